This is an optimization exercise on Yosys and OpenROAD, whose aim is small area, a short achievable clock period and few clock cycles per item, not a production implementation.
At most, simulation tests tie the RTL to the original design; equivalence was not proved.
Order is by start time. A run may have started before the one above it ended, and the first run may already hold edits.
The series may have gaps, and a smaller design here may also do less where the tests do not look.
Function not checked in run 1: the RTL went through the layout flow alone.
Power figures rest on the tool's default switching activity, not on a simulated workload.

[flow/design.v]
module fp_round (
    input  wire        sign,
    input  wire signed [12:0] exp,
    input  wire [63:0] mant,
    output reg  [31:0] y
);
    reg [6:0]  lz;
    reg [63:0] mn;
    reg signed [12:0] e;
    reg [12:0] sh;
    reg [127:0] wide;
    reg [63:0] ms;
    reg        lost, g, s;
    reg [24:0] q;
    reg [32:0] pk;
    integer k;
    always @* begin
        lz = 7'd0;
        for (k = 0; k < 64; k = k + 1)
            if (mant[k]) lz = 7'd63 - k[6:0];
        mn = mant << lz;
        e  = exp - {6'd0, lz};
        if (e < 1) begin
            sh = 13'd1 - e;
            if (sh > 13'd64) sh = 13'd64;
            e  = 13'sd1;
        end else begin
            sh = 13'd0;
        end
        wide = {mn, 64'd0} >> sh;
        ms   = wide[127:64];
        lost = |wide[63:0];
        g    = ms[39];
        s    = (|ms[38:0]) | lost;
        q    = {1'b0, ms[63:40]} + {24'd0, g & (s | ms[40])};
        pk = 33'd0;
        if (e >= 13'sd255) begin
            y = {sign, 8'hFF, 23'd0};
        end else begin
            pk = ({20'd0, e[12:0]} - 33'd1 << 23) + {8'd0, q};
            if (pk[30:23] == 8'hFF)
                y = {sign, 8'hFF, 23'd0};
            else
                y = {sign, pk[30:0]};
        end
    end
endmodule
module fp_add (
    input  wire [31:0] a,
    input  wire [31:0] b,
    output reg  [31:0] y
);
    wire a_nan = (a[30:23] == 8'hFF) && (a[22:0] != 0);
    wire b_nan = (b[30:23] == 8'hFF) && (b[22:0] != 0);
    wire a_inf = (a[30:23] == 8'hFF) && (a[22:0] == 0);
    wire b_inf = (b[30:23] == 8'hFF) && (b[22:0] == 0);
    wire        swap = b[30:0] > a[30:0];
    wire [31:0] x = swap ? b : a;
    wire [31:0] z = swap ? a : b;
    wire [23:0] mx = {x[30:23] != 0, x[22:0]};
    wire [23:0] mz = {z[30:23] != 0, z[22:0]};
    wire [7:0]  ex = (x[30:23] == 0) ? 8'd1 : x[30:23];
    wire [7:0]  ez = (z[30:23] == 0) ? 8'd1 : z[30:23];
    wire [7:0]  d  = ex - ez;
    wire [6:0]  sh = (d > 8'd51) ? 7'd51 : d[6:0];
    wire [100:0] wide = {mz, 26'd0, 51'd0} >> sh;
    wire [49:0]  zs   = {wide[100:52], wide[51] | (|wide[50:0])};
    wire [49:0]  xs   = {mx, 26'd0};
    wire         sub  = x[31] ^ z[31];
    wire [50:0]  sum  = sub ? ({1'b0, xs} - {1'b0, zs}) : ({1'b0, xs} + {1'b0, zs});
    wire [31:0] r;
    fp_round u_round (
        .sign(x[31]),
        .exp({5'd0, ex} + 13'sd1),
        .mant({sum, 13'd0}),
        .y(r)
    );
    always @* begin
        if (a_nan || b_nan || (a_inf && b_inf && (a[31] != b[31])))
            y = 32'h7FC00000;
        else if (a_inf)
            y = a;
        else if (b_inf)
            y = b;
        else if (sum == 0)
            y = {(a[31] & b[31]), 31'd0};
        else
            y = r;
    end
endmodule
module fp_mul (
    input  wire [31:0] a,
    input  wire [31:0] b,
    output reg  [31:0] y
);
    wire a_nan  = (a[30:23] == 8'hFF) && (a[22:0] != 0);
    wire b_nan  = (b[30:23] == 8'hFF) && (b[22:0] != 0);
    wire a_inf  = (a[30:23] == 8'hFF) && (a[22:0] == 0);
    wire b_inf  = (b[30:23] == 8'hFF) && (b[22:0] == 0);
    wire a_zero = (a[30:0] == 0);
    wire b_zero = (b[30:0] == 0);
    wire sign   = a[31] ^ b[31];
    wire [23:0] ma = {a[30:23] != 0, a[22:0]};
    wire [23:0] mb = {b[30:23] != 0, b[22:0]};
    wire [7:0]  ea = (a[30:23] == 0) ? 8'd1 : a[30:23];
    wire [7:0]  eb = (b[30:23] == 0) ? 8'd1 : b[30:23];
    wire [47:0] p  = ma * mb;
    wire [31:0] r;
    fp_round u_round (
        .sign(sign),
        .exp({5'd0, ea} + {5'd0, eb} - 13'sd126),
        .mant({p, 16'd0}),
        .y(r)
    );
    always @* begin
        if (a_nan || b_nan || (a_inf && b_zero) || (b_inf && a_zero))
            y = 32'h7FC00000;
        else if (a_inf || b_inf)
            y = {sign, 8'hFF, 23'd0};
        else if (a_zero || b_zero)
            y = {sign, 31'd0};
        else
            y = r;
    end
endmodule
module fp_div (
    input  wire        clk,
    input  wire        rst,
    input  wire        start,
    input  wire [31:0] a,
    input  wire [31:0] b,
    output reg         done,
    output wire [31:0] y
);
    reg  [31:0] ra, rb;
    reg  [24:0] rem;
    reg  [23:0] dv;
    reg  [26:0] q;
    reg  [4:0]  cnt;
    reg         busy;
    reg signed [12:0] qexp;
    wire a_nan  = (ra[30:23] == 8'hFF) && (ra[22:0] != 0);
    wire b_nan  = (rb[30:23] == 8'hFF) && (rb[22:0] != 0);
    wire a_inf  = (ra[30:23] == 8'hFF) && (ra[22:0] == 0);
    wire b_inf  = (rb[30:23] == 8'hFF) && (rb[22:0] == 0);
    wire a_zero = (ra[30:0] == 0);
    wire b_zero = (rb[30:0] == 0);
    wire sign   = ra[31] ^ rb[31];
    wire [23:0] ma = {a[30:23] != 0, a[22:0]};
    wire [23:0] mb = {b[30:23] != 0, b[22:0]};
    wire [7:0]  ea = (a[30:23] == 0) ? 8'd1 : a[30:23];
    wire [7:0]  eb = (b[30:23] == 0) ? 8'd1 : b[30:23];
    reg  [4:0]  lza, lzb;
    integer k;
    always @* begin
        lza = 5'd0;
        lzb = 5'd0;
        for (k = 0; k < 24; k = k + 1) begin
            if (ma[k]) lza = 5'd23 - k[4:0];
            if (mb[k]) lzb = 5'd23 - k[4:0];
        end
    end
    wire [24:0] rem_next = (rem >= {1'b0, dv}) ? (rem - {1'b0, dv}) : rem;
    wire        qbit     = (rem >= {1'b0, dv});
    always @(posedge clk) begin
        if (rst) begin
            busy <= 1'b0;
            done <= 1'b0;
        end else begin
            done <= 1'b0;
            if (start) begin
                ra   <= a;
                rb   <= b;
                rem  <= {1'b0, ma << lza};
                dv   <= mb << lzb;
                qexp <= $signed({5'd0, ea}) - $signed({8'd0, lza})
                      - $signed({5'd0, eb}) + $signed({8'd0, lzb}) + 13'sd127;
                q    <= 27'd0;
                cnt  <= 5'd0;
                busy <= 1'b1;
            end else if (busy) begin
                q   <= {q[25:0], qbit};
                rem <= {rem_next[23:0], 1'b0};
                cnt <= cnt + 5'd1;
                if (cnt == 5'd26) begin
                    busy <= 1'b0;
                    done <= 1'b1;
                end
            end
        end
    end
    wire [31:0] r;
    fp_round u_round (
        .sign(sign),
        .exp(qexp),
        .mant({q, rem != 0, 36'd0}),
        .y(r)
    );
    assign y = (a_nan || b_nan || (a_inf && b_inf) || (a_zero && b_zero)) ? 32'h7FC00000 :
               (a_inf || b_zero) ? {sign, 8'hFF, 23'd0} :
               (a_zero || b_inf) ? {sign, 31'd0} : r;
endmodule
module blep_rom (
    input  wire [6:0]  idx,
    output reg  [31:0] val
);
    always @* begin
        case (idx)
            7'd0: val = 32'hBF7FFFB7;
            7'd1: val = 32'hBF7FFDF4;
            7'd2: val = 32'hBF7FF7A0;
            7'd3: val = 32'hBF7FE654;
            7'd4: val = 32'hBF7FBE8E;
            7'd5: val = 32'hBF7F6D98;
            7'd6: val = 32'hBF7ED765;
            7'd7: val = 32'hBF7DD4B7;
            7'd8: val = 32'hBF7C31E4;
            7'd9: val = 32'hBF79AEBC;
            7'd10: val = 32'hBF75FFE9;
            7'd11: val = 32'hBF70D21C;
            7'd12: val = 32'hBF69CF27;
            7'd13: val = 32'hBF60A4F9;
            7'd14: val = 32'hBF550E0D;
            7'd15: val = 32'hBF46DAC1;
            7'd16: val = 32'hBF35FA9B;
            7'd17: val = 32'hBF22847A;
            7'd18: val = 32'hBF0CBC8E;
            7'd19: val = 32'hBEEA2E06;
            7'd20: val = 32'hBEB86D18;
            7'd21: val = 32'hBE85CC8F;
            7'd22: val = 32'hBE283C04;
            7'd23: val = 32'hBD95428A;
            7'd24: val = 32'h3C1654B4;
            7'd25: val = 32'h3DA0C0AE;
            7'd26: val = 32'h3E077FB0;
            7'd27: val = 32'h3E2CDDAB;
            7'd28: val = 32'h3E3FB187;
            7'd29: val = 32'h3E406A96;
            7'd30: val = 32'h3E30AFDE;
            7'd31: val = 32'h3E1342E2;
            7'd32: val = 32'h3DD78E95;
            7'd33: val = 32'h3D79D0D2;
            7'd34: val = 32'h3C7B6AF5;
            7'd35: val = 32'hBCE18A51;
            7'd36: val = 32'hBD831E4A;
            7'd37: val = 32'hBDBB130D;
            7'd38: val = 32'hBDDCB67F;
            7'd39: val = 32'hBDE6DF24;
            7'd40: val = 32'hBDDABE67;
            7'd41: val = 32'hBDBB9DE7;
            7'd42: val = 32'hBD8E68CD;
            7'd43: val = 32'hBD321F16;
            7'd44: val = 32'hBC8761CD;
            7'd45: val = 32'h3C0A7699;
            7'd46: val = 32'h3CEDAE9E;
            7'd47: val = 32'h3D31D8C5;
            7'd48: val = 32'h3D4FDD0C;
            7'd49: val = 32'h3D50A006;
            7'd50: val = 32'h3D3719A0;
            7'd51: val = 32'h3D08E077;
            7'd52: val = 32'h3C9A9897;
            7'd53: val = 32'h3B476E97;
            7'd54: val = 32'hBC470F31;
            7'd55: val = 32'hBCCD5040;
            7'd56: val = 32'hBD0D4661;
            7'd57: val = 32'hBD22E025;
            7'd58: val = 32'hBD2700BF;
            7'd59: val = 32'hBD1B4CD1;
            7'd60: val = 32'hBD0315A8;
            7'd61: val = 32'hBCC5870C;
            7'd62: val = 32'hBC7CB62D;
            7'd63: val = 32'hBBE7B0F7;
            7'd64: val = 32'h00000000;
            default: val = 32'h00000000;
        endcase
    end
endmodule
module rn_osc (
    input  wire        clk,
    input  wire        rst,
    input  wire        cmd_valid,
    input  wire [1:0]  cmd_op,
    input  wire [31:0] cmd_data,
    output wire        cmd_ready,
    output reg         out_valid,
    output reg  [31:0] out_sq,
    output reg  [31:0] out_saw
);
    localparam L = 8;                       
    localparam O = 8;                       
    localparam [2:0] J_LAST = L - 1;
    localparam [1:0] OP_SETF = 2'd0, OP_PROC = 2'd1, OP_RESET = 2'd2;
    localparam [31:0] F_ONE     = 32'h3F800000;
    localparam [31:0] F_M_ONE   = 32'hBF800000;
    localparam [31:0] F_HALF    = 32'h3F000000;
    localparam [31:0] F_M_HALF  = 32'hBF000000;
    localparam [31:0] F_TWO     = 32'h40000000;
    localparam [31:0] F_M_TWO   = 32'hC0000000;
    localparam [31:0] F_O       = 32'h41000000;    
    localparam [31:0] F_SCALE   = 32'h40A00000;    
    localparam [31:0] F_INC_MAX = 32'h3EB33333;    
    localparam [4:0] S_IDLE     = 5'd0,
                     S_MUL_INC  = 5'd1,
                     S_CLAMP    = 5'd2,
                     S_ADD_S    = 5'd3,
                     S_WRAP     = 5'd4,
                     S_SUB_HALF = 5'd5,
                     S_DIV      = 5'd6,
                     S_DIV_WAIT = 5'd7,
                     S_J_T      = 5'd8,
                     S_J_PF     = 5'd9,
                     S_J_IDX    = 5'd10,
                     S_J_DE     = 5'd11,
                     S_J_FR     = 5'd12,
                     S_J_PROD   = 5'd13,
                     S_J_E      = 5'd14,
                     S_J_VSQ    = 5'd15,
                     S_J_BSQ    = 5'd16,
                     S_J_VSAW   = 5'd17,
                     S_J_BSAW   = 5'd18,
                     S_NAIVE0   = 5'd19,
                     S_NAIVE1   = 5'd20,
                     S_OUT_SQ0  = 5'd21,
                     S_OUT_SQ1  = 5'd22,
                     S_OUT_SAW0 = 5'd23,
                     S_OUT_SAW1 = 5'd24;
    reg [4:0] state;
    reg [31:0] freq;
    reg [31:0] phase;
    reg [31:0] bsq  [0:L-1];
    reg [31:0] bsaw [0:L-1];
    reg [2:0]  rp;                          
    reg [31:0] dt_r, x_r, inc_r, s_r, p1_r, num_r, d_r;
    reg [31:0] t_r, pf_r, de_r, fr_r, pr_r, e_r, v_r;
    reg [31:0] n_r, nsaw_r, a_r, sq_r;
    reg [5:0]  i_r;
    reg [2:0]  j;
    reg        ev_wrap;                     
    assign cmd_ready = (state == S_IDLE);
    reg  [31:0] add_a, add_b, mul_a, mul_b;
    wire [31:0] add_y, mul_y, div_y;
    wire        div_done;
    fp_add u_add (.a(add_a), .b(add_b), .y(add_y));
    fp_mul u_mul (.a(mul_a), .b(mul_b), .y(mul_y));
    fp_div u_div (.clk(clk), .rst(rst), .start(state == S_DIV),
                  .a(num_r), .b(inc_r), .done(div_done), .y(div_y));
    wire [31:0] e_lo, e_hi;
    blep_rom u_rom_lo (.idx({1'b0, i_r}),         .val(e_lo));
    blep_rom u_rom_hi (.idx({1'b0, i_r} + 7'd1),  .val(e_hi));
    wire [31:0] j_f, i_f;
    itof6 u_itof_j (.i({3'd0, j}), .y(j_f));
    itof6 u_itof_i (.i(i_r),       .y(i_f));
    reg [23:0] pf_int;
    reg [5:0]  pf_idx;
    always @* begin
        if (pf_r[31] || pf_r[30:23] < 8'd127) begin
            pf_int = 24'd0;
        end else if (pf_r[30:23] > 8'd150) begin
            pf_int = 24'hFFFFFF;
        end else begin
            pf_int = {1'b1, pf_r[22:0]} >> (8'd150 - pf_r[30:23]);
        end
        pf_idx = (pf_int > L*O-1) ? L*O-1 : pf_int[5:0];
    end
    wire [2:0]  widx = rp + j;              
    wire        s_ge_one  = (s_r >= F_ONE);
    wire        p0_lt_half = (phase < F_HALF);
    wire        s_ge_half = (s_r >= F_HALF);
    wire        x_pos = !x_r[31] && (x_r[30:0] != 0) &&
                        !((x_r[30:23] == 8'hFF) && (x_r[22:0] != 0));
    wire [31:0] nsq = (p1_r < F_HALF) ? F_ONE : F_M_ONE;
    always @* begin
        add_a = 32'd0;
        add_b = 32'd0;
        mul_a = 32'd0;
        mul_b = 32'd0;
        case (state)
            S_MUL_INC:  begin mul_a = freq;  mul_b = dt_r;  end
            S_ADD_S:    begin add_a = phase; add_b = inc_r; end
            S_WRAP:     begin add_a = s_r;   add_b = F_M_ONE; end
            S_SUB_HALF: begin add_a = s_r;   add_b = F_M_HALF; end
            S_J_T:      begin add_a = j_f;   add_b = d_r;   end
            S_J_PF:     begin mul_a = t_r;   mul_b = F_O;   end
            S_J_DE:     begin add_a = e_hi;  add_b = {~e_lo[31], e_lo[30:0]}; end
            S_J_FR:     begin add_a = pf_r;  add_b = {~i_f[31], i_f[30:0]}; end
            S_J_PROD:   begin mul_a = fr_r;  mul_b = de_r;  end
            S_J_E:      begin add_a = e_lo;  add_b = pr_r;  end
            S_J_VSQ:    begin mul_a = ev_wrap ? F_TWO : F_M_TWO; mul_b = e_r; end
            S_J_BSQ:    begin add_a = bsq[widx];  add_b = v_r; end
            S_J_VSAW:   begin mul_a = F_M_TWO; mul_b = e_r; end
            S_J_BSAW:   begin add_a = bsaw[widx]; add_b = v_r; end
            S_NAIVE0:   begin mul_a = F_TWO; mul_b = p1_r; end
            S_NAIVE1:   begin add_a = n_r;   add_b = F_M_ONE; end
            S_OUT_SQ0:  begin add_a = nsq;   add_b = bsq[rp]; end
            S_OUT_SQ1:  begin mul_a = F_SCALE; mul_b = a_r; end
            S_OUT_SAW0: begin add_a = nsaw_r; add_b = bsaw[rp]; end
            S_OUT_SAW1: begin mul_a = F_SCALE; mul_b = a_r; end
            default: ;
        endcase
    end
    integer k;
    always @(posedge clk) begin
        if (rst) begin
            state     <= S_IDLE;
            freq      <= 32'd0;
            phase     <= 32'd0;
            rp        <= 3'd0;
            out_valid <= 1'b0;
            for (k = 0; k < L; k = k + 1) begin
                bsq[k]  <= 32'd0;
                bsaw[k] <= 32'd0;
            end
        end else begin
            out_valid <= 1'b0;
            case (state)
                S_IDLE: begin
                    if (cmd_valid) begin
                        case (cmd_op)
                            OP_SETF: begin
                                if (!cmd_data[31] && (cmd_data[30:0] != 0) &&
                                    !((cmd_data[30:23] == 8'hFF) && (cmd_data[22:0] != 0)))
                                    freq <= cmd_data;
                                else
                                    freq <= 32'd0;
                            end
                            OP_PROC: begin
                                dt_r  <= cmd_data;
                                state <= S_MUL_INC;
                            end
                            OP_RESET: begin
                                phase <= 32'd0;
                                rp    <= 3'd0;
                                for (k = 0; k < L; k = k + 1) begin
                                    bsq[k]  <= 32'd0;
                                    bsaw[k] <= 32'd0;
                                end
                            end
                            default: ;
                        endcase
                    end
                end
                S_MUL_INC: begin
                    x_r   <= mul_y;
                    state <= S_CLAMP;
                end
                S_CLAMP: begin
                    if (!x_pos)
                        inc_r <= 32'd0;
                    else if (x_r < F_INC_MAX)
                        inc_r <= x_r;
                    else
                        inc_r <= F_INC_MAX;
                    state <= S_ADD_S;
                end
                S_ADD_S: begin
                    s_r   <= add_y;
                    state <= S_WRAP;
                end
                S_WRAP: begin
                    if (s_ge_one) begin
                        p1_r    <= add_y;
                        phase   <= add_y;
                        num_r   <= add_y;
                        ev_wrap <= 1'b1;
                        state   <= S_DIV;
                    end else begin
                        p1_r    <= s_r;
                        phase   <= s_r;
                        ev_wrap <= 1'b0;
                        if (p0_lt_half && s_ge_half)
                            state <= S_SUB_HALF;
                        else
                            state <= S_NAIVE0;
                    end
                end
                S_SUB_HALF: begin
                    num_r <= add_y;
                    state <= S_DIV;
                end
                S_DIV: begin
                    state <= S_DIV_WAIT;
                end
                S_DIV_WAIT: begin
                    if (div_done) begin
                        d_r   <= (div_y < F_ONE) ? div_y : F_ONE;
                        j     <= 3'd0;
                        state <= S_J_T;
                    end
                end
                S_J_T: begin
                    t_r   <= add_y;
                    state <= S_J_PF;
                end
                S_J_PF: begin
                    pf_r  <= mul_y;
                    state <= S_J_IDX;
                end
                S_J_IDX: begin
                    i_r   <= pf_idx;
                    state <= S_J_DE;
                end
                S_J_DE: begin
                    de_r  <= add_y;
                    state <= S_J_FR;
                end
                S_J_FR: begin
                    fr_r  <= add_y;
                    state <= S_J_PROD;
                end
                S_J_PROD: begin
                    pr_r  <= mul_y;
                    state <= S_J_E;
                end
                S_J_E: begin
                    e_r   <= add_y;
                    state <= S_J_VSQ;
                end
                S_J_VSQ: begin
                    v_r   <= mul_y;
                    state <= S_J_BSQ;
                end
                S_J_BSQ: begin
                    bsq[widx] <= add_y;
                    if (ev_wrap)
                        state <= S_J_VSAW;
                    else if (j == J_LAST)
                        state <= S_NAIVE0;
                    else begin
                        j     <= j + 3'd1;
                        state <= S_J_T;
                    end
                end
                S_J_VSAW: begin
                    v_r   <= mul_y;
                    state <= S_J_BSAW;
                end
                S_J_BSAW: begin
                    bsaw[widx] <= add_y;
                    if (j == J_LAST)
                        state <= S_NAIVE0;
                    else begin
                        j     <= j + 3'd1;
                        state <= S_J_T;
                    end
                end
                S_NAIVE0: begin
                    n_r   <= mul_y;
                    state <= S_NAIVE1;
                end
                S_NAIVE1: begin
                    nsaw_r <= add_y;
                    state  <= S_OUT_SQ0;
                end
                S_OUT_SQ0: begin
                    a_r   <= add_y;
                    state <= S_OUT_SQ1;
                end
                S_OUT_SQ1: begin
                    sq_r  <= mul_y;
                    state <= S_OUT_SAW0;
                end
                S_OUT_SAW0: begin
                    a_r   <= add_y;
                    state <= S_OUT_SAW1;
                end
                S_OUT_SAW1: begin
                    out_sq    <= sq_r;
                    out_saw   <= mul_y;
                    out_valid <= 1'b1;
                    bsq[rp]   <= 32'd0;
                    bsaw[rp]  <= 32'd0;
                    rp        <= rp + 3'd1;
                    state     <= S_IDLE;
                end
                default: state <= S_IDLE;
            endcase
        end
    end
endmodule
module itof6 (
    input  wire [5:0]  i,
    output reg  [31:0] y
);
    reg [2:0] msb;
    integer k;
    always @* begin
        msb = 3'd0;
        for (k = 0; k < 6; k = k + 1)
            if (i[k]) msb = k[2:0];
        if (i == 6'd0)
            y = 32'd0;
        else
            y = {1'b0, 8'd127 + {5'd0, msb}, ({17'd0, i} << (5'd23 - {2'd0, msb})) & 23'h7FFFFF};
    end
endmodule
[flow/run.sh]
#!/bin/bash
# synth_recipe.tcl (not shown) runs the flow's synth.tcl, then flattens the netlist and writes it again
# the make line also repeats each setting of config.mk as NAME=value (left out here)
make -C /OpenROAD-flow-scripts/flow DESIGN_CONFIG=/design/flow/config.mk WORK_HOME=/design/flow/orfs CLKGATE_MAP_FILE= SYNTH_SCRIPT=/design/flow/synth_recipe.tcl finish
[flow/config.mk]
export PLATFORM = sky130hd
export DESIGN_NAME = rn_osc
export DESIGN_NICKNAME = rn_osc
export VERILOG_FILES = /design/flow/design.v
export SDC_FILE = /design/flow/constraint.sdc
export NUM_CORES = 4
export LEC_CHECK = 0
export CAP_MARGIN = 20
export CORE_MARGIN = 2
export CORE_UTILIZATION = 40
export SLEW_MARGIN = 20
[flow/constraint.sdc]
create_clock -name core_clock -period 20.0 [get_ports {clk}]
set_input_delay 4.0000 -clock core_clock [delete_from_list [all_inputs] [get_ports {clk}]]
set_output_delay 4.0000 -clock core_clock [all_outputs]
set_load 0.01 [all_outputs]
==> results of run 1 <==
-- cells by family after synthesis --
kind of cell               Yosys count
DFF                               1426
muxes                              804
xor gates and xnor gates           285
other                                2
adders and majority gates          888
buffers and inverters             1657
and+or+nand+nor                   5214
AOI/OAI and AO/OA                 3537
-- repair_timing --
item / CTS / global route
setup buffers: 1 / 19
resized for setup: 13 / 147
endpoints found under the setup margin: 720 / 960
pin swaps: 2 / 33
gates cloned: 0 / 4
-- through the flow --
stage               area, um2  worst slack, ps  TNS, ps  util (%)  std cells
global route           149000             7.00        0      47.5      19200
finish                 149000              583        0      47.5      19215
CTS                    148000             41.1        0      47.2      19169
global placement       143000             -524  -227330      45.6      18887
floorplan              126000             26.2        0         -      13816
detailed placement     143000             -477  -167260      45.6      18887
-- routing by layer --
layer,track usage (%),wire [um],share of wire (%),up-vias
li1,-,-,-,53717
met1,46.3,224000,37,61137
met2,54.9,259000,43,8333
met3,9.65,70400,12,1881
met4,23.4,47500,7.9,36
met5,0.372,384,0.064,-
-- worst max-delay path by stage --
stage	slack, ps	end	cells after the start
2_1_floorplan	30	a_r[26]	105
3_3_place_gp	-520	t_r[22]	87
3_5_place_dp	-480	de_r[22]	92
4_1_cts	40	t_r[22]	91
5_1_grt	7	fr_r[22]	91
6_report	580	t_r[22]	86
-- cell usage in the layout, fill, tap and decap left out, types with 156 or more instances in the layout --
master / instances
o211ai_1: 204
nor3_1: 366
nand2_1: 1615
o21ai_0: 539
a211oi_1: 204
buf_4: 1737
mux4_2: 238
fa_1: 494
a21oi_1: 711
nand3_1: 419
mux2i_1: 480
xnor2_1: 156
clkbuf_16: 164
and2_1: 171
a22oi_1: 252
ha_1: 389
inv_1: 619
edfxtp_1: 1320
nor2_1: 1514
-- cells in the mapped netlist (37+ instances only) --
| library cell | n | area (um2) |
|---|---|---|
| a211o_1 | 53 | 464 |
| a211oi_1 | 208 | 1560 |
| a21o_1 | 139 | 1040 |
| a21oi_1 | 725 | 3630 |
| a221oi_1 | 70 | 613 |
| a222oi_1 | 81 | 811 |
| a22oi_1 | 254 | 1910 |
| a31oi_1 | 152 | 951 |
| a32oi_1 | 58 | 508 |
| and2_1 | 173 | 1080 |
| and3_1 | 97 | 607 |
| buf_1 | 87 | 327 |
| buf_2 | 145 | 726 |
| buf_6 | 45 | 507 |
| clkbuf_1 | 690 | 2590 |
| dfxtp_1 | 106 | 2120 |
| edfxtp_1 | 1320 | 39600 |
| fa_1 | 496 | 9930 |
| ha_1 | 392 | 4900 |
| inv_1 | 622 | 2330 |
| mux2_2 | 74 | 833 |
| mux2i_1 | 484 | 4840 |
| mux4_2 | 238 | 5360 |
| nand2_1 | 1645 | 6170 |
| nand2b_1 | 106 | 663 |
| nand3_1 | 443 | 2220 |
| nand4_1 | 136 | 851 |
| nor2_1 | 1542 | 5790 |
| nor2b_1 | 101 | 632 |
| nor3_1 | 394 | 1970 |
| nor4_1 | 155 | 970 |
| o2111ai_1 | 37 | 324 |
| o211ai_1 | 204 | 1530 |
| o21a_1 | 90 | 676 |
| o21ai_0 | 554 | 2770 |
| o21ai_1 | 58 | 290 |
| o21bai_1 | 47 | 353 |
| o221ai_1 | 52 | 455 |
| o22ai_1 | 127 | 795 |
| o31ai_1 | 80 | 601 |
| or2_2 | 55 | 344 |
| or3_1 | 83 | 519 |
| or4_1 | 37 | 278 |
| xnor2_1 | 157 | 1380 |
| xor2_1 | 121 | 1060 |
-- worst max-delay path: cells and delay by family, from the launching register on --
kind,cells,cell delay (ps)
compound gates,28,5940
xor+xnor,1,440
simple gates,24,5490
flops,1,420
mux,1,280
buf+inv,25,4070
fa+ha+maj,7,2280
-- cell type report --
cell class                      count  area, um2
Antenna cell                       20       50.0
Clock buffer                      211       4350
Clock inverter                     70        726
Fill cell                       30011     165000
Inverter                          660       2480
Multi-Input combinational cell  10735      78900
Sequential cell                  1426      41800
Tap cell                         4160       5200
Timing Repair Buffer             1933      15900
==> impl_results.md, run 1 <==
- Reg-to-Reg Start: j[0]
- # clock sinks: roughly 1400
- Final hold violation count: 0
- Critical Path Max Stage Delay: 840 ps
- #FFs+latches synth: 1426
- Die H: 565 um
- Core Area: roughly 0.31 mm2
- Htree depth: 4
- Post-synthesis adder-cell area fraction: 11.8%
- XOR/XNOR share of the synthesized area: 2.05%
- Tcrit/Tclk final: 97.1%
- Clock buffer depth: 4
- Remaining routing DRC violations: 0
- Worst Setup Start Kind: flop
- Synthesis-to-layout area growth: 18.5%
- Num CTS Buffers: 160
- R2R cell count: 86
- Netlist cell types: 145
- Initial Util: between 40% and 50%
- Crit path top cell by count: buf_4
- Cells after synthesis: 13813
- Simple-Gate Fraction of Synth Area: 19.3%
- Iteration-0 DRC Markers: about 18000
- Number of global-route vias before repair: between 100k and 150k
- Number of synthesized flops with an enable pin: 1320
- Ys async rst share: 0%
- Max-Cap Viols: 0
- Die width: 565 um
- Worst-margin pin slew: 1270 ps
- # IOs: about 100
- Via count: 125104
- # setup viols final: 0
- Routed WL per cell: 31.3 um
- CP max FO: 17
- Yosys warns: 7
- Fraction of layout cells with a size suffix above 1: 19.0%
- Arrival time worst endpoint: 19900 ps
- Crit Path Class: reg2reg
- GR Overflow Total: 0
- Hold_sp: sq_r[4]
- CTS Root Cell: clkbuf_16
- Layout Nets: 15841
- Avg Synthesized Cell Area: 9.13 um2
- Largest net degree at the start of global routing: 79
- Die Area: 0.320 mm2
- Fmax: 0.0515 GHz
- Main combinational cell family by area after synthesis: compound AO/OA/AOI/OAI gates
- Mux share of post-synthesis cell area: 8.83%
- Antenna-violating nets left: 0
- Worst-case hold slack: approximately 420 ps
- Worst-path clk slew: 60 ps
- Mapped cell area: 0.126 mm2
- Unrepaired setup endpoints after global routing: no
- DR vias/cell: 6.51
- Routability cong.: 1.11
- CTS tree: built
- Clock skew: 132 ps
- Clock Latency Late Sink: 910 ps
- R2R setup slack: 580 ps
- Register area share after synthesis: 33.1%
- Hold-fix buffers, CTS: 0
- Fin. max-slew vios: 0
- Hold Path Class: reg2reg
- CP required: 20490 ps
- GRT Resource Usage Total: 36.5%
- Hold Path End: out_sq[4]
- CP startpoint: j[0]
- Ys flop type: edfxtp_1
- Standard-cell rows: 206
- R2R Path End: t_r[22]
- Drt first pass iters: 11
- DP Wirelength: 460000 um
- Top Registers: bsaw x256, bsq x256
- Initial antenna violation count: 34
- CP endpoint kind: flop
- DRT Wirelength: 601000 um
- Status: no timing/DRC/antenna violations
- CP max stage cell: fa_4
- First-pass GRT wire length: 851000 um
- Worst relative slew slack: about 15%
- Compound-Gate Fraction of Synth Area: between 10% and 20%
- Number of I/O port buffers: 102
- Hold depth: 0
- Final Critical Period: 19420 ps
Power of run 1 is left out: the tool's default activity adds up to more than one toggle a clock period on the data nets, which glitch-free logic cannot reach.
==> run 2: changes to the inputs <==
==> flow/design.v (replaced) <==
module fp_pack (
    input  wire signed [9:0] e,
    input  wire [23:0] mant,
    input  wire        g,
    input  wire        st,
    output wire [30:0] mag,
    output wire        ovf
);
    wire       rup = g & (st | mant[0]);
    wire [9:0] em1 = e - 10'sd1;
    wire [32:0] pk = {em1[8:0], 23'd0} + {9'd0, mant} + {32'd0, rup};
    assign ovf = (e > 10'sd254) || (pk[30:23] == 8'hFF) || pk[31];
    assign mag = ovf ? {8'hFF, 23'd0} : pk[30:0];
endmodule
module fp_mul5 (
    input  wire [31:0] a,
    output wire [31:0] y
);
    wire [23:0] m  = {1'b1, a[22:0]};
    wire [26:0] p  = {3'd0, m} + {1'b0, m, 2'd0};
    wire        hi = p[26];
    wire signed [9:0] e = {2'd0, a[30:23]} + (hi ? 10'sd3 : 10'sd2);
    wire [23:0] mt = hi ? p[26:3] : p[25:2];
    wire        g  = hi ? p[2] : p[1];
    wire        st = hi ? (p[1] | p[0]) : p[0];
    wire [30:0] mag;
    wire        ovf;
    fp_pack u_pk (.e(e), .mant(mt), .g(g), .st(st), .mag(mag), .ovf(ovf));
    assign y = (a[30:0] == 31'd0) ? {a[31], 31'd0} : {a[31], mag};
endmodule
module fp_add (
    input  wire [31:0] a,
    input  wire [31:0] b,
    output reg  [31:0] y
);
    wire a_nan = (a[30:23] == 8'hFF) && (a[22:0] != 0);
    wire b_nan = (b[30:23] == 8'hFF) && (b[22:0] != 0);
    wire a_inf = (a[30:23] == 8'hFF) && (a[22:0] == 0);
    wire b_inf = (b[30:23] == 8'hFF) && (b[22:0] == 0);
    wire        swap = b[30:0] > a[30:0];
    wire [31:0] x = swap ? b : a;
    wire [31:0] z = swap ? a : b;
    wire [23:0] mx = {x[30:23] != 0, x[22:0]};
    wire [23:0] mz = {z[30:23] != 0, z[22:0]};
    wire [7:0]  ex = (x[30:23] == 0) ? 8'd1 : x[30:23];
    wire [7:0]  ez = (z[30:23] == 0) ? 8'd1 : z[30:23];
    wire [7:0]  d  = ex - ez;
    wire [4:0]  sh = (d > 8'd27) ? 5'd27 : d[4:0];
    wire [53:0] wide = {mz, 3'd0, 27'd0} >> sh;
    wire [26:0] zs   = {wide[53:28], wide[27] | (|wide[26:0])};
    wire [26:0] xs   = {mx, 3'd0};
    wire        sub  = x[31] ^ z[31];
    wire [27:0] sum  = sub ? ({1'b0, xs} - {1'b0, zs}) : ({1'b0, xs} + {1'b0, zs});
    reg  [4:0]  lz;
    integer k;
    always @* begin
        lz = 5'd27;
        for (k = 0; k < 27; k = k + 1)
            if (sum[k]) lz = 5'd26 - k[4:0];
    end
    wire [7:0]  lim  = ex - 8'd1;
    wire [4:0]  lsh  = ({3'd0, lz} > lim) ? lim[4:0] : lz;
    wire [26:0] nl   = sum[26:0] << lsh;
    wire [26:0] nm   = sum[27] ? {sum[27:2], sum[1] | sum[0]} : nl;
    wire signed [9:0] ne = sum[27] ? ({2'd0, ex} + 10'sd1) : ({2'd0, ex} - {5'd0, lsh});
    wire [30:0] mag;
    wire        ovf;
    fp_pack u_pk (.e(ne), .mant(nm[26:3]), .g(nm[2]), .st(nm[1] | nm[0]), .mag(mag), .ovf(ovf));
    always @* begin
        if (a_nan || b_nan || (a_inf && b_inf && (a[31] != b[31])))
            y = 32'h7FC00000;
        else if (a_inf)
            y = a;
        else if (b_inf)
            y = b;
        else if (sum == 0)
            y = {(a[31] & b[31]), 31'd0};
        else
            y = {x[31], mag};
    end
endmodule
module fp_mul (
    input  wire [23:0] ma,
    input  wire [23:0] mb,
    input  wire signed [9:0] ea,
    input  wire signed [9:0] eb,
    output wire signed [9:0] e_out,
    output wire [30:0] mag,
    output wire        ovf,
    output wire [25:0] q,
    output wire        qs
);
    wire [47:0] p  = ma * mb;
    wire [47:0] pn = p[47] ? p : {p[46:0], 1'b0};
    assign e_out = ea + eb - (p[47] ? 10'sd126 : 10'sd127);
    assign q  = pn[47:22];
    assign qs = |pn[21:0];
    fp_pack u_pk (.e(e_out), .mant(pn[47:24]), .g(pn[23]), .st(|pn[22:0]),
                  .mag(mag), .ovf(ovf));
endmodule
module fp_div #(parameter STEPS = 4) (
    input  wire        clk,
    input  wire        rst,
    input  wire        start,
    input  wire [30:0] a,
    input  wire [30:0] b,
    input  wire        take,
    output reg         busy,
    output wire        done,
    output wire [30:0] y
);
    localparam NB = 28;                     
    reg  [24:0] rem;
    reg  [23:0] dv;
    reg  [NB-1:0] q;
    reg  [4:0]  cnt;
    reg  signed [9:0] qe;
    reg         fin;                        
    reg         sat;                        
    reg  [30:0] sat_v;
    wire [23:0] ma = {1'b1, a[22:0]};
    wire [23:0] mb = {1'b1, b[22:0]};
    wire        ma_lt = ma < mb;
    wire signed [9:0] e0 = {2'd0, a[30:23]} - {2'd0, b[30:23]} + 10'sd127
                           - (ma_lt ? 10'sd1 : 10'sd0);
    reg [24:0] r;
    reg [NB-1:0] qq;
    integer k;
    always @* begin
        r  = rem;
        qq = q;
        for (k = 0; k < STEPS; k = k + 1) begin
            if (r >= {1'b0, dv}) begin
                r  = r - {1'b0, dv};
                qq = {qq[NB-2:0], 1'b1};
            end else begin
                qq = {qq[NB-2:0], 1'b0};
            end
            r = {r[23:0], 1'b0};
        end
    end
    wire [30:0] mag;
    wire        ovf;
    fp_pack u_pk (.e(qe), .mant(q[NB-1:NB-24]), .g(q[NB-25]),
                  .st((|q[NB-26:0]) | (rem != 0)), .mag(mag), .ovf(ovf));
    assign done = fin;
    assign y = sat ? sat_v : ((mag >= 31'h3F800000) ? 31'h3F800000 : mag);
    always @(posedge clk) begin
        if (rst) begin
            busy <= 1'b0;
            fin  <= 1'b0;
        end else if (start) begin
            busy <= 1'b1;
            rem  <= ma_lt ? {ma, 1'b0} : {1'b0, ma};
            dv   <= mb;
            q    <= {NB{1'b0}};
            qe   <= e0;
            cnt  <= 5'd0;
            if (a == 31'd0) begin
                sat <= 1'b1; sat_v <= 31'd0; fin <= 1'b1;
            end else if (e0 >= 10'sd127) begin
                sat <= 1'b1; sat_v <= 31'h3F800000; fin <= 1'b1;
            end else begin
                sat <= 1'b0; fin <= 1'b0;
            end
        end else if (busy) begin
            if (take) begin
                busy <= 1'b0;
                fin  <= 1'b0;
            end else if (!fin) begin
                rem <= r;
                q   <= qq;
                cnt <= cnt + STEPS;
                if (cnt + STEPS >= NB) fin <= 1'b1;
            end
        end
    end
endmodule
module blep_rom (
    input  wire [5:0]  idx,
    output reg  [31:0] e,
    output reg  [31:0] de
);
    always @* begin
        case (idx)
            6'd0: begin e = 32'hBF7FFFB7; de = 32'h37E18000; end
            6'd1: begin e = 32'hBF7FFDF4; de = 32'h38CA8000; end
            6'd2: begin e = 32'hBF7FF7A0; de = 32'h398A6000; end
            6'd3: begin e = 32'hBF7FE654; de = 32'h3A1F1800; end
            6'd4: begin e = 32'hBF7FBE8E; de = 32'h3AA1EC00; end
            6'd5: begin e = 32'hBF7F6D98; de = 32'h3B163300; end
            6'd6: begin e = 32'hBF7ED765; de = 32'h3B815700; end
            6'd7: begin e = 32'hBF7DD4B7; de = 32'h3BD16980; end
            6'd8: begin e = 32'hBF7C31E4; de = 32'h3C20CA00; end
            6'd9: begin e = 32'hBF79AEBC; de = 32'h3C6BB4C0; end
            6'd10: begin e = 32'hBF75FFE9; de = 32'h3CA5B9A0; end
            6'd11: begin e = 32'hBF70D21C; de = 32'h3CE05EA0; end
            6'd12: begin e = 32'hBF69CF27; de = 32'h3D12A2E0; end
            6'd13: begin e = 32'hBF60A4F9; de = 32'h3D396EC0; end
            6'd14: begin e = 32'hBF550E0D; de = 32'h3D6334C0; end
            6'd15: begin e = 32'hBF46DAC1; de = 32'h3D870130; end
            6'd16: begin e = 32'hBF35FA9B; de = 32'h3D9BB108; end
            6'd17: begin e = 32'hBF22847A; de = 32'h3DAE3F60; end
            6'd18: begin e = 32'hBF0CBC8E; de = 32'h3DBD2C58; end
            6'd19: begin e = 32'hBEEA2E06; de = 32'h3DC703B8; end
            6'd20: begin e = 32'hBEB86D18; de = 32'h3DCA8224; end
            6'd21: begin e = 32'hBE85CC8F; de = 32'h3DC6BA34; end
            6'd22: begin e = 32'hBE283C04; de = 32'h3DBB357E; end
            6'd23: begin e = 32'hBD95428A; de = 32'h3DA80D20; end
            6'd24: begin e = 32'h3C1654B4; de = 32'h3D8DF618; end
            6'd25: begin e = 32'h3DA0C0AE; de = 32'h3D5C7D64; end
            6'd26: begin e = 32'h3E077FB0; de = 32'h3D1577EC; end
            6'd27: begin e = 32'h3E2CDDAB; de = 32'h3C969EE0; end
            6'd28: begin e = 32'h3E3FB187; de = 32'h3A390F00; end
            6'd29: begin e = 32'h3E406A96; de = 32'hBC7BAB80; end
            6'd30: begin e = 32'h3E30AFDE; de = 32'hBCEB67E0; end
            6'd31: begin e = 32'h3E1342E2; de = 32'hBD1DEE5E; end
            6'd32: begin e = 32'h3DD78E95; de = 32'hBD354C58; end
            6'd33: begin e = 32'h3D79D0D2; de = 32'hBD3AF615; end
            6'd34: begin e = 32'h3C7B6AF5; de = 32'hBD2F9FE6; end
            6'd35: begin e = 32'hBCE18A51; de = 32'hBD15776C; end
            6'd36: begin e = 32'hBD831E4A; de = 32'hBCDFD30C; end
            6'd37: begin e = 32'hBDBB130D; de = 32'hBC868DC8; end
            6'd38: begin e = 32'hBDDCB67F; de = 32'hBBA28A50; end
            6'd39: begin e = 32'hBDE6DF24; de = 32'h3BC20BD0; end
            6'd40: begin e = 32'hBDDABE67; de = 32'h3C790400; end
            6'd41: begin e = 32'hBDBB9DE7; de = 32'h3CB4D468; end
            6'd42: begin e = 32'hBD8E68CD; de = 32'h3CD56508; end
            6'd43: begin e = 32'hBD321F16; de = 32'h3CDCDC5F; end
            6'd44: begin e = 32'hBC8761CD; de = 32'h3CCC9D1A; end
            6'd45: begin e = 32'h3C0A7699; de = 32'h3CA87352; end
            6'd46: begin e = 32'h3CEDAE9E; de = 32'h3C6C05D8; end
            6'd47: begin e = 32'h3D31D8C5; de = 32'h3BF02238; end
            6'd48: begin e = 32'h3D4FDD0C; de = 32'h3942FA00; end
            6'd49: begin e = 32'h3D50A006; de = 32'hBBCC3330; end
            6'd50: begin e = 32'h3D3719A0; de = 32'hBC38E4A4; end
            6'd51: begin e = 32'h3D08E077; de = 32'hBC6E50AE; end
            6'd52: begin e = 32'h3C9A9897; de = 32'hBC81AAC4; end
            6'd53: begin e = 32'h3B476E97; de = 32'hBC78EAD7; end
            6'd54: begin e = 32'hBC470F31; de = 32'hBC53914F; end
            6'd55: begin e = 32'hBCCD5040; de = 32'hBC1A7904; end
            6'd56: begin e = 32'hBD0D4661; de = 32'hBBACCE20; end
            6'd57: begin e = 32'hBD22E025; de = 32'hBA841340; end
            6'd58: begin e = 32'hBD2700BF; de = 32'h3B3B3EE0; end
            6'd59: begin e = 32'hBD1B4CD1; de = 32'h3BC1B948; end
            6'd60: begin e = 32'hBD0315A8; de = 32'h3C014888; end
            6'd61: begin e = 32'hBCC5870C; de = 32'h3C0E57EB; end
            6'd62: begin e = 32'hBC7CB62D; de = 32'h3C08DDB2; end
            6'd63: begin e = 32'hBBE7B0F7; de = 32'h3BE7B0F7; end
            default: begin e = 32'h0; de = 32'h0; end
        endcase
    end
endmodule
module rn_osc (
    input  wire        clk,
    input  wire        rst,
    input  wire        cmd_valid,
    input  wire [1:0]  cmd_op,
    input  wire [31:0] cmd_data,
    output wire        cmd_ready,
    output reg         out_valid,
    output reg  [31:0] out_sq,
    output reg  [31:0] out_saw
);
    localparam [1:0] OP_SETF = 2'd0, OP_PROC = 2'd1, OP_RESET = 2'd2;
    localparam [1:0] K_NONE = 2'd0, K_HALF = 2'd1, K_WRAP = 2'd2;
    localparam [31:0] F_ONE     = 32'h3F800000;
    localparam [31:0] F_M_ONE   = 32'hBF800000;
    localparam [31:0] F_HALF    = 32'h3F000000;
    localparam [30:0] F_INC_MAX = 31'h3EB33333;    
    reg        a_v;
    reg [1:0]  a_op;
    reg [23:0] a_m;
    reg signed [9:0] a_e;
    reg        a_neg, a_zero, a_inf, a_nan;
    reg        a_unf;                       
    reg [25:0] u_q;
    reg        u_s;
    reg signed [9:0] u_e;
    reg [23:0] f_m;
    reg signed [9:0] f_e;
    reg        f_zero, f_inf;
    reg        i_v;
    reg        i_rst;                       
    reg [30:0] inc;
    reg [30:0] phase;
    reg        s_sub;                       
    reg [30:0] s_r;
    reg        s_wrap;
    reg        r_v;
    reg        r_rst;
    reg [30:0] r_p1;
    reg [1:0]  r_kind;
    reg  [23:0] mul_ma, mul_mb;
    reg  signed [9:0] mul_ea, mul_eb;
    wire signed [9:0] mul_e;
    wire [30:0] mul_mag;
    wire        mul_ovf;
    wire [25:0] mul_q;
    wire        mul_qs;
    fp_mul u_mul (.ma(mul_ma), .mb(mul_mb), .ea(mul_ea), .eb(mul_eb),
                  .e_out(mul_e), .mag(mul_mag), .ovf(mul_ovf), .q(mul_q), .qs(mul_qs));
    reg        t_v;
    reg [5:0]  t_i;
    reg [23:0] t_fm;
    reg signed [9:0] t_fe;
    reg        t_fz;
    reg [1:0]  t_kind;
    wire [31:0] rom_e, rom_de;
    blep_rom u_rom (.idx(t_i), .e(rom_e), .de(rom_de));
    always @* begin
        if (t_v) begin
            mul_ma = t_fm;                  mul_ea = t_fe;
            mul_mb = {1'b1, rom_de[22:0]};  mul_eb = {2'd0, rom_de[30:23]};
        end else begin
            mul_ma = f_m;                   mul_ea = f_e;
            mul_mb = a_m;                   mul_eb = a_e;
        end
    end
    wire a_norm = a_v && (a_op == OP_SETF || a_op == OP_PROC) &&
                  !a_zero && !a_inf && !a_nan && !a_m[23];
    wire a_pos  = !a_neg && !a_zero && !a_nan;
    reg  [30:0] a_inc;
    reg         a_inc_unf;                  
    always @* begin
        a_inc_unf = 1'b0;
        if (f_zero || !a_pos)
            a_inc = 31'd0;
        else if (f_inf || a_inf)
            a_inc = F_INC_MAX;
        else if (mul_e < 10'sd1) begin
            a_inc = 31'd0;
            a_inc_unf = 1'b1;
        end else if (mul_ovf || mul_mag >= F_INC_MAX)
            a_inc = F_INC_MAX;
        else
            a_inc = mul_mag;
    end
    wire [30:0] u_mag;
    wire        u_ovf;
    fp_pack u_upk (.e(10'sd1), .mant(u_q[25:2]), .g(u_q[1]), .st(u_q[0] | u_s),
                   .mag(u_mag), .ovf(u_ovf));
    wire [31:0] s_sum;
    fp_add u_adds (.a({1'b0, phase}), .b({1'b0, inc}), .y(s_sum));
    wire        s_ge1   = s_sum[30:0] >= F_ONE[30:0];
    wire        s_half  = (phase < F_HALF[30:0]) && (s_sum[30:0] >= F_HALF[30:0]);
    reg  [4:0]  x_lz;
    integer k;
    always @* begin
        x_lz = 5'd23;
        for (k = 0; k < 23; k = k + 1)
            if (s_r[k]) x_lz = 5'd22 - k[4:0];
    end
    wire [22:0] x_f   = s_r[22:0] << (x_lz + 5'd1);
    wire [7:0]  x_exp = s_r[30:23] - 8'd1 - {3'd0, x_lz};
    wire [30:0] x_sub = (s_r[22:0] == 23'd0) ? 31'd0 : {x_exp, x_f};
    wire        div_busy, div_done;
    wire [30:0] div_y;
    wire        div_start = s_sub && r_free_w && !div_busy;
    wire        div_take;
    fp_div #(.STEPS(4)) u_div (.clk(clk), .rst(rst), .start(div_start),
                  .a(x_sub), .b(inc), .take(div_take), .busy(div_busy),
                  .done(div_done), .y(div_y));
    wire r_take;
    wire r_free_w = !r_v || r_take;
    wire s_fire   = i_v && (i_rst ? r_free_w :
                    (s_sub ? (r_free_w && !div_busy) : (s_ge1 || s_half || r_free_w)));
    wire i_done   = i_v && (i_rst ? r_free_w : (s_sub ? (r_free_w && !div_busy)
                    : (!(s_ge1 || s_half) && r_free_w)));
    wire i_free   = !i_v || i_done;
    wire r_load   = i_v && r_free_w && (i_rst || (s_sub ? !div_busy : !(s_ge1 || s_half)));
    wire a_busy   = a_norm || a_unf;
    wire a_done   = a_v && !a_busy &&
                    ((a_op == OP_SETF) || (a_op == 2'd3) ||
                     (a_op == OP_RESET && i_free) ||
                     (a_op == OP_PROC && i_free && !t_v && !(a_inc_unf)));
    assign cmd_ready = !a_v || a_done;
    always @(posedge clk) begin
        if (rst) begin
            a_v    <= 1'b0;
            a_unf  <= 1'b0;
            i_v    <= 1'b0;
            s_sub  <= 1'b0;
            r_v    <= 1'b0;
            phase  <= 31'd0;
            f_zero <= 1'b1;
            f_inf  <= 1'b0;
        end else begin
            if (cmd_valid && cmd_ready) begin
                a_v    <= 1'b1;
                a_op   <= cmd_op;
                a_m    <= {cmd_data[30:23] != 8'd0, cmd_data[22:0]};
                a_e    <= (cmd_data[30:23] == 8'd0) ? 10'sd1 : {2'd0, cmd_data[30:23]};
                a_neg  <= cmd_data[31];
                a_zero <= (cmd_data[30:0] == 31'd0);
                a_inf  <= (cmd_data[30:23] == 8'hFF) && (cmd_data[22:0] == 23'd0);
                a_nan  <= (cmd_data[30:23] == 8'hFF) && (cmd_data[22:0] != 23'd0);
            end else if (a_done) begin
                a_v <= 1'b0;
            end else if (a_norm) begin
                a_m <= {a_m[22:0], 1'b0};
                a_e <= a_e - 10'sd1;
            end else if (a_v && a_op == OP_PROC && !a_unf && i_free && !t_v && a_inc_unf) begin
                a_unf <= 1'b1;
                u_q   <= mul_q;
                u_s   <= mul_qs;
                u_e   <= mul_e;
            end else if (a_unf) begin
                if (u_e < 10'sd1) begin
                    u_q <= {1'b0, u_q[25:1]};
                    u_s <= u_s | u_q[0];
                    u_e <= u_e + 10'sd1;
                end else if (i_free) begin
                    a_unf <= 1'b0;
                    a_v   <= 1'b0;
                end
            end
            if (a_done && a_op == OP_SETF) begin
                if (a_neg || a_zero || a_nan) begin
                    f_zero <= 1'b1;
                    f_inf  <= 1'b0;
                end else begin
                    f_zero <= 1'b0;
                    f_inf  <= a_inf;
                    f_m    <= a_m;
                    f_e    <= a_e;
                end
            end
            if (a_done && a_op == OP_RESET) begin
                i_v   <= 1'b1;
                i_rst <= 1'b1;
            end else if (a_done && a_op == OP_PROC) begin
                i_v   <= 1'b1;
                i_rst <= 1'b0;
                inc   <= a_inc;
            end else if (a_unf && !(u_e < 10'sd1) && i_free) begin
                i_v   <= 1'b1;
                i_rst <= 1'b0;
                inc   <= u_mag;
            end else if (i_done) begin
                i_v <= 1'b0;
            end
            if (i_v && i_rst && r_free_w) begin
                phase  <= 31'd0;
                r_rst  <= 1'b1;
            end else if (i_v && !i_rst && !s_sub) begin
                if (s_ge1 || s_half) begin
                    s_sub  <= 1'b1;
                    s_r    <= s_sum[30:0];
                    s_wrap <= s_ge1;
                end else if (r_free_w) begin
                    phase  <= s_sum[30:0];
                    r_rst  <= 1'b0;
                    r_p1   <= s_sum[30:0];
                    r_kind <= K_NONE;
                end
            end else if (i_v && s_sub && r_free_w && !div_busy) begin
                s_sub  <= 1'b0;
                phase  <= s_wrap ? x_sub : s_r;
                r_rst  <= 1'b0;
                r_p1   <= s_wrap ? x_sub : s_r;
                r_kind <= s_wrap ? K_WRAP : K_HALF;
            end
            if (r_load)
                r_v <= 1'b1;
            else if (r_take)
                r_v <= 1'b0;
        end
    end
    reg  [1:0]  hk [0:7];                   
    reg  [30:0] hd [0:7];                   
    reg  [7:0]  pend;                       
    reg         b_run;                      
    reg         b_fin;                      
    reg         nsq_neg;
    reg  [31:0] nsaw_r;
    reg  [31:0] csq, csaw;
    reg         m_v;
    reg  [31:0] m_ei, m_pr;
    reg         m_fz;
    reg  [1:0]  m_kind;
    reg         e_v;
    reg  [31:0] e_vv;                       
    reg  [1:0]  e_kind;
    reg         p_v;
    reg  [31:0] p_sq, p_saw;
    wire        take_now = r_v && (!b_run || b_fin);
    assign r_take = take_now;
    wire [31:0] p1x2 = (r_p1[30:23] == 8'd0) ? {1'b0, r_p1[29:0], 1'b0}
                                             : {1'b0, r_p1[30:23] + 8'd1, r_p1[22:0]};
    wire [31:0] ae_a = take_now ? p1x2 : m_ei;
    wire [31:0] ae_b = take_now ? F_M_ONE : (m_fz ? 32'd0 : m_pr);
    wire [31:0] ae_y;
    fp_add u_adde (.a(ae_a), .b(ae_b), .y(ae_y));
    wire [31:0] e2 = (ae_y[30:0] == 31'd0) ? ae_y : {ae_y[31], ae_y[30:23] + 8'd1, ae_y[22:0]};
    wire [31:0] vsq  = (e_kind == K_WRAP) ? e_vv : {~e_vv[31], e_vv[30:0]};
    wire [31:0] vsaw = {~e_vv[31], e_vv[30:0]};
    wire [31:0] aq_b = b_fin ? (nsq_neg ? F_M_ONE : F_ONE) : vsq;
    wire [31:0] aw_b = b_fin ? nsaw_r : vsaw;
    wire [31:0] aq_y, aw_y;
    fp_add u_addq (.a(csq),  .b(aq_b), .y(aq_y));
    fp_add u_addw (.a(csaw), .b(aw_b), .y(aw_y));
    reg  [2:0]  iss_a;
    reg         iss_any;
    always @* begin
        iss_a = 3'd0;
        iss_any = 1'b0;
        for (k = 0; k < 8; k = k + 1)
            if (pend[k] && !iss_any) begin
                iss_a = 3'd7 - k[2:0];
                iss_any = 1'b1;
            end
    end
    wire        iss_ok  = b_run && iss_any && !b_fin && ((iss_a != 3'd0) || div_done);
    assign div_take = iss_ok && (iss_a == 3'd0);
    wire [30:0] iss_d   = (iss_a == 3'd0) ? div_y : hd[iss_a];
    wire [1:0]  iss_k   = hk[iss_a];
    wire [5:0]  tf_i;
    wire [23:0] tf_m;
    wire signed [9:0] tf_e;
    wire        tf_z;
    blep_tfr u_tfr (.d(iss_d), .j(iss_a), .i(tf_i), .fm(tf_m), .fe(tf_e), .fz(tf_z));
    wire drained = !iss_any && !t_v && !m_v;
    integer n;
    always @(posedge clk) begin
        if (rst) begin
            for (n = 0; n < 8; n = n + 1) hk[n] <= K_NONE;
            b_run <= 1'b0;
            b_fin <= 1'b0;
            t_v   <= 1'b0;
            m_v   <= 1'b0;
            e_v   <= 1'b0;
            p_v   <= 1'b0;
            out_valid <= 1'b0;
        end else begin
            b_fin <= 1'b0;
            p_v   <= 1'b0;
            if (b_fin) begin
                p_v   <= 1'b1;
                p_sq  <= aq_y;
                p_saw <= aw_y;
                b_run <= 1'b0;
            end
            if (take_now) begin
                if (r_rst) begin
                    for (n = 0; n < 8; n = n + 1) hk[n] <= K_NONE;
                end else begin
                    hk[0] <= r_kind;
                    for (n = 1; n < 8; n = n + 1) begin
                        hk[n] <= hk[n-1];
                        hd[n] <= hd[n-1];
                    end
                    nsq_neg <= !(r_p1 < F_HALF[30:0]);
                    nsaw_r  <= ae_y;
                    csq     <= 32'd0;
                    csaw    <= 32'd0;
                    if (!b_fin && r_kind == K_NONE && hk[0] == K_NONE && hk[1] == K_NONE &&
                        hk[2] == K_NONE && hk[3] == K_NONE && hk[4] == K_NONE &&
                        hk[5] == K_NONE && hk[6] == K_NONE) begin
                        p_v   <= 1'b1;
                        p_sq  <= (r_p1 < F_HALF[30:0]) ? F_ONE : F_M_ONE;
                        p_saw <= ae_y;
                        pend  <= 8'd0;
                    end else begin
                        b_run <= 1'b1;
                        pend  <= {r_kind != K_NONE, hk[0] != K_NONE, hk[1] != K_NONE,
                                  hk[2] != K_NONE, hk[3] != K_NONE, hk[4] != K_NONE,
                                  hk[5] != K_NONE, hk[6] != K_NONE};
                    end
                end
            end else if (b_run && !b_fin) begin
                if (iss_ok)
                    pend[3'd7 - iss_a] <= 1'b0;
                if (drained)
                    b_fin <= 1'b1;
            end
            t_v <= iss_ok;
            if (iss_ok) begin
                t_i    <= tf_i;
                t_fm   <= tf_m;
                t_fe   <= tf_e;
                t_fz   <= tf_z;
                t_kind <= iss_k;
                if (iss_a == 3'd0) hd[0] <= div_y;
            end
            m_v <= t_v;
            if (t_v) begin
                m_ei   <= rom_e;
                m_pr   <= {rom_de[31], mul_mag};
                m_fz   <= t_fz;
                m_kind <= t_kind;
            end
            e_v <= m_v && !take_now;
            if (m_v) begin
                e_vv   <= e2;
                e_kind <= m_kind;
            end
            if (e_v) begin
                csq <= aq_y;
                if (e_kind == K_WRAP) csaw <= aw_y;
            end
            out_valid <= p_v;
            if (p_v) begin
                out_sq  <= sq5;
                out_saw <= saw5;
            end
        end
    end
    wire [31:0] sq5, saw5;
    fp_mul5 u_m5q (.a(p_sq),  .y(sq5));
    fp_mul5 u_m5w (.a(p_saw), .y(saw5));
endmodule
module blep_tfr (
    input  wire [30:0] d,
    input  wire [2:0]  j,
    output reg  [5:0]  i,
    output reg  [23:0] fm,
    output reg  signed [9:0] fe,
    output reg         fz
);
    wire [7:0]  de = d[30:23];
    wire [23:0] dm = {1'b1, d[22:0]};
    wire        dz = (d == 31'd0);
    wire [7:0]  dsh = 8'd127 - de;
    wire [4:0]  dsc = (dsh > 8'd27) ? 5'd27 : dsh[4:0];
    wire [53:0] dw  = {dm, 3'd0, 27'd0} >> dsc;
    wire [26:0] D   = dz ? 27'd0 : dw[53:27];
    wire        Ds  = !dz && (|dw[26:0]);
    reg  [23:0] R;                          
    reg         g, st, lsb;
    always @* begin
        if (j == 3'd1) begin                
            lsb = D[3]; g = D[2]; st = D[1] | D[0] | Ds;
            R = D[26:3] + {23'd0, g & (st | lsb)};
        end else if (j[2:1] == 2'b01) begin  
            lsb = D[4]; g = D[3]; st = (|D[2:0]) | Ds;
            R = ({D[26:4], 1'b0}) + {22'd0, g & (st | lsb), 1'b0};
        end else begin                      
            lsb = D[5]; g = D[4]; st = (|D[3:0]) | Ds;
            R = ({D[26:5], 2'b0}) + {21'd0, g & (st | lsb), 2'b0};
        end
    end
    reg  [6:0]  ip;                         
    reg  [22:0] F;                          
    reg         fone;
    reg  [4:0]  lz;
    integer k;
    always @* begin
        fone = 1'b0;
        if (j == 3'd0) begin
            ip = {3'd0, D[26:23]};
            F  = D[22:0];
        end else begin
            ip = {1'b0, j, 3'd0} + {3'd0, R[23:20]};
            F  = {R[19:0], 3'd0};
        end
        if (ip > 7'd63) begin
            i = 6'd63;
            fone = 1'b1;
        end else begin
            i = ip[5:0];
        end
        lz = 5'd23;
        for (k = 0; k < 23; k = k + 1)
            if (F[k]) lz = 5'd22 - k[4:0];
        if (fone) begin
            fm = 24'h800000; fe = 10'sd127; fz = 1'b0;
        end else if (j == 3'd0 && de < 8'd124) begin
            fm = dm; fe = {2'd0, de} + 10'sd3; fz = dz;
        end else begin
            fm = {F, 1'b0} << lz;
            fe = 10'sd126 - {5'd0, lz};
            fz = (F == 23'd0);
        end
    end
endmodule
==> run 2 against run 1 <==
Compared with the run above:
- cell count grew 14%
- via count grew 10%
- utilization shrank 2.7 points
- synthesized cell count grew 23%
- routed wire length shrank 8.1%
- global-route usage shrank 5.3 points
- register-to-register slack gained 510 ps
- worst hold slack lost 16 ps
- clock-buffer cell count shrank 79
- critical path type is now reg2out
- critical endpoint is now cmd_ready
- largest cell class unchanged
- highest routed layer unchanged
==> impl_results.md, run 2 <==
- Hold-fix buffers, CTS: 0 (unchanged)
- Worst-path clk slew: 70 ps (was 60 ps)
- Area contributors post-synth: edfxtp_1 (21%), ha_1 (7.7%), fa_1 (7.5%) (was edfxtp_1 (31%), fa_1 (7.9%), nand2_1 (4.9%))
- Area occupied by multi-input gates: 0.0960 mm2 (was 0.0789 mm2)
- Routability cong.: 1.08 (was 1.11)
- Final Critical Period: 19420 ps (about the same)
- Top reg by flops: hd
- R2R setup slack: 1090 ps (was 580 ps)
- Remaining routing DRC violations: 0 (unchanged)
- # clock sinks: 1040 (was 1426)
- Die H: 581 um (was 565 um)
- Commonest cells in the netlist: nand2_1 (2014), nor2_1 (1791), inv_1 (1233) (was nand2_1 (1645), nor2_1 (1542), edfxtp_1 (1320))
- Critical Path Max Stage Delay: 600 ps (was 840 ps)
- Synthesis-to-layout area growth: 12.0% (was 18.5%)
- Clk network pwr share: approximately 15%
- Initial Util: 40.1% (about the same)
- Tcrit/Tclk final: 97.1% (about the same)
- Register area share after synthesis: 22.5% (was 33.1%)
- Worst relative slew slack: 18.7% (was 14.9%)
- First-pass GRT wire length: 821000 um (was 851000 um)
- Most common cell after layout, fill and taps aside: nand2_1 (was buf_4)
- Hold Path End: m_ei[22] (was out_sq[4])
- CTS tree: built (unchanged)
- Cells after synthesis: 17010 (was 13813)
- Status: no timing/DRC/antenna violations (unchanged)
- DRT Wirelength: 552000 um (was 601000 um)
- CTS Root Cell: clkbuf_16 (unchanged)
- TNS Setup: 0 ps (unchanged)
- Reg power frac: 16.8%
- Ys async rst share: 0% (unchanged)
- # IOs: 103 (unchanged)
- FF+latch area: 0.0300 mm2 (was 0.0418 mm2)
- Top-count cell post-synth: nand2_1 (unchanged)
- Crit Path Class: reg2out (was reg2reg)
- Worst-margin pin slew: 1210 ps (was 1270 ps)
- Routed WL per cell: 25.3 um (was 31.3 um)
- Layout Nets: 18691 (was 15841)
- Clock Latency Late Sink: 920 ps (was 910 ps)
- Max-Cap Viols: 0 (unchanged)
- Most frequent cells in the layout: nand2_1 (2009), nor2_1 (1776), inv_1 (1231), a21oi_1 (1130), buf_4 (1001) (was buf_4 (1737), nand2_1 (1615), nor2_1 (1514), edfxtp_1 (1320), a21oi_1 (711))
- Mapped cell area: 0.133 mm2 (was 0.126 mm2)
- Reg-to-Reg Start: r_p1[24] (was j[0])
- Number of synthesized flops with an enable pin: 920 (was 1320)
- R2R Path End: p_saw[22] (was t_r[22])
- Cell Count, Final, Fillers Out: 21823 (was 19215)
- VDD IR max: 0.423 mV
- Hold Path Class: reg2reg (unchanged)
- Internal Pwr Total: between 0.007 and 0.008 W
- Initial antenna violation count: 13 (was 34)
- Worst-case hold slack: 401 ps (was 417 ps)
- Htree depth: 3 (was 4)
- Clock buffer depth: 4 (unchanged)
- Number of I/O port buffers: 102 (unchanged)
- Antenna-violating nets left: 0 (unchanged)
- Hold depth: 0 (unchanged)
- GRT Resource Usage Total: 31.2% (was 36.5%)
- Worst Setup Start Kind: flop (unchanged)
- Via count: 137749 (was 125104)
- Number of global-route vias before repair: 128966 (was 117396)
- Psw: 0.00752 W
- R2R cell count: 64 (was 86)
- Netlist cell types: 148 (was 145)
- Clock skew: 150 ps (was 132 ps)
- Die Area: 0.338 mm2 (was 0.320 mm2)
- Standard-cell rows: 212 (was 206)
- Post-synthesis adder-cell area fraction: 15.2% (was 11.8%)
- Pwr per Cell Area: 101 mW/mm2
- Fmax: 0.0515 GHz (about the same)
- DP Wirelength: 430000 um (was 460000 um)
- Iteration-0 DRC Markers: 16842 (was 17930)
- #FFs+latches synth: 1040 (was 1426)
- Core Area: 0.333 mm2 (was 0.314 mm2)
- Ys flop type: edfxtp_1 (unchanged)
- Simple-Gate Fraction of Synth Area: 22.1% (was 19.3%)
- Mux share of post-synthesis cell area: 5.17% (was 8.83%)
- Fillers: 33577 (was 30011)
- Max reg flops: 248
- Drt first pass iters: 10 (was 11)
- Switching Fraction: roughly 50%
- XOR/XNOR share of the synthesized area: 4.22% (was 2.05%)
- Fraction of layout cells with a size suffix above 1: 11.1% (was 19.0%)
- Main combinational cell family by area after synthesis: compound AO/OA/AOI/OAI gates (unchanged)
- Post-layout util: 44.9% (was 47.5%)
- Arrival time worst endpoint: 15420 ps (was 19900 ps)
- DR vias/cell: 6.31 (was 6.51)
- Synth top area share: 20.7% (was 31.4%)
- GR Overflow Total: 0 (unchanged)
- Pleak: 60.6 nW
- Crit path top cell by count: ha_1 (was buf_4)
- Dominant cell type by area after synthesis: edfxtp_1 (unchanged)
- CP max stage cell: or4b_1 (was fa_4)
- Yosys warns: 7 (unchanged)
- CP endpoint kind: output pin (was flop)
- Comb pwr share: about two thirds
- Final hold violation count: 0 (unchanged)
- Largest net degree at the start of global routing: 115 (was 79)
- # setup viols final: 0 (unchanged)
- Num CTS Buffers: 118 (was 160)
- Compound-Gate Fraction of Synth Area: 24.4% (was 19.4%)
- Die width: 581 um (was 565 um)
- Placed Cells: 21557 (was 18887)
- Fin. max-slew vios: 0 (unchanged)
- CP required: 16000 ps (was 20490 ps)
- Avg Synthesized Cell Area: 7.84 um2 (was 9.13 um2)
- Hold_sp: rom_e[22] (was sq_r[4])
- CP max FO: 32 (was 17)
-- run 2: repair_timing --
| action | 4_1_cts | 5_1_grt |
|---|---|---|
| setup buffers | 15 | 20 |
| pin swaps | 9 | 44 |
| setup endpoints to repair | 19 | 204 |
| resized for setup | 49 | 155 |
| gates cloned | 1 | 4 |
-- run 2: through the flow --
step	setup WS (ps)	power, W	area (um2)
2_1_floorplan	22.1	0.00937	133000
3_3_place_gp	-181	0.0124	144000
3_5_place_dp	-223	0.0125	144000
4_1_cts	23.8	0.0148	148000
5_1_grt	-97.4	0.0161	149000
6_report	576	0.0151	149000
-- run 2: cell families after synthesis --
group / Yosys count
other: 2
buffers and inverters: 2182
XOR/XNOR: 641
adder cells (fa/ha/maj): 1319
AND/OR/NAND/NOR: 6308
flip-flops: 1040
multiplexers: 660
AO/OA/AOI/OAI: 4858
-- run 2: power groups by stage --
stage	clock [W]	sequential (W)	combinational (W)
5_1_grt	0.00239	0.00254	0.0112
6_report	0.00229	0.00254	0.0102
2_1_floorplan	0	0.00256	0.00681
3_5_place_dp	0	0.00258	0.00988
4_1_cts	0.00232	0.00254	0.00995
3_3_place_gp	0	0.00258	0.00984
-- run 2: final cells by class --
cell class              count  area share [%]
clock inverters            85           0.604
inverters                1252            3.16
repair buffers           1130            6.08
clock buffers             132            2.05
flip-flops and latches   1040            20.1
well taps                4387            3.68
diodes                      4         0.00670
multi-input cells       13793            64.3
-- run 2: worst max-delay path: cells and delay by family, from the launching register on --
kind,cells,cell delay [ps]
AO/OA/AOI/OAI,28,6210
adder cells (fa/ha/maj),6,1620
buffers and inverters,9,1450
flip-flops,1,410
multiplexers,1,220
AND/OR/NAND/NOR,19,4560
-- run 2: routing by layer --
metal | track usage, % | vias up | routed length, um
met5 | 0 | - | 65
met4 | 17.5 | 10 | 37200
met3 | 5.89 | 1583 | 54000
met2 | 48.8 | 7801 | 241000
met1 | 40.4 | 65698 | 220000
li1 | - | 62657 | -
-- run 2: worst max-delay path by stage --
stage | startpoint | end | depth (start not counted) | slack, ps
global placement | phase[27] | cmd_ready | 67 | -180
CTS | u_div.dv[1] | u_div.rem[8] | 109 | 20
floorplan | phase[26] | cmd_ready | 87 | 20
detailed placement | phase[27] | cmd_ready | 64 | -220
finish | inc[24] | cmd_ready | 63 | 580
global route | u_div.dv[1] | u_div.rem[8] | 111 | -100
Testbench counts for the RTL of run 2, summed over its fixed seeds: cycles 110,680, samples 31,502.
==> run 3: changes to the inputs <==
--- a/flow/design.v
+++ b/flow/design.v
@@ -6,10 +6,10 @@
     output wire [30:0] mag,
     output wire        ovf
 );
-    wire       rup = g & (st | mant[0]);
-    wire [9:0] em1 = e - 10'sd1;
-    wire [32:0] pk = {em1[8:0], 23'd0} + {9'd0, mant} + {32'd0, rup};
-    assign ovf = (e > 10'sd254) || (pk[30:23] == 8'hFF) || pk[31];
+    wire        rup = g & (st | mant[0]);
+    wire [7:0]  fld = mant[23] ? e[7:0] : 8'd0;
+    wire [31:0] pk  = {1'b0, fld, mant[22:0]} + {31'd0, rup};
+    assign ovf = (e > 10'sd254) || (pk[30:23] == 8'hFF);
     assign mag = ovf ? {8'hFF, 23'd0} : pk[30:0];
 endmodule
 module fp_mul5 (
@@ -28,6 +28,35 @@
     fp_pack u_pk (.e(e), .mant(mt), .g(g), .st(st), .mag(mag), .ovf(ovf));
     assign y = (a[30:0] == 31'd0) ? {a[31], 31'd0} : {a[31], mag};
 endmodule
+module lzc32 (
+    input  wire [31:0] x,
+    output wire [4:0]  n
+);
+    wire [15:0] v1;  wire [15:0]  c1;
+    wire [7:0]  v2;  wire [15:0]  c2;
+    wire [3:0]  v3;  wire [11:0]  c3;
+    wire [1:0]  v4;  wire [7:0]   c4;
+    genvar i;
+    generate
+        for (i = 0; i < 16; i = i + 1) begin : l1
+            assign v1[i] = x[31-2*i] | x[30-2*i];
+            assign c1[i] = ~x[31-2*i];
+        end
+        for (i = 0; i < 8; i = i + 1) begin : l2
+            assign v2[i] = v1[2*i] | v1[2*i+1];
+            assign c2[2*i+1:2*i] = v1[2*i] ? {1'b0, c1[2*i]} : {1'b1, c1[2*i+1]};
+        end
+        for (i = 0; i < 4; i = i + 1) begin : l3
+            assign v3[i] = v2[2*i] | v2[2*i+1];
+            assign c3[3*i+2:3*i] = v2[2*i] ? {1'b0, c2[4*i+1:4*i]} : {1'b1, c2[4*i+3:4*i+2]};
+        end
+        for (i = 0; i < 2; i = i + 1) begin : l4
+            assign v4[i] = v3[2*i] | v3[2*i+1];
+            assign c4[4*i+3:4*i] = v3[2*i] ? {1'b0, c3[6*i+2:6*i]} : {1'b1, c3[6*i+5:6*i+3]};
+        end
+    endgenerate
+    assign n = v4[0] ? {1'b0, c4[3:0]} : {1'b1, c4[7:4]};
+endmodule
 module fp_add (
     input  wire [31:0] a,
     input  wire [31:0] b,
@@ -42,24 +71,32 @@
     wire [31:0] z = swap ? a : b;
     wire [23:0] mx = {x[30:23] != 0, x[22:0]};
     wire [23:0] mz = {z[30:23] != 0, z[22:0]};
-    wire [7:0]  ex = (x[30:23] == 0) ? 8'd1 : x[30:23];
-    wire [7:0]  ez = (z[30:23] == 0) ? 8'd1 : z[30:23];
-    wire [7:0]  d  = ex - ez;
+    wire [7:0]  ea = (a[30:23] == 0) ? 8'd1 : a[30:23];
+    wire [7:0]  eb = (b[30:23] == 0) ? 8'd1 : b[30:23];
+    wire [7:0]  ex = swap ? eb : ea;
+    wire [7:0]  dab = ea - eb;
+    wire [7:0]  dba = eb - ea;
+    wire [7:0]  d  = swap ? dba : dab;
     wire [4:0]  sh = (d > 8'd27) ? 5'd27 : d[4:0];
-    wire [53:0] wide = {mz, 3'd0, 27'd0} >> sh;
-    wire [26:0] zs   = {wide[53:28], wide[27] | (|wide[26:0])};
+    reg  [26:0] msk;
+    reg  [26:0] mk;
+    integer k;
+    always @* begin
+        for (k = 0; k < 27; k = k + 1)
+            msk[k] = (k < sh);
+    end
+    wire [26:0] zal  = {mz, 3'd0} >> sh;
+    wire [26:0] zs   = {zal[26:1], zal[0] | (|({mz, 3'd0} & msk))};
     wire [26:0] xs   = {mx, 3'd0};
     wire        sub  = x[31] ^ z[31];
     wire [27:0] sum  = sub ? ({1'b0, xs} - {1'b0, zs}) : ({1'b0, xs} + {1'b0, zs});
-    reg  [4:0]  lz;
-    integer k;
+    wire [7:0]  lim  = ex - 8'd1;
     always @* begin
-        lz = 5'd27;
         for (k = 0; k < 27; k = k + 1)
-            if (sum[k]) lz = 5'd26 - k[4:0];
+            mk[k] = (lim == 8'd26 - k);
     end
-    wire [7:0]  lim  = ex - 8'd1;
-    wire [4:0]  lsh  = ({3'd0, lz} > lim) ? lim[4:0] : lz;
+    wire [4:0]  lsh;
+    lzc32 u_lz (.x({sum[26:0] | mk, 5'b11111}), .n(lsh));
     wire [26:0] nl   = sum[26:0] << lsh;
     wire [26:0] nm   = sum[27] ? {sum[27:2], sum[1] | sum[0]} : nl;
     wire signed [9:0] ne = sum[27] ? ({2'd0, ex} + 10'sd1) : ({2'd0, ex} - {5'd0, lsh});
@@ -79,6 +116,39 @@
             y = {x[31], mag};
     end
 endmodule
+module fp_addp (
+    input  wire [30:0] a,
+    input  wire [30:0] b,
+    output wire [30:0] y
+);
+    wire        swap = b > a;
+    wire [30:0] x = swap ? b : a;
+    wire [30:0] z = swap ? a : b;
+    wire [23:0] mx = {x[30:23] != 0, x[22:0]};
+    wire [23:0] mz = {z[30:23] != 0, z[22:0]};
+    wire [7:0]  ea = (a[30:23] == 0) ? 8'd1 : a[30:23];
+    wire [7:0]  eb = (b[30:23] == 0) ? 8'd1 : b[30:23];
+    wire [7:0]  ex = swap ? eb : ea;
+    wire [7:0]  dab = ea - eb;
+    wire [7:0]  dba = eb - ea;
+    wire [7:0]  d  = swap ? dba : dab;
+    wire [4:0]  sh = (d > 8'd27) ? 5'd27 : d[4:0];
+    reg  [26:0] msk;
+    integer k;
+    always @* begin
+        for (k = 0; k < 27; k = k + 1)
+            msk[k] = (k < sh);
+    end
+    wire [26:0] zal = {mz, 3'd0} >> sh;
+    wire [26:0] zs  = {zal[26:1], zal[0] | (|({mz, 3'd0} & msk))};
+    wire [27:0] sum = {1'b0, mx, 3'd0} + {1'b0, zs};
+    wire [26:0] nm  = sum[27] ? {sum[27:2], sum[1] | sum[0]} : sum[26:0];
+    wire signed [9:0] ne = {2'd0, ex} + (sum[27] ? 10'sd1 : 10'sd0);
+    wire [30:0] mag;
+    wire        ovf;
+    fp_pack u_pk (.e(ne), .mant(nm[26:3]), .g(nm[2]), .st(nm[1] | nm[0]), .mag(mag), .ovf(ovf));
+    assign y = (sum == 28'd0) ? 31'd0 : mag;
+endmodule
 module fp_mul (
     input  wire [23:0] ma,
     input  wire [23:0] mb,
@@ -90,7 +160,8 @@
     output wire [25:0] q,
     output wire        qs
 );
-    wire [47:0] p  = ma * mb;
+    wire [47:0] p;
+    mul24 u_m (.a(ma), .b(mb), .p(p));
     wire [47:0] pn = p[47] ? p : {p[46:0], 1'b0};
     assign e_out = ea + eb - (p[47] ? 10'sd126 : 10'sd127);
     assign q  = pn[47:22];
@@ -98,6 +169,81 @@
     fp_pack u_pk (.e(e_out), .mant(pn[47:24]), .g(pn[23]), .st(|pn[22:0]),
                   .mag(mag), .ovf(ovf));
 endmodule
+module mul24 (
+    input  wire [23:0] a,
+    input  wire [23:0] b,
+    output wire [47:0] p
+);
+    wire [47:0] pp0 = {24'd0, (a & {24{b[0]}})} << 0;
+    wire [47:0] pp1 = {24'd0, (a & {24{b[1]}})} << 1;
+    wire [47:0] pp2 = {24'd0, (a & {24{b[2]}})} << 2;
+    wire [47:0] pp3 = {24'd0, (a & {24{b[3]}})} << 3;
+    wire [47:0] pp4 = {24'd0, (a & {24{b[4]}})} << 4;
+    wire [47:0] pp5 = {24'd0, (a & {24{b[5]}})} << 5;
+    wire [47:0] pp6 = {24'd0, (a & {24{b[6]}})} << 6;
+    wire [47:0] pp7 = {24'd0, (a & {24{b[7]}})} << 7;
+    wire [47:0] pp8 = {24'd0, (a & {24{b[8]}})} << 8;
+    wire [47:0] pp9 = {24'd0, (a & {24{b[9]}})} << 9;
+    wire [47:0] pp10 = {24'd0, (a & {24{b[10]}})} << 10;
+    wire [47:0] pp11 = {24'd0, (a & {24{b[11]}})} << 11;
+    wire [47:0] pp12 = {24'd0, (a & {24{b[12]}})} << 12;
+    wire [47:0] pp13 = {24'd0, (a & {24{b[13]}})} << 13;
+    wire [47:0] pp14 = {24'd0, (a & {24{b[14]}})} << 14;
+    wire [47:0] pp15 = {24'd0, (a & {24{b[15]}})} << 15;
+    wire [47:0] pp16 = {24'd0, (a & {24{b[16]}})} << 16;
+    wire [47:0] pp17 = {24'd0, (a & {24{b[17]}})} << 17;
+    wire [47:0] pp18 = {24'd0, (a & {24{b[18]}})} << 18;
+    wire [47:0] pp19 = {24'd0, (a & {24{b[19]}})} << 19;
+    wire [47:0] pp20 = {24'd0, (a & {24{b[20]}})} << 20;
+    wire [47:0] pp21 = {24'd0, (a & {24{b[21]}})} << 21;
+    wire [47:0] pp22 = {24'd0, (a & {24{b[22]}})} << 22;
+    wire [47:0] pp23 = {24'd0, (a & {24{b[23]}})} << 23;
+    wire [47:0] s0_0 = pp0 ^ pp1 ^ pp2;
+    wire [47:0] c0_0 = {(pp0[46:0] & pp1[46:0]) | (pp0[46:0] & pp2[46:0]) | (pp1[46:0] & pp2[46:0]), 1'b0};
+    wire [47:0] s0_1 = pp3 ^ pp4 ^ pp5;
+    wire [47:0] c0_1 = {(pp3[46:0] & pp4[46:0]) | (pp3[46:0] & pp5[46:0]) | (pp4[46:0] & pp5[46:0]), 1'b0};
+    wire [47:0] s0_2 = pp6 ^ pp7 ^ pp8;
+    wire [47:0] c0_2 = {(pp6[46:0] & pp7[46:0]) | (pp6[46:0] & pp8[46:0]) | (pp7[46:0] & pp8[46:0]), 1'b0};
+    wire [47:0] s0_3 = pp9 ^ pp10 ^ pp11;
+    wire [47:0] c0_3 = {(pp9[46:0] & pp10[46:0]) | (pp9[46:0] & pp11[46:0]) | (pp10[46:0] & pp11[46:0]), 1'b0};
+    wire [47:0] s0_4 = pp12 ^ pp13 ^ pp14;
+    wire [47:0] c0_4 = {(pp12[46:0] & pp13[46:0]) | (pp12[46:0] & pp14[46:0]) | (pp13[46:0] & pp14[46:0]), 1'b0};
+    wire [47:0] s0_5 = pp15 ^ pp16 ^ pp17;
+    wire [47:0] c0_5 = {(pp15[46:0] & pp16[46:0]) | (pp15[46:0] & pp17[46:0]) | (pp16[46:0] & pp17[46:0]), 1'b0};
+    wire [47:0] s0_6 = pp18 ^ pp19 ^ pp20;
+    wire [47:0] c0_6 = {(pp18[46:0] & pp19[46:0]) | (pp18[46:0] & pp20[46:0]) | (pp19[46:0] & pp20[46:0]), 1'b0};
+    wire [47:0] s0_7 = pp21 ^ pp22 ^ pp23;
+    wire [47:0] c0_7 = {(pp21[46:0] & pp22[46:0]) | (pp21[46:0] & pp23[46:0]) | (pp22[46:0] & pp23[46:0]), 1'b0};
+    wire [47:0] s1_8 = s0_0 ^ c0_0 ^ s0_1;
+    wire [47:0] c1_8 = {(s0_0[46:0] & c0_0[46:0]) | (s0_0[46:0] & s0_1[46:0]) | (c0_0[46:0] & s0_1[46:0]), 1'b0};
+    wire [47:0] s1_9 = c0_1 ^ s0_2 ^ c0_2;
+    wire [47:0] c1_9 = {(c0_1[46:0] & s0_2[46:0]) | (c0_1[46:0] & c0_2[46:0]) | (s0_2[46:0] & c0_2[46:0]), 1'b0};
+    wire [47:0] s1_10 = s0_3 ^ c0_3 ^ s0_4;
+    wire [47:0] c1_10 = {(s0_3[46:0] & c0_3[46:0]) | (s0_3[46:0] & s0_4[46:0]) | (c0_3[46:0] & s0_4[46:0]), 1'b0};
+    wire [47:0] s1_11 = c0_4 ^ s0_5 ^ c0_5;
+    wire [47:0] c1_11 = {(c0_4[46:0] & s0_5[46:0]) | (c0_4[46:0] & c0_5[46:0]) | (s0_5[46:0] & c0_5[46:0]), 1'b0};
+    wire [47:0] s1_12 = s0_6 ^ c0_6 ^ s0_7;
+    wire [47:0] c1_12 = {(s0_6[46:0] & c0_6[46:0]) | (s0_6[46:0] & s0_7[46:0]) | (c0_6[46:0] & s0_7[46:0]), 1'b0};
+    wire [47:0] s2_13 = s1_8 ^ c1_8 ^ s1_9;
+    wire [47:0] c2_13 = {(s1_8[46:0] & c1_8[46:0]) | (s1_8[46:0] & s1_9[46:0]) | (c1_8[46:0] & s1_9[46:0]), 1'b0};
+    wire [47:0] s2_14 = c1_9 ^ s1_10 ^ c1_10;
+    wire [47:0] c2_14 = {(c1_9[46:0] & s1_10[46:0]) | (c1_9[46:0] & c1_10[46:0]) | (s1_10[46:0] & c1_10[46:0]), 1'b0};
+    wire [47:0] s2_15 = s1_11 ^ c1_11 ^ s1_12;
+    wire [47:0] c2_15 = {(s1_11[46:0] & c1_11[46:0]) | (s1_11[46:0] & s1_12[46:0]) | (c1_11[46:0] & s1_12[46:0]), 1'b0};
+    wire [47:0] s3_16 = s2_13 ^ c2_13 ^ s2_14;
+    wire [47:0] c3_16 = {(s2_13[46:0] & c2_13[46:0]) | (s2_13[46:0] & s2_14[46:0]) | (c2_13[46:0] & s2_14[46:0]), 1'b0};
+    wire [47:0] s3_17 = c2_14 ^ s2_15 ^ c2_15;
+    wire [47:0] c3_17 = {(c2_14[46:0] & s2_15[46:0]) | (c2_14[46:0] & c2_15[46:0]) | (s2_15[46:0] & c2_15[46:0]), 1'b0};
+    wire [47:0] s4_18 = s3_16 ^ c3_16 ^ s3_17;
+    wire [47:0] c4_18 = {(s3_16[46:0] & c3_16[46:0]) | (s3_16[46:0] & s3_17[46:0]) | (c3_16[46:0] & s3_17[46:0]), 1'b0};
+    wire [47:0] s4_19 = c3_17 ^ c1_12 ^ c0_7;
+    wire [47:0] c4_19 = {(c3_17[46:0] & c1_12[46:0]) | (c3_17[46:0] & c0_7[46:0]) | (c1_12[46:0] & c0_7[46:0]), 1'b0};
+    wire [47:0] s5_20 = s4_18 ^ c4_18 ^ s4_19;
+    wire [47:0] c5_20 = {(s4_18[46:0] & c4_18[46:0]) | (s4_18[46:0] & s4_19[46:0]) | (c4_18[46:0] & s4_19[46:0]), 1'b0};
+    wire [47:0] s6_21 = s5_20 ^ c5_20 ^ c4_19;
+    wire [47:0] c6_21 = {(s5_20[46:0] & c5_20[46:0]) | (s5_20[46:0] & c4_19[46:0]) | (c5_20[46:0] & c4_19[46:0]), 1'b0};
+    assign p = s6_21 + c6_21;
+endmodule
 module fp_div #(parameter STEPS = 4) (
     input  wire        clk,
     input  wire        rst,
@@ -124,14 +270,16 @@
     wire signed [9:0] e0 = {2'd0, a[30:23]} - {2'd0, b[30:23]} + 10'sd127
                            - (ma_lt ? 10'sd1 : 10'sd0);
     reg [24:0] r;
+    reg [25:0] df;
     reg [NB-1:0] qq;
     integer k;
     always @* begin
         r  = rem;
         qq = q;
         for (k = 0; k < STEPS; k = k + 1) begin
-            if (r >= {1'b0, dv}) begin
-                r  = r - {1'b0, dv};
+            df = {1'b0, r} - {2'b0, dv};
+            if (!df[25]) begin
+                r  = df[24:0];
                 qq = {qq[NB-2:0], 1'b1};
             end else begin
                 qq = {qq[NB-2:0], 1'b0};
@@ -287,6 +435,7 @@
     reg        s_sub;                       
     reg [30:0] s_r;
     reg        s_wrap;
+    reg [30:0] s_inc;                       
     reg        r_v;
     reg        r_rst;
     reg [30:0] r_p1;
@@ -301,17 +450,18 @@
     fp_mul u_mul (.ma(mul_ma), .mb(mul_mb), .ea(mul_ea), .eb(mul_eb),
                   .e_out(mul_e), .mag(mul_mag), .ovf(mul_ovf), .q(mul_q), .qs(mul_qs));
     reg        t_v;
+    reg        t_fin;                       
     reg [5:0]  t_i;
     reg [23:0] t_fm;
     reg signed [9:0] t_fe;
     reg        t_fz;
     reg [1:0]  t_kind;
-    wire [31:0] rom_e, rom_de;
-    blep_rom u_rom (.idx(t_i), .e(rom_e), .de(rom_de));
+    reg  [31:0] t_de;
+    wire t_mul = t_v && !t_fin;
     always @* begin
-        if (t_v) begin
+        if (t_mul) begin
             mul_ma = t_fm;                  mul_ea = t_fe;
-            mul_mb = {1'b1, rom_de[22:0]};  mul_eb = {2'd0, rom_de[30:23]};
+            mul_mb = {1'b1, t_de[22:0]};    mul_eb = {2'd0, t_de[30:23]};
         end else begin
             mul_ma = f_m;                   mul_ea = f_e;
             mul_mb = a_m;                   mul_eb = a_e;
@@ -341,39 +491,35 @@
     fp_pack u_upk (.e(10'sd1), .mant(u_q[25:2]), .g(u_q[1]), .st(u_q[0] | u_s),
                    .mag(u_mag), .ovf(u_ovf));
     wire [31:0] s_sum;
-    fp_add u_adds (.a({1'b0, phase}), .b({1'b0, inc}), .y(s_sum));
-    wire        s_ge1   = s_sum[30:0] >= F_ONE[30:0];
-    wire        s_half  = (phase < F_HALF[30:0]) && (s_sum[30:0] >= F_HALF[30:0]);
-    reg  [4:0]  x_lz;
-    integer k;
-    always @* begin
-        x_lz = 5'd23;
-        for (k = 0; k < 23; k = k + 1)
-            if (s_r[k]) x_lz = 5'd22 - k[4:0];
-    end
+    assign s_sum[31] = 1'b0;
+    fp_addp u_adds (.a(phase), .b(inc), .y(s_sum[30:0]));
+    wire        s_ge1   = &s_sum[29:23];
+    wire        s_half  = (phase[30:24] != 7'b0111111) && (&s_sum[29:24]);
+    wire [4:0]  x_lz;
+    lzc32 u_xlz (.x({s_r[22:0], 9'h1FF}), .n(x_lz));
     wire [22:0] x_f   = s_r[22:0] << (x_lz + 5'd1);
     wire [7:0]  x_exp = s_r[30:23] - 8'd1 - {3'd0, x_lz};
     wire [30:0] x_sub = (s_r[22:0] == 23'd0) ? 31'd0 : {x_exp, x_f};
     wire        div_busy, div_done;
     wire [30:0] div_y;
-    wire        div_start = s_sub && r_free_w && !div_busy;
+    wire        div_start = s_fin;
     wire        div_take;
     fp_div #(.STEPS(4)) u_div (.clk(clk), .rst(rst), .start(div_start),
-                  .a(x_sub), .b(inc), .take(div_take), .busy(div_busy),
+                  .a(x_sub), .b(s_inc), .take(div_take), .busy(div_busy),
                   .done(div_done), .y(div_y));
     wire r_take;
     wire r_free_w = !r_v || r_take;
-    wire s_fire   = i_v && (i_rst ? r_free_w :
-                    (s_sub ? (r_free_w && !div_busy) : (s_ge1 || s_half || r_free_w)));
-    wire i_done   = i_v && (i_rst ? r_free_w : (s_sub ? (r_free_w && !div_busy)
-                    : (!(s_ge1 || s_half) && r_free_w)));
+    wire i_done   = i_v && !s_sub && r_free_w;
     wire i_free   = !i_v || i_done;
-    wire r_load   = i_v && r_free_w && (i_rst || (s_sub ? !div_busy : !(s_ge1 || s_half)));
+    wire s_fin    = s_sub && r_free_w && !div_busy;
+    wire r_load   = (i_done && (i_rst || !(s_ge1 || s_half))) || s_fin;
     wire a_busy   = a_norm || a_unf;
+    wire signed [10:0] a_esum = {f_e[9], f_e} + {a_e[9], a_e};
+    wire a_unf_may = !f_zero && !f_inf && a_pos && !a_inf && (a_esum < 11'sd128);
     wire a_done   = a_v && !a_busy &&
                     ((a_op == OP_SETF) || (a_op == 2'd3) ||
                      (a_op == OP_RESET && i_free) ||
-                     (a_op == OP_PROC && i_free && !t_v && !(a_inc_unf)));
+                     (a_op == OP_PROC && i_free && !t_mul && !a_unf_may));
     assign cmd_ready = !a_v || a_done;
     always @(posedge clk) begin
         if (rst) begin
@@ -400,7 +546,7 @@
             end else if (a_norm) begin
                 a_m <= {a_m[22:0], 1'b0};
                 a_e <= a_e - 10'sd1;
-            end else if (a_v && a_op == OP_PROC && !a_unf && i_free && !t_v && a_inc_unf) begin
+            end else if (a_v && a_op == OP_PROC && !a_unf && !t_mul && a_unf_may) begin
                 a_unf <= 1'b1;
                 u_q   <= mul_q;
                 u_s   <= mul_qs;
@@ -440,21 +586,22 @@
             end else if (i_done) begin
                 i_v <= 1'b0;
             end
-            if (i_v && i_rst && r_free_w) begin
+            if (i_done && i_rst) begin
                 phase  <= 31'd0;
                 r_rst  <= 1'b1;
-            end else if (i_v && !i_rst && !s_sub) begin
+            end else if (i_done) begin
                 if (s_ge1 || s_half) begin
                     s_sub  <= 1'b1;
                     s_r    <= s_sum[30:0];
                     s_wrap <= s_ge1;
-                end else if (r_free_w) begin
+                    s_inc  <= inc;
+                end else begin
                     phase  <= s_sum[30:0];
                     r_rst  <= 1'b0;
                     r_p1   <= s_sum[30:0];
                     r_kind <= K_NONE;
                 end
-            end else if (i_v && s_sub && r_free_w && !div_busy) begin
+            end else if (s_fin) begin
                 s_sub  <= 1'b0;
                 phase  <= s_wrap ? x_sub : s_r;
                 r_rst  <= 1'b0;
@@ -469,79 +616,77 @@
     end
     reg  [1:0]  hk [0:7];                   
     reg  [30:0] hd [0:7];                   
-    reg  [7:0]  pend;                       
-    reg         b_run;                      
-    reg         b_fin;                      
-    reg         nsq_neg;
-    reg  [31:0] nsaw_r;
-    reg  [31:0] csq, csaw;
-    reg         m_v;
+    reg         cur_v;                      
+    reg  [7:0]  cur_pend;                   
+    reg  [30:0] cur_p1;
+    reg         m_v, m_fin;
     reg  [31:0] m_ei, m_pr;
     reg         m_fz;
     reg  [1:0]  m_kind;
-    reg         e_v;
+    reg         e_v, e_fin, e_nsqn;
     reg  [31:0] e_vv;                       
     reg  [1:0]  e_kind;
+    reg  [31:0] csq, csaw;
     reg         p_v;
     reg  [31:0] p_sq, p_saw;
-    wire        take_now = r_v && (!b_run || b_fin);
-    assign r_take = take_now;
-    wire [31:0] p1x2 = (r_p1[30:23] == 8'd0) ? {1'b0, r_p1[29:0], 1'b0}
-                                             : {1'b0, r_p1[30:23] + 8'd1, r_p1[22:0]};
-    wire [31:0] ae_a = take_now ? p1x2 : m_ei;
-    wire [31:0] ae_b = take_now ? F_M_ONE : (m_fz ? 32'd0 : m_pr);
-    wire [31:0] ae_y;
-    fp_add u_adde (.a(ae_a), .b(ae_b), .y(ae_y));
-    wire [31:0] e2 = (ae_y[30:0] == 31'd0) ? ae_y : {ae_y[31], ae_y[30:23] + 8'd1, ae_y[22:0]};
-    wire [31:0] vsq  = (e_kind == K_WRAP) ? e_vv : {~e_vv[31], e_vv[30:0]};
-    wire [31:0] vsaw = {~e_vv[31], e_vv[30:0]};
-    wire [31:0] aq_b = b_fin ? (nsq_neg ? F_M_ONE : F_ONE) : vsq;
-    wire [31:0] aw_b = b_fin ? nsaw_r : vsaw;
-    wire [31:0] aq_y, aw_y;
-    fp_add u_addq (.a(csq),  .b(aq_b), .y(aq_y));
-    fp_add u_addw (.a(csaw), .b(aw_b), .y(aw_y));
     reg  [2:0]  iss_a;
-    reg         iss_any;
+    integer n;
     always @* begin
         iss_a = 3'd0;
-        iss_any = 1'b0;
-        for (k = 0; k < 8; k = k + 1)
-            if (pend[k] && !iss_any) begin
-                iss_a = 3'd7 - k[2:0];
-                iss_any = 1'b1;
-            end
+        for (n = 0; n < 8; n = n + 1)
+            if (cur_pend[n]) iss_a = n[2:0];
     end
-    wire        iss_ok  = b_run && iss_any && !b_fin && ((iss_a != 3'd0) || div_done);
-    assign div_take = iss_ok && (iss_a == 3'd0);
+    wire        pend_any = (cur_pend != 8'd0);
+    wire        iss_eval = cur_v && pend_any && ((iss_a != 3'd0) || div_done);
+    wire        iss_fin  = cur_v && !pend_any;
+    assign div_take = iss_eval && (iss_a == 3'd0);
+    assign r_take   = r_v && (!cur_v || iss_fin);
+    wire        take_p  = r_take && !r_rst;
     wire [30:0] iss_d   = (iss_a == 3'd0) ? div_y : hd[iss_a];
-    wire [1:0]  iss_k   = hk[iss_a];
     wire [5:0]  tf_i;
     wire [23:0] tf_m;
     wire signed [9:0] tf_e;
     wire        tf_z;
     blep_tfr u_tfr (.d(iss_d), .j(iss_a), .i(tf_i), .fm(tf_m), .fe(tf_e), .fz(tf_z));
-    wire drained = !iss_any && !t_v && !m_v;
-    integer n;
+    wire [31:0] rom1_e, rom1_de;
+    blep_rom u_rom1 (.idx(tf_i), .e(rom1_e), .de(rom1_de));
+    wire [31:0] rom2_e, rom2_de;
+    blep_rom u_rom2 (.idx(t_i), .e(rom2_e), .de(rom2_de));
+    wire [30:0] m_p1 = m_pr[30:0];
+    wire [31:0] p1x2 = (m_p1[30:23] == 8'd0) ? {1'b0, m_p1[29:0], 1'b0}
+                                             : {1'b0, m_p1[30:23] + 8'd1, m_p1[22:0]};
+    wire [31:0] ae_a = m_fin ? p1x2 : m_ei;
+    wire [31:0] ae_b = m_fin ? F_M_ONE : (m_fz ? 32'd0 : m_pr);
+    wire [31:0] ae_y;
+    fp_add u_adde (.a(ae_a), .b(ae_b), .y(ae_y));
+    wire [31:0] e2 = (ae_y[30:0] == 31'd0) ? ae_y : {ae_y[31], ae_y[30:23] + 8'd1, ae_y[22:0]};
+    wire [31:0] vsq  = (e_kind == K_WRAP) ? e_vv : {~e_vv[31], e_vv[30:0]};
+    wire [31:0] vsaw = {~e_vv[31], e_vv[30:0]};
+    wire [31:0] aq_b = e_fin ? (e_nsqn ? F_M_ONE : F_ONE) : vsq;
+    wire [31:0] aw_b = e_fin ? e_vv : vsaw;
+    wire [31:0] aq_y, aw_y;
+    fp_add u_addq (.a(csq),  .b(aq_b), .y(aq_y));
+    fp_add u_addw (.a(csaw), .b(aw_b), .y(aw_y));
+    wire [31:0] sq5, saw5;
+    fp_mul5 u_m5q (.a(p_sq),  .y(sq5));
+    fp_mul5 u_m5w (.a(p_saw), .y(saw5));
     always @(posedge clk) begin
         if (rst) begin
             for (n = 0; n < 8; n = n + 1) hk[n] <= K_NONE;
-            b_run <= 1'b0;
-            b_fin <= 1'b0;
+            cur_v <= 1'b0;
             t_v   <= 1'b0;
             m_v   <= 1'b0;
             e_v   <= 1'b0;
             p_v   <= 1'b0;
+            csq   <= 32'd0;
+            csaw  <= 32'd0;
             out_valid <= 1'b0;
         end else begin
-            b_fin <= 1'b0;
-            p_v   <= 1'b0;
-            if (b_fin) begin
-                p_v   <= 1'b1;
-                p_sq  <= aq_y;
-                p_saw <= aw_y;
-                b_run <= 1'b0;
-            end
-            if (take_now) begin
+            if (iss_eval)
+                cur_pend[iss_a] <= 1'b0;
+            if (iss_fin)
+                cur_v <= 1'b0;
+            if (r_take) begin
                 if (r_rst) begin
                     for (n = 0; n < 8; n = n + 1) hk[n] <= K_NONE;
                 end else begin
@@ -550,54 +695,53 @@
                         hk[n] <= hk[n-1];
                         hd[n] <= hd[n-1];
                     end
-                    nsq_neg <= !(r_p1 < F_HALF[30:0]);
-                    nsaw_r  <= ae_y;
-                    csq     <= 32'd0;
-                    csaw    <= 32'd0;
-                    if (!b_fin && r_kind == K_NONE && hk[0] == K_NONE && hk[1] == K_NONE &&
-                        hk[2] == K_NONE && hk[3] == K_NONE && hk[4] == K_NONE &&
-                        hk[5] == K_NONE && hk[6] == K_NONE) begin
-                        p_v   <= 1'b1;
-                        p_sq  <= (r_p1 < F_HALF[30:0]) ? F_ONE : F_M_ONE;
-                        p_saw <= ae_y;
-                        pend  <= 8'd0;
-                    end else begin
-                        b_run <= 1'b1;
-                        pend  <= {r_kind != K_NONE, hk[0] != K_NONE, hk[1] != K_NONE,
-                                  hk[2] != K_NONE, hk[3] != K_NONE, hk[4] != K_NONE,
-                                  hk[5] != K_NONE, hk[6] != K_NONE};
-                    end
+                    cur_v    <= 1'b1;
+                    cur_p1   <= r_p1;
+                    cur_pend <= {hk[6] != K_NONE, hk[5] != K_NONE, hk[4] != K_NONE,
+                                 hk[3] != K_NONE, hk[2] != K_NONE, hk[1] != K_NONE,
+                                 hk[0] != K_NONE, r_kind != K_NONE};
                 end
-            end else if (b_run && !b_fin) begin
-                if (iss_ok)
-                    pend[3'd7 - iss_a] <= 1'b0;
-                if (drained)
-                    b_fin <= 1'b1;
             end
-            t_v <= iss_ok;
-            if (iss_ok) begin
+            t_v <= iss_eval || iss_fin;
+            if (iss_eval) begin
+                t_fin  <= 1'b0;
                 t_i    <= tf_i;
                 t_fm   <= tf_m;
                 t_fe   <= tf_e;
                 t_fz   <= tf_z;
-                t_kind <= iss_k;
+                t_kind <= hk[iss_a];
+                t_de   <= rom1_de;
                 if (iss_a == 3'd0) hd[0] <= div_y;
+            end else if (iss_fin) begin
+                t_fin  <= 1'b1;
+                t_de   <= {1'b0, cur_p1};
             end
             m_v <= t_v;
             if (t_v) begin
-                m_ei   <= rom_e;
-                m_pr   <= {rom_de[31], mul_mag};
+                m_fin  <= t_fin;
+                m_ei   <= rom2_e;
+                m_pr   <= t_fin ? t_de : {t_de[31], mul_mag};
                 m_fz   <= t_fz;
                 m_kind <= t_kind;
             end
-            e_v <= m_v && !take_now;
+            e_v <= m_v;
             if (m_v) begin
-                e_vv   <= e2;
+                e_fin  <= m_fin;
+                e_nsqn <= (m_p1[30:23] >= 8'd126);
+                e_vv   <= m_fin ? ae_y : e2;
                 e_kind <= m_kind;
             end
+            p_v <= e_v && e_fin;
             if (e_v) begin
-                csq <= aq_y;
-                if (e_kind == K_WRAP) csaw <= aw_y;
+                if (e_fin) begin
+                    p_sq  <= aq_y;
+                    p_saw <= aw_y;
+                    csq   <= 32'd0;
+                    csaw  <= 32'd0;
+                end else begin
+                    csq <= aq_y;
+                    if (e_kind == K_WRAP) csaw <= aw_y;
+                end
             end
             out_valid <= p_v;
             if (p_v) begin
@@ -606,9 +750,6 @@
             end
         end
     end
-    wire [31:0] sq5, saw5;
-    fp_mul5 u_m5q (.a(p_sq),  .y(sq5));
-    fp_mul5 u_m5w (.a(p_saw), .y(saw5));
 endmodule
 module blep_tfr (
     input  wire [30:0] d,
@@ -623,9 +764,15 @@
     wire        dz = (d == 31'd0);
     wire [7:0]  dsh = 8'd127 - de;
     wire [4:0]  dsc = (dsh > 8'd27) ? 5'd27 : dsh[4:0];
-    wire [53:0] dw  = {dm, 3'd0, 27'd0} >> dsc;
-    wire [26:0] D   = dz ? 27'd0 : dw[53:27];
-    wire        Ds  = !dz && (|dw[26:0]);
+    reg  [26:0] dmsk;
+    integer q;
+    always @* begin
+        for (q = 0; q < 27; q = q + 1)
+            dmsk[q] = (q < dsc);
+    end
+    wire [26:0] dw  = {dm, 3'd0} >> dsc;
+    wire [26:0] D   = dz ? 27'd0 : dw;
+    wire        Ds  = !dz && (|({dm, 3'd0} & dmsk));
     reg  [23:0] R;                          
     reg         g, st, lsb;
     always @* begin
@@ -643,8 +790,8 @@
     reg  [6:0]  ip;                         
     reg  [22:0] F;                          
     reg         fone;
-    reg  [4:0]  lz;
-    integer k;
+    wire [4:0]  lz;
+    lzc32 u_flz (.x({F, 9'h1FF}), .n(lz));
     always @* begin
         fone = 1'b0;
         if (j == 3'd0) begin
@@ -660,9 +807,6 @@
         end else begin
             i = ip[5:0];
         end
-        lz = 5'd23;
-        for (k = 0; k < 23; k = k + 1)
-            if (F[k]) lz = 5'd22 - k[4:0];
         if (fone) begin
             fm = 24'h800000; fe = 10'sd127; fz = 1'b0;
         end else if (j == 3'd0 && de < 8'd124) begin
--- a/flow/config.mk
+++ b/flow/config.mk
@@ -8,4 +8,5 @@
 export CAP_MARGIN = 20
 export CORE_MARGIN = 2
 export CORE_UTILIZATION = 40
+export SETUP_SLACK_MARGIN = 5
 export SLEW_MARGIN = 20
==> run 3 against run 2 <==
Compared with the run above:
- synthesized cell count down 5.9%
- largest power group unchanged
- sequential share of layout area up 1.1 points
- first-iteration DRC count down 11%
- still clean on timing, DRC and antenna
- total power down 4.8%
- utilization up 0.28 points
- non-clock buffer count down 373
- critical endpoint is now u_div.rem[13]
- clock-buffer cell count up 37
- register-to-register slack better by 1500 ps
- combinational power down 8%
==> impl_results.md, run 3 <==
- Status: no timing/DRC/antenna violations (unchanged)
- Top-count cell post-synth: nor2_1 (was nand2_1)
- Hold-fix buffers, CTS: 0 (unchanged)
- Drt first pass iters: 8 (was 10)
- Internal Pwr Total: 0.00707 W (was 0.00756 W)
- Cells after synthesis: 16012 (was 17010)
- Crit path top cell by count: o21ai_2 (was ha_1)
- Top reg by flops: hd (unchanged)
- Fin. max-slew vios: 0 (unchanged)
- Reg power frac: 17.1% (was 16.8%)
- Core Area: 0.315 mm2 (was 0.333 mm2)
- Number of synthesized flops with an enable pin: 921 (was 920)
- CP max FO: 5 (was 32)
- Yosys warns: 8 (was 7)
- Worst relative slew slack: 16.7% (was 18.7%)
- DR vias/cell: 6.20 (was 6.31)
- Simple-Gate Fraction of Synth Area: 22.4% (was 22.1%)
- Worst-margin pin slew: 1240 ps (was 1210 ps)
- Clock Latency Late Sink: 890 ps (was 920 ps)
- Setup ws final: 2540 ps (was 576 ps)
- Ys flop type: edfxtp_1 (unchanged)
- Iteration-0 DRC Markers: 15016 (was 16842)
- XOR/XNOR share of the synthesized area: 4.12% (was 4.22%)
- Clk network pwr share: 17.5% (was 15.2%)
- Tcrit/Tclk final: 87.3% (was 97.1%)
- Worst Setup EP: u_div.rem[13] (was cmd_ready)
- Most frequent cells in the layout: nor2_1 (1877), nand2_1 (1840), inv_1 (1122), a21oi_1 (1024), edfxtp_1 (921) (was nand2_1 (2009), nor2_1 (1776), inv_1 (1231), a21oi_1 (1130), buf_4 (1001))
- Standard-cell rows: 206 (was 212)
- Via count: 125692 (was 137749)
- Commonest cells in the netlist: nor2_1 (1920), nand2_1 (1854), inv_1 (1128) (was nand2_1 (2014), nor2_1 (1791), inv_1 (1233))
- Initial antenna violation count: 11 (was 13)
- Reg-to-Reg Start: u_div.dv[1] (was r_p1[24])
- CP endpoint kind: flop (was output pin)
- DRT Wirelength: 489000 um (was 552000 um)
- Mux share of post-synthesis cell area: 4.64% (was 5.17%)
- First-pass GRT wire length: 730000 um (was 821000 um)
- Psw: 0.00728 W (was 0.00752 W)
- Pleak: 56.6 nW (was 60.6 nW)
- Crit Path Class: reg2reg (was reg2out)
- Unrepaired setup endpoints after global routing: yes
- Final hold violation count: 0 (unchanged)
- Routability cong.: 1.02 (was 1.08)
- R2R setup slack: 2540 ps (was 1090 ps)
- Comb pwr share: 65.4% (was 68.0%)
- Fillers: 31590 (was 33577)
- VDD IR max: 0.564 mV (was 0.423 mV)
- Worst Setup Start Kind: flop (unchanged)
- Synthesis-to-layout area growth: 12.1% (was 12.0%)
- Number of I/O port buffers: 102 (unchanged)
- Fmax: 0.0573 GHz (was 0.0515 GHz)
- Mapped cell area: 0.127 mm2 (was 0.133 mm2)
- Remaining routing DRC violations: 0 (unchanged)
- Netlist cell types: 155 (was 148)
- Post-layout util: 45.2% (was 44.9%)
- Switching Fraction: 50.8% (was 49.9%)
- Antenna-violating nets left: 0 (unchanged)
- Die H: 568 um (was 581 um)
- R2R Path End: u_div.rem[13] (was p_saw[22])
- R2R cell count: 112 (was 64)
- Arrival time worst endpoint: 17980 ps (was 15420 ps)
- Fraction of layout cells with a size suffix above 1: 10.9% (was 11.1%)
- Avg Synthesized Cell Area: 7.94 um2 (was 7.84 um2)
- Most common cell after layout, fill and taps aside: nor2_1 (was nand2_1)
- Critical Path Max Stage Delay: 440 ps (was 600 ps)
- Post-synthesis adder-cell area fraction: 15.9% (was 15.2%)
- Dominant cell type by area after synthesis: edfxtp_1 (unchanged)
- Worst-case hold slack: 410 ps (was 401 ps)
- GRT Resource Usage Total: 28.8% (was 31.2%)
- CTS Root Cell: clkbuf_16 (unchanged)
- CP required: 20530 ps (was 16000 ps)
- CP max stage cell: edfxtp_1 (was or4b_1)
- Max reg flops: 248 (unchanged)
- Die Area: 0.322 mm2 (was 0.338 mm2)
- Pwr per Cell Area: 101 mW/mm2 (about the same)
- CTS tree: built (unchanged)
- Die width: 568 um (was 581 um)
- Clock buffer depth: 4 (unchanged)
- #FFs+latches synth: 1047 (was 1040)
- Ys async rst share: 0% (unchanged)
- Main combinational cell family by area after synthesis: compound AO/OA/AOI/OAI gates (unchanged)
- Initial Util: 40.3% (was 40.1%)
- Layout Nets: 17340 (was 18691)
- Hold Path Class: reg2reg (unchanged)
- Area contributors post-synth: edfxtp_1 (22%), fa_1 (8.1%), ha_1 (7.8%) (was edfxtp_1 (21%), ha_1 (7.7%), fa_1 (7.5%))
- # IOs: 103 (unchanged)
- TNS Setup: 0 ps (unchanged)
- DP Worst Slack: 1180 ps (was -223 ps)
- Num CTS Buffers: 136 (was 118)
- Worst-path clk slew: 60 ps (was 70 ps)
- # setup viols final: 0 (unchanged)
- Max-Cap Viols: 0 (unchanged)
- CP startpoint: u_div.dv[1] (was inc[24])
- Clock skew: 117 ps (was 150 ps)
- Compound-Gate Fraction of Synth Area: 22.8% (was 24.4%)
- Htree depth: 4 (was 3)
- Routed WL per cell: 24.1 um (was 25.3 um)
- GR Overflow Total: 0 (unchanged)
- # clock sinks: 1047 (was 1040)
- Final Critical Period: 17460 ps (was 19420 ps)
- Largest net degree at the start of global routing: 175 (was 115)
- Register area share after synthesis: 23.7% (was 22.5%)
- Number of global-route vias before repair: 116649 (was 128966)
- DP Wirelength: 369000 um (was 430000 um)
- Synth top area share: 21.8% (was 20.7%)
-- run 3: critical path, delay by kind of cell, from the launching register on --
family          cells  cell delay [ps]
compound gates     84            12660
simple gates       17             2090
fa+ha+maj           4              890
mux                 2              560
buf+inv             5              520
flops               1              440
-- run 3: metrics by stage --
| step | instances | instance area [um2] | power [W] |
|---|---|---|---|
| global placement | 19685 | 133000 | 0.0115 |
| global route | 20260 | 143000 | 0.0153 |
| finish | 20262 | 143000 | 0.0143 |
| CTS | 20063 | 139000 | 0.0142 |
| detailed placement | 19685 | 133000 | 0.0116 |
| floorplan | 16016 | 127000 | 0.00866 |
-- run 3: per-layer routing --
metal  vias up  share of wire, %  track usage, %
met3      1232               8.8            3.96
met4         8               5.1            12.6
met5         -            0.0096               0
li1      57747                 -               -
met2      6131                45            45.8
met1     60574                41            38.9
-- run 3: worst min-delay path by stage --
| stage | cells past startpoint | endpoint | start | slack [ps] |
|---|---|---|---|---|
| global placement | 0 | hd[1][1] | hd[0][1] | 400 |
| global route | 0 | hd[1][15] | hd[0][15] | 410 |
| CTS | 0 | hd[1][15] | hd[0][15] | 410 |
| floorplan | 0 | cur_p1[0] | r_p1[0] | 400 |
| finish | 0 | hd[1][15] | hd[0][15] | 410 |
| detailed placement | 0 | hd[1][17] | hd[0][17] | 410 |
-- run 3: kinds of logic (layout without fill, tap and decap cells) --
kind of cell               after synthesis  after routing
xor gates and xnor gates               594            594
and+or+nand+nor                       6110           6117
DFF                                   1047           1047
muxes                                  552            552
buffers and inverters                 2072           2145
adders and majority gates             1312           1312
AOI/OAI and AO/OA                     4323           4326
other                                    2              9
-- run 3: final cells by class --
| type | instances | area, um2 | area share [%] |
|---|---|---|---|
| flip-flops and latches | 1047 | 30200 | 21.2 |
| multi-input cells | 12907 | 91600 | 64.2 |
| well taps | 4160 | 5200 | 3.65 |
| inverters | 1144 | 4330 | 3.04 |
| clock inverters | 75 | 803 | 0.564 |
| diodes | 3 | 7.51 | 0.00527 |
| clock buffers | 169 | 3690 | 2.59 |
| repair buffers | 757 | 6750 | 4.74 |
-- run 3: power groups by stage --
stage	registers (W)	logic, W	clock network [W]
6_report	0.00245	0.00938	0.00251
5_1_grt	0.00245	0.0102	0.00263
4_1_cts	0.00245	0.00916	0.00256
3_5_place_dp	0.00250	0.00906	0
3_3_place_gp	0.00250	0.00903	0
2_1_floorplan	0.00248	0.00617	0
-- run 3: timing repair --
item | 4_1_cts | 5_1_grt
endpoints found under the setup margin | 424 | 418
gates resized for setup | 191 | 372
gates cloned | 10 | 17
setup buffers | 124 | 175
pin swaps | 75 | 149
Testbench counts for the RTL of run 3, summed over its fixed seeds: cycles 62,319, samples 31,502.
==> run 4: changes to the inputs <==
--- a/flow/design.v
+++ b/flow/design.v
@@ -244,7 +244,7 @@
     wire [47:0] c6_21 = {(s5_20[46:0] & c5_20[46:0]) | (s5_20[46:0] & c4_19[46:0]) | (c5_20[46:0] & c4_19[46:0]), 1'b0};
     assign p = s6_21 + c6_21;
 endmodule
-module fp_div #(parameter STEPS = 4) (
+module fp_div #(parameter STEPS = 3) (
     input  wire        clk,
     input  wire        rst,
     input  wire        start,
@@ -255,59 +255,68 @@
     output wire        done,
     output wire [30:0] y
 );
-    localparam NB = 28;                     
-    reg  [24:0] rem;
-    reg  [23:0] dv;
+    localparam NB = 30;                     
+    reg  [24:0] R;                          
+    reg  [24:0] D;                          
+    reg  [26:0] D3;                         
     reg  [NB-1:0] q;
     reg  [4:0]  cnt;
     reg  signed [9:0] qe;
     reg         fin;                        
     reg         sat;                        
-    reg  [30:0] sat_v;
+    reg         sat1;
     wire [23:0] ma = {1'b1, a[22:0]};
     wire [23:0] mb = {1'b1, b[22:0]};
     wire        ma_lt = ma < mb;
     wire signed [9:0] e0 = {2'd0, a[30:23]} - {2'd0, b[30:23]} + 10'sd127
                            - (ma_lt ? 10'sd1 : 10'sd0);
-    reg [24:0] r;
-    reg [25:0] df;
+    reg [24:0]  r;
+    reg [26:0]  r4;
+    reg [27:0]  d1, d2, d3;
     reg [NB-1:0] qq;
     integer k;
     always @* begin
-        r  = rem;
+        r  = R;
         qq = q;
         for (k = 0; k < STEPS; k = k + 1) begin
-            df = {1'b0, r} - {2'b0, dv};
-            if (!df[25]) begin
-                r  = df[24:0];
-                qq = {qq[NB-2:0], 1'b1};
+            r4 = {r, 2'b00};
+            d1 = {1'b0, r4} - {3'b0, D};
+            d2 = {1'b0, r4} - {2'b0, D, 1'b0};
+            d3 = {1'b0, r4} - {1'b0, D3};
+            if (!d3[27]) begin
+                r = d3[24:0]; qq = {qq[NB-3:0], 2'd3};
+            end else if (!d2[27]) begin
+                r = d2[24:0]; qq = {qq[NB-3:0], 2'd2};
+            end else if (!d1[27]) begin
+                r = d1[24:0]; qq = {qq[NB-3:0], 2'd1};
             end else begin
-                qq = {qq[NB-2:0], 1'b0};
+                r = r4[24:0]; qq = {qq[NB-3:0], 2'd0};
             end
-            r = {r[23:0], 1'b0};
         end
     end
     wire [30:0] mag;
     wire        ovf;
     fp_pack u_pk (.e(qe), .mant(q[NB-1:NB-24]), .g(q[NB-25]),
-                  .st((|q[NB-26:0]) | (rem != 0)), .mag(mag), .ovf(ovf));
+                  .st((|q[NB-26:0]) | (R != 0)), .mag(mag), .ovf(ovf));
     assign done = fin;
-    assign y = sat ? sat_v : ((mag >= 31'h3F800000) ? 31'h3F800000 : mag);
+    assign y = sat ? (sat1 ? 31'h3F800000 : 31'd0)
+                   : ((mag >= 31'h3F800000) ? 31'h3F800000 : mag);
     always @(posedge clk) begin
         if (rst) begin
             busy <= 1'b0;
             fin  <= 1'b0;
         end else if (start) begin
             busy <= 1'b1;
-            rem  <= ma_lt ? {ma, 1'b0} : {1'b0, ma};
-            dv   <= mb;
+            R    <= ma_lt ? {ma, 1'b0} : {1'b0, ma};
+            D    <= {mb, 1'b0};
+            D3   <= {2'b0, mb, 1'b0} + {1'b0, mb, 2'b0};
             q    <= {NB{1'b0}};
             qe   <= e0;
             cnt  <= 5'd0;
             if (a == 31'd0) begin
-                sat <= 1'b1; sat_v <= 31'd0; fin <= 1'b1;
+                sat <= 1'b1; sat1 <= 1'b0; fin <= 1'b1;
             end else if (e0 >= 10'sd127) begin
-                sat <= 1'b1; sat_v <= 31'h3F800000; fin <= 1'b1;
+                sat <= 1'b1; sat1 <= 1'b1; fin <= 1'b1;
             end else begin
                 sat <= 1'b0; fin <= 1'b0;
             end
@@ -316,10 +325,10 @@
                 busy <= 1'b0;
                 fin  <= 1'b0;
             end else if (!fin) begin
-                rem <= r;
+                R   <= r;
                 q   <= qq;
-                cnt <= cnt + STEPS;
-                if (cnt + STEPS >= NB) fin <= 1'b1;
+                cnt <= cnt + 2 * STEPS;
+                if (cnt + 2 * STEPS >= NB) fin <= 1'b1;
             end
         end
     end
@@ -504,7 +513,7 @@
     wire [30:0] div_y;
     wire        div_start = s_fin;
     wire        div_take;
-    fp_div #(.STEPS(4)) u_div (.clk(clk), .rst(rst), .start(div_start),
+    fp_div #(.STEPS(3)) u_div (.clk(clk), .rst(rst), .start(div_start),
                   .a(x_sub), .b(s_inc), .take(div_take), .busy(div_busy),
                   .done(div_done), .y(div_y));
     wire r_take;
==> run 4 against run 3 <==
Compared with the run above:
- design area rose by 3.7%
- register-to-register slack improved by 2900 ps
- routed wire length rose by 5.1%
- cell count rose by 4.1%
- critical path depth fell by 58
- clock power rose by 3%
- largest cell class unchanged
==> impl_results.md, run 4 <==
- Max-Cap Viols: 0 (unchanged)
- Pleak: 58.6 nW (was 56.6 nW)
- Clock skew: 81.2 ps (was 117 ps)
- Setup ws final: 5460 ps (was 2540 ps)
- Unrepaired setup endpoints after global routing: no (was yes)
- Layout Nets: 18097 (was 17340)
- # setup viols final: 0 (unchanged)
- Mux share of post-synthesis cell area: 5.32% (was 4.64%)
- Netlist cell types: 152 (was 155)
- Number of synthesized flops with an enable pin: 949 (was 921)
- CP required: 20530 ps (about the same)
- Ys async rst share: 0% (unchanged)
- Top reg by flops: hd (unchanged)
- Crit Path Class: reg2reg (unchanged)
- Synth top area share: 21.2% (was 21.8%)
- # clock sinks: 1075 (was 1047)
- Initial antenna violation count: 10 (was 11)
- Die width: 583 um (was 568 um)
- Commonest cells in the netlist: nor2_1 (1868), nand2_1 (1768), inv_1 (1257) (was nor2_1 (1920), nand2_1 (1854), inv_1 (1128))
- Routability cong.: 1.03 (was 1.02)
- Simple-Gate Fraction of Synth Area: 21.2% (was 22.4%)
- Routed WL per cell: 24.3 um (was 24.1 um)
- R2R cell count: 54 (was 112)
- Fraction of layout cells with a size suffix above 1: 9.20% (was 10.9%)
- Via count: 131577 (was 125692)
- Area occupied by multi-input gates: 0.0967 mm2 (was 0.0916 mm2)
- Post-layout util: 44.3% (was 45.2%)
- Dominant cell type by area after synthesis: edfxtp_1 (unchanged)
- Iteration-0 DRC Markers: 16006 (was 15016)
- R2R Path End: e_vv[5] (was u_div.rem[13])
- Avg Synthesized Cell Area: 7.98 um2 (was 7.94 um2)
- Num CTS Buffers: 136 (unchanged)
- CTS Root Cell: clkbuf_16 (unchanged)
- Fin. max-slew vios: 0 (unchanged)
- VDD IR max: 0.611 mV (was 0.564 mV)
- CP max FO: 36 (was 5)
- Clock buffer depth: 4 (unchanged)
- Register area share after synthesis: 23.1% (was 23.7%)
- Area contributors post-synth: edfxtp_1 (21%), ha_1 (8.7%), fa_1 (7.7%) (was edfxtp_1 (22%), fa_1 (8.1%), ha_1 (7.8%))
- DP Worst Slack: 2380 ps (was 1180 ps)
- Worst relative slew slack: 10.5% (was 16.7%)
- Compound-Gate Fraction of Synth Area: 22.8% (about the same)
- Most common cell after layout, fill and taps aside: nor2_1 (unchanged)
- Fmax: 0.0688 GHz (was 0.0573 GHz)
- Htree depth: 4 (unchanged)
- FF+latch area: 0.0310 mm2 (was 0.0302 mm2)
- Worst Setup EP: e_vv[5] (was u_div.rem[13])
- Fillers: 33350 (was 31590)
- Critical Path Max Stage Delay: 640 ps (was 440 ps)
- Number of I/O port buffers: 102 (unchanged)
- Status: no timing/DRC/antenna violations (unchanged)
- GR Overflow Total: 0 (unchanged)
- Clock Latency Late Sink: 870 ps (was 890 ps)
- Pwr per Cell Area: 106 mW/mm2 (was 101 mW/mm2)
- Worst-margin pin slew: 1330 ps (was 1240 ps)
- Top-count cell post-synth: nor2_1 (unchanged)
- Hold-fix buffers, CTS: 0 (unchanged)
- Max reg flops: 248 (unchanged)
- DR vias/cell: 6.24 (was 6.20)
- Mapped cell area: 0.134 mm2 (was 0.127 mm2)
- Worst-path clk slew: 60 ps (about the same)
- Die Area: 0.340 mm2 (was 0.322 mm2)
- Drt first pass iters: 9 (was 8)
- # IOs: 103 (unchanged)
- XOR/XNOR share of the synthesized area: 4.53% (was 4.12%)
- Ys flop type: edfxtp_1 (unchanged)
- Standard-cell rows: 212 (was 206)
- Final hold violation count: 0 (unchanged)
- DP Wirelength: 393000 um (was 369000 um)
- Hold Path Class: reg2reg (unchanged)
- Yosys warns: 8 (unchanged)
- Core Area: 0.334 mm2 (was 0.315 mm2)
- Main combinational cell family by area after synthesis: compound AO/OA/AOI/OAI gates (unchanged)
- DRT Wirelength: 514000 um (was 489000 um)
- Final Critical Period: 14540 ps (was 17460 ps)
- Antenna-violating nets left: 0 (unchanged)
- TNS Setup: 0 ps (unchanged)
- Worst Setup Start Kind: flop (unchanged)
- Die H: 583 um (was 568 um)
- First-pass GRT wire length: 769000 um (was 730000 um)
- CP endpoint kind: flop (unchanged)
- GRT Resource Usage Total: 28.9% (was 28.8%)
- Reg-to-Reg Start: m_pr[25] (was u_div.dv[1])
- Synthesis-to-layout area growth: 10.1% (was 12.1%)
- CP startpoint: m_pr[25] (was u_div.dv[1])
- Number of global-route vias before repair: 122362 (was 116649)
- Arrival time worst endpoint: 15070 ps (was 17980 ps)
- CTS tree: built (unchanged)
- Most frequent cells in the layout: nor2_1 (1845), nand2_1 (1757), inv_1 (1250), a21oi_1 (1139), o21ai_0 (957) (was nor2_1 (1877), nand2_1 (1840), inv_1 (1122), a21oi_1 (1024), edfxtp_1 (921))
- Largest net degree at the start of global routing: 91 (was 175)
- #FFs+latches synth: 1075 (was 1047)
- Post-synthesis adder-cell area fraction: 16.4% (was 15.9%)
- Remaining routing DRC violations: 0 (unchanged)
- CP max stage cell: a21oi_1 (was edfxtp_1)
- Initial Util: 40.2% (was 40.3%)
- R2R setup slack: 5460 ps (was 2540 ps)
- Tcrit/Tclk final: 72.7% (was 87.3%)
- Cells after synthesis: 16824 (was 16012)
-- run 4: cell count changes in the layout (fill, tap and decap cells not counted), sizes merged, moves of 32 or more --
cell,previous run,this run
buf,643,460
a21oi,1077,1218
ha,797,937
inv,1152,1289
o21ai,961,1092
mux2,106,203
nand2,1860,1774
xnor2,391,476
nor3,494,439
nor2,1928,1880
or2,118,71
nor2b,125,163
nand2b,138,171
o22ai,96,128
-- run 4: through the flow --
| stage | power (W) | hold WS (ps) | cells | cell area, um2 |
|---|---|---|---|---|
| 5_1_grt | 0.0166 | 417 | 21100 | 148000 |
| 3_5_place_dp | 0.0127 | 405 | 20683 | 140000 |
| 3_3_place_gp | 0.0127 | 401 | 20683 | 140000 |
| 6_report | 0.0157 | 414 | 21102 | 148000 |
| 2_1_floorplan | 0.00926 | 400 | 16828 | 134000 |
| 4_1_cts | 0.0154 | 402 | 20997 | 146000 |
-- run 4: what timing repair did --
item	CTS	global route
cloned	9	14
endpoints found under the setup margin	392	384
setup buffers	63	88
pin swaps	32	88
resized for setup	203	286
-- run 4: where the power goes --
group | switching, W | total, W | internal (W)
clock | 0.00108 | 0.00258 | 0.00150
sequential | 0.0000266 | 0.00253 | 0.00250
combinational | 0.00708 | 0.0105 | 0.00346
total | 0.00819 | 0.0157 | 0.00746
-- run 4: final cells by class --
cell class              count  share of cell area (%)
diodes                      3                 0.00508
flip-flops and latches   1075                    21.0
repair inverters            1                 0.00339
clock buffers             174                    2.53
inverters                1294                    3.31
well taps                4387                    3.71
repair buffers            571                    3.46
multi-input cells       13529                    65.4
clock inverters            68                   0.550
-- run 4: worst max-delay path: cells and delay by family (launching register included) --
| kind | cells | cell delay (ps) |
|---|---|---|
| compound gates | 25 | 5980 |
| xor+xnor | 1 | 140 |
| fa+ha+maj | 3 | 990 |
| buf+inv | 6 | 1110 |
| flops | 1 | 430 |
| mux | 5 | 1320 |
| simple gates | 14 | 4250 |
-- run 4: logic make-up after synthesis --
family | count (synthesis)
buffers and inverters | 2231
AND/OR/NAND/NOR | 6042
flip-flops | 1075
multiplexers | 667
other | 2
XOR/XNOR | 693
adder cells (fa/ha/maj) | 1453
AO/OA/AOI/OAI | 4661
-- run 4: worst min-delay path by stage --
stage | startpoint | end | slack, ps | cells after the start
floorplan | r_p1[0] | cur_p1[0] | 400 | 0
global placement | hd[0][25] | hd[1][25] | 400 | 0
detailed placement | r_p1[16] | cur_p1[16] | 400 | 0
CTS | hd[6][21] | hd[7][21] | 400 | 0
global route | hd[0][20] | hd[1][20] | 420 | 0
finish | hd[0][20] | hd[1][20] | 410 | 0
-- run 4: metal layers --
layer / vias to the layer above / global-route usage, % / part of all wire [%] / wire length, um
met2: 6755 / 45.3 / 44 / 227000
li1: 60453 / - / - / -
met1: 62960 / 38.9 / 41 / 213000
met3: 1391 / 4.23 / 8.7 / 44500
met5: - / 0 / 0.031 / 161
met4: 18 / 14.0 / 5.6 / 28800
Testbench counts for the RTL of run 4, summed over its fixed seeds: cycles 57,680, samples 31,502.
==> run 5: changes to the inputs <==
--- a/flow/design.v
+++ b/flow/design.v
@@ -8,7 +8,9 @@
 );
     wire        rup = g & (st | mant[0]);
     wire [7:0]  fld = mant[23] ? e[7:0] : 8'd0;
-    wire [31:0] pk  = {1'b0, fld, mant[22:0]} + {31'd0, rup};
+    wire [31:0] pk;
+    wire        pk_co;
+    add_ks #(.W(32)) u_inc (.a({1'b0, fld, mant[22:0]}), .b(32'd0), .ci(rup), .s(pk), .co(pk_co));
     assign ovf = (e > 10'sd254) || (pk[30:23] == 8'hFF);
     assign mag = ovf ? {8'hFF, 23'd0} : pk[30:0];
 endmodule
@@ -17,7 +19,9 @@
     output wire [31:0] y
 );
     wire [23:0] m  = {1'b1, a[22:0]};
-    wire [26:0] p  = {3'd0, m} + {1'b0, m, 2'd0};
+    wire [26:0] p;
+    wire        p_co;
+    add_ks #(.W(27)) u_add (.a({3'd0, m}), .b({1'b0, m, 2'd0}), .ci(1'b0), .s(p), .co(p_co));
     wire        hi = p[26];
     wire signed [9:0] e = {2'd0, a[30:23]} + (hi ? 10'sd3 : 10'sd2);
     wire [23:0] mt = hi ? p[26:3] : p[25:2];
@@ -57,6 +61,35 @@
     endgenerate
     assign n = v4[0] ? {1'b0, c4[3:0]} : {1'b1, c4[7:4]};
 endmodule
+module add_ks #(parameter W = 32) (
+    input  wire [W-1:0] a,
+    input  wire [W-1:0] b,
+    input  wire         ci,
+    output wire [W-1:0] s,
+    output wire         co
+);
+    localparam L = (W < 32) ? 5 : 6;            
+    wire [W:0] g [0:L];
+    wire [W:0] p [0:L];
+    assign g[0] = {a & b, ci};
+    assign p[0] = {a ^ b, 1'b0};
+    genvar l, i;
+    generate
+        for (l = 0; l < L; l = l + 1) begin : lv
+            for (i = 0; i <= W; i = i + 1) begin : bt
+                if (i >= (1 << l)) begin : m
+                    assign g[l+1][i] = g[l][i] | (p[l][i] & g[l][i-(1<<l)]);
+                    assign p[l+1][i] = p[l][i] & p[l][i-(1<<l)];
+                end else begin : c
+                    assign g[l+1][i] = g[l][i];
+                    assign p[l+1][i] = p[l][i];
+                end
+            end
+        end
+    endgenerate
+    assign s  = p[0][W:1] ^ g[L][W-1:0];
+    assign co = g[L][W];
+endmodule
 module fp_add (
     input  wire [31:0] a,
     input  wire [31:0] b,
@@ -66,7 +99,10 @@
     wire b_nan = (b[30:23] == 8'hFF) && (b[22:0] != 0);
     wire a_inf = (a[30:23] == 8'hFF) && (a[22:0] == 0);
     wire b_inf = (b[30:23] == 8'hFF) && (b[22:0] == 0);
-    wire        swap = b[30:0] > a[30:0];
+    wire [30:0] cmp_s;
+    wire        a_ge_b;
+    add_ks #(.W(31)) u_cmp (.a(a[30:0]), .b(~b[30:0]), .ci(1'b1), .s(cmp_s), .co(a_ge_b));
+    wire        swap = !a_ge_b;
     wire [31:0] x = swap ? b : a;
     wire [31:0] z = swap ? a : b;
     wire [23:0] mx = {x[30:23] != 0, x[22:0]};
@@ -89,7 +125,9 @@
     wire [26:0] zs   = {zal[26:1], zal[0] | (|({mz, 3'd0} & msk))};
     wire [26:0] xs   = {mx, 3'd0};
     wire        sub  = x[31] ^ z[31];
-    wire [27:0] sum  = sub ? ({1'b0, xs} - {1'b0, zs}) : ({1'b0, xs} + {1'b0, zs});
+    wire [27:0] sum;
+    wire        sum_co;
+    add_ks #(.W(28)) u_sum (.a({1'b0, xs}), .b(sub ? ~{1'b0, zs} : {1'b0, zs}), .ci(sub), .s(sum), .co(sum_co));
     wire [7:0]  lim  = ex - 8'd1;
     always @* begin
         for (k = 0; k < 27; k = k + 1)
@@ -121,7 +159,10 @@
     input  wire [30:0] b,
     output wire [30:0] y
 );
-    wire        swap = b > a;
+    wire [30:0] cmp_s;
+    wire        a_ge_b;
+    add_ks #(.W(31)) u_cmp (.a(a), .b(~b), .ci(1'b1), .s(cmp_s), .co(a_ge_b));
+    wire        swap = !a_ge_b;
     wire [30:0] x = swap ? b : a;
     wire [30:0] z = swap ? a : b;
     wire [23:0] mx = {x[30:23] != 0, x[22:0]};
@@ -141,7 +182,9 @@
     end
     wire [26:0] zal = {mz, 3'd0} >> sh;
     wire [26:0] zs  = {zal[26:1], zal[0] | (|({mz, 3'd0} & msk))};
-    wire [27:0] sum = {1'b0, mx, 3'd0} + {1'b0, zs};
+    wire [27:0] sum;
+    wire        sum_co;
+    add_ks #(.W(28)) u_sum (.a({1'b0, mx, 3'd0}), .b({1'b0, zs}), .ci(1'b0), .s(sum), .co(sum_co));
     wire [26:0] nm  = sum[27] ? {sum[27:2], sum[1] | sum[0]} : sum[26:0];
     wire signed [9:0] ne = {2'd0, ex} + (sum[27] ? 10'sd1 : 10'sd0);
     wire [30:0] mag;
@@ -431,9 +474,8 @@
     reg signed [9:0] a_e;
     reg        a_neg, a_zero, a_inf, a_nan;
     reg        a_unf;                       
-    reg [25:0] u_q;
+    reg [1:0]  u_lo;                       
     reg        u_s;
-    reg signed [9:0] u_e;
     reg [23:0] f_m;
     reg signed [9:0] f_e;
     reg        f_zero, f_inf;
@@ -476,7 +518,7 @@
             mul_mb = a_m;                   mul_eb = a_e;
         end
     end
-    wire a_norm = a_v && (a_op == OP_SETF || a_op == OP_PROC) &&
+    wire a_norm = a_v && !a_unf && (a_op == OP_SETF || a_op == OP_PROC) &&
                   !a_zero && !a_inf && !a_nan && !a_m[23];
     wire a_pos  = !a_neg && !a_zero && !a_nan;
     reg  [30:0] a_inc;
@@ -497,7 +539,7 @@
     end
     wire [30:0] u_mag;
     wire        u_ovf;
-    fp_pack u_upk (.e(10'sd1), .mant(u_q[25:2]), .g(u_q[1]), .st(u_q[0] | u_s),
+    fp_pack u_upk (.e(10'sd1), .mant(a_m), .g(u_lo[1]), .st(u_lo[0] | u_s),
                    .mag(u_mag), .ovf(u_ovf));
     wire [31:0] s_sum;
     assign s_sum[31] = 1'b0;
@@ -557,14 +599,15 @@
                 a_e <= a_e - 10'sd1;
             end else if (a_v && a_op == OP_PROC && !a_unf && !t_mul && a_unf_may) begin
                 a_unf <= 1'b1;
-                u_q   <= mul_q;
+                a_m   <= mul_q[25:2];
+                u_lo  <= mul_q[1:0];
                 u_s   <= mul_qs;
-                u_e   <= mul_e;
+                a_e   <= mul_e;
             end else if (a_unf) begin
-                if (u_e < 10'sd1) begin
-                    u_q <= {1'b0, u_q[25:1]};
-                    u_s <= u_s | u_q[0];
-                    u_e <= u_e + 10'sd1;
+                if (a_e < 10'sd1) begin
+                    {a_m, u_lo} <= {1'b0, a_m, u_lo[1]};
+                    u_s <= u_s | u_lo[0];
+                    a_e <= a_e + 10'sd1;
                 end else if (i_free) begin
                     a_unf <= 1'b0;
                     a_v   <= 1'b0;
@@ -588,7 +631,7 @@
                 i_v   <= 1'b1;
                 i_rst <= 1'b0;
                 inc   <= a_inc;
-            end else if (a_unf && !(u_e < 10'sd1) && i_free) begin
+            end else if (a_unf && !(a_e < 10'sd1) && i_free) begin
                 i_v   <= 1'b1;
                 i_rst <= 1'b0;
                 inc   <= u_mag;
--- a/flow/config.mk
+++ b/flow/config.mk
@@ -5,6 +5,7 @@
 export SDC_FILE = /design/flow/constraint.sdc
 export NUM_CORES = 4
 export LEC_CHECK = 0
+export ABC_AREA = 1
 export CAP_MARGIN = 20
 export CORE_MARGIN = 2
 export CORE_UTILIZATION = 40
==> run 5 against run 4 <==
Compared with the run above:
- total power is 8.3% lower
- clock power is 11% lower
- still clean
- utilization is 1.3 points lower
==> impl_results.md, run 5 <==
- Max-Cap Viols: 0 (unchanged)
- Htree depth: 3 (was 4)
- Initial antenna violation count: 14 (was 10)
- Pleak: 59.8 nW (was 58.6 nW)
- R2R Path End: inc[5] (was e_vv[5])
- Met3 usage: 3.81% (was 4.23%)
- GRT Resource Usage Total: 28.6% (was 28.9%)
- Antenna-violating nets left: 0 (unchanged)
- Met1 Resource Use GR: 37.8% (was 38.9%)
- CP max stage cell: fa_1 (was a21oi_1)
- DR vias/cell: 5.63 (was 6.24)
- Worst relative slew slack: 17.4% (was 10.5%)
- # setup viols final: 0 (unchanged)
- Critical Path Max Stage Delay: 560 ps (was 640 ps)
- Cells after synthesis: 17828 (was 16824)
- Crit path top cell by count: nand2_1
- First-pass GRT wire length: 706000 um (was 769000 um)
- CP required: 20660 ps (was 20530 ps)
- CP endpoint kind: flop (unchanged)
- Power Total: 0.0144 W (was 0.0157 W)
- Fillers: 32791 (was 33350)
- R2R cell count: 75 (was 54)
- CP Depth: 75 (was 54)
- CTS Root Cell: clkbuf_16 (unchanged)
- GR Overflow Total: 0 (unchanged)
- Most frequent cells in the layout: nand2_1 (3980), inv_1 (2349), nor2_1 (1737), nand3_1 (1465), o21ai_0 (1127) (was nor2_1 (1845), nand2_1 (1757), inv_1 (1250), a21oi_1 (1139), o21ai_0 (957))
- Layout Nets: 18964 (was 18097)
- Final hold violation count: 0 (unchanged)
- Largest net degree at the start of global routing: 99 (was 91)
- TNS Setup: 0 ps (unchanged)
- Clock buffer depth: 4 (unchanged)
- Clock skew: 158 ps (was 81.2 ps)
- Core Area: 0.312 mm2 (was 0.334 mm2)
- Register area share after synthesis: 24.0% (was 23.1%)
- Num CTS Buffers: 123 (was 136)
- VDD IR max: 0.448 mV (was 0.611 mV)
- Number of global-route vias before repair: 115192 (was 122362)
- CTS tree: built (unchanged)
- Clock Latency Late Sink: 980 ps (was 870 ps)
- Worst Setup EP: inc[5] (was e_vv[5])
- R2R setup slack: 6020 ps (was 5460 ps)
- Tcrit/Tclk final: 69.9% (was 72.7%)
- Remaining routing DRC violations: 0 (unchanged)
- Pwr per Cell Area: 107 mW/mm2 (was 106 mW/mm2)
- Fraction of layout cells with a size suffix above 1: 5.90% (was 9.20%)
- Ys async rst share: 0% (unchanged)
- Routability cong.: 1.00 (was 1.03)
- Final Critical Period: 13980 ps (was 14540 ps)
- Iteration-0 DRC Markers: 12475 (was 16006)
- Routed WL per cell: 21.5 um (was 24.3 um)
- Fin. max-slew vios: 0 (unchanged)
- Via count: 122857 (was 131577)
- Dominant cell type by area after synthesis: edfxtp_1 (unchanged)
- Hold Path Class: reg2reg (unchanged)
- Worst-path clk slew: 70 ps (was 60 ps)
- Arrival time worst endpoint: 14640 ps (was 15070 ps)
- # IOs: 103 (unchanged)
- Netlist cell types: 101 (was 152)
- Standard-cell rows: 205 (was 212)
- Top reg by flops: hd (unchanged)
- Initial Util: 40.1% (was 40.2%)
- Die Area: 0.317 mm2 (was 0.340 mm2)
- Synthesis-to-layout area growth: 7.10% (was 10.1%)
- # clock sinks: 1041 (was 1075)
- Unrepaired setup endpoints after global routing: no (unchanged)
- Busiest layer in global routing: met2 (unchanged)
- CP max FO: 43 (was 36)
- Status: no timing/DRC/antenna violations (unchanged)
- Avg Synthesized Cell Area: 7.02 um2 (was 7.98 um2)
- Area contributors post-synth: edfxtp_1 (22%), nand2_1 (12%), ha_1 (8.5%) (was edfxtp_1 (21%), ha_1 (8.7%), fa_1 (7.7%))
- Critical path's top delay family: simple AND/OR/NAND/NOR gates (was compound AO/OA/AOI/OAI gates)
- Drt first pass iters: 8 (was 9)
- Top-count cell post-synth: nand2_1 (was nor2_1)
- CP startpoint: t_fin (was m_pr[25])
- Die H: 563 um (was 583 um)
- Fmax: 0.0715 GHz (was 0.0688 GHz)
- Number of synthesized flops with an enable pin: 915 (was 949)
- Yosys warns: 12 (was 8)
- Met2 Use GR: 46.5% (was 45.3%)
- Most common cell after layout, fill and taps aside: nand2_1 (was nor2_1)
- Crit Path Class: reg2reg (unchanged)
- Max reg flops: 248 (unchanged)
- Worst Setup Start Kind: flop (unchanged)
- Worst-margin pin slew: 1230 ps (was 1330 ps)
- Mapped cell area: 0.125 mm2 (was 0.134 mm2)
- DRT Wirelength: 469000 um (was 514000 um)
- Number of I/O port buffers: 102 (unchanged)
- Synth top area share: 22.0% (was 21.2%)
- Worst path bufs/invs: 14 (was 6)
- #FFs+latches synth: 1041 (was 1075)
- DP Wirelength: 373000 um (was 393000 um)
- Ys flop type: edfxtp_1 (unchanged)
- Die width: 563 um (was 583 um)
- Reg-to-Reg Start: t_fin (was m_pr[25])
- Commonest cells in the netlist: nand2_1 (3984), inv_1 (2355), nor2_1 (1760) (was nor2_1 (1868), nand2_1 (1768), inv_1 (1257))
-- run 5: timing repair --
action / CTS / global route
cloned: 1 / 4
hold buffers: 0 / 0
setup buffers: 5 / 10
pin swaps: 1 / 4
endpoints found under the setup margin: 30 / 285
gates resized for setup: 30 / 99
-- run 5: worst register-to-register path, delay by kind of cell, from the launching register on --
family	cells	cell delay, ps
buffers and inverters	14	2070
and+or+nand+nor	44	5840
DFF	1	380
adders and majority gates	9	3810
AOI/OAI and AO/OA	7	1450
xor gates and xnor gates	1	160
-- run 5: report_power, final --
group	total [W]	internal [W]	switching, W
clock network	0.00229	0.00129	0.000995
logic	0.00962	0.00304	0.00658
registers	0.00244	0.00242	0.0000203
total	0.0144	0.00675	0.00760
-- run 5: how the worst min path moves through the flow --
stage,from,endpoint,slack (ps),depth (start not counted)
after CTS,r_p1[26],cur_p1[26],390,0
after global routing,r_p1[26],cur_p1[26],400,0
after floorplan,r_p1[0],cur_p1[0],400,0
after detailed placement,r_p1[10],cur_p1[10],400,0
final,r_p1[26],cur_p1[26],400,0
after global placement,r_p1[7],cur_p1[7],400,0
-- run 5: kinds of logic (layout without fill, tap and decap cells) --
logic type | count (synthesis) | after routing | share of synthesized area (%)
AND/OR/NAND/NOR | 8323 | 8325 | 29.2
AO/OA/AOI/OAI | 3263 | 3264 | 15.1
buffers and inverters | 3187 | 3016 | 10.4
adder cells (fa/ha/maj) | 1360 | 1360 | 16.7
flip-flops | 1041 | 1041 | 24.0
XOR/XNOR | 622 | 622 | 4.39
multiplexers | 30 | 30 | 0.240
other | 2 | 7 | 0.00600
-- run 5: through the flow --
stage	instances	cell area, um2	utilization, %	setup slack (ps)	hold slack [ps]
floorplan	17831	125000	-	7050	400
global placement	21558	129000	41.5	4130	401
global route	21805	134000	43.0	4950	397
CTS	21786	133000	42.8	5000	394
detailed placement	21559	129000	41.5	3980	405
finish	21805	134000	43.0	6020	399
-- run 5: cell type report --
class / instances / area, um2 / share of cell area, %
multi-input combinational: 13606 / 82700 / 61.7
sequential: 1041 / 30000 / 22.4
inverter: 2504 / 9480 / 7.07
tap: 4140 / 5180 / 3.87
clock buffer: 144 / 3200 / 2.39
timing repair buffer: 289 / 2550 / 1.91
clock inverter: 77 / 820 / 0.612
timing repair inverter: 2 / 12.5 / 0.00934
antenna: 2 / 5.00 / 0.00374
-- run 5: per-layer routing --
layer	wire [um]	part of all wire, %	vias to the layer above
met5	306	0.065	-
met4	24300	5.2	8
met3	33100	7.1	954
met2	212000	45	4946
met1	199000	42	57931
li1	-	-	59018
Testbench counts for the RTL of run 5, summed over its fixed seeds: cycles 57,680, samples 31,502.
==> run 6: changes to the inputs <==
--- a/flow/design.v
+++ b/flow/design.v
@@ -285,7 +285,8 @@
     wire [47:0] c5_20 = {(s4_18[46:0] & c4_18[46:0]) | (s4_18[46:0] & s4_19[46:0]) | (c4_18[46:0] & s4_19[46:0]), 1'b0};
     wire [47:0] s6_21 = s5_20 ^ c5_20 ^ c4_19;
     wire [47:0] c6_21 = {(s5_20[46:0] & c5_20[46:0]) | (s5_20[46:0] & c4_19[46:0]) | (c5_20[46:0] & c4_19[46:0]), 1'b0};
-    assign p = s6_21 + c6_21;
+    wire co;
+    add_ks #(.W(48)) u_fa (.a(s6_21), .b(c6_21), .ci(1'b0), .s(p), .co(co));
 endmodule
 module fp_div #(parameter STEPS = 3) (
     input  wire        clk,
@@ -310,37 +311,34 @@
     reg         sat1;
     wire [23:0] ma = {1'b1, a[22:0]};
     wire [23:0] mb = {1'b1, b[22:0]};
-    wire        ma_lt = ma < mb;
-    wire signed [9:0] e0 = {2'd0, a[30:23]} - {2'd0, b[30:23]} + 10'sd127
-                           - (ma_lt ? 10'sd1 : 10'sd0);
-    reg [24:0]  r;
-    reg [26:0]  r4;
-    reg [27:0]  d1, d2, d3;
-    reg [NB-1:0] qq;
-    integer k;
-    always @* begin
-        r  = R;
-        qq = q;
-        for (k = 0; k < STEPS; k = k + 1) begin
-            r4 = {r, 2'b00};
-            d1 = {1'b0, r4} - {3'b0, D};
-            d2 = {1'b0, r4} - {2'b0, D, 1'b0};
-            d3 = {1'b0, r4} - {1'b0, D3};
-            if (!d3[27]) begin
-                r = d3[24:0]; qq = {qq[NB-3:0], 2'd3};
-            end else if (!d2[27]) begin
-                r = d2[24:0]; qq = {qq[NB-3:0], 2'd2};
-            end else if (!d1[27]) begin
-                r = d1[24:0]; qq = {qq[NB-3:0], 2'd1};
-            end else begin
-                r = r4[24:0]; qq = {qq[NB-3:0], 2'd0};
-            end
+    wire signed [9:0] e0 = {2'd0, a[30:23]} - {2'd0, b[30:23]} + 10'sd127;
+    wire [24:0] rs [0:STEPS];
+    wire [NB-1:0] qs [0:STEPS];
+    assign rs[0] = R;
+    assign qs[0] = q;
+    genvar k;
+    generate
+        for (k = 0; k < STEPS; k = k + 1) begin : st
+            wire [27:0] r4 = {1'b0, rs[k], 2'b00};
+            wire [27:0] d1, d2, d3;
+            wire c1, c2, c3;
+            add_ks #(.W(28)) u_s1 (.a(r4), .b(~{3'b0, D}),       .ci(1'b1), .s(d1), .co(c1));
+            add_ks #(.W(28)) u_s2 (.a(r4), .b(~{2'b0, D, 1'b0}), .ci(1'b1), .s(d2), .co(c2));
+            add_ks #(.W(28)) u_s3 (.a(r4), .b(~{1'b0, D3}),      .ci(1'b1), .s(d3), .co(c3));
+            assign rs[k+1] = c3 ? d3[24:0] : c2 ? d2[24:0] : c1 ? d1[24:0] : r4[24:0];
+            assign qs[k+1] = {qs[k][NB-3:0], (c3 ? 2'd3 : c2 ? 2'd2 : c1 ? 2'd1 : 2'd0)};
         end
-    end
+    endgenerate
+    wire [24:0] r  = rs[STEPS];
+    wire [NB-1:0] qq = qs[STEPS];
     wire [30:0] mag;
     wire        ovf;
-    fp_pack u_pk (.e(qe), .mant(q[NB-1:NB-24]), .g(q[NB-25]),
-                  .st((|q[NB-26:0]) | (R != 0)), .mag(mag), .ovf(ovf));
+    wire        qn = q[NB-1];               
+    wire [23:0] qm = qn ? q[NB-1:NB-24] : q[NB-2:NB-25];
+    wire        qg = qn ? q[NB-25] : q[NB-26];
+    wire        qs_ = (qn ? q[NB-26] : 1'b0) | (|q[NB-27:0]) | (R != 0);
+    fp_pack u_pk (.e(qn ? qe : qe - 10'sd1), .mant(qm), .g(qg),
+                  .st(qs_), .mag(mag), .ovf(ovf));
     assign done = fin;
     assign y = sat ? (sat1 ? 31'h3F800000 : 31'd0)
                    : ((mag >= 31'h3F800000) ? 31'h3F800000 : mag);
@@ -350,7 +348,7 @@
             fin  <= 1'b0;
         end else if (start) begin
             busy <= 1'b1;
-            R    <= ma_lt ? {ma, 1'b0} : {1'b0, ma};
+            R    <= {1'b0, ma};
             D    <= {mb, 1'b0};
             D3   <= {2'b0, mb, 1'b0} + {1'b0, mb, 2'b0};
             q    <= {NB{1'b0}};
@@ -358,7 +356,7 @@
             cnt  <= 5'd0;
             if (a == 31'd0) begin
                 sat <= 1'b1; sat1 <= 1'b0; fin <= 1'b1;
-            end else if (e0 >= 10'sd127) begin
+            end else if (e0 >= 10'sd128) begin
                 sat <= 1'b1; sat1 <= 1'b1; fin <= 1'b1;
             end else begin
                 sat <= 1'b0; fin <= 1'b0;
@@ -638,21 +636,15 @@
             end else if (i_done) begin
                 i_v <= 1'b0;
             end
-            if (i_done && i_rst) begin
-                phase  <= 31'd0;
-                r_rst  <= 1'b1;
-            end else if (i_done) begin
-                if (s_ge1 || s_half) begin
-                    s_sub  <= 1'b1;
-                    s_r    <= s_sum[30:0];
-                    s_wrap <= s_ge1;
-                    s_inc  <= inc;
-                end else begin
-                    phase  <= s_sum[30:0];
-                    r_rst  <= 1'b0;
-                    r_p1   <= s_sum[30:0];
-                    r_kind <= K_NONE;
-                end
+            if (i_done) begin
+                phase  <= i_rst ? 31'd0 : s_sum[30:0];
+                s_r    <= s_sum[30:0];
+                s_inc  <= inc;
+                r_p1   <= s_sum[30:0];
+                r_rst  <= i_rst;
+                r_kind <= K_NONE;
+                s_wrap <= s_ge1;
+                s_sub  <= !i_rst && (s_ge1 || s_half);
             end else if (s_fin) begin
                 s_sub  <= 1'b0;
                 phase  <= s_wrap ? x_sub : s_r;
==> run 6 against run 5 <==
Compared with the run above:
- critical path depth decreased by 3
- die area fell by 0.37%
- synthesized cell count grew 1.4%
- via count increased by 1.2%
- non-clock buffer count is 4 lower
- worst setup slack worse by 54 ps
- register-to-register slack worse by 50 ps
- worst hold slack better by 17 ps
- clock-buffer cell count rose by 28
- global-route usage shrank 0.18 points
==> impl_results.md, run 6 <==
- Status: no timing/DRC/antenna violations (unchanged)
- Worst relative slew slack: 17.4% (about the same)
- CP endpoint kind: flop (unchanged)
- # clock sinks: 1041 (unchanged)
- Busiest layer in global routing: met2 (unchanged)
- Pwr per Cell Area: 109 mW/mm2 (was 107 mW/mm2)
- CP max FO: 35 (was 43)
- VDD IR max: 0.440 mV (was 0.448 mV)
- FF+latch area: 0.0300 mm2 (unchanged)
- Most common cell after layout, fill and taps aside: nand2_1 (unchanged)
- Avg Synthesized Cell Area: 6.90 um2 (was 7.02 um2)
- Clock skew: 50.1 ps (was 158 ps)
- Fin. max-slew vios: 0 (unchanged)
- Synthesis-to-layout area growth: 7.86% (was 7.10%)
- Switching Fraction: 54.7% (was 52.9%)
- Critical Path Max Stage Delay: 540 ps (was 560 ps)
- Layout Nets: 19194 (was 18964)
- Worst-case hold slack: 416 ps (was 399 ps)
- Worst Setup Start Kind: flop (unchanged)
- Largest net degree at the start of global routing: 191 (was 99)
- CP required: 20560 ps (was 20660 ps)
- Initial Util: 40.3% (was 40.1%)
- Synth top area share: 22.0% (about the same)
- Pleak: 60.4 nW (was 59.8 nW)
- Final Critical Period: 14030 ps (was 13980 ps)
- Crit Path Class: reg2reg (unchanged)
- Die width: 562 um (was 563 um)
- DP Wirelength: 369000 um (was 373000 um)
- Arrival time worst endpoint: 14590 ps (was 14640 ps)
- Ys flop type: edfxtp_1 (unchanged)
- # IOs: 103 (unchanged)
- Clock buffer depth: 4 (unchanged)
- CP max stage cell: a221oi_1 (was fa_1)
- GRT Resource Usage Total: 28.4% (was 28.6%)
- Register area share after synthesis: 24.1% (was 24.0%)
- Standard-cell rows: 204 (was 205)
- Final hold violation count: 0 (unchanged)
- Dominant cell type by area after synthesis: edfxtp_1 (unchanged)
- #FFs+latches synth: 1041 (unchanged)
- Fmax: 0.0713 GHz (was 0.0715 GHz)
- Fillers: 32456 (was 32791)
- Ys async rst share: 0% (unchanged)
- Fraction of layout cells with a size suffix above 1: 5.06% (was 5.90%)
- # setup viols final: 0 (unchanged)
- Antenna-violating nets left: 0 (unchanged)
- Worst-path clk slew: 60 ps (was 70 ps)
- Comb pwr share: 66.4% (was 67.0%)
- Mapped cell area: 0.125 mm2 (about the same)
- Core Area: 0.309 mm2 (was 0.312 mm2)
- Num CTS Buffers: 134 (was 123)
- Number of global-route vias before repair: 116108 (was 115192)
- Reg power frac: 16.8% (was 17.0%)
- Die H: 562 um (was 563 um)
- Worst-margin pin slew: 1230 ps (about the same)
- Hold Path Class: reg2reg (unchanged)
- Cells after synthesis: 18074 (was 17828)
- Initial antenna violation count: 8 (was 14)
- First-pass GRT wire length: 705000 um (was 706000 um)
- Commonest cells in the netlist: nand2_1 (3984), inv_1 (2479), nor2_1 (1874) (was nand2_1 (3984), inv_1 (2355), nor2_1 (1760))
- Met1 Resource Use GR: 38.2% (was 37.8%)
- Psw: 0.00799 W (was 0.00760 W)
- Via count: 124367 (was 122857)
- Netlist cell types: 85 (was 101)
- Tcrit/Tclk final: 70.2% (was 69.9%)
- Iteration-0 DRC Markers: 14009 (was 12475)
- Worst path bufs/invs: 9 (was 14)
- Critical path's top delay family: simple AND/OR/NAND/NOR gates (unchanged)
- Met3 usage: 3.19% (was 3.81%)
- Die Area: 0.316 mm2 (was 0.317 mm2)
- Number of I/O port buffers: 102 (unchanged)
- Area occupied by multi-input gates: 0.0823 mm2 (was 0.0827 mm2)
- Top-count cell post-synth: nand2_1 (unchanged)
- Top reg by flops: hd (unchanged)
- Max reg flops: 248 (unchanged)
- Max-Cap Viols: 0 (unchanged)
- TNS Setup: 0 ps (unchanged)
- CTS Root Cell: clkbuf_16 (unchanged)
- Yosys warns: 13 (was 12)
- DRT Wirelength: 465000 um (was 469000 um)
- Remaining routing DRC violations: 0 (unchanged)
- Clock Latency Late Sink: 830 ps (was 980 ps)
- Number of synthesized flops with an enable pin: 915 (unchanged)
- GR Overflow Total: 0 (unchanged)
- DR vias/cell: 5.64 (was 5.63)
- Routability cong.: 1.01 (was 1.00)
- Drt first pass iters: 9 (was 8)
- Area contributors post-synth: edfxtp_1 (22%), nand2_1 (12%), ha_1 (8.3%) (was edfxtp_1 (22%), nand2_1 (12%), ha_1 (8.5%))
- Met2 Use GR: 46.2% (was 46.5%)
- Crit path top cell by count: nand2_1 (unchanged)
- Htree depth: 4 (was 3)
- Internal Pwr Total: 0.00662 W (was 0.00675 W)
- CTS tree: built (unchanged)
- Most frequent cells in the layout: nand2_1 (3979), inv_1 (2469), nor2_1 (1855), nand3_1 (1471), o21ai_0 (1261) (was nand2_1 (3980), inv_1 (2349), nor2_1 (1737), nand3_1 (1465), o21ai_0 (1127))
- Routed WL per cell: 21.1 um (was 21.5 um)
- Clk network pwr share: 16.8% (was 16.0%)
- Unrepaired setup endpoints after global routing: no (unchanged)
## run 6: power by group through the flow
stage                     clock [W]  combinational (W)  sequential [W]
final                       0.00246            0.00970         0.00245
after global routing        0.00257             0.0106         0.00245
after CTS                   0.00249            0.00945         0.00245
after detailed placement          0            0.00937         0.00250
after global placement            0            0.00941         0.00249
after floorplan                   0            0.00599         0.00248
## run 6: layout make-up
type / instances / share of cell area, %
multi-input combinational: 13728 / 61.2
sequential: 1041 / 22.3
inverter: 2629 / 7.41
tap: 4120 / 3.84
clock buffer: 172 / 2.70
timing repair buffer: 285 / 1.92
clock inverter: 64 / 0.566
timing repair inverter: 3 / 0.0130
antenna: 2 / 0.00372
## run 6: path summary, 6_finish.rpt
| check | from | end | slack, ps | cells after the start |
|---|---|---|---|---|
| min | r_p1[20] | cur_p1[20] | 420 | 0 |
| min reg2reg | r_p1[20] | cur_p1[20] | 420 | 0 |
| max reg2reg | m_pr[24] | e_vv[29] | 5970 | 72 |
| max | m_pr[24] | e_vv[29] | 5970 | 72 |
## run 6: logic make-up after synthesis
kind of cell | count (synthesis) | synth area share, %
flops | 1041 | 24.1
buf+inv | 3309 | 10.3
fa+ha+maj | 1335 | 16.5
simple gates | 8379 | 29.1
compound gates | 3357 | 15.4
other cells | 2 | 0.00603
mux | 43 | 0.345
xor+xnor | 608 | 4.29
## run 6: per-stage QoR
stage / setup slack [ps] / total power (W) / utilization (%) / cell area (um2) / instances
global route: 4960 / 0.0156 / 43.4 / 134000 / 22043
finish: 5970 / 0.0146 / 43.4 / 134000 / 22044
detailed placement: 4030 / 0.0119 / 41.8 / 129000 / 21777
CTS: 5100 / 0.0144 / 43.3 / 134000 / 22014
global placement: 4310 / 0.0119 / 41.8 / 129000 / 21776
floorplan: 7690 / 0.00847 / - / 125000 / 18077
## run 6: routing by layer
layer  vias up  share of wire [%]
met2      5320                 45
met3       985                7.3
met5         -             0.0092
met4         6                5.0
li1      59709                  -
met1     58347                 43
## run 6: repair_timing
action | in CTS | in global routing
setup buffers | 0 | 20
hold endpoints to repair | 0 | 0
gates resized for setup | 28 | 92
setup endpoints to repair | 35 | 117
hold buffers | 0 | 0
cloned | 1 | 4
pin swaps | 0 | 2
Testbench counts for the RTL of run 6, summed over its fixed seeds: cycles 57,680, samples 31,502.
==> run 7: changes to the inputs <==
--- a/flow/design.v
+++ b/flow/design.v
@@ -192,6 +192,60 @@
     fp_pack u_pk (.e(ne), .mant(nm[26:3]), .g(nm[2]), .st(nm[1] | nm[0]), .mag(mag), .ovf(ovf));
     assign y = (sum == 28'd0) ? 31'd0 : mag;
 endmodule
+module fp_addf (
+    input  wire [31:0] a,
+    input  wire [31:0] b,
+    output reg  [31:0] y
+);
+    wire [30:0] cmp_s;
+    wire        a_ge_b;
+    add_ks #(.W(31)) u_cmp (.a(a[30:0]), .b(~b[30:0]), .ci(1'b1), .s(cmp_s), .co(a_ge_b));
+    wire        swap = !a_ge_b;
+    wire [31:0] x = swap ? b : a;
+    wire [31:0] z = swap ? a : b;
+    wire [23:0] mx = {x[30:23] != 0, x[22:0]};
+    wire [23:0] mz = {z[30:23] != 0, z[22:0]};
+    wire [7:0]  ea = (a[30:23] == 0) ? 8'd1 : a[30:23];
+    wire [7:0]  eb = (b[30:23] == 0) ? 8'd1 : b[30:23];
+    wire [7:0]  ex = swap ? eb : ea;
+    wire [7:0]  dab = ea - eb;
+    wire [7:0]  dba = eb - ea;
+    wire [7:0]  d  = swap ? dba : dab;
+    wire [4:0]  sh = (d > 8'd27) ? 5'd27 : d[4:0];
+    reg  [26:0] msk;
+    reg  [26:0] mk;
+    integer k;
+    always @* begin
+        for (k = 0; k < 27; k = k + 1)
+            msk[k] = (k < sh);
+    end
+    wire [26:0] zal  = {mz, 3'd0} >> sh;
+    wire [26:0] zs   = {zal[26:1], zal[0] | (|({mz, 3'd0} & msk))};
+    wire [26:0] xs   = {mx, 3'd0};
+    wire        sub  = x[31] ^ z[31];
+    wire [27:0] sum;
+    wire        sum_co;
+    add_ks #(.W(28)) u_sum (.a({1'b0, xs}), .b(sub ? ~{1'b0, zs} : {1'b0, zs}), .ci(sub), .s(sum), .co(sum_co));
+    wire [7:0]  lim  = ex - 8'd1;
+    always @* begin
+        for (k = 0; k < 27; k = k + 1)
+            mk[k] = (lim == 8'd26 - k);
+    end
+    wire [4:0]  lsh;
+    lzc32 u_lz (.x({sum[26:0] | mk, 5'b11111}), .n(lsh));
+    wire [26:0] nl   = sum[26:0] << lsh;
+    wire [26:0] nm   = sum[27] ? {sum[27:2], sum[1] | sum[0]} : nl;
+    wire signed [9:0] ne = sum[27] ? ({2'd0, ex} + 10'sd1) : ({2'd0, ex} - {5'd0, lsh});
+    wire [30:0] mag;
+    wire        ovf;
+    fp_pack u_pk (.e(ne), .mant(nm[26:3]), .g(nm[2]), .st(nm[1] | nm[0]), .mag(mag), .ovf(ovf));
+    always @* begin
+        if (sum == 0)
+            y = {(a[31] & b[31]), 31'd0};
+        else
+            y = {x[31], mag};
+    end
+endmodule
 module fp_mul (
     input  wire [23:0] ma,
     input  wire [23:0] mb,
@@ -702,15 +756,15 @@
     wire [31:0] ae_a = m_fin ? p1x2 : m_ei;
     wire [31:0] ae_b = m_fin ? F_M_ONE : (m_fz ? 32'd0 : m_pr);
     wire [31:0] ae_y;
-    fp_add u_adde (.a(ae_a), .b(ae_b), .y(ae_y));
+    fp_addf u_adde (.a(ae_a), .b(ae_b), .y(ae_y));
     wire [31:0] e2 = (ae_y[30:0] == 31'd0) ? ae_y : {ae_y[31], ae_y[30:23] + 8'd1, ae_y[22:0]};
     wire [31:0] vsq  = (e_kind == K_WRAP) ? e_vv : {~e_vv[31], e_vv[30:0]};
     wire [31:0] vsaw = {~e_vv[31], e_vv[30:0]};
     wire [31:0] aq_b = e_fin ? (e_nsqn ? F_M_ONE : F_ONE) : vsq;
     wire [31:0] aw_b = e_fin ? e_vv : vsaw;
     wire [31:0] aq_y, aw_y;
-    fp_add u_addq (.a(csq),  .b(aq_b), .y(aq_y));
-    fp_add u_addw (.a(csaw), .b(aw_b), .y(aw_y));
+    fp_addf u_addq (.a(csq),  .b(aq_b), .y(aq_y));
+    fp_addf u_addw (.a(csaw), .b(aw_b), .y(aw_y));
     wire [31:0] sq5, saw5;
     fp_mul5 u_m5q (.a(p_sq),  .y(sq5));
     fp_mul5 u_m5w (.a(p_saw), .y(saw5));
==> run 7 against run 6 <==
Compared with the run above:
- still clean on timing, DRC and antenna
- design area decreased by 1.4%
- flip-flop and latch count unchanged
- clock power decreased by 6%
- sequential power about the same
- clock skew increased by 3.8 ps
- synthesized cell count decreased by 2.3%
- synthesized area decreased by 0.72%
- global-route usage decreased by 1.8 points
==> impl_results.md, run 7 <==
- Status: no timing/DRC/antenna violations (unchanged)
- Placed Cells: 21362 (was 21777)
- Initial Util: 40.1% (was 40.3%)
- Drt first pass iters: 6 (was 9)
- Num CTS Buffers: 118 (was 134)
- Dominant cell type by area after synthesis: edfxtp_1 (unchanged)
- GRT Resource Usage Total: 26.7% (was 28.4%)
- Worst-margin pin slew: 1220 ps (was 1230 ps)
- Ys flop type: edfxtp_1 (unchanged)
- DRT Wirelength: 431000 um (was 465000 um)
- Antenna-violating nets left: 0 (unchanged)
- Number of I/O port buffers: 102 (unchanged)
- Clock skew: 53.9 ps (was 50.1 ps)
- Worst relative slew slack: 18.3% (was 17.4%)
- Netlist cell types: 103 (was 85)
- Setup ws final: 6070 ps (was 5970 ps)
- Worst-case hold slack: 416 ps (about the same)
- Ys async rst share: 0% (unchanged)
- VDD IR max: 0.540 mV (was 0.440 mV)
- Routed WL per cell: 20.0 um (was 21.1 um)
- Die H: 560 um (was 562 um)
- Number of synthesized flops with an enable pin: 915 (unchanged)
- Top-count cell post-synth: nand2_1 (unchanged)
- Number of global-route vias before repair: 112702 (was 116108)
- Commonest cells in the netlist: nand2_1 (3833), inv_1 (2512), nor2_1 (1752) (was nand2_1 (3984), inv_1 (2479), nor2_1 (1874))
- Yosys warns: 13 (unchanged)
- #FFs+latches synth: 1041 (unchanged)
- Final hold violation count: 0 (unchanged)
- Cell Count, Final, Fillers Out: 21613 (was 22044)
- Clock Latency Late Sink: 790 ps (was 830 ps)
- CP required: 20520 ps (was 20560 ps)
- # setup viols final: 0 (unchanged)
- Iteration-0 DRC Markers: 12302 (was 14009)
- Mapped cell area: 0.124 mm2 (was 0.125 mm2)
- Routability cong.: 0.993 (was 1.01)
- Remaining routing DRC violations: 0 (unchanged)
- # clock sinks: 1041 (unchanged)
- Initial antenna violation count: 18 (was 8)
- Layout Nets: 18758 (was 19194)
- Hold Path Class: reg2reg (unchanged)
- Crit Path Class: reg2reg (unchanged)
- GR Overflow Total: 0 (unchanged)
- Avg Synthesized Cell Area: 7.01 um2 (was 6.90 um2)
- Clock buffer depth: 3 (was 4)
- Critical Path Max Stage Delay: 570 ps (was 540 ps)
- Top reg by flops: hd (unchanged)
- DP Wirelength: 344000 um (was 369000 um)
- CTS tree: built (unchanged)
- TNS Setup: 0 ps (unchanged)
- Synthesis-to-layout area growth: 7.15% (was 7.86%)
- Arrival time worst endpoint: 14450 ps (was 14590 ps)
- CP endpoint kind: flop (unchanged)
- Max-Cap Viols: 0 (unchanged)
- CP max stage cell: a2111oi_2 (was a221oi_1)
- Unrepaired setup endpoints after global routing: no (unchanged)
- Most frequent cells in the layout: nand2_1 (3827), inv_1 (2500), nor2_1 (1736), nand3_1 (1440), o21ai_0 (1236) (was nand2_1 (3979), inv_1 (2469), nor2_1 (1855), nand3_1 (1471), o21ai_0 (1261))
- Most common cell after layout, fill and taps aside: nand2_1 (unchanged)
- Register area share after synthesis: 24.2% (was 24.1%)
- Fraction of layout cells with a size suffix above 1: 5.33% (was 5.06%)
- Worst-path clk slew: 60 ps (about the same)
- Fmax: 0.0718 GHz (was 0.0713 GHz)
- CTS Root Cell: clkbuf_16 (unchanged)
- Core Area: 0.308 mm2 (was 0.309 mm2)
- # IOs: 103 (unchanged)
- Cells after synthesis: 17652 (was 18074)
- Max reg flops: 248 (unchanged)
- Fin. max-slew vios: 0 (unchanged)
- Htree depth: 3 (was 4)
- Hold-fix buffers, CTS: 0 (unchanged)
- Pleak: 59.7 nW (was 60.4 nW)
- First-pass GRT wire length: 664000 um (was 705000 um)
- Die width: 560 um (was 562 um)
- Via count: 119027 (was 124367)
- Largest net degree at the start of global routing: 184 (was 191)
- Area contributors post-synth: edfxtp_1 (22%), nand2_1 (12%), ha_1 (8.4%) (was edfxtp_1 (22%), nand2_1 (12%), ha_1 (8.3%))
- Synth top area share: 22.2% (was 22.0%)
- Die Area: 0.314 mm2 (was 0.316 mm2)
- Crit path top cell by count: nand2_1 (unchanged)
- CP max FO: 37 (was 35)
- Final Critical Period: 13930 ps (was 14030 ps)
- Worst Setup Start Kind: flop (unchanged)
- DR vias/cell: 5.51 (was 5.64)
- Tcrit/Tclk final: 69.7% (was 70.2%)
- Standard-cell rows: 204 (unchanged)
- Pwr per Cell Area: 112 mW/mm2 (was 109 mW/mm2)
- DP Worst Slack: 4440 ps (was 4030 ps)
[run 7: layout make-up]
cell class	instances	area, um2
Sequential cell	1041	30000
Timing Repair inverter	4	20.0
Clock buffer	141	3260
Inverter	2599	9850
Fill cell	32626	176000
Clock inverter	84	896
Timing Repair Buffer	269	2360
Multi-Input combinational cell	13348	81000
Tap cell	4120	5150
Antenna cell	7	17.5
[run 7: repair_timing]
| item | CTS | global route |
|---|---|---|
| cloned | 1 | 4 |
| pin swaps | 0 | 1 |
| endpoints found under the setup margin | 30 | 95 |
| setup buffers | 0 | 13 |
| gates resized for setup | 25 | 54 |
[run 7: critical path, delay by kind of cell, from the launching register on]
family	cells	cell delay (ps)
simple gates	43	6100
compound gates	11	2600
buf+inv	13	3020
flops	1	390
fa+ha+maj	4	1190
xor+xnor	2	260
[run 7: path summary, 6_finish.rpt]
| path | startpoint | end | slack (ps) | depth (start not counted) |
|---|---|---|---|---|
| hold / removal | hd[0][21] | hd[1][21] | 420 | 0 |
| setup reg to reg | m_fin | e_vv[29] | 6070 | 73 |
| hold reg to reg | hd[0][21] | hd[1][21] | 420 | 0 |
| setup / recovery | m_fin | e_vv[29] | 6070 | 73 |
[run 7: cells by family after synthesis]
family | Yosys count | share of synthesized area [%]
other cells | 2 | 0.00607
compound gates | 3244 | 15.1
mux | 42 | 0.340
xor+xnor | 630 | 4.47
fa+ha+maj | 1340 | 16.6
buf+inv | 3267 | 10.6
simple gates | 8086 | 28.6
flops | 1041 | 24.2
[run 7: per-stage QoR]
stage	power [W]	cell area (um2)	utilization (%)
finish	0.0149	133000	43.0
CTS	0.0148	132000	42.9
detailed placement	0.0125	128000	41.5
floorplan	0.00896	124000	-
global route	0.0160	133000	43.0
global placement	0.0125	128000	41.5
[run 7: per-layer routing]
metal	up-vias	wire [um]	GRT usage [%]
met3	764	28700	3.21
met2	4292	198000	43.9
li1	58159	-	-
met1	55806	186000	35.7
met4	6	18600	10.1
met5	-	46	0
[run 7: where the power goes]
| part | switching, W | total (W) | internal [W] |
|---|---|---|---|
| sequential | 0.0000257 | 0.00246 | 0.00243 |
| clock | 0.000980 | 0.00231 | 0.00133 |
| combinational | 0.00717 | 0.0101 | 0.00297 |
| total | 0.00817 | 0.0149 | 0.00673 |
Testbench counts for the RTL of run 7, summed over its fixed seeds: cycles 57,680, samples 31,502.

-- port drivers added, routing unchanged --
How much do the figures lean on ideal ports? The routed layouts below were timed once more, with nothing changed but the port constraints.
Step 1: set_driving_cell puts a clkbuf_16 on clk and a buf_2 on each other input, an assumption about the parent block.
Step 2 also shifts input and output timing later by t, the mid clock arrival at the registers, as if the neighbouring blocks saw the same clock.
Slacks: ideal / step 1 / step 2; pairs: ideal / step 1.
run | t (ns) | setup slack, ns | hold slack, ns | worst setup path after step 2
run 1 | 0.960 | 0.583 / 0.583 / 0.583 | 0.417 / 0.417 / 0.417 | register to register
run 2 | 0.948 | 0.576 / 0.472 / 1.092 | 0.401 / 0.401 / 0.401 | register to register
run 3 | 0.943 | 2.545 / 2.545 / 2.545 | 0.410 / 0.410 / 0.410 | register to register
run 4 | 0.922 | 5.462 / 5.462 / 5.462 | 0.414 / 0.414 / 0.414 | register to register
run 5 | 0.986 | 6.020 / 6.020 / 6.020 | 0.399 / 0.399 / 0.399 | register to register
run 6 | 0.900 | 5.966 / 5.966 / 5.966 | 0.416 / 0.416 / 0.416 | register to register
run 7 | 0.867 | 6.070 / 6.070 / 6.070 | 0.416 / 0.416 / 0.416 | register to register
After both steps setup and hold are still met in every run listed.
